Context: an optimization exercise on an open-source flow, tuned for small area. The choices shown serve that exercise and are no tape-out recipe. At most, simulation tests tie the RTL to the original design; equivalence was not proved. Runs are listed by start time; runs that overlapped did not see each other's results, and the first one shown may already differ from the original design. The series may have gaps, and a smaller design here may also do less where the tests do not look. Function not checked in runs 3, 4, 7, 12 and 16: the RTL went through the layout flow alone. The clock cells of runs 8 to 16 come from the design's own scripts or RTL, not from TritonCTS. No driver is modelled on the clock port, so clock power and skew are understated where the tree is cut down; a real chip needs a root buffer or a tree. No activity file was given, so power comes from the tool's default toggle rates.

===== design.v =====
module sdseq (
    input             clk,
    input             rst,           
    input             op_valid,
    output            op_ready,
    input      [7:0]  op_code,
    input      [63:0] op_arg,
    output reg        rsp_valid,
    output reg [3:0]  rsp_err,
    output     [63:0] rsp_data,
    output reg        cmd_valid,
    output     [24:0] cmd_word,
    input             eng_done,
    output     [14:0] sdcr1,
    output     [14:0] sdcr2,
    output     [27:0] sdtr1,
    output     [27:0] sdtr2,
    output     [24:5] sdcmr,
    output     [13:1] sdrtr,
    output reg        busy,            
    output            clk_gate,
    output reg        handle_valid,
    output            handle_bank,
    output reg [2:0]  phase1,
    output reg [2:0]  phase2,
    output reg [1:0]  delay_ok,
    output reg        refresh_programmed,
    output     [1:0]  ready
);
    wire op_mk    = op_code == 8'h10;
    wire op_cfg   = op_code == 8'h11;
    wire op_cmd   = op_code == 8'h20;
    wire op_swp   = op_code == 8'h21;
    wire op_nrfs  = op_code == 8'h22;
    wire op_rtr   = op_code == 8'h23;
    wire op_wp    = op_code == 8'h24;
    wire op_bank  = op_code == 8'h25;
    wire op_delay = op_code == 8'h26;
    wire op_view  = op_code == 8'h30;
    wire op_known = op_mk | op_cfg | op_cmd | op_swp | op_nrfs | op_rtr |
                    op_wp | op_bank | op_delay | op_view;
    wire hv = handle_valid;
    reg  hb;
    wire wp_bit;
    wire [4:0] t0 = op_arg[4:0];
    wire [4:0] t1 = op_arg[9:5];
    wire [4:0] t2 = op_arg[14:10];
    wire [4:0] t3 = op_arg[19:15];
    wire [4:0] t4 = op_arg[24:20];
    wire [4:0] t5 = op_arg[29:25];
    wire [4:0] t6 = op_arg[34:30];
    wire cfg_zero = (t0 == 5'd0) | (t1 == 5'd0) | (t2 == 5'd0) | (t3 == 5'd0) |
                    (t4 == 5'd0) | (t5 == 5'd0) | (t6 == 5'd0);
    wire cfg_range = (t0 > 5'd16) | (t1 > 5'd16) | (t2 > 5'd16) | (t3 > 5'd16) |
                     (t4 > 5'd16) | (t5 > 5'd16) | (t6 > 5'd16) |
                     (op_arg[37:35] == 3'd0) | (op_arg[37:35] > 3'd3) |
                     (op_arg[41:38] < 4'd8) | (op_arg[41:38] > 4'd11) |
                     (op_arg[45:42] < 4'd11) | (op_arg[45:42] > 4'd13) |
                     !op_arg[47] |
                     (op_arg[49:48] == 2'd3) |
                     (op_arg[53:52] == 2'd3);
    wire cfg_bad = cfg_zero | cfg_range;
    wire [2:0] k_mode = op_arg[2:0];
    wire k_ok = (k_mode != 3'd0) & !(k_mode[2] & (k_mode[1:0] != 2'd0));
    wire arg_nz = |op_arg[31:0];
    wire cfg_go  = op_cfg & !hv & !cfg_bad;
    wire cmd_go  = op_cmd & hv & k_ok;
    wire nrfs_go = op_nrfs & hv & (op_arg[7:4] == 4'd0);
    wire rtr_go  = op_rtr & hv & (op_arg[15:13] == 3'd0);
    wire view_go = op_view & hv & arg_nz;
    reg [3:0] err;
    always @(*) begin
        err = 4'd0;
        if (op_mk | (op_cfg & !hv))
            err = cfg_zero ? 4'd5 : cfg_range ? 4'd6 : 4'd0;
        if (op_cfg & hv)
            err = 4'd7;
        if ((op_cmd | op_swp | op_nrfs | op_rtr | op_wp | op_bank | op_view) & !hv)
            err = 4'd8;
        if (op_cmd & hv & !k_ok)
            err = 4'd15;
        if ((op_nrfs & hv & !nrfs_go) | (op_rtr & hv & !rtr_go))
            err = 4'd6;
        if (op_view & hv & !arg_nz)
            err = 4'd9;
        if (!op_known)
            err = 4'd15;
    end
    reg [4:0] i;
    reg [4:0] j;
    wire j_last = j[4];                  
    wire j_zero = (j == 5'd0);
    wire first  = (i == 5'd0);
    assign op_ready = (&i) & (j_last | !view_go);
    wire acc = op_valid & op_ready;
    always @(posedge clk) begin
        if (rst | !op_valid | acc | busy) begin
            i <= 5'd0;
            j <= 5'd0;
        end else if (view_go) begin
            if (j_last) begin
                j <= 5'd0;
                i <= i + 5'd1;
            end else
                j <= j + 5'd1;
        end else
            i <= i + 5'd1;
    end
    reg [16:0] re, ro;
    reg        dly, cy, neg;
    wire sub = first | !neg;
    wire n   = op_arg[{1'b1, ~i}];                   
    wire d0  = !j_last & op_arg[{1'b0, j[3:0], 1'b0}];
    wire d1  = !j_last & op_arg[{1'b0, j[3:0], 1'b1}];
    wire r0  = re[0] & !first;
    wire r1  = ro[0] & !first;
    wire a0  = j_zero ? n : dly;
    wire ci  = j_zero ? sub : cy;
    wire b0  = d0 ^ sub;
    wire b1  = d1 ^ sub;
    wire s0  = a0 ^ b0 ^ ci;
    wire c1  = (a0 & b0) | (a0 & ci) | (b0 & ci);
    wire s1  = r0 ^ b1 ^ c1;
    wire c2  = (r0 & b1) | (r0 & c1) | (b1 & c1);
    always @(posedge clk) begin
        re  <= {s0, re[16:1]};
        ro  <= {s1, ro[16:1]};
        dly <= r1;
        cy  <= c2;
        if (j_last)
            neg <= s1;
    end
    reg [31:0] q;
    wire q_in = view_go ? (j_last ? !s1 : q[15])
                        : (acc & hv & ((op_wp & wp_bit) | (op_bank & hb)));
    always @(posedge clk)
        q <= {q[14:0], q[31:16], q_in};
    reg vflag;
    assign rsp_data = {vflag, vflag & hb, vflag & !hb, vflag & hb, 28'd0, q};
    reg [9:0]  crb;           
    reg [4:0]  crs;           
    reg [27:0] trv;           
    assign wp_bit = crb[9];
    always @(posedge clk) begin
        if (!hv) begin
            hb  <= op_arg[55];
            crb <= {op_arg[50], op_arg[36:35], op_arg[54], op_arg[53:52],
                    op_arg[43:42] + 2'd1, op_arg[39:38]};
            crs <= {op_arg[49:48], op_arg[51], op_arg[47:46]};
            trv <= {t6[3:0] - 4'd1, t5[3:0] - 4'd1, t4[3:0] - 4'd1, t3[3:0] - 4'd1,
                    t2[3:0] - 4'd1, t1[3:0] - 4'd1, t0[3:0] - 4'd1};
        end else if (acc & op_swp)
            crb[9] <= op_arg[0];
    end
    wire sel1 = hv & !hb;
    wire sel2 = hv & hb;
    assign handle_bank = sel2;
    assign clk_gate    = hv;
    localparam [9:0] CR_RST = 10'h2D0;
    assign sdcr1 = {crs & {5{hv}}, sel1 ? crb : CR_RST};
    assign sdcr2 = {5'd0, sel2 ? crb : CR_RST};
    localparam [27:0] SHARED = 28'h0F0F000;
    wire [27:0] m1 = ({28{sel1}} & ~SHARED) | ({28{hv}} & SHARED);
    wire [27:0] m2 = {28{sel2}} & ~SHARED;
    assign sdtr1 = trv | ~m1;
    assign sdtr2 = trv | ~m2;
    reg [3:0]  nrfs;
    reg [15:0] mrd;
    reg [12:0] rtr;
    reg [4:0]  cw;
    assign sdcmr    = {mrd, nrfs};
    assign sdrtr    = rtr;
    assign cmd_word = {mrd, nrfs, cw};
    function [2:0] next_phase;
        input [2:0] ph;
        input       dok;
        input [2:0] mode;
        begin
            next_phase = 3'd5;
            case (mode)
                3'd1: if (ph == 3'd0)        next_phase = 3'd1;
                3'd2: if (ph == 3'd1 && dok) next_phase = 3'd2;
                3'd3: if (ph == 3'd2)        next_phase = 3'd3;
                3'd4: if (ph == 3'd3)        next_phase = 3'd4;
                default: next_phase = 3'd5;
            endcase
        end
    endfunction
    assign ready[0] = sel1 & (phase1 == 3'd4) & refresh_programmed;
    assign ready[1] = sel2 & (phase2 == 3'd4) & refresh_programmed;
    always @(posedge clk) begin
        cw <= op_arg[4:0];
        rsp_err <= busy ? 4'd0 : err;
        vflag <= view_go & !busy;
        if (rst) begin
            rsp_valid <= 1'b0;
            cmd_valid <= 1'b0;
            busy      <= 1'b0;
            handle_valid <= 1'b0;
            nrfs      <= 4'd0;
            mrd       <= 16'd0;
            rtr       <= 13'd0;
            refresh_programmed <= 1'b0;
            phase1    <= 3'd0;
            phase2    <= 3'd0;
            delay_ok  <= 2'b00;
        end else begin
            rsp_valid <= (acc & !cmd_go) | (busy & eng_done);
            cmd_valid <= acc & cmd_go;
            busy      <= (acc & cmd_go) | (busy & !eng_done);
            if (acc) begin
                if (cfg_go)
                    handle_valid <= 1'b1;
                if (cmd_go) begin
                    nrfs <= op_arg[8:5];
                    mrd  <= op_arg[24:9];
                    if (op_arg[4]) phase1 <= next_phase(phase1, delay_ok[0], k_mode);
                    if (op_arg[3]) phase2 <= next_phase(phase2, delay_ok[1], k_mode);
                end
                if (nrfs_go)
                    nrfs <= op_arg[3:0];
                if (rtr_go) begin
                    rtr <= op_arg[12:0];
                    refresh_programmed <= 1'b1;
                end
                if (op_delay & arg_nz) begin
                    if (phase1 == 3'd1) delay_ok[0] <= 1'b1;
                    if (phase2 == 3'd1) delay_ok[1] <= 1'b1;
                end
            end
        end
    end
endmodule

===== run.sh =====
#!/bin/bash
# synth_recipe.tcl (not shown) runs the flow's synth.tcl, then flattens the netlist and writes it again
# the make line also repeats each setting of config.mk as NAME=value (left out here)
make -C /OpenROAD-flow-scripts/flow DESIGN_CONFIG=/design/flow/config.mk WORK_HOME=/design/flow/orfs CLKGATE_MAP_FILE= SYNTH_SCRIPT=/design/flow/synth_recipe.tcl finish

===== config.mk =====
export PLATFORM = sky130hd
export DESIGN_NAME = sdseq
export DESIGN_NICKNAME = sdseq
export VERILOG_FILES = /design/flow/design.v
export SDC_FILE = /design/flow/constraint.sdc
export NUM_CORES = 4
export LEC_CHECK = 0
export CAP_MARGIN = 20
export CORE_MARGIN = 2
export CORE_UTILIZATION = 40
export SLEW_MARGIN = 20

===== constraint.sdc =====
create_clock -name core_clock -period 10.0 [get_ports {clk}]
set_input_delay 2.0000 -clock core_clock [delete_from_list [all_inputs] [get_ports {clk}]]
set_output_delay 2.0000 -clock core_clock [all_outputs]
set_load 0.01 [all_outputs]

==> impl_metrics.csv, run 1 <==
group,metric,value,unit
synthesis,synth_mux_area_share,7.189,%
synthesis,yosysWarnings,1,
synthesis,yosys.area_share.xor_xnor,1.609,%
die,core,0.02010,mm2
sta,fmax,140.2,MHz
cts,h-tree-depth,4,
flow_run,maxCapViolCount,0,
synthesis,synth_comb_area_leader,"simple AND/OR/NAND/NOR gates",
global_routing,grt_pass1_wl,37450,um
sta,setup_viol,0,
sta,hold_viol,0,
synthesis,yosysTopAreaCell,"dfxtp_1",
pwr,powerDensity,143.2,mW/mm2
sta,fin_tns_setup,0,ps
placement,placed_cell_area,0.01065,mm2
drt,wl_per_cell,19.29,um
cts,clk_latency,440,ps
drt,drc,0,
layout,syn_to_final_growth,37.87,%
worst_setup_path,cp.arrival,5130,ps
synthesis,synth_compound_area_share,8.109,%
worst_setup_path,crit_required,8000,ps
worst_setup_path,critical_path_class,"in -> out",
synthesis,yosys.cell_types.count,64,
sta,fin_crit,7130,ps
die,dieArea,0.02157,mm2
drt,routed_wl,24980,um
synthesis,synth_edf_count,45,
sta,relSlewSlack,27.61,%
layout,final_cell_mix,"clkdlybuf4s50_1, dfxtp_1, nand2_1",
drt,ant_nets,0,
drt,drt_iter0_drc,354,
synthesis,synthAdderAreaFrac,3.863,%
sta,layout_setup_ws,2870,ps
placement,dp_slack,2899,ps
global_routing,grt_usage,22.85,%
drt,dr.pass1.iters,5,
global_routing,grt_antenna_before_repair,0,
min_path,hold_class,"reg -> reg",
cts,ctsHoldBuffers,0,
die,row_count,52,
cts,cts_setup_buffers,0,
cts,cts-root-buf,"clkbuf_16",
layout,fin_nets,1112,
drt,vias_per_cell,5.114,
global_routing,grt_pass1_vias,6183,
worst_setup_path,critPathMaxFanout,11,
pwr,pwr-share-comb,7.2,%
cts,cts_sinks,179,
placement,place.gp.congestion,0.8793,
layout,diodes,0,
worst_setup_path,cp-end-kind,"primary output",
synthesis,synth_top_area_share,32.86,%
cts,cts_resized,0,
sta,finClkSkew,7.782,ps
placement,place_hpwl,18930,um
synthesis,yosys-top-cells-area,"dfxtp_1, edfxtp_1, buf_4, mux4_2, ha_1",
die,die_h,146.9,um
cts,numCtsBuffers,17,
die,start_util,40.60,%
sta,drv_slew,0,
pwr,p_int,1.215,mW
layout,utilization,55.98,%
pwr,swShare,24.58,%
synthesis,syn_inst,792,
cts,tritoncts,"done",
synthesis,synth_simple_gate_area_share,19.74,%
pwr,switchingPower,0.3962,mW
placement,port_buffers,264,
die,die_w,146.9,um
layout,stdcell_area,0.01125,mm2
synthesis,async_reset_ff_share,0,%
synthesis,synth_seq_cells,179,
sta,grt_setup_unrepaired,"false",
pwr,seqPwrFrac,50.7,%
layout,final_layout_size_suffix_gt1_share,9.171,%
sta,worst_hold_slack,327.8,ps
pwr,p_leak,4.208,nW
pwr,peakVddDrop,0.1239,mV
global_routing,grt_max_degree,51,
die,io_pins,306,
worst_setup_path,critPathLaunchType,"input pin",
drt,vias,6623,
synthesis,netlist_area,0.008163,mm2
cts,path_clk_slew,60,ps
pwr,clockPowerShare,42.1,%
sta,min_period_over_period,71.30,%
run_status,outcome,"timing/DRC/antenna clean",
sta,tightestPinTransition,1059,ps
synthesis,ys.flop_type,"dfxtp_1",
synthesis,synth_seq_area_share,49.42,%
global_routing,grt_overflow,0,
layout,layout_commonest_cell,"clkdlybuf4s50_1",
synthesis,avgSynthCellArea,10.31,um2
cts,cts_buffer_depth,2,
## cells by family after synthesis
group | count (synthesis)
compound gates | 103
buf+inv | 146
simple gates | 281
xor+xnor | 15
other cells | 2
mux | 42
fa+ha+maj | 24
flops | 179
## power groups by stage
| stage | combinational (mW) | clock [mW] | sequential [mW] |
|---|---|---|---|
| 2_1_floorplan | 0.0659 | 0 | 0.825 |
| 3_3_place_gp | 0.114 | 0 | 0.833 |
| 3_5_place_dp | 0.114 | 0 | 0.835 |
| 4_1_cts | 0.115 | 0.690 | 0.819 |
| 5_1_grt | 0.125 | 0.718 | 0.823 |
| 6_report | 0.116 | 0.678 | 0.817 |
## worst paths after layout
kind,slack [ps],endpoint,cells after the start,start
hold reg to reg,330,ro[13]$_DFF_P_,0,ro[14]$_DFF_P_
hold / removal,330,ro[13]$_DFF_P_,0,ro[14]$_DFF_P_
setup / recovery,2870,op_ready,8,op_arg[0]
setup reg to reg,6030,mrd[12]$_SDFFE_PP0P_,8,i[1]$_SDFFE_PP0N_
## state kept, by name, indices dropped and copies added, names as in the netlist, 2 cells and up
signal,flops
nrfs,4
crb,10
delay_ok,2
re,17
phase2,3
mrd,16
j,5
phase1,3
ro,17
i,5
cw,5
rtr,13
trv,28
crs,5
q,32
rsp_err,4
## Yosys cell counts, types with 8 or more instances
cell type and number:
dfxtp_1 134, buf_4 68, nand2_1 52, edfxtp_1 45
a21oi_1 43, inv_1 41, nor2_1 32, clkbuf_1 27
or2_2 27, mux2i_1 26, or3_1 25, ha_1 22
nor3_1 22, nand2b_1 18, and2_1 17, xor2_1 15
mux4_2 13, nand3_1 13, and3_1 12, o21ai_0 11
buf_2 9, nor4_1 9, nor4b_1 8
## through the flow
stage / cells / total power, mW
final: 1295 / 1.612
after global placement: 1263 / 0.9472
after floorplan: 831 / 0.8905
after detailed placement: 1263 / 0.9497
after global routing: 1295 / 1.666
after CTS: 1295 / 1.624
## cell type report
| cell class | count | area [um2] |
|---|---|---|
| fill | 1803 | 8850 |
| sequential | 179 | 4034 |
| multi-input combinational | 506 | 3466 |
| timing repair buffer | 267 | 2660 |
| clock buffer | 18 | 439.2 |
| tap | 270 | 337.8 |
| clock inverter | 14 | 163.9 |
| inverter | 41 | 153.9 |
## critical path: stages
cell	delay [ps]
clkdlybuf4s50_1	640
inv_1	210
ha_1	240
nor3b_1	320
nand4_1	190
o21ai_1	750
and2_1	240
clkdlybuf4s50_1	540
## per-layer routing
| metal | global-route usage [%] | part of all wire (%) | up-vias | wire length [um] |
|---|---|---|---|---|
| met4 | 5.777 | 1.6 | 0 | 388 |
| li1 | - | - | 3128 | - |
| met5 | 0 | 0 | - | 0 |
| met1 | 30.77 | 44 | 3164 | 11010 |
| met3 | 6.056 | 7.9 | 24 | 1969 |
| met2 | 36.78 | 46 | 307 | 11610 |
==> run 2, diff against run 1 <==
==> flow/run.sh (new file) <==
#!/bin/bash
# Standard layout with the smallest port buffer and a lean clock tree.
export BUFFER_PORTS_ARGS="-buffer_cell sky130_fd_sc_hd__buf_1"
export CTS_ARGS="-sink_clustering_enable -repair_clock_nets -dont_use_dummy_load -buf_list sky130_fd_sc_hd__clkbuf_8 -root_buf sky130_fd_sc_hd__clkbuf_8 -sink_clustering_size 40 -sink_clustering_max_diameter 120"
bash standard.sh > standard.log 2>&1
==> standard.sh (new file) <==
#!/bin/bash
# synth_recipe.tcl (not shown) runs the flow's synth.tcl, then flattens the netlist and writes it again
# the make line also repeats each setting of config.mk as NAME=value (left out here)
make -C /OpenROAD-flow-scripts/flow DESIGN_CONFIG=/design/flow/config.mk WORK_HOME=/design/flow/orfs CLKGATE_MAP_FILE= SYNTH_SCRIPT=/design/flow/synth_recipe.tcl "${@:-finish}"
removed: run.sh
==> run 2 against run 1 <==
Effect of this change:
- clock power down 46%
- global-route usage down 1.7 points
- final area fell by 18%
- sequential power about the same
- maximum frequency up 19%
- synthesized area did not move
- sequential share of layout area up 7.7 points
- die area is the same
- first-iteration DRC count rose by 16%
- wire length fell by 6.9%
- power down 20%
- non-clock buffer count grew 4
- critical path type unchanged
- largest power group unchanged
==> impl_metrics.csv, run 2 <==
group,metric,value,unit
run_status,outcome,"timing/DRC/antenna clean",
cts,cts_sinks,179,
synthesis,avgSynthCellArea,10.31,um2
drt,dr.pass1.iters,5,
global_routing,grt_pass1_wl,34840,um
drt,routed_wl,23250,um
sta,fin_crit,5974,ps
synthesis,synth_edf_count,45,
synthesis,ys.flop_type,"dfxtp_1",
min_path,hold_depth,0,
sta,min_period_over_period,59.74,%
sta,tightestPinTransition,954.0,ps
drt,wl_per_cell,18.10,um
worst_setup_path,path_common_cell,"buf_1",
cts,cts_setup_buffers,0,
flow_run,maxCapViolCount,0,
worst_setup_path,reg2reg_setup_slack,6210,ps
worst_setup_path,worst-path-buf-inv,3,
worst_setup_path,cp.arrival,3970,ps
drt,vias,6534,
sta,setup_viol,0,
synthesis,synth_seq_cells,179,
global_routing,grt_antenna_before_repair,0,
min_path,hold_start,"re[5]$_DFF_P_",
synthesis,yosysWarnings,1,
synthesis,netlist_area,0.008163,mm2
die,dieArea,0.02157,mm2
layout,final_layout_size_suffix_gt1_share,8.087,%
worst_setup_path,critPathMaxFanout,12,
drt,drt_iter0_drc,411,
layout,fin_nets,1116,
sta,fmax,167.4,MHz
synthesis,async_reset_ff_share,0,%
sta,relSlewSlack,36.23,%
cts,cts_resized,0,
worst_setup_path,r2r_cells,8,
sta,drv_slew,0,
drt,drc,0,
synthesis,yosysMostFrequentCell,"dfxtp_1",
synthesis,yosys-top-cells-area,"dfxtp_1, edfxtp_1, buf_4, mux4_2, ha_1",
min_path,whs_endpoint,"re[4]$_DFF_P_",
cts,clk_latency,450,ps
sta,worst_hold_slack,311.0,ps
cts,numCtsBuffers,17,
pwr,powerDensity,138.4,mW/mm2
layout,stdcell_area,0.009265,mm2
sta,finClkSkew,26.21,ps
synthesis,yosys.cell_types.count,64,
sta,hold_viol,0,
worst_setup_path,critPathMaxStageDelay,640,ps
cts,path_clk_slew,70,ps
sta,fin_tns_setup,0,ps
drt,ant_nets,0,
worst_setup_path,crit_required,8000,ps
global_routing,grt_overflow,0,
cts,tritoncts,"done",
min_path,hold_class,"reg -> reg",
layout,top_regs,"q x32, trv x28",
synthesis,synth_seq_area_share,49.42,%
synthesis,synth_top_area_share,32.86,%
layout,largest_reg_flops,32,
worst_setup_path,critPathLaunch,"op_code[0]",
synthesis,syn_inst,792,
global_routing,grt_usage,21.20,%
die,core,0.02010,mm2
layout,syn_to_final_growth,13.50,%
layout,regMostFlops,"q",
worst_setup_path,critPathSlowestCell,"or4b_4",
cts,ctsHoldBuffers,0,
global_routing,grt_pass1_vias,5975,
layout,nFillCells,1980,
die,io_pins,306,
layout,final_cell_mix,"buf_1, dfxtp_1, nand2_1",
layout,layout_commonest_cell,"buf_1",
synthesis,ys_top_cells_by_count,"dfxtp_1, buf_4, nand2_1, edfxtp_1, a21oi_1",
pwr,p_leak,3.365,nW
die,row_count,52,
worst_setup_path,critical_path_class,"in -> out",
worst_setup_path,critPathLaunchType,"input pin",
worst_setup_path,cp-end-kind,"primary output",
sta,grt_setup_unrepaired,"false",
cts,h-tree-depth,4,
drt,vias_per_cell,5.089,
pwr,peakVddDrop,0.1064,mV
placement,port_buffers,264,
cts,cts-root-buf,"clkbuf_8",
die,die_w,146.9,um
placement,place.gp.congestion,0.9845,
synthesis,yosysTopAreaCell,"dfxtp_1",
placement,placed_cell_area,0.009031,mm2
placement,place_hpwl,17680,um
die,die_h,146.9,um
worst_setup_path,cp_top_family,"simple AND/OR/NAND/NOR gates",
layout,diodes,0,
worst_setup_path,r2r-end,"mrd[12]$_SDFFE_PP0P_",
cts,cts_buffer_depth,2,
worst_setup_path,r2r-start,"i[1]$_SDFFE_PP0N_",
global_routing,grt_max_degree,70,
die,start_util,40.60,%
worst_setup_path,cp_cell_sequence,"buf_1, or4b_4, nor4_2, o21ai_1, buf_4, and2_1, buf_1",
==> run 2: cells by family after synthesis <==
group	Yosys count	share of synthesized area, %
other cells	2	0.09200
compound gates	103	8.109
simple gates	281	19.74
buf+inv	146	9.979
flops	179	49.42
mux	42	7.189
fa+ha+maj	24	3.863
xor+xnor	15	1.609
==> run 2: how the worst max path moves through the flow <==
stage	slack (ps)	to	depth (start not counted)
5_1_grt	3930	op_ready	9
2_1_floorplan	4600	op_ready	6
6_report	4030	op_ready	7
3_5_place_dp	4100	op_ready	7
3_3_place_gp	4130	op_ready	7
4_1_cts	4080	op_ready	7
==> run 2: stage by stage <==
stage / cells / total power, mW / setup slack, ps / utilization (%)
finish: 1284 / 1.282 / 4026 / 46.09
CTS: 1284 / 1.297 / 4083 / 46.09
global placement: 1267 / 0.9280 / 4126 / 44.92
detailed placement: 1267 / 0.9290 / 4096 / 44.92
global route: 1284 / 1.336 / 3932 / 46.09
floorplan: 831 / 0.8905 / 4602 / -
==> run 2: worst register-to-register path: cells and delay by family, from the launching register on <==
kind	cells	cell delay (ps)
adder cells (fa/ha/maj)	2	720
flip-flops	1	820
AO/OA/AOI/OAI	1	190
AND/OR/NAND/NOR	5	2010
==> run 2: layout make-up <==
type	count	area, um2	area share, %
Timing Repair Buffer	271	1045	11.28
Multi-Input combinational cell	506	3461	37.35
Inverter	41	153.9	1.661
Sequential cell	179	4034	43.54
Tap cell	270	337.8	3.646
Clock buffer	17	234.0	2.525
==> run 2: report_power, final <==
part	internal, mW	switching, mW
clock network	0.151	0.218
registers	0.799	0.0185
logic	0.0327	0.0638
total	0.982	0.300
==> run 2: routing by layer <==
metal | vias to the layer above | share of wire, % | GRT usage [%]
met5 | - | 0 | 0
met4 | 0 | 1.1 | 4.757
met3 | 24 | 8.2 | 5.652
met2 | 314 | 47 | 34.37
met1 | 3081 | 43 | 28.55
li1 | 3115 | - | -
==> run 3, diff against run 2 <==
--- a/design.v
+++ b/design.v
@@ -138,18 +138,18 @@
     reg vflag;
     assign rsp_data = {vflag, vflag & hb, vflag & !hb, vflag & hb, 28'd0, q};
-    reg [9:0]  crb;           
-    reg [4:0]  crs;           
-    reg [27:0] trv;           
-    assign wp_bit = crb[9];
+    reg [9:0]  crb_n;         
+    reg [4:0]  crs_n;         
+    reg [27:0] trv_n;         
+    assign wp_bit = !crb_n[9];
     always @(posedge clk) begin
         if (!hv) begin
-            hb  <= op_arg[55];
-            crb <= {op_arg[50], op_arg[36:35], op_arg[54], op_arg[53:52],
-                    op_arg[43:42] + 2'd1, op_arg[39:38]};
-            crs <= {op_arg[49:48], op_arg[51], op_arg[47:46]};
-            trv <= {t6[3:0] - 4'd1, t5[3:0] - 4'd1, t4[3:0] - 4'd1, t3[3:0] - 4'd1,
-                    t2[3:0] - 4'd1, t1[3:0] - 4'd1, t0[3:0] - 4'd1};
+            hb    <= op_arg[55];
+            crb_n <= ~{op_arg[50], op_arg[36:35], op_arg[54], op_arg[53:52],
+                       op_arg[43:42] + 2'd1, op_arg[39:38]};
+            crs_n <= ~{op_arg[49:48], op_arg[51], op_arg[47:46]};
+            trv_n <= {4'd0 - t6[3:0], 4'd0 - t5[3:0], 4'd0 - t4[3:0], 4'd0 - t3[3:0],
+                      4'd0 - t2[3:0], 4'd0 - t1[3:0], 4'd0 - t0[3:0]};
         end else if (acc & op_swp)
-            crb[9] <= op_arg[0];
+            crb_n[9] <= !op_arg[0];
     end
     wire sel1 = hv & !hb;
@@ -158,11 +158,23 @@
     assign clk_gate    = hv;
     localparam [9:0] CR_RST = 10'h2D0;
-    assign sdcr1 = {crs & {5{hv}}, sel1 ? crb : CR_RST};
-    assign sdcr2 = {5'd0, sel2 ? crb : CR_RST};
+    genvar g;
+    generate
+        for (g = 0; g < 10; g = g + 1) begin : g_cr
+            if (CR_RST[g]) begin : g_one
+                assign sdcr1[g] = !(crb_n[g] & sel1);
+                assign sdcr2[g] = !(crb_n[g] & sel2);
+            end else begin : g_zero
+                assign sdcr1[g] = !(crb_n[g] | !sel1);
+                assign sdcr2[g] = !(crb_n[g] | !sel2);
+            end
+        end
+    endgenerate
+    assign sdcr1[14:10] = ~(crs_n | {5{!hv}});
+    assign sdcr2[14:10] = 5'd0;
     localparam [27:0] SHARED = 28'h0F0F000;
     wire [27:0] m1 = ({28{sel1}} & ~SHARED) | ({28{hv}} & SHARED);
     wire [27:0] m2 = {28{sel2}} & ~SHARED;
-    assign sdtr1 = trv | ~m1;
-    assign sdtr2 = trv | ~m2;
+    assign sdtr1 = ~(trv_n & m1);
+    assign sdtr2 = ~(trv_n & m2);
     reg [3:0]  nrfs;
     reg [15:0] mrd;
==> flow/run.sh (replaced) <==
#!/bin/bash
export BUFFER_PORTS_ARGS="-buffer_cell sky130_fd_sc_hd__buf_1"
export CTS_ARGS="-sink_clustering_enable -repair_clock_nets -dont_use_dummy_load -buf_list sky130_fd_sc_hd__clkbuf_8 -root_buf sky130_fd_sc_hd__clkbuf_8 -sink_clustering_size 30 -sink_clustering_max_diameter 150"
bash standard.sh > standard.log 2>&1
==> run 3 against run 2 <==
Effect of this change:
- still clean
- non-clock buffer count decreased by 2
- setup slack worse by 270 ps
- critical path depth grew 1
- clock power rose by 1%
- clock-buffer cell count unchanged
- final cell count shrank 1.2%
- global-route usage is 0.92 points lower
- worst hold slack improved by 9.6 ps
- synthesized area down 3.3%
- core utilization increased by 0.26 points
- power about the same
- critical endpoint unchanged
- largest cell class unchanged
- largest power group unchanged
==> impl_metrics.csv, run 3 <==
group,metric,value,unit
sta,finClkSkew,32.31,ps
worst_setup_path,r2r-end,"q[0]$_DFF_P_",
placement,place.gp.congestion,0.8148,
worst_setup_path,r2r_cells,10,
sta,hold_viol,0,
layout,regMostFlops,"q",
synthesis,avgSynthCellArea,10.18,um2
cts,cts_setup_buffers,0,
worst_setup_path,critPathSlowestCell,"or4_4",
synthesis,yosysTopAreaCell,"dfxtp_1",
die,dieArea,0.02086,mm2
sta,fin_crit,6242,ps
cts,cts-root-buf,"clkbuf_8",
synthesis,synth_seq_area_share,51.13,%
synthesis,ys.flop_type,"dfxtp_1",
min_path,hold_depth,0,
layout,diodes,0,
synthesis,yosysWarnings,1,
drt,routed_wl,21590,um
global_routing,grt_pass1_wl,31460,um
die,die_h,144.4,um
die,row_count,51,
layout,layout_commonest_cell,"buf_1",
layout,final_cell_mix,"buf_1, dfxtp_1, nand2_1",
layout,fin_nets,1102,
cts,cts_buffer_depth,2,
cts,h-tree-depth,4,
worst_setup_path,r2r-start,"i[0]$_SDFFE_PP0N_",
drt,dr.pass1.iters,7,
global_routing,grt_overflow,0,
worst_setup_path,reg2reg_setup_slack,6670,ps
synthesis,yosys.cell_types.count,67,
drt,vias,6275,
worst_setup_path,critPathLaunchType,"input pin",
sta,fmax,160.2,MHz
synthesis,synth_top_area_share,34.00,%
worst_setup_path,critPathMaxFanout,10,
worst_setup_path,cp_cell_sequence,"buf_1, inv_1, ha_1, or4b_1, or4_4, o211a_1, nor2_1, buf_1",
worst_setup_path,path_common_cell,"buf_1",
sta,min_period_over_period,62.42,%
synthesis,yosysMostFrequentCell,"dfxtp_1",
flow_run,maxCapViolCount,0,
global_routing,grt_max_degree,50,
synthesis,yosys-top-cells-area,"dfxtp_1, edfxtp_1, buf_4, nand2_1, mux4_2",
pwr,peakVddDrop,0.07199,mV
worst_setup_path,cp-end-kind,"primary output",
synthesis,async_reset_ff_share,0,%
drt,drt_iter0_drc,354,
worst_setup_path,cp.arrival,4240,ps
sta,setup_viol,0,
cts,cts_resized,0,
global_routing,grt_usage,20.28,%
die,die_w,144.4,um
worst_setup_path,cp_top_family,"simple AND/OR/NAND/NOR gates",
min_path,hold_start,"re[15]$_DFF_P_",
sta,fin_tns_setup,0,ps
placement,dp_slack,3754,ps
worst_setup_path,critical_path_class,"in -> out",
worst_setup_path,critPathMaxStageDelay,580,ps
global_routing,grt_pass1_vias,5677,
placement,port_buffers,264,
worst_setup_path,crit_required,8000,ps
min_path,hold_class,"reg -> reg",
layout,stdcell_area,0.008990,mm2
cts,tritoncts,"done",
drt,vias_per_cell,4.949,
cts,numCtsBuffers,17,
drt,drc,0,
sta,drv_slew,0,
die,core,0.01940,mm2
min_path,whs_endpoint,"re[14]$_DFF_P_",
synthesis,synth_edf_count,45,
cts,path_clk_slew,70,ps
sta,grt_setup_unrepaired,"false",
pwr,p_leak,3.291,nW
sta,relSlewSlack,33.53,%
cts,ctsHoldBuffers,0,
synthesis,netlist_area,0.007890,mm2
drt,wl_per_cell,17.03,um
run_status,outcome,"timing/DRC/antenna clean",
global_routing,grt_antenna_before_repair,0,
placement,place_hpwl,16250,um
layout,syn_to_final_growth,13.94,%
placement,placed_cell_area,0.008755,mm2
synthesis,ys_top_cells_by_count,"dfxtp_1, nand2_1, nor2_1, buf_4, inv_1",
worst_setup_path,worst-path-buf-inv,3,
cts,cts_sinks,179,
synthesis,syn_inst,775,
synthesis,synth_seq_cells,179,
die,start_util,40.67,%
pwr,powerDensity,142.5,mW/mm2
sta,layout_setup_ws,3758,ps
layout,final_layout_size_suffix_gt1_share,5.384,%
drt,ant_nets,0,
layout,largest_reg_flops,32,
pwr,fin_total_pwr,1.281,mW
cts,clk_latency,460,ps
layout,utilization,46.34,%
die,io_pins,306,
sta,tightestPinTransition,997.1,ps
layout,top_regs,"q x32, trv_n x28",
[run 3: cell count changes in the layout (fill, tap and decap cells not counted), moves of 6 or more]
cell and change:
a211oi_1 +8, a21oi_1 -6, and2_1 -13, and3_1 -6, inv_1 +6, nand2_1 +47, nand2b_1 -11, nor2_1 +43
nor3_1 -7, or2_2 -25, or3_1 -23, xnor2_1 +16, xor2_1 -14
[run 3: worst max-delay path by stage]
| stage | cells past startpoint | slack, ps | from | to |
|---|---|---|---|---|
| floorplan | 7 | 4240 | op_arg[20] | op_ready |
| global placement | 8 | 3850 | op_arg[20] | op_ready |
| detailed placement | 8 | 3750 | op_arg[20] | op_ready |
| CTS | 8 | 3760 | op_arg[20] | op_ready |
| global route | 8 | 3660 | op_arg[20] | op_ready |
| finish | 8 | 3760 | op_arg[20] | op_ready |
[run 3: final cells by class]
class                      count  area (um2)
fill                        1918       10410
sequential                   179        4034
multi-input combinational    490        3181
timing repair buffer         269        1030
tap                          265       331.6
clock buffer                  17       234.0
inverter                      48       180.2
[run 3: worst reg2reg max path: stages, from the launching register on]
cell,delay [ps]
dfxtp_1,780
mux4_2,370
mux2i_1,80
mux4_2,490
nand2_1,80
o21ai_0,120
fa_1,480
fa_1,500
inv_1,60
a21oi_1,180
o22a_1,170
[run 3: through the flow]
stage          hold slack (ps)  cells
3_5_place_dp             312.1   1251
2_1_floorplan            309.6    814
3_3_place_gp             311.2   1251
4_1_cts                  325.4   1268
6_report                 320.6   1268
5_1_grt                  323.6   1268
[run 3: power breakdown]
| part | total, mW | switching (mW) | internal (mW) |
|---|---|---|---|
| Combinational | 0.0896 | 0.0563 | 0.0333 |
| Sequential | 0.818 | 0.0195 | 0.799 |
| Clock | 0.373 | 0.223 | 0.150 |
[run 3: cells by family (layout without fill, tap and decap cells)]
logic type      count (synthesis)  in the layout  synth area share (%)
xor+xnor                       17             17                 1.887
flops                         179            179                 51.13
other cells                     2             41               0.09518
compound gates                 91             91                 7.327
simple gates                  277            277                 17.38
mux                            43             43                 8.199
buf+inv                       145            334                 10.47
fa+ha+maj                      21             21                 3.521
[run 3: metal layers]
layer / global-route usage, % / part of all wire (%) / vias up
li1: - / - / 2998
met1: 26.23 / 43 / 3008
met2: 33.42 / 48 / 250
met3: 5.397 / 7.4 / 19
met4: 5.927 / 1.4 / 0
met5: 0 / 0 / -
==> run 4, diff against run 3 <==
==> flow/run.sh (replaced) <==
#!/bin/bash
export BUFFER_PORTS_ARGS="-buffer_cell sky130_fd_sc_hd__buf_1"
export CTS_ARGS="-sink_clustering_enable -repair_clock_nets -dont_use_dummy_load -buf_list sky130_fd_sc_hd__clkbuf_8 -root_buf sky130_fd_sc_hd__clkbuf_8 -sink_clustering_size 60 -sink_clustering_max_diameter 300"
bash standard.sh > standard.log 2>&1
==> run 4 against run 3 <==
Effect of this change:
- highest routed layer unchanged
- power unchanged
- non-clock buffer count unchanged
- largest power group unchanged
- maximum frequency unchanged
- critical path type unchanged
- register-to-register slack about the same
- combinational power about the same
- global-route usage unchanged
- critical path depth unchanged
- worst hold slack unchanged
- core utilization unchanged
- clock skew unchanged
==> impl_metrics.csv, run 4 <==
group,metric,value,unit
layout,top_regs,"q x32, trv_n x28",
synthesis,synth_mux_area_share,8.199,%
cts,cts_sinks,179,
synthesis,synth_top_area_share,34.00,%
drt,dr.pass1.iters,7,
sta,worst_hold_slack,320.6,ps
synthesis,synth_comb_area_leader,"simple AND/OR/NAND/NOR gates",
synthesis,yosysTopAreaCell,"dfxtp_1",
die,die_h,144.4,um
sta,finClkSkew,32.31,ps
global_routing,grt_antenna_before_repair,0,
sta,relSlewSlack,33.53,%
cts,tritoncts,"done",
placement,place_hpwl,16250,um
worst_setup_path,crit_required,8000,ps
worst_setup_path,reg2reg_setup_slack,6670,ps
sta,tightestPinTransition,997.1,ps
cts,h-tree-depth,4,
sta,drv_slew,0,
drt,drc,0,
synthesis,yosys.area_share.xor_xnor,1.887,%
cts,numCtsBuffers,17,
cts,cts_setup_buffers,0,
die,core,0.01940,mm2
run_status,outcome,"timing/DRC/antenna clean",
pwr,p_leak,3.291,nW
flow_run,maxCapViolCount,0,
synthesis,yosys.cell_types.count,67,
sta,fin_tns_setup,0,ps
layout,nFillCells,1918,
worst_setup_path,critPathLaunchType,"input pin",
layout,diodes,0,
drt,routed_wl,21590,um
layout,final_cell_mix,"buf_1, dfxtp_1, nand2_1",
synthesis,netlist_area,0.007890,mm2
synthesis,yosys-top-cells-area,"dfxtp_1, edfxtp_1, buf_4, nand2_1, mux4_2",
layout,final_layout_size_suffix_gt1_share,5.384,%
global_routing,grt_pass1_wl,31460,um
sta,min_period_over_period,62.42,%
sta,fin_crit,6242,ps
global_routing,grt_pass1_vias,5677,
drt,drt_iter0_drc,354,
layout,largest_reg_flops,32,
synthesis,synthAdderAreaFrac,3.520,%
synthesis,ys.flop_type,"dfxtp_1",
global_routing,grt_overflow,0,
drt,vias,6275,
synthesis,async_reset_ff_share,0,%
cts,path_clk_slew,70,ps
drt,vias_per_cell,4.949,
synthesis,synth_compound_area_share,7.326,%
die,io_pins,306,
sta,hold_viol,0,
layout,regMostFlops,"q",
layout,syn_to_final_growth,13.94,%
sta,grt_setup_unrepaired,"false",
synthesis,synth_seq_area_share,51.13,%
die,start_util,40.67,%
layout,fin_nets,1102,
die,row_count,51,
synthesis,syn_inst,775,
synthesis,yosysMostFrequentCell,"dfxtp_1",
drt,wl_per_cell,17.03,um
cts,cts_buffer_depth,2,
synthesis,ys_top_cells_by_count,"dfxtp_1, nand2_1, nor2_1, buf_4, inv_1",
global_routing,grt_usage,20.28,%
min_path,hold_class,"reg -> reg",
pwr,peakVddDrop,0.07199,mV
sta,setup_viol,0,
sta,fmax,160.2,MHz
layout,layout_commonest_cell,"buf_1",
cts,cts_resized,0,
placement,place.gp.congestion,0.8148,
pwr,powerDensity,142.5,mW/mm2
placement,port_buffers,264,
worst_setup_path,cp.arrival,4240,ps
synthesis,synth_seq_cells,179,
cts,ctsHoldBuffers,0,
placement,placed_cell_area,0.008755,mm2
layout,stdcell_area,0.008990,mm2
synthesis,avgSynthCellArea,10.18,um2
die,die_w,144.4,um
cts,cts-root-buf,"clkbuf_8",
synthesis,yosysWarnings,1,
synthesis,synth_simple_gate_area_share,17.38,%
synthesis,synth_edf_count,45,
worst_setup_path,critical_path_class,"in -> out",
worst_setup_path,cp-end-kind,"primary output",
die,dieArea,0.02086,mm2
cts,clk_latency,460,ps
worst_setup_path,critPathMaxFanout,10,
global_routing,grt_max_degree,50,
drt,ant_nets,0,
==> run 4: cell counts in the layout (fill, tap and decap cells not counted) <==
Identical to the previous run, type by type.
==> run 4: worst max-delay path, cell delays in order <==
cell	delay (ps)
buf_1	120
inv_1	90
ha_1	200
or4b_1	510
or4_4	580
o211a_1	370
nor2_1	160
buf_1	210
==> run 4: cells by family (layout without fill, tap and decap cells) <==
logic type	after synthesis	count (layout)
AOI/OAI and AO/OA	91	91
xor gates and xnor gates	17	17
adders and majority gates	21	21
buffers and inverters	145	334
DFF	179	179
muxes	43	43
other	2	41
and+or+nand+nor	277	277
==> run 4: layer usage <==
| layer | track usage [%] | routed length (um) | part of all wire [%] |
|---|---|---|---|
| met5 | 0 | 0 | 0 |
| met4 | 5.927 | 293 | 1.4 |
| met3 | 5.397 | 1588 | 7.4 |
| met2 | 33.42 | 10380 | 48 |
| met1 | 26.23 | 9327 | 43 |
==> run 4: path summary, 6_finish.rpt <==
kind,start,to,cells past startpoint
max,op_arg[20],op_ready,8
min,re[15]$_DFF_P_,re[14]$_DFF_P_,0
max reg2reg,i[0]$_SDFFE_PP0N_,q[0]$_DFF_P_,10
min reg2reg,re[15]$_DFF_P_,re[14]$_DFF_P_,0
==> run 4: final cells by class <==
cell class	instances	area, um2	share of cell area (%)
clock buffers	17	234.0	2.603
inverters	48	180.2	2.004
multi-input cells	490	3181	35.38
flip-flops and latches	179	4034	44.87
well taps	265	331.6	3.688
repair buffers	269	1030	11.45
==> run 4: power breakdown <==
group	total (mW)	internal, mW	switching [mW]	leakage (nW)
Sequential	0.818	0.799	0.0195	1.57
Clock	0.373	0.150	0.223	0.122
Combinational	0.0896	0.0333	0.0563	1.60
Total	1.28	0.983	0.299	3.29
==> run 4: stage by stage <==
stage	util, %	setup slack, ps	power, mW	std cells
after floorplan	-	4235	0.8913	814
final	46.34	3758	1.281	1268
after global placement	45.13	3853	0.9222	1251
after detailed placement	45.13	3754	0.9228	1251
after CTS	46.34	3755	1.297	1268
after global routing	46.34	3662	1.340	1268
==> run 5, diff against run 4 <==
--- a/design.v
+++ b/design.v
@@ -89,51 +89,72 @@
     reg [4:0] i;
     reg [4:0] j;
-    wire j_last = j[4];                  
+    reg       align;
+    wire j_last = j[4] & j[0];           
     wire j_zero = (j == 5'd0);
     wire first  = (i == 5'd0);
-    assign op_ready = (&i) & (j_last | !view_go);
+    wire [17:0] in_r_t;
+    assign in_r_t[0]  = 1'b1;
+    assign in_r_t[17] = 1'b0;
+    genvar g;
+    generate
+        for (g = 1; g < 17; g = g + 1) begin : g_len
+            assign in_r_t[g] = |op_arg[31:2*g-1];
+        end
+    endgenerate
+    wire in_r = in_r_t[j];
+    assign op_ready = view_go ? (align & !in_r) : j_last;
     wire acc = op_valid & op_ready;
     always @(posedge clk) begin
         if (rst | !op_valid | acc | busy) begin
-            i <= 5'd0;
-            j <= 5'd0;
-        end else if (view_go) begin
-            if (j_last) begin
+            i     <= 5'd0;
+            j     <= 5'd0;
+            align <= 1'b0;
+        end else if (view_go & !align & j_last) begin
+            if (&i) begin
+                align <= 1'b1;
+                j     <= 5'd1;
+            end else begin
+                i <= i + 5'd1;
                 j <= 5'd0;
-                i <= i + 5'd1;
-            end else
-                j <= j + 5'd1;
+            end
         end else
-            i <= i + 5'd1;
-    end
-    reg [16:0] re, ro;
-    reg        dly, cy, neg;
+            j <= j + 5'd1;
+    end
+    reg [17:0] re, ro;
+    reg        dly, cy, neg, prev_r;
     wire sub = first | !neg;
     wire n   = op_arg[{1'b1, ~i}];                   
-    wire d0  = !j_last & op_arg[{1'b0, j[3:0], 1'b0}];
-    wire d1  = !j_last & op_arg[{1'b0, j[3:0], 1'b1}];
+    wire d0  = !j[4] & op_arg[{1'b0, j[3:0], 1'b0}];
+    wire d1  = !j[4] & op_arg[{1'b0, j[3:0], 1'b1}];
     wire r0  = re[0] & !first;
     wire r1  = ro[0] & !first;
     wire a0  = j_zero ? n : dly;
-    wire ci  = j_zero ? sub : cy;
-    wire b0  = d0 ^ sub;
-    wire b1  = d1 ^ sub;
+    wire ci  = in_r & (j_zero ? sub : cy);
+    wire b0  = in_r & (d0 ^ sub);
+    wire b1  = in_r & (d1 ^ sub);
     wire s0  = a0 ^ b0 ^ ci;
     wire c1  = (a0 & b0) | (a0 & ci) | (b0 & ci);
     wire s1  = r0 ^ b1 ^ c1;
     wire c2  = (r0 & b1) | (r0 & c1) | (b1 & c1);
-    always @(posedge clk) begin
-        re  <= {s0, re[16:1]};
-        ro  <= {s1, ro[16:1]};
-        dly <= r1;
-        cy  <= c2;
-        if (j_last)
-            neg <= s1;
-    end
-    reg [31:0] q;
-    wire q_in = view_go ? (j_last ? !s1 : q[15])
-                        : (acc & hv & ((op_wp & wp_bit) | (op_bank & hb)));
-    always @(posedge clk)
-        q <= {q[14:0], q[31:16], q_in};
+    wire bnd = prev_r & !in_r;                       
+    wire dbit = hv & ((op_wp & wp_bit) | (op_bank & hb));
+    wire e_in = !busy & (view_go ? (!align & (bnd ? !ro[17] : s0)) : (j_zero & dbit));
+    wire o_in = !busy & view_go & !align & s1;
+    always @(posedge clk) begin
+        re     <= {e_in, re[17:1]};
+        ro     <= {o_in, ro[17:1]};
+        dly    <= r1;
+        cy     <= c2;
+        prev_r <= in_r;
+        if (bnd)
+            neg <= ro[17];
+    end
+    wire [31:0] q;
+    generate
+        for (g = 0; g < 16; g = g + 1) begin : g_q
+            assign q[2*g]   = re[g];
+            assign q[2*g+1] = ro[g];
+        end
+    endgenerate
     reg vflag;
     assign rsp_data = {vflag, vflag & hb, vflag & !hb, vflag & hb, 28'd0, q};
@@ -158,5 +179,4 @@
     assign clk_gate    = hv;
     localparam [9:0] CR_RST = 10'h2D0;
-    genvar g;
     generate
         for (g = 0; g < 10; g = g + 1) begin : g_cr
@@ -184,19 +204,6 @@
     assign sdrtr    = rtr;
     assign cmd_word = {mrd, nrfs, cw};
-    function [2:0] next_phase;
-        input [2:0] ph;
-        input       dok;
-        input [2:0] mode;
-        begin
-            next_phase = 3'd5;
-            case (mode)
-                3'd1: if (ph == 3'd0)        next_phase = 3'd1;
-                3'd2: if (ph == 3'd1 && dok) next_phase = 3'd2;
-                3'd3: if (ph == 3'd2)        next_phase = 3'd3;
-                3'd4: if (ph == 3'd3)        next_phase = 3'd4;
-                default: next_phase = 3'd5;
-            endcase
-        end
-    endfunction
+    wire ok1 = (phase1 == k_mode - 3'd1) & ((k_mode != 3'd2) | delay_ok[0]);
+    wire ok2 = (phase2 == k_mode - 3'd1) & ((k_mode != 3'd2) | delay_ok[1]);
     assign ready[0] = sel1 & (phase1 == 3'd4) & refresh_programmed;
     assign ready[1] = sel2 & (phase2 == 3'd4) & refresh_programmed;
@@ -227,6 +234,6 @@
                     nrfs <= op_arg[8:5];
                     mrd  <= op_arg[24:9];
-                    if (op_arg[4]) phase1 <= next_phase(phase1, delay_ok[0], k_mode);
-                    if (op_arg[3]) phase2 <= next_phase(phase2, delay_ok[1], k_mode);
+                    if (op_arg[4]) phase1 <= ok1 ? k_mode : 3'd5;
+                    if (op_arg[3]) phase2 <= ok2 ? k_mode : 3'd5;
                 end
                 if (nrfs_go)
==> flow/run.sh (replaced) <==
#!/bin/bash
# Standard ORFS layout (standard.sh, standard synthesis unchanged)
# with two changes: every port still gets a buffer, but the smallest one
# (buf_1); and the clock tree is built from clkbuf_8 cells without dummy
# loads.  The full make output goes to standard.log; ORFS's per-step logs
# stay under orfs/logs.
export BUFFER_PORTS_ARGS="-buffer_cell sky130_fd_sc_hd__buf_1"
export CTS_ARGS="-sink_clustering_enable -repair_clock_nets -dont_use_dummy_load -buf_list sky130_fd_sc_hd__clkbuf_8 -root_buf sky130_fd_sc_hd__clkbuf_8 -sink_clustering_size 40 -sink_clustering_max_diameter 120"
bash standard.sh > standard.log 2>&1
==> run 5 against run 4 <==
Effect of this change:
- clock power down 6.4%
- worst hold slack is essentially flat
- die area decreased by 3.6%
- still clean
- combinational power rose by 15%
- sequential power shrank about 20%
==> impl_metrics.csv, run 5 <==
group,metric,value,unit
cts,h-tree-depth,4,
synthesis,yosysMostFrequentCell,"nand2_1",
drt,vias_per_cell,5.252,
die,dieArea,0.02012,mm2
sta,drv_slew,0,
pwr,peakVddDrop,0.07327,mV
global_routing,grt_pass1_vias,5838,
placement,place.gp.congestion,0.9171,
global_routing,grt_pass1_wl,34340,um
layout,largest_reg_flops,28,
sta,finClkSkew,25.61,ps
cts,clk_latency,460,ps
min_path,hold_class,"reg -> reg",
synthesis,yosys.cell_types.count,65,
synthesis,synth_seq_cells,151,
sta,min_period_over_period,65.79,%
cts,tritoncts,"done",
pwr,pwr-share-comb,9.3,%
flow_run,maxCapViolCount,0,
die,start_util,40.64,%
layout,top_regs,"trv_n x28, re x18, ro x18",
synthesis,yosysWarnings,1,
pwr,p_leak,2.929,nW
cts,numCtsBuffers,17,
sta,worst_hold_slack,320.8,ps
synthesis,yosysTopAreaCell,"dfxtp_1",
pwr,fin_total_pwr,1.107,mW
die,core,0.01871,mm2
synthesis,synth_edf_count,45,
drt,routed_wl,23440,um
worst_setup_path,critPathMaxStageDelay,550,ps
sta,fin_tns_setup,0,ps
pwr,switchingPower,0.2738,mW
sta,relSlewSlack,28.63,%
drt,drt_iter0_drc,373,
cts,cts_sinks,151,
die,die_w,141.9,um
die,row_count,50,
layout,final_layout_size_suffix_gt1_share,6.517,%
worst_setup_path,cp.arrival,4580,ps
run_status,outcome,"timing/DRC/antenna clean",
cts,cts_resized,0,
synthesis,syn_inst,791,
synthesis,synth_top_area_share,27.92,%
worst_setup_path,critPathSlowestCell,"nor3b_1",
layout,regMostFlops,"trv_n",
cts,cts_setup_buffers,0,
drt,vias,6386,
drt,drc,0,
sta,hold_viol,0,
worst_setup_path,cp_cell_sequence,"buf_1, inv_1, ha_1, nor3b_1, a31oi_1, o21ai_0, o2111ai_1, a211oi_4, or2_2, buf_1",
global_routing,grt_max_degree,53,
pwr,powerDensity,131.4,mW/mm2
placement,port_buffers,264,
worst_setup_path,critical_path_class,"in -> out",
pwr,p_int,0.8336,mW
layout,layout_commonest_cell,"buf_1",
worst_setup_path,critPathLaunchType,"input pin",
synthesis,ys.flop_type,"dfxtp_1",
pwr,seqPwrFrac,59.2,%
worst_setup_path,cp-end-kind,"primary output",
cts,ctsHoldBuffers,0,
worst_setup_path,critPathMaxFanout,10,
sta,fmax,152.0,MHz
layout,final_cell_mix,"buf_1, nand2_1, dfxtp_1",
global_routing,grt_antenna_before_repair,0,
die,io_pins,306,
layout,syn_to_final_growth,10.85,%
synthesis,ys_top_cells_by_count,"nand2_1, dfxtp_1, buf_4, inv_1, nor2_1",
synthesis,avgSynthCellArea,9.609,um2
cts,cts-root-buf,"clkbuf_8",
synthesis,netlist_area,0.007601,mm2
pwr,swShare,24.72,%
sta,tightestPinTransition,1056,ps
drt,dr.pass1.iters,7,
global_routing,grt_overflow,0,
drt,wl_per_cell,19.28,um
drt,ant_nets,0,
global_routing,grt_usage,22.79,%
sta,setup_viol,0,
synthesis,yosys-top-cells-area,"dfxtp_1, edfxtp_1, buf_4, mux4_2, nand2_1",
cts,path_clk_slew,70,ps
placement,place_hpwl,17730,um
pwr,clockPowerShare,31.5,%
layout,fin_nets,1078,
layout,diodes,0,
sta,grt_setup_unrepaired,"false",
sta,fin_crit,6579,ps
worst_setup_path,crit_required,8000,ps
synthesis,async_reset_ff_share,0,%
die,die_h,141.9,um
worst_setup_path,path_common_cell,"buf_1",
synthesis,synth_seq_area_share,45.70,%
cts,cts_buffer_depth,2,
run 5: cell types whose count changed after synthesis, sizes merged, moves of 8 or more:
| cell | previous run | this run |
|---|---|---|
| buf | 69 | 106 |
| dfxtp | 134 | 106 |
| nor2 | 76 | 49 |
| mux2i | 26 | 4 |
| nand2 | 99 | 115 |
| o22ai | 3 | 15 |
| nand2b | 7 | 18 |
| a211oi | 12 | 2 |
| nand3b | 9 | 1 |
| o211ai | 2 | 10 |
run 5: cells by family after synthesis:
| family | share of synthesized area (%) |
|---|---|
| simple gates | 17.40 |
| buf+inv | 14.21 |
| flops | 45.70 |
| compound gates | 9.696 |
| xor+xnor | 2.996 |
| mux | 6.749 |
| fa+ha+maj | 3.160 |
| other cells | 0.09880 |
run 5: power by group through the flow:
stage | clock (mW) | combinational [mW] | sequential, mW
detailed placement | 0 | 0.101 | 0.669
CTS | 0.359 | 0.102 | 0.656
finish | 0.349 | 0.103 | 0.656
global route | 0.382 | 0.112 | 0.657
global placement | 0 | 0.100 | 0.669
floorplan | 0 | 0.0691 | 0.667
run 5: critical path, delay by kind of cell:
| family | cells | cell delay, ps |
|---|---|---|
| AND/OR/NAND/NOR | 2 | 760 |
| buffers and inverters | 3 | 450 |
| AO/OA/AOI/OAI | 4 | 1140 |
| adder cells (fa/ha/maj) | 1 | 220 |
run 5: worst paths after layout:
kind                startpoint        endpoint  slack [ps]  depth (start not counted)
max                  op_arg[5]        op_ready        3420                         10
min             re[16]$_DFF_P_  re[15]$_DFF_P_         320                          0
max reg2reg  i[0]$_SDFFE_PP0P_  re[17]$_DFF_P_        6450                          8
min reg2reg     re[16]$_DFF_P_  re[15]$_DFF_P_         320                          0
run 5: final cells by class:
cell class / count / area (um2)
Fill cell: 1888 / 10280
Sequential cell: 151 / 3473
Multi-Input combinational cell: 493 / 3201
Timing Repair Buffer: 269 / 1030
Tap cell: 234 / 292.8
Clock buffer: 17 / 234.0
Inverter: 52 / 195.2
run 5: through the flow:
stage	instance area [um2]	util [%]	worst slack (ps)	cells
after global placement	8188	43.77	3563	1199
after CTS	8422	45.02	3486	1216
after detailed placement	8188	43.77	3483	1199
after floorplan	7747	-	3964	830
final	8426	45.04	3421	1216
after global routing	8426	45.04	3163	1216
run 5: routing by layer:
layer | up-vias | global-route usage, % | share of wire (%) | routed length (um)
met1 | 3044 | 30.70 | 44 | 10330
met2 | 363 | 36.43 | 46 | 10770
met4 | 0 | 6.684 | 1.6 | 370
met3 | 28 | 5.737 | 8.4 | 1964
li1 | 2951 | - | - | -
met5 | - | 0 | 0 | 0
==> run 6, diff against run 5 <==
==> flow/run.sh (replaced) <==
#!/bin/bash
export BUFFER_PORTS_ARGS="-buffer_cell sky130_fd_sc_hd__buf_1"
export CTS_ARGS="-sink_clustering_enable -repair_clock_nets -dont_use_dummy_load -buf_list sky130_fd_sc_hd__clkbuf_8 -root_buf sky130_fd_sc_hd__clkbuf_8 -sink_clustering_size 40 -sink_clustering_max_diameter 150 -sink_buffer_max_cap_derate 1.0"
bash standard.sh > standard.log 2>&1
==> run 6 against run 5 <==
Effect of this change:
- still clean on timing, DRC and antenna
- register-to-register slack about the same
- clock-buffer cell count unchanged
- maximum frequency stayed put
- first-iteration DRC count unchanged
- clock skew did not move
- die area did not move
- core utilization is the same
- combinational power hardly changed
- largest power group unchanged
==> impl_metrics.csv, run 6 <==
group,metric,value,unit
worst_setup_path,crit_required,8000,ps
sta,tightestPinTransition,1056,ps
synthesis,yosys-top-cells-area,"dfxtp_1, edfxtp_1, buf_4, mux4_2, nand2_1",
layout,fin_nets,1078,
flow_run,maxCapViolCount,0,
worst_setup_path,critPathMaxStageDelay,550,ps
global_routing,grtUsageMet2,36.43,%
cts,path_clk_slew,70,ps
global_routing,grt_usage,22.79,%
global_routing,grt_pass1_vias,5838,
placement,placedCellCount,1199,
sta,drv_slew,0,
global_routing,use_met1,30.70,%
worst_setup_path,cp.arrival,4580,ps
pwr,p_int,0.8336,mW
synthesis,yosysWarnings,1,
pwr,swShare,24.72,%
drt,vias,6386,
drt,dr.pass1.iters,7,
layout,diodes,0,
drt,drc,0,
drt,drt_iter0_drc,373,
worst_setup_path,cp_cell_sequence,"buf_1, inv_1, ha_1, nor3b_1, a31oi_1, o21ai_0, o2111ai_1, a211oi_4, or2_2, buf_1",
layout,regMostFlops,"trv_n",
sta,fin_tns_setup,0,ps
die,io_pins,306,
synthesis,yosysMostFrequentCell,"nand2_1",
cts,cts_sinks,151,
layout,largest_reg_flops,28,
synthesis,synth_edf_count,45,
layout,final_cell_mix,"buf_1, nand2_1, dfxtp_1",
cts,numCtsBuffers,17,
sta,fmax,152.0,MHz
run_status,outcome,"timing/DRC/antenna clean",
synthesis,ys_top_cells_by_count,"nand2_1, dfxtp_1, buf_4, inv_1, nor2_1",
synthesis,avgSynthCellArea,9.609,um2
synthesis,synth_seq_area_share,45.70,%
synthesis,yosys.cell_types.count,65,
die,row_count,50,
synthesis,async_reset_ff_share,0,%
placement,place_hpwl,17730,um
die,start_util,40.64,%
worst_setup_path,worst-path-buf-inv,3,
drt,routed_wl,23440,um
die,core,0.01871,mm2
pwr,pwr-share-comb,9.3,%
global_routing,grt_pass1_wl,34340,um
synthesis,ys.flop_type,"dfxtp_1",
cts,cts_setup_buffers,0,
sta,relSlewSlack,28.63,%
die,die_w,141.9,um
drt,vias_per_cell,5.252,
cts,clk_latency,460,ps
layout,stdcell_count,1216,
sta,grt_setup_unrepaired,"false",
pwr,powerDensity,131.4,mW/mm2
synthesis,netlist_area,0.007601,mm2
synthesis,synth_top_area_share,27.92,%
cts,cts-root-buf,"clkbuf_8",
worst_setup_path,cp-end-kind,"primary output",
global_routing,met3_usage,5.737,%
drt,wl_per_cell,19.28,um
pwr,switchingPower,0.2738,mW
global_routing,grt_overflow,0,
placement,place.gp.congestion,0.9171,
sta,setup_viol,0,
cts,cts_buffer_depth,2,
worst_setup_path,reg2reg_setup_slack,6450,ps
synthesis,yosysTopAreaCell,"dfxtp_1",
worst_setup_path,critPathMaxFanout,10,
pwr,clockPowerShare,31.5,%
cts,h-tree-depth,4,
layout,top_regs,"trv_n x28, re x18, ro x18",
layout,nFillCells,1888,
pwr,p_leak,2.929,nW
worst_setup_path,cp_top_family,"compound AO/OA/AOI/OAI gates",
min_path,hold_class,"reg -> reg",
die,die_h,141.9,um
global_routing,gr-max-usage-layer,"met2",
worst_setup_path,critPathLaunchType,"input pin",
worst_setup_path,critPathSlowestCell,"nor3b_1",
cts,cts_resized,0,
placement,port_buffers,264,
pwr,seqPwrFrac,59.2,%
layout,syn_to_final_growth,10.85,%
layout,final_layout_size_suffix_gt1_share,6.517,%
synthesis,syn_inst,791,
synthesis,synth_seq_cells,151,
cts,ctsHoldBuffers,0,
global_routing,grt_antenna_before_repair,0,
sta,hold_viol,0,
layout,layout_commonest_cell,"buf_1",
pwr,peakVddDrop,0.07327,mV
die,dieArea,0.02012,mm2
worst_setup_path,critical_path_class,"in -> out",
worst_setup_path,path_common_cell,"buf_1",
sta,fin_crit,6579,ps
global_routing,grt_max_degree,53,
sta,finClkSkew,25.61,ps
sta,min_period_over_period,65.79,%
drt,ant_nets,0,
cts,tritoncts,"done",
run 6: cell counts in the layout (fill, tap and decap cells not counted):
Identical to the previous run, type by type.
run 6: power by group through the flow:
stage | clock [mW] | sequential [mW] | combinational [mW]
after floorplan | 0 | 0.667 | 0.0691
after global placement | 0 | 0.669 | 0.100
after detailed placement | 0 | 0.669 | 0.101
after CTS | 0.359 | 0.656 | 0.102
after global routing | 0.382 | 0.657 | 0.112
final | 0.349 | 0.656 | 0.103
run 6: routing by layer:
layer,vias to the layer above,share of wire [%]
met3,28,8.4
met1,3044,44
li1,2951,-
met4,0,1.6
met5,-,0
met2,363,46
run 6: per-stage QoR:
| step | power [mW] | util [%] | setup slack (ps) | hold WS, ps | instance area [um2] |
|---|---|---|---|---|---|
| after floorplan | 0.7359 | - | 3964 | 309.6 | 7747 |
| after global placement | 0.7696 | 43.77 | 3563 | 314.9 | 8188 |
| after detailed placement | 0.7705 | 43.77 | 3483 | 315.0 | 8188 |
| after CTS | 1.116 | 45.02 | 3486 | 318.9 | 8422 |
| after global routing | 1.152 | 45.04 | 3163 | 327.7 | 8426 |
| final | 1.107 | 45.04 | 3421 | 320.8 | 8426 |
run 6: layout make-up:
cell class / count / area, um2 / area share (%)
flip-flops and latches: 151 / 3473 / 41.22
well taps: 234 / 292.8 / 3.475
repair buffers: 269 / 1030 / 12.22
inverters: 52 / 195.2 / 2.317
clock buffers: 17 / 234.0 / 2.777
multi-input cells: 493 / 3201 / 37.99
run 6: kinds of logic (layout without fill, tap and decap cells):
| family | after synthesis | after routing | share of synthesized area (%) |
|---|---|---|---|
| other cells | 2 | 41 | 0.09880 |
| simple gates | 271 | 271 | 17.40 |
| compound gates | 111 | 111 | 9.696 |
| fa+ha+maj | 18 | 18 | 3.160 |
| buf+inv | 186 | 338 | 14.21 |
| mux | 26 | 26 | 6.749 |
| flops | 151 | 151 | 45.70 |
| xor+xnor | 26 | 26 | 2.996 |
run 6: final timing paths:
path	from	endpoint	cells past startpoint
min reg2reg	re[16]$_DFF_P_	re[15]$_DFF_P_	0
max reg2reg	i[0]$_SDFFE_PP0P_	re[17]$_DFF_P_	8
min	re[16]$_DFF_P_	re[15]$_DFF_P_	0
max	op_arg[5]	op_ready	10
==> run 7, diff against run 6 <==
--- a/design.v
+++ b/design.v
@@ -7,5 +7,5 @@
     input      [63:0] op_arg,
     output reg        rsp_valid,
-    output reg [3:0]  rsp_err,
+    output     [3:0]  rsp_err,
     output     [63:0] rsp_data,
     output reg        cmd_valid,
@@ -93,4 +93,6 @@
     wire j_zero = (j == 5'd0);
     wire first  = (i == 5'd0);
+    wire i_last = (i == 5'd16);           
+    wire [4:0] i_next = {i[3:0], i[4] ^ i[2] ^ (i[3:0] == 4'd0)};
     wire [17:0] in_r_t;
     assign in_r_t[0]  = 1'b1;
@@ -107,13 +109,13 @@
     always @(posedge clk) begin
         if (rst | !op_valid | acc | busy) begin
-            i     <= 5'd0;
+            i     <= (!rst & acc & cmd_go) ? op_arg[4:0] : 5'd0;
             j     <= 5'd0;
             align <= 1'b0;
         end else if (view_go & !align & j_last) begin
-            if (&i) begin
+            if (i_last) begin
                 align <= 1'b1;
                 j     <= 5'd1;
             end else begin
-                i <= i + 5'd1;
+                i <= i_next;
                 j <= 5'd0;
             end
@@ -124,5 +126,6 @@
     reg        dly, cy, neg, prev_r;
     wire sub = first | !neg;
-    wire n   = op_arg[{1'b1, ~i}];                   
+    wire [31:0] n_by_i = {op_arg[49], op_arg[48], op_arg[38], op_arg[47], op_arg[41], op_arg[37], op_arg[53], op_arg[46], op_arg[40], op_arg[55], op_arg[36], op_arg[34], op_arg[52], op_arg[58], op_arg[45], op_arg[32], op_arg[50], op_arg[39], op_arg[42], op_arg[54], op_arg[56], op_arg[35], op_arg[59], op_arg[33], op_arg[51], op_arg[43], op_arg[57], op_arg[60], op_arg[44], op_arg[61], op_arg[62], op_arg[63]};
+    wire n = n_by_i[i];
     wire d0  = !j[4] & op_arg[{1'b0, j[3:0], 1'b0}];
     wire d1  = !j[4] & op_arg[{1'b0, j[3:0], 1'b1}];
@@ -139,6 +142,9 @@
     wire bnd = prev_r & !in_r;                       
     wire dbit = hv & ((op_wp & wp_bit) | (op_bank & hb));
-    wire e_in = !busy & (view_go ? (!align & (bnd ? !ro[17] : s0)) : (j_zero & dbit));
-    wire o_in = !busy & view_go & !align & s1;
+    wire j_16 = j[4] & !j[0];
+    wire e_in = !busy & (view_go ? (align ? !in_r : (bnd ? !ro[17] : s0))
+                                 : ((j_zero & dbit) | (j_16 & err[0])));
+    wire o_in = !busy & (view_go ? (!align & s1)
+                                 : ((j_16 & err[1]) | (j_last & err[3])));
     always @(posedge clk) begin
         re     <= {e_in, re[17:1]};
@@ -157,5 +163,6 @@
         end
     endgenerate
-    reg vflag;
+    wire vflag = re[17];
+    assign rsp_err = {ro[17], ro[16] | (!ro[17] & re[16]), ro[16], re[16]};
     assign rsp_data = {vflag, vflag & hb, vflag & !hb, vflag & hb, 28'd0, q};
     reg [9:0]  crb_n;         
@@ -200,8 +207,7 @@
     reg [15:0] mrd;
     reg [12:0] rtr;
-    reg [4:0]  cw;
     assign sdcmr    = {mrd, nrfs};
     assign sdrtr    = rtr;
-    assign cmd_word = {mrd, nrfs, cw};
+    assign cmd_word = {mrd, nrfs, i};
     wire ok1 = (phase1 == k_mode - 3'd1) & ((k_mode != 3'd2) | delay_ok[0]);
     wire ok2 = (phase2 == k_mode - 3'd1) & ((k_mode != 3'd2) | delay_ok[1]);
@@ -209,7 +215,4 @@
     assign ready[1] = sel2 & (phase2 == 3'd4) & refresh_programmed;
     always @(posedge clk) begin
-        cw <= op_arg[4:0];
-        rsp_err <= busy ? 4'd0 : err;
-        vflag <= view_go & !busy;
         if (rst) begin
             rsp_valid <= 1'b0;
==> flow/run.sh (replaced) <==
#!/bin/bash
# Standard ORFS layout (standard.sh, standard synthesis unchanged)
# with two changes: every port still gets a buffer, but the smallest one
# (buf_1); and the clock tree is built from clkbuf_8 cells without dummy
# loads.  The full make output goes to standard.log; ORFS's per-step logs
# stay under orfs/logs.
export BUFFER_PORTS_ARGS="-buffer_cell sky130_fd_sc_hd__buf_1"
export CTS_ARGS="-sink_clustering_enable -repair_clock_nets -dont_use_dummy_load -buf_list sky130_fd_sc_hd__clkbuf_8 -root_buf sky130_fd_sc_hd__clkbuf_8 -sink_clustering_size 40 -sink_clustering_max_diameter 120"
bash standard.sh > standard.log 2>&1
--- a/config.mk
+++ b/config.mk
@@ -8,4 +8,4 @@
 export CAP_MARGIN = 20
 export CORE_MARGIN = 2
-export CORE_UTILIZATION = 40
+export CORE_UTILIZATION = 30
 export SLEW_MARGIN = 20
==> run 7 against run 6 <==
Effect of this change:
- worst hold slack improved by 12 ps
- still clean on timing, DRC and antenna
- wire length rose by 2.0%
- critical path depth rose by 1
- clock power fell by 2%
- sequential power fell by 4.6%
- clock skew rose by 13 ps
- critical endpoint unchanged
- global-route usage fell by 5.0 points
- power fell by 1.4%
- final cell count rose by 8.6%
- sequential cell count fell by 10
- via count barely moved
- first-iteration DRC count rose by 48%
==> impl_metrics.csv, run 7 <==
group,metric,value,unit
synthesis,synth_comb_area_leader,"simple AND/OR/NAND/NOR gates",
synthesis,synthAdderAreaFrac,2.702,%
drt,vias,6387,
worst_setup_path,critPathMaxStageDelay,460,ps
cts,h-tree-depth,4,
drt,drt_iter0_drc,551,
synthesis,synth_seq_area_share,44.30,%
worst_setup_path,r2r-start,"handle_valid$_SDFFE_PP0P_",
layout,utilization,34.94,%
layout,final_layout_size_suffix_gt1_share,6.620,%
sta,fin_tns_setup,0,ps
synthesis,synth_edf_count,50,
worst_setup_path,critPathMaxFanout,7,
global_routing,grt_usage,17.83,%
cts,numCtsBuffers,17,
synthesis,avgSynthCellArea,9.691,um2
cts,clk_latency,440,ps
min_path,hold_class,"reg -> reg",
placement,port_buffers,264,
worst_setup_path,critical_path_class,"in -> out",
cts,cts_buffer_depth,2,
layout,fin_nets,1090,
cts,cts_sinks,141,
worst_setup_path,critPathSlowestCell,"o22ai_1",
worst_setup_path,critPathLaunchType,"input pin",
min_path,hold_start,"re[14]$_DFF_P_",
sta,drv_slew,0,
die,row_count,57,
pwr,powerDensity,127.8,mW/mm2
global_routing,grt_antenna_before_repair,0,
worst_setup_path,worst-path-buf-inv,3,
synthesis,yosysMostFrequentCell,"nand2_1",
drt,drc,0,
global_routing,grt_pass1_vias,5842,
die,die_w,162.1,um
cts,path_clk_slew,90,ps
die,start_util,30.66,%
die,die_h,162.1,um
drt,ant_nets,0,
synthesis,synth_mux_area_share,8.557,%
synthesis,yosysTopAreaCell,"dfxtp_1",
sta,fin_crit,6518,ps
die,io_pins,306,
cts,cts_setup_buffers,0,
pwr,peakVddDrop,0.07127,mV
pwr,p_leak,2.989,nW
synthesis,synth_top_area_share,24.29,%
sta,finClkSkew,38.18,ps
sta,grt_setup_unrepaired,"false",
synthesis,yosysWarnings,1,
layout,regMostFlops,"trv_n",
synthesis,ys.flop_type,"dfxtp_1",
global_routing,grt_overflow,0,
worst_setup_path,r2r_cells,8,
drt,routed_wl,23910,um
layout,final_cell_mix,"buf_1, nand2_1, dfxtp_1",
drt,wl_per_cell,18.10,um
die,dieArea,0.02628,mm2
synthesis,syn_inst,774,
min_path,whs_endpoint,"re[13]$_DFF_P_",
placement,place_hpwl,18470,um
sta,tightestPinTransition,1061,ps
sta,fmax,153.4,MHz
flow_run,maxCapViolCount,0,
sta,hold_viol,0,
synthesis,netlist_area,0.007501,mm2
synthesis,async_reset_ff_share,0,%
drt,dr.pass1.iters,5,
pwr,fin_total_pwr,1.092,mW
sta,relSlewSlack,29.22,%
synthesis,ys_top_cells_by_count,"nand2_1, dfxtp_1, buf_4, nor2_1, edfxtp_1",
layout,largest_reg_flops,28,
sta,min_period_over_period,65.18,%
worst_setup_path,cp_top_family,"compound AO/OA/AOI/OAI gates",
synthesis,yosys.area_share.xor_xnor,2.802,%
worst_setup_path,cp-end-kind,"primary output",
run_status,outcome,"timing/DRC/antenna clean",
min_path,hold_depth,0,
drt,vias_per_cell,4.835,
placement,place.gp.congestion,0.9807,
worst_setup_path,path_common_cell,"buf_1",
die,core,0.02446,mm2
cts,tritoncts,"done",
cts,cts_resized,0,
synthesis,synth_compound_area_share,10.08,%
cts,ctsHoldBuffers,0,
worst_setup_path,reg2reg_setup_slack,6340,ps
layout,syn_to_final_growth,13.94,%
global_routing,grt_pass1_wl,35330,um
worst_setup_path,cp.arrival,4520,ps
worst_setup_path,r2r-end,"i[4]$_DFFE_PP_",
layout,top_regs,"trv_n x28, re x18, ro x18",
global_routing,grt_max_degree,31,
layout,diodes,0,
cts,cts-root-buf,"clkbuf_8",
worst_setup_path,cp_cell_sequence,"buf_1, inv_1, ha_1, nor3b_2, a41oi_1, o41ai_1, nand4_1, o22ai_1, nand3_1, nand2_1, buf_1",
synthesis,yosys-top-cells-area,"dfxtp_1, edfxtp_1, nand2_1, buf_4, mux4_2",
synthesis,synth_seq_cells,141,
sta,setup_viol,0,
layout,layout_commonest_cell,"buf_1",
synthesis,synth_simple_gate_area_share,18.88,%
worst_setup_path,crit_required,8000,ps
synthesis,yosys.cell_types.count,72,
## run 7: where the power goes
part           leakage [nW]  internal, mW  total (mW)  switching [mW]
clock                 0.122         0.150       0.342           0.193
combinational          1.61        0.0468       0.124          0.0769
sequential             1.26         0.611       0.626          0.0149
total                  2.99         0.808        1.09           0.285
## run 7: per-stage QoR
stage	hold WS, ps	instances	area [um2]	worst slack, ps
CTS	334.7	1321	8547	3496
floorplan	355.1	813	7647	4385
global route	336.1	1321	8547	3297
finish	333.0	1321	8547	3482
detailed placement	335.3	1304	8313	3515
global placement	332.5	1304	8313	3670
## run 7: kinds of logic (layout without fill, tap and decap cells)
group | count (synthesis) | count (layout)
and+or+nand+nor | 297 | 297
buffers and inverters | 148 | 332
DFF | 141 | 141
AOI/OAI and AO/OA | 108 | 108
muxes | 39 | 39
xor gates and xnor gates | 24 | 24
adders and majority gates | 15 | 15
other | 2 | 41
## run 7: how the worst max path moves through the flow
stage | depth (start not counted) | end | start
4_1_cts | 11 | op_ready | op_arg[5]
3_3_place_gp | 11 | op_ready | op_arg[5]
3_5_place_dp | 11 | op_ready | op_arg[5]
5_1_grt | 11 | op_ready | op_arg[5]
2_1_floorplan | 8 | op_ready | op_arg[0]
6_report | 11 | op_ready | op_arg[5]
## run 7: area by class of cell
class                           instances  area [um2]
Clock buffer                           17       234.0
Fill cell                            2533       15920
Inverter                               46       172.7
Multi-Input combinational cell        524        3383
Sequential cell                       141        3323
Tap cell                              324       405.4
Timing Repair Buffer                  269        1028
## run 7: layer usage
layer  GRT usage (%)  up-vias  wire, um
li1                -     3026         -
met1           24.66     2986     11010
met3           4.341       27      1870
met5               0        -         0
met2           27.74      348     10610
met4           5.149        0       415
==> run 8, diff against run 7 <==
==> design.v: back to that of run 5 <==
==> flow/run.sh (replaced) <==
#!/bin/bash
# Standard ORFS layout (standard.sh, standard synthesis unchanged)
# with two changes: every port still gets a buffer, but the smallest one
# (buf_1); and the clock tree is a root buffer driving a few leaf buffers,
# one per cluster of nearby flip-flops (flow/lean_cts.tcl).  The full make
# output goes to standard.log; ORFS's per-step logs stay under orfs/logs.
export BUFFER_PORTS_ARGS="-buffer_cell sky130_fd_sc_hd__buf_1"
export PRE_CTS_TCL="$(pwd)/flow/lean_cts.tcl"
export LEAN_CTS_PORT=clk
export LEAN_CTS_ROOT=sky130_fd_sc_hd__clkbuf_8
export LEAN_CTS_LEAF=sky130_fd_sc_hd__clkbuf_8
export LEAN_CTS_PER_LEAF=16
bash standard.sh > standard.log 2>&1
==> flow/lean_cts.tcl (new file) <==
# Clock tree for a small design, in place of TritonCTS: the clock port
# drives one root buffer, which drives a few leaf buffers, each serving a
# cluster of nearby flip-flops.  Loaded by ORFS's cts.tcl as PRE_CTS_TCL; it
# replaces clock_tree_synthesis for that script's call.
rename clock_tree_synthesis orig_clock_tree_synthesis
proc clock_tree_synthesis {args} {
  set block [ord::get_db_block]
  set db [ord::get_db]
  set clknet [[$block findBTerm $::env(LEAN_CTS_PORT)] getNet]
  set sinks {}
  foreach it [$clknet getITerms] {
    set inst [$it getInst]
    set bb [$inst getBBox]
    set x [expr {([$bb xMin] + [$bb xMax]) / 2}]
    set y [expr {([$bb yMin] + [$bb yMax]) / 2}]
    lappend sinks [list $it $x $y]
  }
  set n [llength $sinks]
  set per $::env(LEAN_CTS_PER_LEAF)
  set k [expr {int(ceil(double($n) / $per))}]
  set cols [expr {int(ceil(sqrt($k)))}]
  puts "lean_cts: $n sinks, $k leaf buffers in $cols columns"
  # split into columns by x, then each column into clusters by y
  set byx [lsort -integer -index 1 $sinks]
  set clusters {}
  set remaining $k
  set start 0
  for {set c 0} {$c < $cols} {incr c} {
    set cols_left [expr {$cols - $c}]
    set kc [expr {int(ceil(double($remaining) / $cols_left))}]
    set left [expr {$n - $start}]
    set cnt [expr {int(round(double($left) * $kc / $remaining))}]
    set col [lrange $byx $start [expr {$start + $cnt - 1}]]
    set start [expr {$start + $cnt}]
    set remaining [expr {$remaining - $kc}]
    set col [lsort -integer -index 2 $col]
    set m [llength $col]
    set s 0
    for {set r 0} {$r < $kc} {incr r} {
      set cc [expr {int(round(double($m - $s) / ($kc - $r)))}]
      lappend clusters [lrange $col $s [expr {$s + $cc - 1}]]
      set s [expr {$s + $cc}]
    }
  }
  set rootm [$db findMaster $::env(LEAN_CTS_ROOT)]
  set leafm [$db findMaster $::env(LEAN_CTS_LEAF)]
  set root [odb::dbInst_create $block $rootm lean_cts_root]
  set rootnet [odb::dbNet_create $block lean_clk_root]
  $rootnet setSigType CLOCK
  [$root findITerm A] connect $clknet
  [$root findITerm X] connect $rootnet
  set sx 0; set sy 0; set i 0
  foreach cl $clusters {
    if {[llength $cl] == 0} { continue }
    set leaf [odb::dbInst_create $block $leafm lean_cts_leaf_$i]
    set net [odb::dbNet_create $block lean_clk_leaf_$i]
    $net setSigType CLOCK
    [$leaf findITerm A] connect $rootnet
    [$leaf findITerm X] connect $net
    set cx 0; set cy 0
    foreach s $cl {
      set it [lindex $s 0]
      $it disconnect
      $it connect $net
      set cx [expr {$cx + [lindex $s 1]}]
      set cy [expr {$cy + [lindex $s 2]}]
    }
    set cx [expr {$cx / [llength $cl]}]
    set cy [expr {$cy / [llength $cl]}]
    $leaf setLocation $cx $cy
    $leaf setPlacementStatus PLACED
    set sx [expr {$sx + $cx}]; set sy [expr {$sy + $cy}]
    puts "lean_cts: leaf $i: [llength $cl] sinks at $cx $cy"
    incr i
  }
  $root setLocation [expr {$sx / $i}] [expr {$sy / $i}]
  $root setPlacementStatus PLACED
  set_propagated_clock [all_clocks]
}
==> run 8 against run 7 <==
Effect of this change:
- setup slack lost 77 ps
- critical endpoint unchanged
- core utilization is 1.0 points lower
- power decreased by 3.2%
- worst hold slack gained 13 ps
- wire length grew 0.76%
- first-iteration DRC count fell by 13%
- final area down 0.72%
- still clean
- register-to-register slack better by 90 ps
- critical path depth fell by 2
- final cell count down 0.91%
==> impl_metrics.csv, run 8 <==
group,metric,value,unit
placement,place_hpwl,18540,um
layout,fin_nets,1075,
synthesis,async_reset_ff_share,0,%
layout,nFillCells,2637,
sta,grt_setup_unrepaired,"false",
layout,diodes,0,
synthesis,synth_top_area_share,27.92,%
pwr,p_int,0.7828,mW
cts,path_clk_slew,100,ps
global_routing,grt_pass1_vias,5651,
sta,fmax,151.6,MHz
global_routing,grt_antenna_before_repair,0,
pwr,pwr-share-comb,9.9,%
sta,tightestPinTransition,967.8,ps
worst_setup_path,critPathMaxFanout,10,
sta,relSlewSlack,35.41,%
pwr,powerDensity,124.6,mW/mm2
sta,hold_viol,0,
cts,clk_latency,480,ps
synthesis,yosysWarnings,1,
synthesis,yosys.cell_types.count,65,
drt,vias,6275,
worst_setup_path,critPathMaxStageDelay,490,ps
die,die_h,163.2,um
flow_run,maxCapViolCount,0,
pwr,peakVddDrop,0.06581,mV
layout,syn_to_final_growth,11.64,%
min_path,hold_class,"reg -> reg",
layout,top_regs,"trv_n x28, re x18, ro x18",
sta,fin_crit,6596,ps
worst_setup_path,cp_cell_sequence,"buf_1, inv_1, ha_1, or3b_2, or4_4, o21ai_4, and3_1, or2_2, buf_1",
die,die_w,163.2,um
layout,regMostFlops,"trv_n",
layout,stdcell_area,0.008486,mm2
synthesis,avgSynthCellArea,9.609,um2
pwr,swShare,25.99,%
drt,vias_per_cell,4.794,
worst_setup_path,worst-path-buf-inv,3,
worst_setup_path,cp-end-kind,"primary output",
worst_setup_path,cp_top_family,"simple AND/OR/NAND/NOR gates",
pwr,switchingPower,0.2749,mW
worst_setup_path,path_common_cell,"buf_1",
global_routing,grt_usage,16.86,%
synthesis,yosysTopAreaCell,"dfxtp_1",
cts,ctsHoldBuffers,0,
drt,drc,0,
drt,drt_iter0_drc,477,
sta,finClkSkew,27.43,ps
placement,placed_cell_area,0.008330,mm2
worst_setup_path,critical_path_class,"in -> out",
cts,cts_resized,0,
cts,cts_setup_buffers,0,
worst_setup_path,cp.arrival,4600,ps
sta,fin_tns_setup,0,ps
synthesis,synth_seq_cells,151,
global_routing,grt_max_degree,53,
drt,wl_per_cell,18.40,um
pwr,clockPowerShare,28.1,%
synthesis,yosys-top-cells-area,"dfxtp_1, edfxtp_1, buf_4, mux4_2, nand2_1",
drt,dr.pass1.iters,5,
placement,place.gp.congestion,0.9195,
run_status,outcome,"timing/DRC/antenna clean",
worst_setup_path,critPathSlowestCell,"or3b_2",
sta,worst_hold_slack,346.1,ps
layout,final_cell_mix,"buf_1, nand2_1, dfxtp_1",
sta,drv_slew,0,
synthesis,ys.flop_type,"dfxtp_1",
worst_setup_path,crit_required,8000,ps
pwr,p_leak,2.902,nW
die,core,0.02504,mm2
layout,final_layout_size_suffix_gt1_share,6.231,%
die,dieArea,0.02663,mm2
global_routing,grt_pass1_wl,34320,um
synthesis,ys_top_cells_by_count,"nand2_1, dfxtp_1, buf_4, inv_1, nor2_1",
layout,largest_reg_flops,28,
sta,min_period_over_period,65.96,%
synthesis,netlist_area,0.007601,mm2
pwr,seqPwrFrac,62.0,%
synthesis,synth_edf_count,45,
placement,port_buffers,264,
synthesis,synth_seq_area_share,45.70,%
die,start_util,30.36,%
synthesis,yosysMostFrequentCell,"nand2_1",
layout,layout_commonest_cell,"buf_1",
synthesis,syn_inst,791,
drt,routed_wl,24090,um
global_routing,grt_overflow,0,
drt,ant_nets,0,
worst_setup_path,critPathLaunchType,"input pin",
die,io_pins,306,
sta,setup_viol,0,
die,row_count,58,
run 8: layer usage:
layer  vias to the layer above  global-route usage (%)  wire length, um
met3                        36                   3.098             2088
met5                         -                       0                0
met1                      2935                   23.25            10560
met2                       356                   27.68            10860
li1                       2948                       -                -
met4                         0                   3.379              583
run 8: worst paths after layout:
check / cells past startpoint / end / slack [ps] / start
min reg2reg: 0 / re[15]$_DFF_P_ / 350 / re[16]$_DFF_P_
max reg2reg: 8 / re[17]$_DFF_P_ / 6430 / i[0]$_SDFFE_PP0P_
max: 9 / op_ready / 3400 / op_arg[1]
min: 0 / re[15]$_DFF_P_ / 350 / re[16]$_DFF_P_
run 8: layout make-up:
cell class / instances / area, um2 / area share [%]
flip-flops and latches: 151 / 3473 / 40.93
plain buffers: 11 / 151.4 / 1.784
repair buffers: 272 / 1052 / 12.40
well taps: 330 / 412.9 / 4.866
inverters: 52 / 195.2 / 2.300
multi-input cells: 493 / 3201 / 37.72
run 8: logic make-up (layout without fill, tap and decap cells):
logic type      after synthesis  count (layout)  share of synthesized area, %
buf+inv                     186             335                         14.21
other cells                   2              41                       0.09880
xor+xnor                     26              26                         2.996
simple gates                271             271                         17.40
compound gates              111             111                         9.696
fa+ha+maj                    18              18                         3.160
flops                       151             151                         45.70
mux                          26              26                         6.749
run 8: through the flow:
step	total power [mW]	cells	utilization [%]	worst slack (ps)
3_5_place_dp	0.7730	1298	33.27	3449
3_3_place_gp	0.7727	1298	33.27	3532
5_1_grt	1.102	1309	33.89	3190
6_report	1.058	1309	33.89	3404
4_1_cts	1.072	1309	33.88	3446
2_1_floorplan	0.7359	830	-	3964
run 8: power groups by stage:
stage,logic [mW],clock network [mW],registers [mW]
2_1_floorplan,0.0691,0,0.667
3_3_place_gp,0.103,0,0.670
3_5_place_dp,0.103,0,0.670
4_1_cts,0.103,0.313,0.656
5_1_grt,0.115,0.329,0.658
6_report,0.105,0.297,0.656
==> run 9, diff against run 8 <==
--- a/flow/run.sh
+++ b/flow/run.sh
@@ -9,5 +9,5 @@
 export LEAN_CTS_PORT=clk
 export LEAN_CTS_ROOT=sky130_fd_sc_hd__clkbuf_8
-export LEAN_CTS_LEAF=sky130_fd_sc_hd__clkbuf_8
-export LEAN_CTS_PER_LEAF=16
+export LEAN_CTS_LEAF=sky130_fd_sc_hd__clkbuf_16
+export LEAN_CTS_PER_LEAF=30
 bash standard.sh > standard.log 2>&1
==> run 9 against run 8 <==
Effect of this change:
- still clean on timing, DRC and antenna
- first-iteration DRC count rose by 2.9%
- power is 1.3% higher
- die area stayed put
- combinational power hardly changed
- sequential power hardly changed
- setup slack about the same
==> impl_metrics.csv, run 9 <==
group,metric,value,unit
run_status,outcome,"timing/DRC/antenna clean",
worst_setup_path,critPathSlowestCell,"or3b_2",
min_path,hold_class,"reg -> reg",
worst_setup_path,critPathMaxStageDelay,490,ps
sta,drv_slew,0,
global_routing,grt_max_degree,53,
layout,utilization,33.94,%
drt,routed_wl,23890,um
drt,dr.pass1.iters,5,
global_routing,grt_overflow,0,
synthesis,yosysMostFrequentCell,"nand2_1",
worst_setup_path,critPathMaxFanout,10,
global_routing,grt_antenna_before_repair,0,
flow_run,maxCapViolCount,0,
layout,syn_to_final_growth,11.80,%
synthesis,synth_top_area_share,27.92,%
die,core,0.02504,mm2
drt,drt_iter0_drc,491,
layout,multi_input_area,0.003201,mm2
worst_setup_path,critical_path_class,"in -> out",
global_routing,grt_pass1_vias,5600,
layout,diodes,0,
synthesis,yosysWarnings,1,
cts,path_clk_slew,100,ps
synthesis,netlist_area,0.007601,mm2
synthesis,synthAdderAreaFrac,3.160,%
synthesis,synth_mux_area_share,6.749,%
worst_setup_path,path_common_cell,"buf_1",
synthesis,ys.flop_type,"dfxtp_1",
global_routing,grt_pass1_wl,34100,um
worst_setup_path,reg2reg_setup_slack,6420,ps
drt,vias,6220,
drt,vias_per_cell,4.766,
die,start_util,30.36,%
sta,grt_setup_unrepaired,"false",
layout,fin_nets,1071,
placement,port_buffers,264,
layout,largest_reg_flops,28,
synthesis,yosysTopAreaCell,"dfxtp_1",
worst_setup_path,cp.arrival,4600,ps
synthesis,ys_top_cells_by_count,"nand2_1, dfxtp_1, buf_4, inv_1, nor2_1",
worst_setup_path,crit_required,8000,ps
placement,placedCellCount,1298,
synthesis,async_reset_ff_share,0,%
global_routing,grt_usage,16.74,%
worst_setup_path,critPathLaunchType,"input pin",
sta,tightestPinTransition,973.3,ps
synthesis,synth_seq_area_share,45.70,%
synthesis,synth_compound_area_share,9.695,%
die,row_count,58,
sta,finClkSkew,18.13,ps
sta,hold_viol,0,
synthesis,yosys.area_share.xor_xnor,2.996,%
cts,ctsHoldBuffers,0,
placement,place.gp.congestion,0.9195,
synthesis,synth_simple_gate_area_share,17.40,%
pwr,p_leak,2.904,nW
sta,fmax,151.6,MHz
synthesis,synth_seq_cells,151,
layout,final_layout_size_suffix_gt1_share,5.846,%
drt,ant_nets,0,
drt,drc,0,
worst_setup_path,cp_cell_sequence,"buf_1, inv_1, ha_1, or3b_2, or4_4, o21ai_4, and3_1, or2_2, buf_1",
sta,relSlewSlack,35.04,%
synthesis,yosys.cell_types.count,65,
die,die_h,163.2,um
synthesis,avgSynthCellArea,9.609,um2
layout,stdcell_count,1305,
drt,wl_per_cell,18.30,um
layout,regMostFlops,"trv_n",
die,die_w,163.2,um
worst_setup_path,worst-path-buf-inv,3,
synthesis,syn_inst,791,
cts,cts_resized,0,
worst_setup_path,cp_top_family,"simple AND/OR/NAND/NOR gates",
sta,fin_crit,6595,ps
synthesis,synth_comb_area_leader,"simple AND/OR/NAND/NOR gates",
layout,layout_commonest_cell,"buf_1",
cts,clk_latency,440,ps
sta,min_period_over_period,65.95,%
die,dieArea,0.02663,mm2
synthesis,yosys-top-cells-area,"dfxtp_1, edfxtp_1, buf_4, mux4_2, nand2_1",
layout,top_regs,"trv_n x28, re x18, ro x18",
layout,ff_latch_area,0.003473,mm2
sta,worst_hold_slack,345.1,ps
pwr,peakVddDrop,0.07431,mV
cts,cts_setup_buffers,0,
worst_setup_path,cp-end-kind,"primary output",
sta,setup_viol,0,
sta,fin_tns_setup,0,ps
layout,nFillCells,2627,
die,io_pins,306,
synthesis,synth_edf_count,45,
layout,final_cell_mix,"buf_1, nand2_1, dfxtp_1",
placement,place_hpwl,18540,um
pwr,powerDensity,126.1,mW/mm2
[run 9: cell types whose count changed in the layout (fill, tap and decap cells not counted), sizes merged]
cell    before  now
clkbuf      12    8
[run 9: layout make-up]
cell class              count  share of cell area, %
repair buffers            272                  12.38
flip-flops and latches    151                  40.87
inverters                  52                  2.297
multi-input cells         493                  37.66
plain buffers               7                  1.929
well taps                 330                  4.859
[run 9: metal layers]
layer | wire [um] | GRT usage [%]
met2 | 10810 | 27.64
met1 | 10590 | 23.44
met5 | 0 | 0
met4 | 376 | 2.333
met3 | 2114 | 2.946
[run 9: path summary, 6_finish.rpt]
kind                                   startpoint              to  cells past startpoint
worst max-delay path                    op_arg[1]        op_ready                      9
worst min-delay path               re[16]$_DFF_P_  re[15]$_DFF_P_                      0
worst max register to register  i[0]$_SDFFE_PP0P_  re[17]$_DFF_P_                      8
worst min register to register     re[16]$_DFF_P_  re[15]$_DFF_P_                      0
[run 9: report_power, final]
part | internal, mW | switching [mW]
sequential | 0.647 | 0.00904
combinational | 0.0372 | 0.0668
clock | 0.117 | 0.194
total | 0.801 | 0.270
[run 9: cells by family (layout without fill, tap and decap cells)]
family | Yosys count | count (layout)
buffers and inverters | 186 | 331
adders and majority gates | 18 | 18
AOI/OAI and AO/OA | 111 | 111
DFF | 151 | 151
other | 2 | 41
and+or+nand+nor | 271 | 271
xor gates and xnor gates | 26 | 26
muxes | 26 | 26
[run 9: metrics by stage]
step                      instance area, um2  power [mW]  setup WS, ps
after detailed placement                8330      0.7730          3449
final                                   8498       1.072          3405
after global routing                    8498       1.115          3190
after global placement                  8330      0.7727          3532
after CTS                               8494       1.086          3446
after floorplan                         7747      0.7359          3964
==> run 10, diff against run 9 <==
==> flow/run.sh (replaced) <==
#!/bin/bash
# Standard ORFS layout (standard.sh, standard synthesis unchanged)
# with three changes: every port still gets a buffer, but the smallest one
# (buf_1); the clock tree is a root buffer driving a few leaf buffers, one
# per cluster of nearby flip-flops (flow/lean_cts.tcl); and after CTS, cells
# on paths with slack to spare are downsized (flow/recover.tcl).  The full
# make output goes to standard.log; ORFS's per-step logs stay under orfs/logs.
export BUFFER_PORTS_ARGS="-buffer_cell sky130_fd_sc_hd__buf_1"
export PRE_CTS_TCL="$(pwd)/flow/lean_cts.tcl"
export POST_CTS_TCL="$(pwd)/flow/recover.tcl"
export LEAN_CTS_PORT=clk
export LEAN_CTS_ROOT=sky130_fd_sc_hd__clkbuf_8
export LEAN_CTS_LEAF=sky130_fd_sc_hd__clkbuf_16
export LEAN_CTS_PER_LEAF=24
bash standard.sh > standard.log 2>&1
==> flow/recover.tcl (new file) <==
# Downsize cells on paths with timing slack to spare (area recovery), then
# re-legalise the placement.  Loaded by ORFS's cts.tcl as POST_CTS_TCL.
estimate_parasitics -placement
repair_timing -recover_power 100 -verbose
detailed_placement
check_placement -verbose
==> run 10 against run 9 <==
Effect of this change:
- core utilization increased by 0.080 points
- sequential share of layout area decreased by 0.096 points
- maximum frequency shrank 7.0%
- first-iteration DRC count is 31% higher
- register-to-register slack about the same
- sequential cell count is the same
- global-route usage is 0.091 points higher
- critical endpoint unchanged
- largest cell class unchanged
==> impl_metrics.csv, run 10 <==
group,metric,value,unit
run_status,outcome,"timing/DRC/antenna clean",
worst_setup_path,cp.arrival,5090,ps
drt,routed_wl,23880,um
drt,wl_per_cell,18.23,um
synthesis,yosysTopAreaCell,"dfxtp_1",
die,io_pins,306,
drt,dr.pass1.iters,7,
layout,multi_input_area,0.003169,mm2
global_routing,grt_usage,16.83,%
synthesis,synth_seq_area_share,45.70,%
layout,top_regs,"trv_n x28, re x18, ro x18",
sta,hold_viol,0,
layout,ff_latch_area,0.003473,mm2
global_routing,grt_antenna_before_repair,1,
global_routing,grt_pass1_vias,5595,
drt,vias_per_cell,4.766,
synthesis,synth_edf_count,45,
sta,drv_slew,0,
synthesis,async_reset_ff_share,0,%
global_routing,grt_overflow,0,
placement,placed_cell_area,0.008330,mm2
sta,relSlewSlack,37.29,%
die,start_util,30.36,%
synthesis,yosys.cell_types.count,65,
cts,clk_latency,440,ps
layout,layout_commonest_cell,"buf_1",
placement,place.gp.congestion,0.9195,
die,core,0.02504,mm2
drt,drt_iter0_drc,642,
die,die_h,163.2,um
die,row_count,58,
flow_run,maxCapViolCount,0,
synthesis,yosysWarnings,1,
sta,tightestPinTransition,927.7,ps
synthesis,netlist_area,0.007601,mm2
worst_setup_path,critPathMaxFanout,11,
synthesis,synth_seq_cells,151,
cts,path_clk_slew,90,ps
min_path,hold_class,"reg -> reg",
sta,min_period_over_period,70.92,%
synthesis,ys.flop_type,"dfxtp_1",
sta,setup_viol,0,
layout,nFillCells,2631,
global_routing,grt_pass1_wl,34300,um
sta,fin_tns_setup,0,ps
layout,utilization,34.02,%
pwr,p_leak,2.922,nW
pwr,powerDensity,127.7,mW/mm2
layout,fin_nets,1075,
drt,ant_nets,0,
pwr,peakVddDrop,0.06634,mV
sta,fmax,141.0,MHz
synthesis,syn_inst,791,
worst_setup_path,crit_required,8000,ps
die,die_w,163.2,um
synthesis,synth_top_area_share,27.92,%
layout,final_layout_size_suffix_gt1_share,5.312,%
worst_setup_path,critical_path_class,"in -> out",
global_routing,grt_max_degree,53,
synthesis,ys_top_cells_by_count,"nand2_1, dfxtp_1, buf_4, inv_1, nor2_1",
synthesis,yosysMostFrequentCell,"nand2_1",
layout,stdcell_area,0.008518,mm2
sta,grt_setup_unrepaired,"false",
synthesis,yosys-top-cells-area,"dfxtp_1, edfxtp_1, buf_4, mux4_2, nand2_1",
die,dieArea,0.02663,mm2
drt,vias,6244,
drt,drc,0,
layout,regMostFlops,"trv_n",
worst_setup_path,cp-end-kind,"primary output",
sta,fin_crit,7092,ps
layout,final_cell_mix,"buf_1, nand2_1, dfxtp_1",
placement,place_hpwl,18540,um
placement,port_buffers,264,
layout,largest_reg_flops,28,
sta,finClkSkew,9.527,ps
worst_setup_path,critPathLaunchType,"input pin",
layout,syn_to_final_growth,12.07,%
synthesis,avgSynthCellArea,9.609,um2
==> run 10: report_power, final <==
group          switching (mW)  total (mW)  leakage [nW]  internal [mW]
registers             0.00894       0.656          1.33          0.647
clock network           0.195       0.329        0.0935          0.134
logic                  0.0666       0.103          1.49         0.0365
total                   0.271        1.09          2.92          0.817
==> run 10: worst max-delay path, cell delays in order <==
cell and delay, ps:
buf_1 70, clkbuf_1 290, inv_1 200, ha_1 190, or3b_2 490, or4_1 450
o21ai_0 550, and3_1 450, or2_2 200, buf_1 190
==> run 10: layer usage <==
metal | part of all wire (%) | GRT usage [%]
met1 | 44 | 23.57
met2 | 45 | 27.35
met3 | 8.8 | 3.403
met4 | 1.7 | 2.574
met5 | 0 | 0
==> run 10: logic make-up (layout without fill, tap and decap cells) <==
logic type,Yosys count,count (layout),share of synthesized area (%)
buf+inv,186,335,14.21
mux,26,26,6.749
xor+xnor,26,26,2.996
simple gates,271,271,17.40
compound gates,111,111,9.696
flops,151,151,45.70
fa+ha+maj,18,18,3.160
other cells,2,42,0.09880
==> run 10: final cells by class <==
cell class / count / area share (%)
buffer: 8 / 2.218
timing repair buffer: 275 / 12.63
sequential: 151 / 40.78
tap: 330 / 4.847
antenna: 1 / 0.02938
inverter: 52 / 2.291
multi-input combinational: 493 / 37.21
==> run 10: per-stage QoR <==
step / instances / hold slack, ps / power (mW) / setup WS [ps]
global route: 1309 / 356.5 / 1.141 / 2588
floorplan: 830 / 309.6 / 0.7359 / 3964
detailed placement: 1298 / 322.2 / 0.7730 / 3449
global placement: 1298 / 319.5 / 0.7727 / 3532
finish: 1310 / 348.1 / 1.088 / 2908
==> run 10: path summary, 6_finish.rpt <==
path	startpoint	to	slack, ps	cells after the start
worst max-delay path	op_arg[0]	op_ready	2910	10
worst min-delay path	re[16]$_DFF_P_	re[15]$_DFF_P_	350	0
worst max register to register	i[0]$_SDFFE_PP0P_	re[17]$_DFF_P_	6420	8
worst min register to register	re[16]$_DFF_P_	re[15]$_DFF_P_	350	0
==> run 11, diff against run 10 <==
--- a/design.v
+++ b/design.v
@@ -7,5 +7,5 @@
     input      [63:0] op_arg,
     output reg        rsp_valid,
-    output reg [3:0]  rsp_err,
+    output     [3:0]  rsp_err,
     output     [63:0] rsp_data,
     output reg        cmd_valid,
@@ -93,4 +93,6 @@
     wire j_zero = (j == 5'd0);
     wire first  = (i == 5'd0);
+    wire i_last = (i == 5'd16);           
+    wire [4:0] i_next = {i[3:0], i[4] ^ i[2] ^ (i[3:0] == 4'd0)};
     wire [17:0] in_r_t;
     assign in_r_t[0]  = 1'b1;
@@ -111,9 +113,9 @@
             align <= 1'b0;
         end else if (view_go & !align & j_last) begin
-            if (&i) begin
+            if (i_last) begin
                 align <= 1'b1;
                 j     <= 5'd1;
             end else begin
-                i <= i + 5'd1;
+                i <= i_next;
                 j <= 5'd0;
             end
@@ -124,5 +126,6 @@
     reg        dly, cy, neg, prev_r;
     wire sub = first | !neg;
-    wire n   = op_arg[{1'b1, ~i}];                   
+    wire [31:0] n_by_i = {op_arg[49], op_arg[48], op_arg[38], op_arg[47], op_arg[41], op_arg[37], op_arg[53], op_arg[46], op_arg[40], op_arg[55], op_arg[36], op_arg[34], op_arg[52], op_arg[58], op_arg[45], op_arg[32], op_arg[50], op_arg[39], op_arg[42], op_arg[54], op_arg[56], op_arg[35], op_arg[59], op_arg[33], op_arg[51], op_arg[43], op_arg[57], op_arg[60], op_arg[44], op_arg[61], op_arg[62], op_arg[63]};
+    wire n = n_by_i[i];
     wire d0  = !j[4] & op_arg[{1'b0, j[3:0], 1'b0}];
     wire d1  = !j[4] & op_arg[{1'b0, j[3:0], 1'b1}];
@@ -139,6 +142,9 @@
     wire bnd = prev_r & !in_r;                       
     wire dbit = hv & ((op_wp & wp_bit) | (op_bank & hb));
-    wire e_in = !busy & (view_go ? (!align & (bnd ? !ro[17] : s0)) : (j_zero & dbit));
-    wire o_in = !busy & view_go & !align & s1;
+    wire j_16 = j[4] & !j[0];
+    wire e_in = !busy & (view_go ? (align ? !in_r : (bnd ? !ro[17] : s0))
+                                 : ((j_zero & dbit) | (j_16 & err[0])));
+    wire o_in = !busy & (view_go ? (!align & s1)
+                                 : ((j_16 & err[1]) | (j_last & err[3])));
     always @(posedge clk) begin
         re     <= {e_in, re[17:1]};
@@ -157,5 +163,6 @@
         end
     endgenerate
-    reg vflag;
+    wire vflag = re[17];
+    assign rsp_err = {ro[17], ro[16] | (!ro[17] & re[16]), ro[16], re[16]};
     assign rsp_data = {vflag, vflag & hb, vflag & !hb, vflag & hb, 28'd0, q};
     reg [9:0]  crb_n;         
@@ -210,6 +217,4 @@
     always @(posedge clk) begin
         cw <= op_arg[4:0];
-        rsp_err <= busy ? 4'd0 : err;
-        vflag <= view_go & !busy;
         if (rst) begin
             rsp_valid <= 1'b0;
==> run 11 against run 10 <==
Effect of this change:
- clock power is 1% lower
- final area fell by 1.2%
- critical path type unchanged
- via count rose by 3.1%
- sequential cell count is 5 lower
- maximum frequency is 2.7% lower
- wire length about the same
- largest cell class unchanged
- sequential power fell by 3.0%
==> impl_metrics.csv, run 11 <==
group,metric,value,unit
layout,layout_commonest_cell,"buf_1",
synthesis,ys.flop_type,"dfxtp_1",
sta,finClkSkew,7.605,ps
placement,place.gp.congestion,0.8934,
die,die_h,161.0,um
drt,drt_iter0_drc,412,
pwr,seqPwrFrac,59.8,%
synthesis,synth_seq_cells,146,
sta,layout_setup_ws,2708,ps
sta,drv_slew,0,
sta,worst_hold_slack,346.6,ps
drt,vias_per_cell,4.946,
synthesis,async_reset_ff_share,0,%
drt,vias,6440,
synthesis,synth_top_area_share,27.33,%
pwr,pwr-share-comb,9.7,%
global_routing,grt_antenna_before_repair,0,
worst_setup_path,cp_top_family,"buffers and inverters",
sta,fin_tns_setup,0,ps
die,start_util,30.51,%
cts,path_clk_slew,90,ps
sta,relSlewSlack,30.43,%
worst_setup_path,cp_cell_sequence,"buf_1, inv_1, ha_1, nor2b_1, nand4b_1, nor4_4, nor3_4, and3_4, a21oi_4, inv_2, buf_1",
flow_run,maxCapViolCount,0,
placement,place_hpwl,18000,um
pwr,peakVddDrop,0.07323,mV
placement,placed_cell_area,0.008273,mm2
die,io_pins,306,
global_routing,grt_max_degree,52,
pwr,p_leak,2.826,nW
worst_setup_path,critical_path_class,"in -> out",
synthesis,syn_inst,774,
layout,top_regs,"trv_n x28, re x18, ro x18",
die,die_w,161.0,um
min_path,hold_class,"reg -> reg",
layout,regMostFlops,"trv_n",
synthesis,avgSynthCellArea,9.559,um2
sta,fin_crit,7292,ps
placement,dp_slack,2742,ps
drt,routed_wl,23900,um
worst_setup_path,critPathMaxFanout,45,
synthesis,netlist_area,0.007398,mm2
layout,diodes,0,
worst_setup_path,critPathSlowestCell,"a21oi_4",
synthesis,yosys.cell_types.count,67,
pwr,swShare,25.33,%
drt,dr.pass1.iters,5,
die,row_count,57,
worst_setup_path,critPathLaunchType,"input pin",
synthesis,yosysTopAreaCell,"dfxtp_1",
drt,ant_nets,0,
pwr,switchingPower,0.2694,mW
global_routing,grt_usage,17.34,%
worst_setup_path,worst-path-buf-inv,4,
worst_setup_path,critPathMaxStageDelay,810,ps
drt,drc,0,
layout,fin_nets,1071,
synthesis,synth_seq_area_share,45.59,%
sta,grt_setup_unrepaired,"false",
run_status,outcome,"timing/DRC/antenna clean",
placement,port_buffers,264,
synthesis,yosys-top-cells-area,"dfxtp_1, edfxtp_1, buf_4, mux4_2, nand2_1",
synthesis,ys_top_cells_by_count,"dfxtp_1, nand2_1, buf_4, nor2_1, a21oi_1",
die,core,0.02425,mm2
pwr,fin_total_pwr,1.064,mW
global_routing,grt_overflow,0,
sta,hold_viol,0,
worst_setup_path,cp-end-kind,"primary output",
layout,stdcell_area,0.008413,mm2
sta,setup_viol,0,
worst_setup_path,cp.arrival,5290,ps
sta,fmax,137.1,MHz
worst_setup_path,crit_required,8000,ps
global_routing,grt_pass1_vias,5707,
die,dieArea,0.02593,mm2
pwr,powerDensity,126.4,mW/mm2
cts,clk_latency,460,ps
layout,final_layout_size_suffix_gt1_share,4.397,%
layout,final_cell_mix,"buf_1, dfxtp_1, nand2_1",
synthesis,yosysWarnings,1,
drt,wl_per_cell,18.36,um
worst_setup_path,path_common_cell,"buf_1",
synthesis,yosysMostFrequentCell,"dfxtp_1",
layout,syn_to_final_growth,13.72,%
sta,min_period_over_period,72.92,%
synthesis,synth_edf_count,45,
layout,largest_reg_flops,28,
sta,tightestPinTransition,1041,ps
pwr,clockPowerShare,30.5,%
pwr,p_int,0.7941,mW
global_routing,grt_pass1_wl,35360,um
## run 11: changes by cell type after synthesis, sizes merged, moves of 12 or more
cell / before / now
nand3: 5 / 28
buf: 106 / 88
inv: 52 / 40
o21ai: 16 / 50
nand2: 115 / 83
o22ai: 15 / 3
a21oi: 36 / 57
nand2b: 18 / 6
nand4: 3 / 22
## run 11: kinds of logic (layout without fill, tap and decap cells)
group / after synthesis / in the layout / synth area share, %
muxes: 29 / 29 / 7.323
xor gates and xnor gates: 25 / 25 / 2.960
and+or+nand+nor: 262 / 262 / 18.38
buffers and inverters: 153 / 318 / 11.64
DFF: 146 / 146 / 45.59
other: 2 / 41 / 0.1015
adders and majority gates: 15 / 15 / 2.740
AOI/OAI and AO/OA: 142 / 142 / 11.26
## run 11: worst paths after layout
check                                     start                endpoint  slack, ps  cells past startpoint
worst max register to register  j[1]$_SDFF_PP0_  phase1[0]$_SDFFE_PP0P_       6000                      9
worst min register to register    re[1]$_DFF_P_           re[0]$_DFF_P_        350                      0
worst max-delay path                 op_arg[11]                op_ready       2710                     11
worst min-delay path              re[1]$_DFF_P_           re[0]$_DFF_P_        350                      0
## run 11: metrics by stage
step / utilization, % / instances
2_1_floorplan: - / 813
3_3_place_gp: 34.12 / 1294
3_5_place_dp: 34.12 / 1294
5_1_grt: 34.70 / 1302
6_report: 34.70 / 1302
## run 11: area by class of cell
cell class / instances / area (um2)
Fill cell: 2545 / 15840
Sequential cell: 146 / 3373
Multi-Input combinational cell: 514 / 3268
Timing Repair Buffer: 269 / 1023
Tap cell: 324 / 405.4
Buffer: 8 / 188.9
Inverter: 41 / 153.9
## run 11: per-layer routing
metal / wire, um / part of all wire (%) / track usage (%) / vias up
li1: - / - / - / 3013
met1: 10810 / 45 / 25.55 / 3062
met2: 11030 / 46 / 28.58 / 343
met3: 1706 / 7.1 / 1.541 / 22
met4: 356 / 1.5 / 2.070 / 0
met5: 0 / 0 / 0 / -
## run 11: worst register-to-register path: cells and delay by family, from the launching register on
kind	cells	cell delay, ps
AO/OA/AOI/OAI	5	1800
AND/OR/NAND/NOR	3	770
flip-flops	1	750
buffers and inverters	1	580
## run 11: power groups by stage
stage                     registers, mW  logic [mW]  clock network (mW)
after floorplan                   0.645      0.0704                   0
after global placement            0.649       0.102                   0
after detailed placement          0.650       0.103                   0
after global routing              0.638       0.113               0.359
final                             0.636       0.103               0.325
==> run 12, diff against run 11 <==
--- a/design.v
+++ b/design.v
@@ -22,7 +22,7 @@
     output reg        handle_valid,
     output            handle_bank,
-    output reg [2:0]  phase1,
-    output reg [2:0]  phase2,
-    output reg [1:0]  delay_ok,
+    output     [2:0]  phase1,
+    output     [2:0]  phase2,
+    output     [1:0]  delay_ok,
     output reg        refresh_programmed,
     output     [1:0]  ready
@@ -107,7 +107,8 @@
     assign op_ready = view_go ? (align & !in_r) : j_last;
     wire acc = op_valid & op_ready;
+    wire upd = op_valid & j_last;
     always @(posedge clk) begin
         if (rst | !op_valid | acc | busy) begin
-            i     <= 5'd0;
+            i     <= (!rst & upd & cmd_go) ? op_arg[4:0] : 5'd0;
             j     <= 5'd0;
             align <= 1'b0;
@@ -178,5 +179,5 @@
             trv_n <= {4'd0 - t6[3:0], 4'd0 - t5[3:0], 4'd0 - t4[3:0], 4'd0 - t3[3:0],
                       4'd0 - t2[3:0], 4'd0 - t1[3:0], 4'd0 - t0[3:0]};
-        end else if (acc & op_swp)
+        end else if (upd & op_swp)
             crb_n[9] <= !op_arg[0];
     end
@@ -197,5 +198,5 @@
         end
     endgenerate
-    assign sdcr1[14:10] = ~(crs_n | {5{!hv}});
+    assign sdcr1[14:10] = {~(crs_n[4:2] | {3{!hv}}), hv, !(crs_n[0] | !hv)};
     assign sdcr2[14:10] = 5'd0;
     localparam [27:0] SHARED = 28'h0F0F000;
@@ -207,14 +208,27 @@
     reg [15:0] mrd;
     reg [12:0] rtr;
-    reg [4:0]  cw;
     assign sdcmr    = {mrd, nrfs};
     assign sdrtr    = rtr;
-    assign cmd_word = {mrd, nrfs, cw};
-    wire ok1 = (phase1 == k_mode - 3'd1) & ((k_mode != 3'd2) | delay_ok[0]);
-    wire ok2 = (phase2 == k_mode - 3'd1) & ((k_mode != 3'd2) | delay_ok[1]);
-    assign ready[0] = sel1 & (phase1 == 3'd4) & refresh_programmed;
-    assign ready[1] = sel2 & (phase2 == 3'd4) & refresh_programmed;
-    always @(posedge clk) begin
-        cw <= op_arg[4:0];
+    assign cmd_word = {mrd, nrfs, i};
+    reg [2:0] st1, st2;
+    function [3:0] st_out;               
+        input [2:0] st;
+        st_out = {st[2] & (!st[1] | st[0]), st[1] & !st[2], st[0] | (st[2] & st[1]),
+                  st[1] | (st[2] & !st[0])};
+    endfunction
+    assign {phase1, delay_ok[0]} = st_out(st1);
+    assign {phase2, delay_ok[1]} = st_out(st2);
+    function [2:0] st_next;
+        input [2:0] st;
+        input [2:0] m;
+        if ((m == 3'd1 && st == 3'd0) || (m == 3'd2 && st == 3'd6) ||
+            (m == 3'd3 && st == 3'd2) || (m == 3'd4 && st == 3'd3))
+            st_next = m;
+        else
+            st_next = {1'b1, st[1] | (st[2] & !st[0]), 1'b1};
+    endfunction
+    assign ready[0] = sel1 & (st1 == 3'd4) & refresh_programmed;
+    assign ready[1] = sel2 & (st2 == 3'd4) & refresh_programmed;
+    always @(posedge clk) begin
         if (rst) begin
             rsp_valid <= 1'b0;
@@ -226,12 +240,11 @@
             rtr       <= 13'd0;
             refresh_programmed <= 1'b0;
-            phase1    <= 3'd0;
-            phase2    <= 3'd0;
-            delay_ok  <= 2'b00;
+            st1       <= 3'd0;
+            st2       <= 3'd0;
         end else begin
             rsp_valid <= (acc & !cmd_go) | (busy & eng_done);
-            cmd_valid <= acc & cmd_go;
-            busy      <= (acc & cmd_go) | (busy & !eng_done);
-            if (acc) begin
+            cmd_valid <= upd & cmd_go;
+            busy      <= (upd & cmd_go) | (busy & !eng_done);
+            if (upd) begin
                 if (cfg_go)
                     handle_valid <= 1'b1;
@@ -239,6 +252,6 @@
                     nrfs <= op_arg[8:5];
                     mrd  <= op_arg[24:9];
-                    if (op_arg[4]) phase1 <= ok1 ? k_mode : 3'd5;
-                    if (op_arg[3]) phase2 <= ok2 ? k_mode : 3'd5;
+                    if (op_arg[4]) st1 <= st_next(st1, k_mode);
+                    if (op_arg[3]) st2 <= st_next(st2, k_mode);
                 end
                 if (nrfs_go)
@@ -249,6 +262,6 @@
                 end
                 if (op_delay & arg_nz) begin
-                    if (phase1 == 3'd1) delay_ok[0] <= 1'b1;
-                    if (phase2 == 3'd1) delay_ok[1] <= 1'b1;
+                    if (st1 == 3'd1) st1 <= 3'd6;
+                    if (st2 == 3'd1) st2 <= 3'd6;
                 end
             end
==> run 12 against run 11 <==
Effect of this change:
- power fell by 2.9%
- sequential cell count shrank 8
- largest cell class is now multi-input combinational cells
- register-to-register slack better by 400 ps
- still clean on timing, DRC and antenna
==> impl_metrics.csv, run 12 <==
group,metric,value,unit
drt,dr_wl_met2,10830,um
sta,finClkSkew,12.25,ps
worst_setup_path,reg2reg_setup_slack,6400,ps
sta,setup_viol,0,
layout,final_cell_mix,"buf_1, nand2_1, dfxtp_1",
worst_setup_path,critPathLaunchType,"input pin",
synthesis,syn_inst,761,
drt,vias,6255,
placement,place.gp.congestion,0.8806,
die,start_util,30.31,%
synthesis,ys_top_cells_by_count,"nand2_1, dfxtp_1, buf_4, nor2_1, edfxtp_1",
die,core,0.02411,mm2
synthesis,yosysMostFrequentCell,"nand2_1",
drt,routed.top_layer,"met4",
layout,layout_commonest_cell,"buf_1",
worst_setup_path,critPathMaxFanout,10,
sta,tightestPinTransition,1056,ps
global_routing,grt_antenna_before_repair,0,
die,row_count,57,
drt,ant_nets,0,
cts,clk_latency,430,ps
worst_setup_path,r2r-start,"i[0]$_DFFE_PP_",
layout,utilization,34.75,%
layout,largest_reg_flops,28,
min_path,hold_start,"re[4]$_DFF_P_",
drt,routed_wl,23370,um
placement,place_hpwl,18090,um
run_status,outcome,"timing/DRC/antenna clean",
worst_setup_path,cp.arrival,4860,ps
sta,relSlewSlack,28.63,%
worst_setup_path,r2r_cells,12,
placement,placed_cell_area,0.008237,mm2
placement,port_buffers,264,
die,die_w,160.1,um
min_path,hold_depth,0,
synthesis,yosys.cell_types.count,69,
synthesis,yosys-top-cells-area,"dfxtp_1, edfxtp_1, buf_4, mux4_2, nand2_1",
worst_setup_path,cp-end-kind,"primary output",
synthesis,async_reset_ff_share,0,%
layout,top_regs,"trv_n x28, re x18, ro x18",
cts,path_clk_slew,100,ps
placement,placedCellCount,1289,
pwr,powerDensity,123.3,mW/mm2
layout,stdcell_area,0.008377,mm2
drt,wl_per_cell,17.99,um
synthesis,ys.flop_type,"dfxtp_1",
sta,fin_crit,6855,ps
synthesis,synth_seq_area_share,44.53,%
layout,regMostFlops,"trv_n",
layout,nFillCells,2510,
layout,final_layout_size_suffix_gt1_share,4.517,%
synthesis,synth_seq_cells,138,
die,dieArea,0.02562,mm2
worst_setup_path,crit_required,8000,ps
global_routing,grt_pass1_vias,5609,
sta,fmax,145.9,MHz
global_routing,grt_overflow,0,
drt,dr.pass1.iters,5,
drt,drt_iter0_drc,331,
synthesis,netlist_area,0.007306,mm2
drt,vias_per_cell,4.815,
flow_run,maxCapViolCount,0,
synthesis,yosysTopAreaCell,"dfxtp_1",
drt,drc,0,
layout,syn_to_final_growth,14.66,%
synthesis,yosysWarnings,1,
global_routing,grt_pass1_wl,34670,um
drt,wl_met1,10540,um
min_path,hold_class,"reg -> reg",
sta,hold_viol,0,
drt,dr_wl_met3,1695,um
die,io_pins,306,
global_routing,grt_usage,17.23,%
worst_setup_path,critical_path_class,"in -> out",
sta,drv_slew,0,
synthesis,synth_edf_count,49,
sta,min_period_over_period,68.55,%
sta,fin_tns_setup,0,ps
synthesis,avgSynthCellArea,9.600,um2
sta,grt_setup_unrepaired,"false",
synthesis,synth_top_area_share,24.39,%
worst_setup_path,r2r-end,"ro[17]$_DFF_P_",
layout,fin_nets,1070,
pwr,p_leak,2.925,nW
layout,stdcell_count,1299,
min_path,whs_endpoint,"re[3]$_DFF_P_",
die,die_h,160.1,um
pwr,peakVddDrop,0.07207,mV
global_routing,grt_max_degree,50,
[run 12: cell types whose count changed in the layout (fill, tap and decap cells not counted), sizes merged, moves of 8 or more]
| cell | change |
|---|---|
| a211oi | +11 |
| a21oi | -22 |
| dfxtp | -12 |
| mux2i | +15 |
| nand2 | +33 |
| nand2b | +9 |
| nand3 | -13 |
| nand4 | -14 |
| nor4b | +8 |
| o21ai | -44 |
[run 12: logic make-up after synthesis]
logic type,after synthesis,synth area share (%)
multiplexers,45,9.625
XOR/XNOR,19,2.278
adder cells (fa/ha/maj),18,3.288
flip-flops,138,44.53
buffers and inverters,148,11.15
AND/OR/NAND/NOR,298,20.19
other,2,0.1028
AO/OA/AOI/OAI,93,8.837
[run 12: critical path: stages]
cell	delay, ps
clkbuf_1	280
inv_1	230
ha_1	190
nor3b_1	540
nand3_1	200
nor3_1	690
nor3b_1	200
o21ai_0	250
nand2_1	100
buf_1	170
[run 12: worst max path at each step]
stage | cells after the start | startpoint | slack, ps | endpoint
after floorplan | 9 | op_arg[1] | 4450 | op_ready
after global placement | 10 | op_arg[0] | 3700 | op_ready
after detailed placement | 10 | op_arg[0] | 3560 | op_ready
after global routing | 10 | op_arg[0] | 2920 | op_ready
final | 10 | op_arg[0] | 3140 | op_ready
[run 12: layout make-up]
class | count | area (um2) | area share, %
Antenna cell | 1 | 2.502 | 0.02987
Tap cell | 324 | 405.4 | 4.839
Timing Repair Buffer | 270 | 1045 | 12.47
Multi-Input combinational cell | 514 | 3338 | 39.85
Buffer | 7 | 163.9 | 1.957
Sequential cell | 138 | 3253 | 38.83
Inverter | 45 | 168.9 | 2.016
[run 12: power breakdown]
group	internal, mW	total (mW)	leakage (nW)	switching, mW
registers	0.598	0.613	1.23	0.0150
clock network	0.117	0.298	0.0811	0.181
logic	0.0476	0.122	1.61	0.0741
[run 12: through the flow]
stage,power (mW),hold slack [ps],setup WS (ps)
2_1_floorplan,0.7054,355.1,4449
3_3_place_gp,0.7464,331.6,3704
3_5_place_dp,0.7475,335.6,3556
5_1_grt,1.082,351.1,2917
6_report,1.033,348.9,3145
[run 12: layer usage]
metal / vias to the layer above / global-route usage [%]
met2: 306 / 28.24
met3: 15 / 1.740
met5: - / 0
li1: 2963 / -
met4: 0 / 2.252
met1: 2971 / 25.29
==> run 13, diff against run 12 <==
--- a/design.v
+++ b/design.v
@@ -110,5 +110,5 @@
     always @(posedge clk) begin
         if (rst | !op_valid | acc | busy) begin
-            i     <= (!rst & upd & cmd_go) ? op_arg[4:0] : 5'd0;
+            i     <= 5'd0;
             j     <= 5'd0;
             align <= 1'b0;
@@ -208,7 +208,8 @@
     reg [15:0] mrd;
     reg [12:0] rtr;
+    reg [4:0]  cw;
     assign sdcmr    = {mrd, nrfs};
     assign sdrtr    = rtr;
-    assign cmd_word = {mrd, nrfs, i};
+    assign cmd_word = {mrd, nrfs, cw};
     reg [2:0] st1, st2;
     function [3:0] st_out;               
@@ -231,4 +232,5 @@
     assign ready[1] = sel2 & (st2 == 3'd4) & refresh_programmed;
     always @(posedge clk) begin
+        cw <= op_arg[4:0];
         if (rst) begin
             rsp_valid <= 1'b0;
==> run 13 against run 12 <==
Effect of this change:
- still clean
- core utilization is 0.18 points lower
- combinational power shrank 23%
- sequential share of layout area up 0.80 points
- power is 2.1% lower
- final cell count fell by 0.54%
- critical endpoint unchanged
==> impl_metrics.csv, run 13 <==
group,metric,value,unit
synthesis,synth_seq_cells,143,
synthesis,ys.flop_type,"dfxtp_1",
die,start_util,30.21,%
synthesis,synth_seq_area_share,45.36,%
layout,regMostFlops,"trv_n",
sta,min_period_over_period,67.71,%
layout,final_layout_size_suffix_gt1_share,4.649,%
sta,relSlewSlack,32.61,%
synthesis,yosysMostFrequentCell,"nand2_1",
layout,utilization,34.57,%
synthesis,yosys-top-cells-area,"dfxtp_1, edfxtp_1, buf_4, mux4_2, nand2_1",
drt,dr.pass1.iters,5,
die,die_h,159.8,um
global_routing,grt_usage,16.48,%
sta,setup_viol,0,
sta,layout_setup_ws,3229,ps
drt,wl_per_cell,17.13,um
drt,vias,6138,
synthesis,yosysTopAreaCell,"dfxtp_1",
global_routing,grt_max_degree,49,
layout,diodes,0,
global_routing,grt_pass1_vias,5617,
layout,nFillCells,2496,
layout,syn_to_final_growth,14.45,%
worst_setup_path,critPathLaunchType,"input pin",
sta,finClkSkew,7.150,ps
layout,top_regs,"trv_n x28, re x18, ro x18",
worst_setup_path,cp.arrival,4770,ps
worst_setup_path,crit_required,8000,ps
pwr,fin_total_pwr,1.011,mW
sta,fin_tns_setup,0,ps
layout,layout_commonest_cell,"buf_1",
cts,clk_latency,430,ps
synthesis,async_reset_ff_share,0,%
placement,dp_slack,3523,ps
die,core,0.02411,mm2
die,die_w,159.8,um
synthesis,avgSynthCellArea,9.569,um2
synthesis,synth_edf_count,44,
die,row_count,57,
drt,routed_wl,22130,um
layout,fin_nets,1064,
die,dieArea,0.02554,mm2
worst_setup_path,cp-end-kind,"primary output",
synthesis,syn_inst,761,
sta,hold_viol,0,
global_routing,grt_antenna_before_repair,0,
drt,ant_nets,0,
sta,drv_slew,0,
sta,fmax,147.7,MHz
worst_setup_path,critical_path_class,"in -> out",
layout,largest_reg_flops,28,
placement,place.gp.congestion,0.8885,
sta,tightestPinTransition,1010,ps
sta,grt_setup_unrepaired,"false",
pwr,peakVddDrop,0.09635,mV
flow_run,maxCapViolCount,0,
sta,worst_hold_slack,348.8,ps
placement,port_buffers,264,
cts,path_clk_slew,90,ps
synthesis,yosys.cell_types.count,64,
global_routing,grt_overflow,0,
pwr,powerDensity,121.3,mW/mm2
placement,place_hpwl,17000,um
global_routing,grt_pass1_wl,33600,um
synthesis,synth_top_area_share,27.22,%
drt,drc,0,
run_status,outcome,"timing/DRC/antenna clean",
die,io_pins,306,
drt,drt_iter0_drc,516,
synthesis,ys_top_cells_by_count,"nand2_1, dfxtp_1, buf_4, nor2_1, edfxtp_1",
sta,fin_crit,6771,ps
synthesis,netlist_area,0.007282,mm2
pwr,p_leak,2.885,nW
synthesis,yosysWarnings,1,
worst_setup_path,critPathMaxFanout,12,
min_path,hold_class,"reg -> reg",
layout,final_cell_mix,"buf_1, nand2_1, dfxtp_1",
drt,vias_per_cell,4.751,
==> run 13: cell count changes after synthesis, sizes merged, moves of 4 or more <==
cell    change
a211oi      -6
a21oi       +7
dfxtp      +10
edfxtp      -5
nand3       -9
nor2        +5
nor3b       -8
nor4        +4
nor4b       -4
o21ai       +5
==> run 13: path summary, 6_finish.rpt <==
path,slack [ps],to,depth (start not counted),start
max,3230,op_ready,10,op_arg[0]
min,350,ro[2]$_DFF_P_,0,ro[3]$_DFF_P_
max reg2reg,6250,ro[17]$_DFF_P_,10,j[0]$_SDFF_PP0_
min reg2reg,350,ro[2]$_DFF_P_,0,ro[3]$_DFF_P_
==> run 13: per-layer routing <==
metal,share of wire [%],vias to the layer above,track usage [%]
li1,-,2916,-
met1,45,2905,23.48
met2,46,288,26.98
met3,6.8,29,2.052
met4,2.5,0,3.399
met5,0,-,0
==> run 13: cell families after synthesis <==
group / after synthesis / share of synthesized area [%]
simple gates: 290 / 19.66
buf+inv: 149 / 11.37
flops: 143 / 45.36
compound gates: 94 / 8.110
mux: 46 / 9.811
xor+xnor: 19 / 2.285
fa+ha+maj: 18 / 3.299
other cells: 2 / 0.1031
==> run 13: through the flow <==
step	area (um2)	std cells
finish	8334	1292
global route	8334	1292
detailed placement	8187	1285
global placement	8187	1285
floorplan	7428	800
==> run 13: layout make-up <==
class / count / area (um2) / area share (%)
Buffer: 7 / 163.9 / 1.967
Sequential cell: 143 / 3303 / 39.63
Tap cell: 324 / 405.4 / 4.864
Inverter: 43 / 161.4 / 1.937
Timing Repair Buffer: 267 / 1012 / 12.15
Multi-Input combinational cell: 508 / 3288 / 39.45
==> run 13: power by group <==
group	internal [mW]	total, mW	leakage [nW]	switching, mW
sequential	0.614	0.625	1.26	0.0109
combinational	0.0331	0.0938	1.54	0.0607
clock	0.117	0.293	0.0811	0.176
total	0.763	1.01	2.88	0.247
==> run 13: critical path: stages <==
cell and delay, ps:
clkbuf_1 470, inv_1 150, ha_1 260, nor3b_1 160, and4_1 230, a21oi_1 450
nand3b_1 150, a21oi_1 240, or2_0 440, buf_1 210
==> run 14, diff against run 13 <==
--- a/config.mk
+++ b/config.mk
@@ -8,4 +8,4 @@
 export CAP_MARGIN = 20
 export CORE_MARGIN = 2
-export CORE_UTILIZATION = 30
+export CORE_UTILIZATION = 36
 export SLEW_MARGIN = 20
==> run 14 against run 13 <==
Effect of this change:
- first-iteration DRC count decreased by 42%
- synthesized area unchanged
- clock power about the same
- core utilization increased by 6.7 points
- critical path type unchanged
- largest power group unchanged
- highest routed layer unchanged
==> impl_metrics.csv, run 14 <==
group,metric,value,unit
run_status,outcome,"timing/DRC/antenna clean",
sta,hold_viol,0,
synthesis,yosys.cell_types.count,64,
flow_run,maxCapViolCount,0,
worst_setup_path,cp_cell_sequence,"clkbuf_1, inv_1, ha_1, nor3b_1, and4_1, a21oi_1, nand3b_1, a21oi_1, or2_0, buf_1",
synthesis,yosysWarnings,1,
synthesis,netlist_area,0.007282,mm2
sta,fmax,151.0,MHz
cts,clk_latency,420,ps
worst_setup_path,critPathMaxFanout,12,
sta,min_period_over_period,66.20,%
worst_setup_path,critPathSlowestCell,"a21oi_1",
min_path,hold_class,"reg -> reg",
synthesis,synth_seq_area_share,45.36,%
layout,regMostFlops,"trv_n",
worst_setup_path,critPathLaunchType,"input pin",
sta,grt_setup_unrepaired,"false",
worst_setup_path,critical_path_class,"in -> out",
worst_setup_path,cp-end-kind,"primary output",
drt,wl_per_cell,17.25,um
die,dieArea,0.02138,mm2
die,start_util,36.34,%
worst_setup_path,cp.arrival,4620,ps
drt,drc,0,
drt,ant_nets,0,
die,row_count,52,
layout,final_layout_size_suffix_gt1_share,4.438,%
die,die_w,146.2,um
worst_setup_path,worst-path-buf-inv,3,
sta,fin_crit,6620,ps
placement,port_buffers,264,
sta,drv_slew,0,
sta,setup_viol,0,
global_routing,grt_pass1_vias,5580,
cts,path_clk_slew,100,ps
sta,layout_setup_ws,3380,ps
sta,tightestPinTransition,1028,ps
drt,vias,6062,
sta,relSlewSlack,31.49,%
synthesis,ys_top_cells_by_count,"nand2_1, dfxtp_1, buf_4, nor2_1, edfxtp_1",
synthesis,ys.flop_type,"dfxtp_1",
layout,top_regs,"trv_n x28, re x18, ro x18",
synthesis,synth_seq_cells,143,
layout,fin_nets,1065,
layout,utilization,41.23,%
drt,vias_per_cell,4.893,
pwr,peakVddDrop,0.09976,mV
worst_setup_path,critPathMaxStageDelay,430,ps
layout,largest_reg_flops,28,
synthesis,yosysMostFrequentCell,"nand2_1",
layout,diodes,0,
worst_setup_path,crit_required,8000,ps
synthesis,synth_edf_count,44,
die,io_pins,306,
die,die_h,146.2,um
worst_setup_path,path_common_cell,"a21oi_1",
layout,layout_commonest_cell,"buf_1",
synthesis,yosys-top-cells-area,"dfxtp_1, edfxtp_1, buf_4, mux4_2, nand2_1",
synthesis,yosysTopAreaCell,"dfxtp_1",
global_routing,grt_antenna_before_repair,0,
global_routing,grt_overflow,0,
placement,place_hpwl,16690,um
synthesis,avgSynthCellArea,9.569,um2
sta,finClkSkew,10.55,ps
pwr,powerDensity,122.6,mW/mm2
synthesis,synth_top_area_share,27.22,%
drt,dr.pass1.iters,5,
global_routing,grt_usage,18.85,%
die,core,0.02004,mm2
placement,dp_slack,3613,ps
sta,fin_tns_setup,0,ps
global_routing,grt_pass1_wl,32470,um
pwr,p_leak,2.884,nW
drt,drt_iter0_drc,297,
synthesis,async_reset_ff_share,0,%
global_routing,grt_max_degree,49,
synthesis,syn_inst,761,
worst_setup_path,cp_top_family,"simple AND/OR/NAND/NOR gates",
drt,routed_wl,21380,um
placement,place.gp.congestion,0.9101,
layout,syn_to_final_growth,13.45,%
layout,final_cell_mix,"buf_1, nand2_1, dfxtp_1",
[run 14: cell type report]
class / count / area (um2)
Buffer: 7 / 163.9
Fill cell: 2050 / 11780
Inverter: 43 / 161.4
Multi-Input combinational cell: 508 / 3281
Sequential cell: 143 / 3303
Tap cell: 270 / 337.8
Timing Repair Buffer: 268 / 1015
[run 14: logic make-up after synthesis]
group | share of synthesized area (%)
AOI/OAI and AO/OA | 8.110
xor gates and xnor gates | 2.285
adders and majority gates | 3.299
buffers and inverters | 11.37
DFF | 45.36
muxes | 9.811
other | 0.1031
and+or+nand+nor | 19.66
[run 14: where the power goes]
| group | switching [mW] | internal, mW | total [mW] |
|---|---|---|---|
| clock network | 0.177 | 0.117 | 0.294 |
| logic | 0.0620 | 0.0334 | 0.0954 |
| registers | 0.00935 | 0.614 | 0.623 |
| total | 0.249 | 0.764 | 1.01 |
[run 14: final timing paths]
path / slack [ps] / from / cells after the start / to
worst max register to register: 6680 / j[1]$_SDFF_PP0_ / 10 / ro[17]$_DFF_P_
worst min register to register: 340 / re[5]$_DFF_P_ / 0 / re[4]$_DFF_P_
worst max-delay path: 3380 / op_arg[0] / 10 / op_ready
worst min-delay path: 340 / re[5]$_DFF_P_ / 0 / re[4]$_DFF_P_
[run 14: routing by layer]
| metal | global-route usage, % | share of wire, % |
|---|---|---|
| met4 | 2.427 | 1.5 |
| met3 | 3.125 | 7.3 |
| met2 | 31.91 | 46 |
| met5 | 0 | 0 |
| met1 | 26.18 | 45 |
[run 14: worst reg2reg max path, stage by stage, from the launching register on]
cell,delay [ps]
dfxtp_1,550
inv_1,200
ha_1,150
nor4b_1,800
mux2_2,310
nand2_1,70
fa_1,380
inv_1,70
fa_1,440
a21oi_1,150
a21oi_1,70
[run 14: metrics by stage]
step / instance area (um2) / cells / total power [mW] / hold WS, ps
finish: 8262 / 1239 / 1.013 / 341.2
global route: 8262 / 1239 / 1.055 / 350.6
detailed placement: 8124 / 1232 / 0.7307 / 334.1
global placement: 8124 / 1232 / 0.7299 / 331.3
floorplan: 7428 / 800 / 0.6981 / 355.1
==> run 15, diff against run 14 <==
--- a/flow/run.sh
+++ b/flow/run.sh
@@ -10,6 +10,6 @@
 export POST_CTS_TCL="$(pwd)/flow/recover.tcl"
 export LEAN_CTS_PORT=clk
-export LEAN_CTS_ROOT=sky130_fd_sc_hd__clkbuf_8
+export LEAN_CTS_ROOT=sky130_fd_sc_hd__clkbuf_4
 export LEAN_CTS_LEAF=sky130_fd_sc_hd__clkbuf_16
-export LEAN_CTS_PER_LEAF=24
+export LEAN_CTS_PER_LEAF=29
 bash standard.sh > standard.log 2>&1
--- a/config.mk
+++ b/config.mk
@@ -8,4 +8,4 @@
 export CAP_MARGIN = 20
 export CORE_MARGIN = 2
-export CORE_UTILIZATION = 36
+export CORE_UTILIZATION = 30
 export SLEW_MARGIN = 20
==> run 15 against run 14 <==
Effect of this change:
- clock power decreased by 8.5%
- critical endpoint unchanged
- wire length increased by 3.4%
- combinational power decreased by 1%
- first-iteration DRC count increased by 84%
- critical path type unchanged
- sequential power about the same
- maximum frequency decreased by 2.2%
- still clean on timing, DRC and antenna
==> impl_metrics.csv, run 15 <==
group,metric,value,unit
run_status,outcome,"timing/DRC/antenna clean",
placement,place_hpwl,17000,um
sta,min_period_over_period,67.70,%
drt,dr.pass1.iters,5,
cts,clk_latency,520,ps
worst_setup_path,cp-end-kind,"primary output",
drt,routed_wl,22110,um
pwr,clockPowerShare,27.3,%
sta,layout_setup_ws,3230,ps
global_routing,grt_pass1_vias,5613,
layout,largest_reg_flops,28,
placement,port_buffers,264,
synthesis,ys_top_cells_by_count,"nand2_1, dfxtp_1, buf_4, nor2_1, edfxtp_1",
die,dieArea,0.02554,mm2
die,die_w,159.8,um
pwr,seqPwrFrac,63.2,%
layout,layout_commonest_cell,"buf_1",
sta,finClkSkew,7.320,ps
global_routing,grt_overflow,0,
worst_setup_path,critPathLaunchType,"input pin",
drt,wl_met1,9999,um
pwr,p_int,0.7412,mW
synthesis,async_reset_ff_share,0,%
layout,fin_nets,1063,
sta,setup_viol,0,
drt,ant_nets,0,
sta,fmax,147.7,MHz
pwr,peakVddDrop,0.09454,mV
drt,drt_iter0_drc,547,
die,io_pins,306,
pwr,pwr-share-comb,9.5,%
worst_setup_path,critical_path_class,"in -> out",
layout,regMostFlops,"trv_n",
sta,fin_tns_setup,0,ps
cts,path_clk_slew,110,ps
placement,place.gp.congestion,0.8885,
flow_run,maxCapViolCount,0,
drt,vias,6162,
global_routing,grt_usage,16.47,%
synthesis,netlist_area,0.007282,mm2
sta,fin_crit,6770,ps
worst_setup_path,crit_required,8000,ps
layout,top_regs,"trv_n x28, re x18, ro x18",
die,start_util,30.21,%
synthesis,yosysTopAreaCell,"dfxtp_1",
die,die_h,159.8,um
worst_setup_path,critPathMaxFanout,12,
synthesis,synth_edf_count,44,
sta,relSlewSlack,31.70,%
synthesis,yosys-top-cells-area,"dfxtp_1, edfxtp_1, buf_4, mux4_2, nand2_1",
global_routing,grt_pass1_wl,33570,um
layout,final_layout_size_suffix_gt1_share,4.550,%
die,core,0.02411,mm2
synthesis,synth_seq_cells,143,
synthesis,synth_top_area_share,27.22,%
sta,tightestPinTransition,1023,ps
synthesis,yosysMostFrequentCell,"nand2_1",
synthesis,yosysWarnings,1,
synthesis,ys.flop_type,"dfxtp_1",
worst_setup_path,cp.arrival,4770,ps
synthesis,avgSynthCellArea,9.569,um2
global_routing,grt_antenna_before_repair,1,
pwr,powerDensity,119.0,mW/mm2
layout,final_cell_mix,"buf_1, nand2_1, dfxtp_1",
synthesis,syn_inst,761,
synthesis,yosys.cell_types.count,64,
pwr,swShare,25.00,%
die,row_count,57,
layout,syn_to_final_growth,14.06,%
drt,vias_per_cell,4.769,
drt,dr_wl_met2,10150,um
drt,drc,0,
drt,routed.top_layer,"met4",
global_routing,grt_max_degree,49,
drt,wl_per_cell,17.11,um
placement,dp_slack,3523,ps
sta,drv_slew,0,
layout,nFillCells,2496,
pwr,switchingPower,0.2471,mW
drt,dr_wl_met3,1375,um
pwr,p_leak,2.870,nW
min_path,hold_class,"reg -> reg",
synthesis,synth_seq_area_share,45.36,%
sta,hold_viol,0,
sta,grt_setup_unrepaired,"false",
## run 15: power groups by stage
stage               sequential, mW  combinational (mW)  clock, mW
detailed placement           0.638              0.0932          0
finish                       0.625              0.0941      0.269
global route                 0.627               0.104      0.299
global placement             0.638              0.0935          0
floorplan                    0.632              0.0657          0
## run 15: critical path, stage by stage
cell and delay [ps]:
clkbuf_1 460, inv_1 150, ha_1 260, nor3b_1 160, and4_1 230, a21oi_1 440
nand3b_1 140, a21oi_1 260, or2_0 450, buf_1 210
## run 15: worst paths after layout
check        depth (start not counted)  slack, ps            start             end
max                                 10       3230        op_arg[0]        op_ready
min                                  0        350    ro[1]$_DFF_P_   ro[0]$_DFF_P_
max reg2reg                         10       6230  j[0]$_SDFF_PP0_  ro[17]$_DFF_P_
min reg2reg                          0        350    ro[1]$_DFF_P_   ro[0]$_DFF_P_
## run 15: cell type report
class	instances	area, um2	area share (%)
well taps	324	405.4	4.881
repair buffers	267	1012	12.19
diodes	1	2.502	0.03013
plain buffers	6	132.6	1.597
flip-flops and latches	143	3303	39.77
inverters	43	161.4	1.943
multi-input cells	508	3288	39.59
## run 15: per-layer routing
layer  vias to the layer above  GRT usage (%)
li1                       2919              -
met3                        31          1.714
met2                       293          26.86
met1                      2919          23.56
met5                         -              0
met4                         0          3.849
## run 15: stage by stage
step | instances | power, mW | hold WS [ps] | area (um2) | utilization, %
after floorplan | 800 | 0.6981 | 355.1 | 7428 | -
after global placement | 1285 | 0.7310 | 331.7 | 8187 | 33.96
after detailed placement | 1285 | 0.7313 | 333.7 | 8187 | 33.96
after global routing | 1291 | 1.030 | 363.5 | 8303 | 34.44
final | 1292 | 0.9883 | 350.4 | 8305 | 34.45
## run 15: logic make-up (layout without fill, tap and decap cells)
| family | Yosys count | count (layout) | share of synthesized area, % |
|---|---|---|---|
| AOI/OAI and AO/OA | 94 | 94 | 8.110 |
| other | 2 | 42 | 0.1031 |
| muxes | 46 | 46 | 9.811 |
| and+or+nand+nor | 290 | 290 | 19.66 |
| buffers and inverters | 149 | 316 | 11.37 |
| DFF | 143 | 143 | 45.36 |
| adders and majority gates | 18 | 18 | 3.299 |
| xor gates and xnor gates | 19 | 19 | 2.285 |
==> run 16, diff against run 15 <==
--- a/design.v
+++ b/design.v
@@ -110,5 +110,5 @@
     always @(posedge clk) begin
         if (rst | !op_valid | acc | busy) begin
-            i     <= 5'd0;
+            i     <= (!rst & upd & cmd_go) ? op_arg[4:0] : 5'd0;
             j     <= 5'd0;
             align <= 1'b0;
@@ -208,8 +208,7 @@
     reg [15:0] mrd;
     reg [12:0] rtr;
-    reg [4:0]  cw;
     assign sdcmr    = {mrd, nrfs};
     assign sdrtr    = rtr;
-    assign cmd_word = {mrd, nrfs, cw};
+    assign cmd_word = {mrd, nrfs, i};
     reg [2:0] st1, st2;
     function [3:0] st_out;               
@@ -232,5 +231,4 @@
     assign ready[1] = sel2 & (st2 == 3'd4) & refresh_programmed;
     always @(posedge clk) begin
-        cw <= op_arg[4:0];
         if (rst) begin
             rsp_valid <= 1'b0;
==> run 16 against run 15 <==
Effect of this change:
- register-to-register slack better by 210 ps
- die area rose by 0.31%
- setup slack lost 130 ps
- via count is 1.3% higher
- synthesized cell count stayed put
- core utilization is 0.16 points higher
- wire length up 5.2%
==> impl_metrics.csv, run 16 <==
group,metric,value,unit
run_status,outcome,"timing/DRC/antenna clean",
pwr,seqPwrFrac,61.3,%
min_path,hold_start,"ro[5]$_DFF_P_",
layout,top_regs,"trv_n x28, re x18, ro x18",
synthesis,yosysMostFrequentCell,"nand2_1",
synthesis,synth_seq_cells,138,
worst_setup_path,r2r-start,"i[0]$_DFFE_PP_",
synthesis,ys_top_cells_by_count,"nand2_1, dfxtp_1, buf_4, nor2_1, edfxtp_1",
drt,wl_per_cell,17.93,um
synthesis,ys.flop_type,"dfxtp_1",
die,row_count,57,
synthesis,synth_seq_area_share,44.53,%
global_routing,grt_max_degree,50,
drt,vias_per_cell,4.813,
layout,syn_to_final_growth,14.20,%
global_routing,grt_usage,17.15,%
pwr,peakVddDrop,0.09100,mV
worst_setup_path,cp_cell_sequence,"clkbuf_1, inv_1, ha_1, nor3b_1, nand3_1, nor3_1, nor3b_1, o21ai_0, nand2_1, buf_1",
worst_setup_path,path_common_cell,"nor3b_1",
layout,layout_commonest_cell,"buf_1",
die,core,0.02411,mm2
sta,layout_setup_ws,3101,ps
worst_setup_path,reg2reg_setup_slack,6440,ps
layout,largest_reg_flops,28,
synthesis,avgSynthCellArea,9.600,um2
drt,drc,0,
min_path,hold_class,"reg -> reg",
pwr,switchingPower,0.2596,mW
pwr,clockPowerShare,26.5,%
drt,routed_wl,23260,um
global_routing,grt_antenna_before_repair,1,
drt,drt_iter0_drc,310,
global_routing,grt_pass1_vias,5601,
global_routing,grt_pass1_wl,34510,um
sta,fin_tns_setup,0,ps
layout,final_layout_size_suffix_gt1_share,4.419,%
worst_setup_path,cp_top_family,"simple AND/OR/NAND/NOR gates",
worst_setup_path,critPathMaxStageDelay,700,ps
worst_setup_path,critPathLaunchType,"input pin",
synthesis,yosys-top-cells-area,"dfxtp_1, edfxtp_1, buf_4, mux4_2, nand2_1",
synthesis,async_reset_ff_share,0,%
sta,min_period_over_period,68.99,%
worst_setup_path,r2r-end,"ro[17]$_DFF_P_",
placement,place.gp.congestion,0.8806,
worst_setup_path,critPathMaxFanout,10,
worst_setup_path,crit_required,8000,ps
synthesis,syn_inst,761,
worst_setup_path,critPathSlowestCell,"nor3_1",
flow_run,maxCapViolCount,0,
sta,relSlewSlack,28.13,%
layout,final_cell_mix,"buf_1, nand2_1, dfxtp_1",
placement,place_hpwl,18090,um
pwr,pwr-share-comb,12.2,%
synthesis,yosys.cell_types.count,69,
sta,fmax,145.0,MHz
drt,dr.pass1.iters,6,
sta,finClkSkew,14.83,ps
die,die_h,160.1,um
drt,vias,6243,
worst_setup_path,worst-path-buf-inv,3,
layout,nFillCells,2511,
min_path,whs_endpoint,"ro[4]$_DFF_P_",
placement,dp_slack,3556,ps
pwr,powerDensity,119.8,mW/mm2
sta,grt_setup_unrepaired,"false",
pwr,p_leak,2.910,nW
synthesis,yosysTopAreaCell,"dfxtp_1",
drt,ant_nets,0,
worst_setup_path,cp-end-kind,"primary output",
pwr,p_int,0.7401,mW
cts,clk_latency,500,ps
worst_setup_path,r2r_cells,12,
sta,hold_viol,0,
global_routing,grt_overflow,0,
placement,port_buffers,264,
die,die_w,160.1,um
die,io_pins,306,
synthesis,yosysWarnings,1,
synthesis,synth_edf_count,49,
layout,fin_nets,1069,
min_path,hold_depth,0,
sta,fin_crit,6899,ps
die,start_util,30.31,%
sta,worst_hold_slack,351.4,ps
cts,path_clk_slew,110,ps
synthesis,netlist_area,0.007306,mm2
layout,diodes,0,
worst_setup_path,critical_path_class,"in -> out",
pwr,swShare,25.97,%
synthesis,synth_top_area_share,24.39,%
sta,drv_slew,0,
worst_setup_path,cp.arrival,4900,ps
sta,setup_viol,0,
layout,regMostFlops,"trv_n",
sta,tightestPinTransition,1063,ps
die,dieArea,0.02562,mm2
run 16: worst max-delay path by stage:
stage               depth (start not counted)  startpoint  slack [ps]  endpoint
finish                                     10   op_arg[0]        3100  op_ready
floorplan                                   9   op_arg[1]        4450  op_ready
global placement                           10   op_arg[0]        3700  op_ready
detailed placement                         10   op_arg[0]        3560  op_ready
global route                               10   op_arg[0]        2930  op_ready
run 16: area by class of cell:
type	count	area, um2	area share (%)
inverter	45	168.9	2.025
timing repair buffer	270	1045	12.52
multi-input combinational	514	3338	40.01
sequential	138	3253	38.99
buffer	6	132.6	1.590
tap	324	405.4	4.859
run 16: cells by family (layout without fill, tap and decap cells):
group / after synthesis / after routing / share of synthesized area (%)
AO/OA/AOI/OAI: 93 / 93 / 8.837
multiplexers: 45 / 45 / 9.625
buffers and inverters: 148 / 321 / 11.15
flip-flops: 138 / 138 / 44.53
XOR/XNOR: 19 / 19 / 2.278
adder cells (fa/ha/maj): 18 / 18 / 3.288
other: 2 / 41 / 0.1028
AND/OR/NAND/NOR: 298 / 298 / 20.19
run 16: power groups by stage:
stage	logic [mW]	clock network, mW	registers [mW]
2_1_floorplan	0.0873	0	0.618
3_3_place_gp	0.121	0	0.626
3_5_place_dp	0.121	0	0.626
5_1_grt	0.133	0.300	0.616
6_report	0.122	0.265	0.613
run 16: stage by stage:
| step | power (mW) | cell area, um2 | util [%] | std cells |
|---|---|---|---|---|
| 3_3_place_gp | 0.7464 | 8237 | 34.17 | 1289 |
| 6_report | 0.9997 | 8343 | 34.61 | 1297 |
| 2_1_floorplan | 0.7054 | 7452 | - | 800 |
| 3_5_place_dp | 0.7475 | 8237 | 34.17 | 1289 |
| 5_1_grt | 1.049 | 8343 | 34.61 | 1297 |
run 16: per-layer routing:
metal	track usage, %	vias to the layer above	routed length, um
li1	-	2962	-
met1	25.15	2963	10650
met2	28.30	294	10740
met3	1.766	22	1537
met4	1.802	2	319
met5	0	-	14
run 16: worst register-to-register path, cell delays in order (launching register included):
cell      delay [ps]
edfxtp_1         800
mux4_2           610
mux4_2           470
mux2i_1          230
nand2_1           80
o21ai_0          160
fa_1             220
inv_1             50
fa_1             480
nand2b_1          50
mux2i_1          150
a21oi_1          100
a21oi_1          130

[separate check: timing with driven ports]
The results above use ideal ports. As a check the final layouts listed here were re-extracted and re-timed, cells and wires unchanged. Step 1 assumes that a clkbuf_16 drives the clock port and a buf_2 every other input. Step 2, shift: input delay + t, output delay - t, t = (earliest + latest rising clock arrival at the registers) / 2. This alone moves slack from input paths to output paths. Slacks: ideal / step 1 / step 2; pairs: ideal / step 1.
| run | shift t [ns] | setup slack, ns | worst setup path at the end | latest minus earliest clock arrival (ns) | worst data-port slew with drivers (ns) |
|---|---|---|---|---|---|
| run 1 | 0.474 | 2.870 / 2.846 / 2.846 | input to output | 0.011 / 0.011 | 0.08 |
| run 2 | 0.471 | 4.026 / 3.986 / 3.986 | input to output | 0.030 / 0.030 | 0.08 |
| run 3 | 0.482 | 3.758 / 3.738 / 3.738 | input to output | 0.033 / 0.034 | 0.06 |
| run 4 | 0.482 | 3.758 / 3.738 / 3.738 | input to output | 0.033 / 0.034 | 0.06 |
| run 5 | 0.486 | 3.421 / 3.400 / 3.400 | input to output | 0.026 / 0.026 | 0.07 |
| run 6 | 0.486 | 3.421 / 3.400 / 3.400 | input to output | 0.026 / 0.026 | 0.07 |
| run 7 | 0.473 | 3.482 / 3.461 / 3.461 | input to output | 0.045 / 0.045 | 0.06 |
| run 8 | 0.500 | 3.404 / 3.385 / 3.385 | input to output | 0.028 / 0.028 | 0.06 |
| run 9 | 0.472 | 3.405 / 3.385 / 3.385 | input to output | 0.019 / 0.018 | 0.06 |
| run 10 | 0.474 | 2.908 / 2.882 / 2.882 | input to output | 0.011 / 0.011 | 0.07 |
| run 11 | 0.500 | 2.708 / 2.689 / 2.689 | input to output | 0.010 / 0.010 | 0.09 |
| run 12 | 0.464 | 3.145 / 3.124 / 3.124 | input to output | 0.013 / 0.013 | 0.08 |
| run 13 | 0.459 | 3.229 / 3.203 / 3.203 | input to output | 0.012 / 0.012 | 0.07 |
| run 14 | 0.456 | 3.380 / 3.352 / 3.352 | input to output | 0.010 / 0.011 | 0.08 |
| run 15 | 0.561 | 3.230 / 3.205 / 3.205 | input to output | 0.012 / 0.013 | 0.09 |
| run 16 | 0.536 | 3.101 / 3.080 / 3.080 | input to output | 0.017 / 0.017 | 0.07 |
After both steps setup and hold are still met in every run listed. The setup slack of run 2, which loses most, moves by -0.040 ns with the drivers and by -0.040 ns with both steps.
